This is an optimization exercise on Yosys and OpenROAD, whose aim is small area, a short achievable clock period and few clock cycles per item, not a production implementation.
Where RTL was checked, it was by simulation tests only, not by an equivalence proof against the original.
Order is by start time. A run may have started before the one above it ended, and the first run may already hold edits.
The series may have gaps, and a smaller design here may also do less where the tests do not look.
For runs 3 to 8 and 13 to 17, only the layout was checked, not whether the RTL still works.

### run.sh
#!/bin/bash
# synth_recipe.tcl (not shown) runs the flow's synth.tcl, then flattens the netlist and writes it again
# the make line also repeats each setting of config.mk as NAME=value (left out here)
make -C /OpenROAD-flow-scripts/flow DESIGN_CONFIG=/design/flow/config.mk WORK_HOME=/design/flow/orfs CLKGATE_MAP_FILE= SYNTH_SCRIPT=/design/flow/synth_recipe.tcl finish
### config.mk
export PLATFORM = sky130hd
export DESIGN_NAME = fsync_refmgr
export DESIGN_NICKNAME = fsync_refmgr
export VERILOG_FILES = /design/flow/design.v
export SDC_FILE = /design/flow/constraint.sdc
export NUM_CORES = 4
export LEC_CHECK = 0
export CAP_MARGIN = 20
export CORE_MARGIN = 2
export CORE_UTILIZATION = 40
export SLEW_MARGIN = 20
### constraint.sdc
create_clock -name core_clock -period 8.0 [get_ports {clk}]
set_input_delay 1.6000 -clock core_clock [delete_from_list [all_inputs] [get_ports {clk}]]
set_output_delay 1.6000 -clock core_clock [all_outputs]
set_load 0.01 [all_outputs]
### design.v
module fsync_evq #(
    parameter DEPTH = 32,
    parameter AW    = 5,
    parameter W     = 52
) (
    input  wire          clk,
    input  wire          rst,
    input  wire          clear,
    input  wire          push,
    input  wire [W-1:0]  push_data,
    input  wire          pop,
    output wire [W-1:0]  head_data,
    output reg  [AW:0]   count
);
    reg [W-1:0]  mem [0:DEPTH-1];
    reg [AW-1:0] rd_ptr;
    reg [AW-1:0] wr_ptr;
    assign head_data = mem[rd_ptr];
    always @(posedge clk) begin
        if (push)
            mem[wr_ptr] <= push_data;
    end
    always @(posedge clk) begin
        if (rst || clear) begin
            rd_ptr <= {AW{1'b0}};
            wr_ptr <= {AW{1'b0}};
            count  <= {(AW+1){1'b0}};
        end else begin
            if (push)
                wr_ptr <= wr_ptr + 1'b1;
            if (pop)
                rd_ptr <= rd_ptr + 1'b1;
            case ({push, pop})
                2'b10:   count <= count + 1'b1;
                2'b01:   count <= count - 1'b1;
                default: count <= count;
            endcase
        end
    end
endmodule
module fsync_ring #(
    parameter DEPTH = 16,
    parameter AW    = 4,
    parameter W     = 16
) (
    input  wire          clk,
    input  wire          rst,
    input  wire          clear,
    input  wire          push,
    input  wire [W-1:0]  push_data,
    input  wire          pop,
    output wire [W-1:0]  head_data,
    output reg  [AW:0]   count
);
    reg [W-1:0]  mem [0:DEPTH-1];
    reg [AW-1:0] rd_ptr;
    reg [AW-1:0] wr_ptr;
    assign head_data = mem[rd_ptr];
    always @(posedge clk) begin
        if (push)
            mem[wr_ptr] <= push_data;
    end
    always @(posedge clk) begin
        if (rst || clear) begin
            rd_ptr <= {AW{1'b0}};
            wr_ptr <= {AW{1'b0}};
            count  <= {(AW+1){1'b0}};
        end else begin
            if (push)
                wr_ptr <= wr_ptr + 1'b1;
            if (pop)
                rd_ptr <= rd_ptr + 1'b1;
            case ({push, pop})
                2'b10:   count <= count + 1'b1;
                2'b01:   count <= count - 1'b1;
                default: count <= count;
            endcase
        end
    end
endmodule
module fsync_refmgr (
    input  wire        clk,
    input  wire        rst,
    input  wire        cmd_valid,
    output wire        cmd_ready,
    input  wire [31:0] cmd,
    output reg         done,
    output reg  [7:0]  status_code,
    output reg  [7:0]  last_opc,
    output reg  [31:0] result0,
    output reg  [31:0] result1,
    output reg         direction,
    output reg  [1:0]  p_refs,
    output reg  [1:0]  ref_count,
    output wire [15:0] ref0,
    output wire [15:0] ref1,
    output reg  [1:0]  prep_count,
    output wire [15:0] prep0,
    output wire [15:0] prep1,
    output wire [4:0]  ring_count,
    output reg  [31:0] next_display,
    output wire [5:0]  evq_count
);
    localparam MAX_REFS = 2;
    localparam RING_CAP = 16;
    localparam EVQ_CAP  = 32;
    localparam OP_NOP        = 8'h00;
    localparam OP_RESET      = 8'h01;
    localparam OP_EV_POP     = 8'h02;
    localparam OP_SET_DIR    = 8'h40;
    localparam OP_SET_PREFS  = 8'h41;
    localparam OP_REF_PREP   = 8'h42;
    localparam OP_REF_UPD    = 8'h43;
    localparam OP_POST_DEC   = 8'h44;
    localparam OP_REV_REMOVE = 8'h45;
    localparam ST_OK          = 8'h00;
    localparam ST_SELF_REF    = 8'h04;
    localparam ST_EMPTY       = 8'h05;
    localparam ST_INSUFF_REFS = 8'h14;
    localparam ST_ILLEGAL     = 8'h20;
    localparam ST_RING_FULL   = 8'h23;
    localparam ST_EVQ_FULL    = 8'h24;
    localparam ST_NOT_IN_LIST = 8'h25;
    localparam ST_STATE       = 8'h26;
    localparam [3:0] EV_RELEASE = 4'd1;
    localparam [3:0] EV_NUMBER  = 4'd2;
    localparam S_IDLE  = 2'd0;    
    localparam S_DRAIN = 2'd1;    
    localparam S_REL2  = 2'd2;    
    reg  [1:0]  state;
    reg  [15:0] reflist0;         
    reg  [15:0] reflist1;
    reg  [15:0] prep_r0;
    reg  [15:0] prep_r1;
    reg  [15:0] rel2_frame;       
    assign ref0  = (ref_count  >= 2'd1) ? reflist0 : 16'd0;
    assign ref1  = (ref_count  == 2'd2) ? reflist1 : 16'd0;
    assign prep0 = (prep_count >= 2'd1) ? prep_r0  : 16'd0;
    assign prep1 = (prep_count == 2'd2) ? prep_r1  : 16'd0;
    assign cmd_ready = (state == S_IDLE);
    wire accept = cmd_valid && cmd_ready;
    reg         evq_clear;
    reg         evq_push;
    reg  [51:0] evq_push_data;
    reg         evq_pop;
    wire [51:0] evq_head;
    reg         ring_clear;
    reg         ring_push;
    reg         ring_pop;
    wire [15:0] ring_head;
    fsync_evq #(.DEPTH(EVQ_CAP), .AW(5), .W(52)) u_evq (
        .clk       (clk),
        .rst       (rst),
        .clear     (evq_clear),
        .push      (evq_push),
        .push_data (evq_push_data),
        .pop       (evq_pop),
        .head_data (evq_head),
        .count     (evq_count)
    );
    fsync_ring #(.DEPTH(RING_CAP), .AW(4), .W(16)) u_ring (
        .clk       (clk),
        .rst       (rst),
        .clear     (ring_clear),
        .push      (ring_push),
        .push_data (cmd[15:0]),
        .pop       (ring_pop),
        .head_data (ring_head),
        .count     (ring_count)
    );
    wire [7:0]  opc    = cmd[31:24];
    wire        fld    = cmd[20];
    wire        refb   = cmd[19];
    wire [2:0]  ptype  = cmd[18:16];
    wire [15:0] frame  = cmd[15:0];
    reg legal;
    always @(*) begin
        case (opc)
            OP_NOP, OP_RESET, OP_EV_POP:
                legal = (cmd[23:0] == 24'd0);
            OP_SET_DIR:
                legal = (cmd[23:1] == 23'd0);
            OP_SET_PREFS:
                legal = (cmd[23:2] == 22'd0) && (cmd[1:0] == 2'd1 || cmd[1:0] == 2'd2);
            OP_REF_PREP:
                legal = (cmd[23:21] == 3'd0) && !refb && (ptype <= 3'd3);
            OP_REF_UPD:
                legal = (cmd[23:21] == 3'd0) && (ptype == 3'd0);
            OP_POST_DEC:
                legal = (cmd[23:20] == 4'd0) && (ptype == 3'd0);
            OP_REV_REMOVE:
                legal = (cmd[23:21] == 3'd0) && !refb && (ptype == 3'd0);
            default:
                legal = 1'b0;
        endcase
    end
    reg [1:0] req;
    always @(*) begin
        case (ptype[1:0])
            2'd1:    req = p_refs;
            2'd2:    req = 2'd2;
            default: req = 2'd0;
        endcase
    end
    wire [6:0] evq_free = EVQ_CAP - {1'b0, evq_count};
    wire hit0 = (ref_count >= 2'd1) && (reflist0 == frame);
    wire hit1 = (ref_count == 2'd2) && (reflist1 == frame);
    always @(*) begin
        evq_clear     = 1'b0;
        evq_push      = 1'b0;
        evq_push_data = 52'd0;
        evq_pop       = 1'b0;
        ring_clear    = 1'b0;
        ring_push     = 1'b0;
        ring_pop      = 1'b0;
        if (state == S_DRAIN) begin
            evq_push      = 1'b1;
            evq_push_data = {EV_NUMBER, ring_head, next_display};
            ring_pop      = 1'b1;
        end else if (state == S_REL2) begin
            evq_push      = 1'b1;
            evq_push_data = {EV_RELEASE, rel2_frame, 32'd0};
        end else if (accept && legal) begin
            case (opc)
                OP_RESET: begin
                    evq_clear  = 1'b1;
                    ring_clear = 1'b1;
                end
                OP_EV_POP: begin
                    evq_pop = (evq_count != 6'd0);
                end
                OP_REF_UPD: begin
                    if (refb && fld && ref_count == MAX_REFS) begin
                        if (evq_free >= 7'd1) begin
                            evq_push      = 1'b1;
                            evq_push_data = {EV_RELEASE, reflist0, 32'd0};
                        end
                    end else if (!refb) begin
                        if (evq_free >= 7'd1) begin
                            evq_push      = 1'b1;
                            evq_push_data = {EV_RELEASE, frame, 32'd0};
                        end
                    end
                end
                OP_POST_DEC: begin
                    if (!direction) begin
                        if (evq_free >= 7'd1) begin
                            evq_push      = 1'b1;
                            evq_push_data = {EV_NUMBER, frame, next_display};
                        end
                    end else if (!refb) begin
                        if (ring_count != RING_CAP)
                            ring_push = 1'b1;
                    end else begin
                        if (evq_free >= 7'd1 + {2'b00, ring_count}) begin
                            evq_push      = 1'b1;
                            evq_push_data = {EV_NUMBER, frame, next_display};
                        end
                    end
                end
                OP_REV_REMOVE: begin
                    if ((hit0 || hit1) && evq_free >= (fld ? 7'd2 : 7'd1)) begin
                        evq_push      = 1'b1;
                        evq_push_data = {EV_RELEASE, frame, 32'd0};
                    end
                end
                default: ;
            endcase
        end
    end
    always @(posedge clk) begin
        if (rst) begin
            state        <= S_IDLE;
            done         <= 1'b0;
            status_code  <= ST_OK;
            last_opc     <= 8'h00;
            result0      <= 32'd0;
            result1      <= 32'd0;
            direction    <= 1'b0;
            p_refs       <= 2'd1;
            ref_count    <= 2'd0;
            reflist0     <= 16'd0;
            reflist1     <= 16'd0;
            prep_count   <= 2'd0;
            prep_r0      <= 16'd0;
            prep_r1      <= 16'd0;
            rel2_frame   <= 16'd0;
            next_display <= 32'd0;
        end else begin
            done <= 1'b0;
            case (state)
                S_DRAIN: begin
                    next_display <= next_display + 32'd1;
                    if (ring_count == 5'd1) begin
                        state <= S_IDLE;
                        done  <= 1'b1;
                    end
                end
                S_REL2: begin
                    state <= S_IDLE;
                    done  <= 1'b1;
                end
                default: begin
                    if (accept) begin
                        last_opc <= opc;
                        done     <= 1'b1;
                        if (!legal) begin
                            status_code <= ST_ILLEGAL;
                        end else begin
                            status_code <= ST_OK;
                            case (opc)
                                OP_NOP: ;
                                OP_RESET: begin
                                    result0      <= 32'd0;
                                    result1      <= 32'd0;
                                    ref_count    <= 2'd0;
                                    reflist0     <= 16'd0;
                                    reflist1     <= 16'd0;
                                    prep_count   <= 2'd0;
                                    prep_r0      <= 16'd0;
                                    prep_r1      <= 16'd0;
                                    next_display <= 32'd0;
                                end
                                OP_EV_POP: begin
                                    if (evq_count == 6'd0) begin
                                        status_code <= ST_EMPTY;
                                        result0     <= 32'd0;
                                        result1     <= 32'd0;
                                    end else begin
                                        result0 <= {evq_head[51:48], 12'd0, evq_head[47:32]};
                                        result1 <= evq_head[31:0];
                                    end
                                end
                                OP_SET_DIR: begin
                                    if (ring_count != 5'd0)
                                        status_code <= ST_STATE;
                                    else
                                        direction <= cmd[0];
                                end
                                OP_SET_PREFS: begin
                                    p_refs <= cmd[1:0];
                                end
                                OP_REF_PREP: begin
                                    if (ref_count >= req) begin
                                        prep_count <= req;
                                        result0    <= {30'd0, req};
                                        if (req == 2'd2) begin
                                            prep_r0 <= reflist0;
                                            prep_r1 <= reflist1;
                                        end else if (req == 2'd1) begin
                                            prep_r0 <= (ref_count == 2'd2) ? reflist1 : reflist0;
                                        end
                                    end else if (fld && req == 2'd1 && ref_count == 2'd0) begin
                                        prep_count  <= 2'd1;
                                        prep_r0     <= frame;
                                        result0     <= 32'd1;
                                        status_code <= ST_SELF_REF;
                                    end else begin
                                        prep_count  <= 2'd0;
                                        result0     <= 32'd0;
                                        status_code <= ST_INSUFF_REFS;
                                    end
                                end
                                OP_REF_UPD: begin
                                    if (refb && fld) begin
                                        if (ref_count == MAX_REFS) begin
                                            if (evq_free < 7'd1) begin
                                                status_code <= ST_EVQ_FULL;
                                            end else begin
                                                reflist0 <= reflist1;
                                                reflist1 <= frame;
                                                result0  <= {30'd0, ref_count};
                                            end
                                        end else begin
                                            if (ref_count == 2'd0)
                                                reflist0 <= frame;
                                            else
                                                reflist1 <= frame;
                                            ref_count <= ref_count + 2'd1;
                                            result0   <= {30'd0, ref_count + 2'd1};
                                        end
                                    end else if (!refb) begin
                                        if (evq_free < 7'd1)
                                            status_code <= ST_EVQ_FULL;
                                        else
                                            result0 <= {30'd0, ref_count};
                                    end else begin
                                        result0 <= {30'd0, ref_count};
                                    end
                                end
                                OP_POST_DEC: begin
                                    if (!direction) begin
                                        if (evq_free < 7'd1) begin
                                            status_code <= ST_EVQ_FULL;
                                        end else begin
                                            next_display <= next_display + 32'd1;
                                            result0      <= 32'd1;
                                            result1      <= next_display + 32'd1;
                                        end
                                    end else if (!refb) begin
                                        if (ring_count == RING_CAP) begin
                                            status_code <= ST_RING_FULL;
                                        end else begin
                                            result0 <= 32'd0;
                                            result1 <= next_display;
                                        end
                                    end else begin
                                        if (evq_free < 7'd1 + {2'b00, ring_count}) begin
                                            status_code <= ST_EVQ_FULL;
                                        end else begin
                                            next_display <= next_display + 32'd1;
                                            result0      <= 32'd1 + {27'd0, ring_count};
                                            result1      <= next_display + 32'd1 + {27'd0, ring_count};
                                            if (ring_count != 5'd0) begin
                                                state <= S_DRAIN;
                                                done  <= 1'b0;
                                            end
                                        end
                                    end
                                end
                                OP_REV_REMOVE: begin
                                    if (!(hit0 || hit1)) begin
                                        status_code <= ST_NOT_IN_LIST;
                                    end else if (evq_free < (fld ? 7'd2 : 7'd1)) begin
                                        status_code <= ST_EVQ_FULL;
                                    end else begin
                                        if (hit0)
                                            reflist0 <= reflist1;
                                        ref_count <= ref_count - 2'd1;
                                        result0   <= {30'd0, ref_count - 2'd1};
                                        if (fld) begin
                                            rel2_frame <= frame;
                                            state      <= S_REL2;
                                            done       <= 1'b0;
                                        end
                                    end
                                end
                                default: ;
                            endcase
                        end
                    end
                end
            endcase
        end
    end
endmodule
==> flow_metrics.py, run 1 <==
metrics = {
    "run_status": {
        "outcome": "no timing/DRC/antenna violations",
    },
    "placement": {
        "dpl.hpwl_um": 143000,
        "pre_cts_slack_ns": 1.58,
        "io_buffer_count": 227,
        "place.gp.congestion": 0.894,
    },
    "detailed_routing": {
        "drcViolationCount": 0,
        "first_pass_iters": 6,
        "drt-wirelength-per-cell_um": 30.0,
        "wl_um": 239000,
        "first_iter_violations": 5750,
        "vias": 47200,
        "ant_nets": 0,
        "post_drt_via_cell_ratio": 5.92,
    },
    "synth": {
        "yosysMostFrequentCell": "edfxtp_1",
        "synth_area_um2": 85000,
        "synth_area_leaders": "edfxtp_1 (66%), mux4_2 (15%), dfxtp_1 (5.6%)",
        "avgSynthCellArea_um2": 18.3,
        "yosys.area.top_type": "edfxtp_1",
        "ys_ff_latch": 2093,
        "yosys_warnings": 3,
        "synthFlopType": "edfxtp_1",
        "ys_types": 100,
        "synth_edf_count": 1856,
        "async_reset_ff_frac": 0,
        "syn_inst": 4637,
        "ys_seq_area_frac": 0.711,
        "yosysTopAreaCellShare": 0.656,
        "yosys-top-cells-count": "edfxtp_1 (1856), mux4_2 (580), nor2_1 (251)",
    },
    "min_path": {
        "hp-class": "reg -> reg",
    },
    "setup_path": {
        "r2r_slack_ns": 2.45,
        "critPathBufInv": 2,
        "cp_cell_sequence": "clkdlybuf4s50_1 -> inv_1 -> ha_1 -> a31oi_1 -> nor4b_1 -> o21a_1 -> o221ai_1 -> a31oi_4 -> nor2_2 -> ha_1 -> and3b_1 -> a21oi_1 -> o22ai_1 -> a21o_1 -> a22oi_1 -> o21a_1 -> nor2_1 -> xnor2_1 -> nor2_1",
        "crit_required_ns": 8.70,
        "r2r-start": "u_evq.count[0]",
        "reg2regPathDepth": 19,
        "worst-path-stages": 19,
        "end_kind": "flip-flop",
        "startpoint_type": "input port",
        "r2r_end": "u_evq.count[5]",
        "cp_slowest_cell": "clkdlybuf4s50_1",
        "cp.arrival_ns": 6.33,
        "startpoint": "cmd[1]",
        "crit_end": "u_evq.count[5]",
        "crit_family": "compound AO/OA/AOI/OAI gates",
        "max_stage_delay_ns": 0.86,
        "crit_type": "in -> reg",
        "worstPathMaxFanout": 13,
    },
    "final_layout": {
        "final_nets": 5040,
        "area_delta_synth_final_pct": 15.8,
        "fillCellCount": 17700,
        "final_core_util": 0.465,
        "drive_above_1_share": 0.233,
    },
    "floorplanning": {
        "die_w_um": 465,
        "die_h_um": 465,
        "start_util": 0.402,
        "dieArea_um2": 216000,
        "fp-row-count": 169,
        "core-area_um2": 212000,
        "pin_count": 231,
    },
    "global_routing": {
        "grt_pass1_wl_um": 342000,
        "grt_overflow": 0,
        "grtUsageTotal": 0.218,
        "antenna_found_initial": 18,
        "grt_max_degree": 134,
        "grt_pass1_vias": 46100,
    },
    "clock_tree": {
        "h-tree-depth": 4,
        "path_clk_slew_ns": 0.06,
        "clkLatencyLatePin_ns": 0.85,
        "cts.path.max_buffers": 3,
        "cts_inserted_buffers": 213,
        "post_cts_resized": 0,
        "cts_tree": "done",
        "numClockSinks": 2093,
        "cts-hold-fix-buffers": 0,
        "postCtsSetupBuffers": 0,
        "cts_root_buf": "clkbuf_16",
    },
    "sta": {
        "final_hold_viol_count": 0,
        "totalNegativeSetupSlack_ns": 0,
        "period_share": 0.704,
        "rsz0062_at_grt": "no",
        "final-max-slew-violation-count": 0,
        "clock_skew_ns": 0.0688,
        "worst_pin_slew_ns": 1.16,
        "slew_headroom": 0.215,
        "finalSetupViolCount": 0,
        "min_period_ns": 5.63,
        "worst_slack_ns": 2.37,
        "max_freq_mhz": 178,
    },
    "flow_run": {
        "maxCapViolations": 0,
    },
}
-- sequential cells by signal, summed over array words and instances, names as in the netlist, 5 cells and up, named ones only --
register and flops:
u_ring.count 5, u_ring.mem 256, last_opc 8, u_evq.wr_ptr 5, prep_r1 16, prep_r0 16, result0 32, result1 32
next_display 32, u_evq.rd_ptr 5, u_evq.count 6, u_evq.mem 1600, status_code 5, reflist1 16, rel2_frame 16, reflist0 16
-- cell type report --
type	count	area, um^2	share of cell area
Clock inverter	123	1050	0.0107
Timing Repair Buffer	408	3850	0.0391
Antenna cell	5	12.5	0.000127
Tap cell	2821	3530	0.0359
Sequential cell	2093	60500	0.615
Multi-Input combinational cell	2203	23600	0.240
Inverter	41	156	0.00159
Clock buffer	273	5720	0.0581
-- stage by stage --
| step | instance area, um^2 | cells | hold WS, ns |
|---|---|---|---|
| global route | 98400 | 7963 | 0.471 |
| floorplan | 85000 | 4639 | 0.427 |
| CTS | 98400 | 7962 | 0.447 |
| detailed placement | 91600 | 7566 | 0.441 |
| finish | 98400 | 7967 | 0.443 |
| global placement | 91600 | 7566 | 0.438 |
-- per-layer routing --
metal / track usage / vias up / routed length [um]
met4: 0.0578 / 8 / 6260
met3: 0.0394 / 427 / 19100
li1: - / 19400 / -
met2: 0.345 / 2278 / 113000
met5: 0 / - / 76
met1: 0.311 / 25100 / 101000
-- cell usage in the layout (no fill, tap or decap), drive strengths merged, types with 13 or more instances in the layout --
cell type / netlist / routed
a211oi: 26 / 26
a21oi: 159 / 159
a221oi: 18 / 18
a22oi: 38 / 38
a31oi: 22 / 22
and2: 85 / 85
and3: 14 / 14
buf: 98 / 183
clkbuf: 204 / 273
clkdlybuf4s50: 0 / 225
clkinv: 2 / 97
dfxtp: 237 / 237
edfxtp: 1856 / 1856
ha: 44 / 44
inv: 39 / 48
mux2: 16 / 16
mux2i: 81 / 81
mux4: 580 / 580
nand2: 218 / 218
nand2b: 16 / 16
nand3: 79 / 79
nand3b: 14 / 14
nand4: 30 / 30
nor2: 254 / 254
nor2b: 48 / 48
nor3: 43 / 43
nor4: 27 / 27
o2111ai: 24 / 24
o21ai: 75 / 75
o22ai: 13 / 13
o2bb2ai: 13 / 13
or3: 20 / 20
xnor2: 61 / 61
xor2: 41 / 41
-- worst min path at each step --
| stage | from | endpoint | slack [ns] | depth (start not counted) |
|---|---|---|---|---|
| after floorplan | prep_r1[10] | prep_r1[10] | 0.43 | 2 |
| after global placement | prep_r0[3] | prep_r0[3] | 0.44 | 2 |
| after detailed placement | prep_r1[4] | prep_r1[4] | 0.44 | 2 |
| after CTS | prep_r1[4] | prep_r1[4] | 0.45 | 2 |
| after global routing | prep_r0[0] | prep_r0[0] | 0.47 | 2 |
| final | prep_r1[4] | prep_r1[4] | 0.44 | 2 |
-- kinds of logic after synthesis --
logic type	count (synthesis)	share of synthesized area
DFF	2093	0.711
and+or+nand+nor	895	0.0525
muxes	677	0.165
AOI/OAI and AO/OA	481	0.0376
buffers and inverters	343	0.0160
xor gates and xnor gates	102	0.0105
adders and majority gates	45	0.00671
other	1	0.0000441
-- worst register-to-register path, stage by stage (launching register included) --
cell and delay [ns]:
dfxtp_1 0.47, inv_1 0.27, ha_1 0.28, or4b_1 0.59, o21ai_0 0.14, o2111a_1 0.44, a311oi_1 0.16, a211oi_1 0.67
a31oi_4 0.27, nor2_2 0.34, ha_1 0.50, and3b_1 0.23, a21oi_1 0.11, o22ai_1 0.14, nor4b_1 0.31, a21oi_1 0.07
o21a_1 0.12, nor2_1 0.12, xnor2_1 0.14, nor2_1 0.06
Testbench counts, summed over its fixed seeds: cycles 19,253, commands 18,562.
Power of run 1 is not shown: the default activity estimate is doubtful for this run.
==> run 2, diff against run 1 <==
==> design.v (replaced) <==
module fsync_evq #(
    parameter DEPTH = 32,
    parameter AW    = 5,
    parameter W     = 17
) (
    input  wire          clk,
    input  wire          rst,
    input  wire          clear,
    input  wire          push,
    input  wire [W-1:0]  push_data,
    input  wire          pop,
    output wire [W-1:0]  head_data,
    output wire [W-1:0]  last_data,
    output reg  [AW:0]   count
);
    reg [DEPTH*W-1:0] sr;
    reg [AW-1:0]      hidx;       
    assign head_data = sr[hidx*W +: W];
    assign last_data = sr[W-1:0];
    always @(posedge clk) begin
        if (push)
            sr <= {sr[(DEPTH-1)*W-1:0], push_data};
    end
    always @(posedge clk) begin
        if (rst || clear) begin
            count <= {(AW+1){1'b0}};
            hidx  <= {AW{1'b1}};
        end else if (push) begin
            count <= count + 1'b1;
            hidx  <= hidx + 1'b1;
        end else if (pop) begin
            count <= count - 1'b1;
            hidx  <= hidx - 1'b1;
        end
    end
endmodule
module fsync_ring #(
    parameter DEPTH = 16,
    parameter AW    = 4,
    parameter W     = 16
) (
    input  wire          clk,
    input  wire          rst,
    input  wire          clear,
    input  wire          push,
    input  wire [W-1:0]  push_data,
    input  wire          pop,
    output wire [W-1:0]  head_data,
    output reg  [AW:0]   count
);
    reg [DEPTH*W-1:0] sr;
    reg [AW-1:0]      hidx;       
    assign head_data = sr[hidx*W +: W];
    always @(posedge clk) begin
        if (push)
            sr <= {sr[(DEPTH-1)*W-1:0], push_data};
    end
    always @(posedge clk) begin
        if (rst || clear) begin
            count <= {(AW+1){1'b0}};
            hidx  <= {AW{1'b1}};
        end else if (push) begin
            count <= count + 1'b1;
            hidx  <= hidx + 1'b1;
        end else if (pop) begin
            count <= count - 1'b1;
            hidx  <= hidx - 1'b1;
        end
    end
endmodule
module fsync_refmgr (
    input  wire        clk,
    input  wire        rst,
    input  wire        cmd_valid,
    output wire        cmd_ready,
    input  wire [31:0] cmd,
    output reg         done,
    output reg  [7:0]  status_code,
    output reg  [7:0]  last_opc,
    output reg  [31:0] result0,
    output reg  [31:0] result1,
    output reg         direction,
    output reg  [1:0]  p_refs,
    output reg  [1:0]  ref_count,
    output reg  [15:0] ref0,
    output reg  [15:0] ref1,
    output reg  [1:0]  prep_count,
    output reg  [15:0] prep0,
    output reg  [15:0] prep1,
    output wire [4:0]  ring_count,
    output reg  [31:0] next_display,
    output wire [5:0]  evq_count
);
    localparam MAX_REFS = 2;
    localparam RING_CAP = 16;
    localparam EVQ_CAP  = 32;
    localparam OP_NOP        = 8'h00;
    localparam OP_RESET      = 8'h01;
    localparam OP_EV_POP     = 8'h02;
    localparam OP_SET_DIR    = 8'h40;
    localparam OP_SET_PREFS  = 8'h41;
    localparam OP_REF_PREP   = 8'h42;
    localparam OP_REF_UPD    = 8'h43;
    localparam OP_POST_DEC   = 8'h44;
    localparam OP_REV_REMOVE = 8'h45;
    localparam ST_OK          = 8'h00;
    localparam ST_SELF_REF    = 8'h04;
    localparam ST_EMPTY       = 8'h05;
    localparam ST_INSUFF_REFS = 8'h14;
    localparam ST_ILLEGAL     = 8'h20;
    localparam ST_RING_FULL   = 8'h23;
    localparam ST_EVQ_FULL    = 8'h24;
    localparam ST_NOT_IN_LIST = 8'h25;
    localparam ST_STATE       = 8'h26;
    reg         idle;             
    reg         drain;            
    reg         rel2;             
    reg  [31:0] cmd_q;
    reg         cmd_v;
    assign cmd_ready = idle;
    always @(posedge clk) begin
        if (idle)
            cmd_q <= cmd;
    end
    always @(posedge clk) begin
        if (rst)
            cmd_v <= 1'b0;
        else if (idle)
            cmd_v <= cmd_valid;
    end
    wire exec = idle && cmd_v;
    reg         evq_clear;
    reg         evq_push;
    reg  [16:0] evq_push_data;
    reg         evq_pop;
    wire [16:0] evq_head;
    wire [16:0] evq_last;
    reg         ring_clear;
    reg         ring_push;
    reg         ring_pop;
    wire [15:0] ring_head;
    fsync_evq #(.DEPTH(EVQ_CAP), .AW(5), .W(17)) u_evq (
        .clk       (clk),
        .rst       (rst),
        .clear     (evq_clear),
        .push      (evq_push),
        .push_data (evq_push_data),
        .pop       (evq_pop),
        .head_data (evq_head),
        .last_data (evq_last),
        .count     (evq_count)
    );
    fsync_ring #(.DEPTH(RING_CAP), .AW(4), .W(16)) u_ring (
        .clk       (clk),
        .rst       (rst),
        .clear     (ring_clear),
        .push      (ring_push),
        .push_data (cmd_q[15:0]),
        .pop       (ring_pop),
        .head_data (ring_head),
        .count     (ring_count)
    );
    wire [7:0]  opc    = cmd_q[31:24];
    wire        fld    = cmd_q[20];
    wire        refb   = cmd_q[19];
    wire [2:0]  ptype  = cmd_q[18:16];
    wire [15:0] frame  = cmd_q[15:0];
    reg legal;
    always @(*) begin
        case (opc)
            OP_NOP, OP_RESET, OP_EV_POP:
                legal = (cmd_q[23:0] == 24'd0);
            OP_SET_DIR:
                legal = (cmd_q[23:1] == 23'd0);
            OP_SET_PREFS:
                legal = (cmd_q[23:2] == 22'd0) && (cmd_q[1:0] == 2'd1 || cmd_q[1:0] == 2'd2);
            OP_REF_PREP:
                legal = (cmd_q[23:21] == 3'd0) && !refb && (ptype <= 3'd3);
            OP_REF_UPD:
                legal = (cmd_q[23:21] == 3'd0) && (ptype == 3'd0);
            OP_POST_DEC:
                legal = (cmd_q[23:20] == 4'd0) && (ptype == 3'd0);
            OP_REV_REMOVE:
                legal = (cmd_q[23:21] == 3'd0) && !refb && (ptype == 3'd0);
            default:
                legal = 1'b0;
        endcase
    end
    reg [1:0] req;
    always @(*) begin
        case (ptype[1:0])
            2'd1:    req = p_refs;
            2'd2:    req = 2'd2;
            default: req = 2'd0;
        endcase
    end
    wire evq_full  = evq_count[5];                               
    wire evq_room2 = (evq_count <= 6'd30);
    wire [6:0] evq_need = {1'b0, evq_count} + {2'b00, ring_count};
    wire evq_room_drain = (evq_need <= 7'd31);                   
    wire ring_full = ring_count[4];
    wire hit0 = (ref_count != 2'd0) && (ref0 == frame);
    wire hit1 = ref_count[1] && (ref1 == frame);
    reg  [31:0] pop_disp;
    wire [31:0] nd_inc = next_display + 32'd1;
    always @(*) begin
        evq_clear     = 1'b0;
        evq_push      = 1'b0;
        evq_push_data = {1'b0, frame};
        evq_pop       = 1'b0;
        ring_clear    = 1'b0;
        ring_push     = 1'b0;
        ring_pop      = 1'b0;
        if (drain) begin
            evq_push      = 1'b1;
            evq_push_data = {1'b1, ring_head};
            ring_pop      = 1'b1;
        end else if (rel2) begin
            evq_push      = 1'b1;
            evq_push_data = evq_last;
        end else if (exec && legal) begin
            case (opc)
                OP_RESET: begin
                    evq_clear  = 1'b1;
                    ring_clear = 1'b1;
                end
                OP_EV_POP: begin
                    evq_pop = (evq_count != 6'd0);
                end
                OP_REF_UPD: begin
                    if (refb && fld && ref_count == MAX_REFS) begin
                        evq_push      = !evq_full;
                        evq_push_data = {1'b0, ref0};
                    end else if (!refb) begin
                        evq_push      = !evq_full;
                    end
                end
                OP_POST_DEC: begin
                    evq_push_data = {1'b1, frame};
                    if (!direction)
                        evq_push = !evq_full;
                    else if (!refb)
                        ring_push = !ring_full;
                    else
                        evq_push = evq_room_drain;
                end
                OP_REV_REMOVE: begin
                    evq_push = (hit0 || hit1) && (fld ? evq_room2 : !evq_full);
                end
                default: ;
            endcase
        end
    end
    always @(posedge clk) begin
        if (rst) begin
            idle         <= 1'b1;
            drain        <= 1'b0;
            rel2         <= 1'b0;
            done         <= 1'b0;
            status_code  <= ST_OK;
            last_opc     <= 8'h00;
            result0      <= 32'd0;
            result1      <= 32'd0;
            direction    <= 1'b0;
            p_refs       <= 2'd1;
            ref_count    <= 2'd0;
            ref0         <= 16'd0;
            ref1         <= 16'd0;
            prep_count   <= 2'd0;
            prep0        <= 16'd0;
            prep1        <= 16'd0;
            next_display <= 32'd0;
            pop_disp     <= 32'd0;
        end else begin
            done <= 1'b0;
            if (drain) begin
                next_display <= nd_inc;
                result1      <= nd_inc;
                if (ring_count == 5'd1) begin
                    drain <= 1'b0;
                    idle  <= 1'b1;
                    done  <= 1'b1;
                end
            end else if (rel2) begin
                rel2 <= 1'b0;
                idle <= 1'b1;
                done <= 1'b1;
            end else if (exec) begin
                last_opc <= opc;
                done     <= 1'b1;
                if (!legal) begin
                    status_code <= ST_ILLEGAL;
                end else begin
                    status_code <= ST_OK;
                    case (opc)
                        OP_NOP: ;
                        OP_RESET: begin
                            result0      <= 32'd0;
                            result1      <= 32'd0;
                            ref_count    <= 2'd0;
                            ref0         <= 16'd0;
                            ref1         <= 16'd0;
                            prep_count   <= 2'd0;
                            prep0        <= 16'd0;
                            prep1        <= 16'd0;
                            next_display <= 32'd0;
                            pop_disp     <= 32'd0;
                        end
                        OP_EV_POP: begin
                            if (evq_count == 6'd0) begin
                                status_code <= ST_EMPTY;
                                result0     <= 32'd0;
                                result1     <= 32'd0;
                            end else begin
                                result0 <= {2'b00, evq_head[16], !evq_head[16], 12'd0, evq_head[15:0]};
                                if (evq_head[16]) begin
                                    result1  <= pop_disp;
                                    pop_disp <= pop_disp + 32'd1;
                                end else begin
                                    result1  <= 32'd0;
                                end
                            end
                        end
                        OP_SET_DIR: begin
                            if (ring_count != 5'd0)
                                status_code <= ST_STATE;
                            else
                                direction <= cmd_q[0];
                        end
                        OP_SET_PREFS: begin
                            p_refs <= cmd_q[1:0];
                        end
                        OP_REF_PREP: begin
                            if (ref_count >= req) begin
                                prep_count <= req;
                                result0    <= {30'd0, req};
                                if (req == 2'd2) begin
                                    prep0 <= ref0;
                                    prep1 <= ref1;
                                end else if (req == 2'd1) begin
                                    prep0 <= ref_count[1] ? ref1 : ref0;
                                    prep1 <= 16'd0;
                                end else begin
                                    prep0 <= 16'd0;
                                    prep1 <= 16'd0;
                                end
                            end else if (fld && req == 2'd1 && ref_count == 2'd0) begin
                                prep_count  <= 2'd1;
                                prep0       <= frame;
                                prep1       <= 16'd0;
                                result0     <= 32'd1;
                                status_code <= ST_SELF_REF;
                            end else begin
                                prep_count  <= 2'd0;
                                prep0       <= 16'd0;
                                prep1       <= 16'd0;
                                result0     <= 32'd0;
                                status_code <= ST_INSUFF_REFS;
                            end
                        end
                        OP_REF_UPD: begin
                            if (refb && fld) begin
                                if (ref_count == MAX_REFS) begin
                                    if (evq_full) begin
                                        status_code <= ST_EVQ_FULL;
                                    end else begin
                                        ref0    <= ref1;
                                        ref1    <= frame;
                                        result0 <= {30'd0, ref_count};
                                    end
                                end else begin
                                    if (ref_count == 2'd0)
                                        ref0 <= frame;
                                    else
                                        ref1 <= frame;
                                    ref_count <= ref_count + 2'd1;
                                    result0   <= {30'd0, ref_count + 2'd1};
                                end
                            end else if (!refb) begin
                                if (evq_full)
                                    status_code <= ST_EVQ_FULL;
                                else
                                    result0 <= {30'd0, ref_count};
                            end else begin
                                result0 <= {30'd0, ref_count};
                            end
                        end
                        OP_POST_DEC: begin
                            if (!direction) begin
                                if (evq_full) begin
                                    status_code <= ST_EVQ_FULL;
                                end else begin
                                    next_display <= nd_inc;
                                    result0      <= 32'd1;
                                    result1      <= nd_inc;
                                end
                            end else if (!refb) begin
                                if (ring_full) begin
                                    status_code <= ST_RING_FULL;
                                end else begin
                                    result0 <= 32'd0;
                                    result1 <= next_display;
                                end
                            end else begin
                                if (!evq_room_drain) begin
                                    status_code <= ST_EVQ_FULL;
                                end else begin
                                    next_display <= nd_inc;
                                    result0      <= {27'd0, ring_count} + 32'd1;
                                    result1      <= nd_inc;
                                    if (ring_count != 5'd0) begin
                                        drain <= 1'b1;
                                        idle  <= 1'b0;
                                        done  <= 1'b0;
                                    end
                                end
                            end
                        end
                        OP_REV_REMOVE: begin
                            if (!(hit0 || hit1)) begin
                                status_code <= ST_NOT_IN_LIST;
                            end else if (fld ? !evq_room2 : evq_full) begin
                                status_code <= ST_EVQ_FULL;
                            end else begin
                                if (hit0)
                                    ref0 <= ref1;
                                ref1      <= 16'd0;
                                ref_count <= ref_count - 2'd1;
                                result0   <= {30'd0, ref_count - 2'd1};
                                if (fld) begin
                                    rel2 <= 1'b1;
                                    idle <= 1'b0;
                                    done <= 1'b0;
                                end
                            end
                        end
                        default: ;
                    endcase
                end
            end
        end
    end
endmodule
==> flow_metrics.py, run 2 <==
metrics = {
    "run_status": {
        "outcome": "no timing/DRC/antenna violations",
    },
    "setup_path": {
        "startpoint_type": "flip-flop",
        "crit_family": "buffers and inverters",
        "worstPathMaxFanout": 177,
        "cp_slowest_cell": "buf_4",
        "max_stage_delay_ns": 0.73,
        "cp_cell_sequence": "or4b_1 -> nor3_4 -> nand4_1 -> a211o_1 -> a22oi_2 -> nor2_4 -> clkinvlp_4 -> buf_12 -> buf_4",
        "r2r_slack_ns": 2.66,
        "startpoint": "cmd_q[30]",
        "r2r-start": "cmd_q[30]",
        "crit_type": "reg -> reg",
        "end_kind": "flip-flop",
        "crit_required_ns": 8.33,
        "cp.arrival_ns": 5.66,
        "critPathBufInv": 3,
    },
    "final_layout": {
        "antennaDiodeCount": 0,
        "fin_cells": 4627,
        "drive_above_1_share": 0.167,
        "fillCellCount": 9343,
        "regMostFlops": "u_evq.sr",
        "multi_input_area_um2": 13800,
        "area.sequential_um2": 29800,
        "area_delta_synth_final_pct": 16.8,
        "final_common_cell": "edfxtp_1",
        "most-common-layout-cells": "edfxtp_1 (832), mux4_2 (248), clkdlybuf4s50_1 (226), dfxtp_1 (225), nand2_1 (173)",
        "final_nets": 3112,
        "largest_register_ffs": 544,
        "biggestRegsByFlops": "u_evq.sr: 544 flops, u_ring.sr: 256 flops",
    },
    "global_routing": {
        "grtUsageTotal": 0.192,
        "grt_pass1_vias": 26200,
        "grt_overflow": 0,
        "grt_max_degree": 178,
        "grt_pass1_wl_um": 167000,
        "antenna_found_initial": 0,
    },
    "placement": {
        "dpl.hpwl_um": 70500,
        "dp.cells": 4418,
        "place.gp.congestion": 0.913,
        "io_buffer_count": 227,
    },
    "synth": {
        "ys_seq_area_frac": 0.670,
        "syn_inst": 2861,
        "ys_ff_latch": 1069,
        "synth_area_um2": 44400,
        "synth_area_leaders": "edfxtp_1 (56%), mux4_2 (13%), dfxtp_1 (11%)",
        "synth_edf_count": 832,
        "avgSynthCellArea_um2": 15.5,
        "synthFlopType": "edfxtp_1",
        "yosys.area.top_type": "edfxtp_1",
        "yosys-top-cells-count": "edfxtp_1 (832), mux4_2 (248), dfxtp_1 (237)",
        "yosysMostFrequentCell": "edfxtp_1",
        "yosysTopAreaCellShare": 0.563,
        "async_reset_ff_frac": 0,
        "yosys_warnings": 3,
        "ys_types": 89,
    },
    "detailed_routing": {
        "wl_um": 110000,
        "drt-wirelength-per-cell_um": 23.8,
        "ant_nets": 0,
        "vias": 26700,
        "post_drt_via_cell_ratio": 5.76,
        "drcViolationCount": 0,
        "first_pass_iters": 6,
        "first_iter_violations": 2747,
    },
    "min_path": {
        "min_from": "u_ring.sr[116]",
        "hp-class": "reg -> reg",
    },
    "clock_tree": {
        "clkLatencyLatePin_ns": 0.71,
        "cts.path.max_buffers": 3,
        "cts_tree": "done",
        "h-tree-depth": 3,
        "cts-hold-fix-buffers": 0,
        "cts_root_buf": "clkbuf_16",
        "post_cts_resized": 0,
        "numClockSinks": 1069,
        "postCtsSetupBuffers": 0,
        "cts_inserted_buffers": 110,
        "path_clk_slew_ns": 0.06,
    },
    "sta": {
        "worst_pin_slew_ns": 1.11,
        "finalSetupViolCount": 0,
        "period_share": 0.667,
        "max_freq_mhz": 187,
        "clock_skew_ns": 0.0346,
        "slew_headroom": 0.257,
        "final-max-slew-violation-count": 0,
        "final_hold_viol_count": 0,
        "min_period_ns": 5.34,
        "rsz0062_at_grt": "no",
    },
    "floorplanning": {
        "fp-row-count": 122,
        "start_util": 0.402,
        "dieArea_um2": 114000,
        "core-area_um2": 110000,
        "pin_count": 231,
        "die_h_um": 337,
        "die_w_um": 337,
    },
    "flow_run": {
        "maxCapViolations": 0,
    },
}
## run 2: cell types whose count changed in the layout (fill, tap and decap cells not counted), moves of 45 or more
cell       before  now
edfxtp_1     1856  832
a21oi_1       142   96
mux4_2        580  248
buf_4         163   38
nor2_1        218  162
clkbuf_16     216  111
nand2_1       218  173
and2_1         81   23
## run 2: area by class of cell
| cell class | count | share of cell area |
|---|---|---|
| multi-input combinational | 1553 | 0.266 |
| inverter | 40 | 0.00311 |
| tap | 1488 | 0.0359 |
| sequential | 1069 | 0.574 |
| timing repair buffer | 269 | 0.0510 |
| clock buffer | 129 | 0.0551 |
| clock inverter | 79 | 0.0152 |
## run 2: path summary, 6_finish.rpt
path	to	depth (start not counted)
setup / recovery	u_evq.sr[443]	9
hold / removal	u_ring.sr[132]	0
setup reg to reg	u_evq.sr[443]	9
hold reg to reg	u_ring.sr[132]	0
## run 2: worst reg2reg max path, stage by stage, from the launching register on
cell        delay, ns
edfxtp_1         0.60
or4b_1           0.67
nor3_4           0.28
nand4_1          0.22
a211o_1          0.41
a22oi_2          0.38
nor2_4           0.14
clkinvlp_4       0.58
buf_12           0.70
buf_4            0.93
## run 2: logic make-up after synthesis
logic type / count (synthesis) / synth area share
DFF: 1069 / 0.670
and+or+nand+nor: 667 / 0.0741
AOI/OAI and AO/OA: 477 / 0.0718
muxes: 304 / 0.138
buffers and inverters: 241 / 0.0220
xor gates and xnor gates: 68 / 0.0134
adders and majority gates: 34 / 0.0103
other: 1 / 0.0000845
## run 2: through the flow
step	setup slack (ns)	setup TNS (ns)	area [um^2]	utilization	hold slack [ns]
after global routing	2.35	0	51900	0.470	0.441
after detailed placement	2.74	0	48200	0.436	0.428
after floorplan	-3.60	-1129.68	44400	-	0.421
final	2.66	0	51900	0.470	0.429
after CTS	2.75	0	51800	0.469	0.430
after global placement	2.95	0	48100	0.436	0.421
## run 2: metal layers
layer / share of wire / routed length (um) / GRT usage
met5: 0 / 0 / 0
met3: 0.071 / 7850 / 0.0372
met4: 0.026 / 2890 / 0.0574
met2: 0.45 / 49600 / 0.283
met1: 0.45 / 49700 / 0.287
Testbench counts for the RTL of run 2, summed over its fixed seeds: cycles 19,261, commands 18,562.
Power of run 2 is not shown: the default activity estimate is doubtful for this run.
==> run 3, diff against run 2 <==
--- a/design.v
+++ b/design.v
@@ -16,8 +16,12 @@
     reg [DEPTH*W-1:0] sr;
-    reg [AW-1:0]      hidx;       
-    assign head_data = sr[hidx*W +: W];
-    assign last_data = sr[W-1:0];
-    always @(posedge clk) begin
-        if (push)
-            sr <= {sr[(DEPTH-1)*W-1:0], push_data};
+    reg               wq_push;    
+    reg [W-1:0]       wq_data;    
+    reg [AW-1:0]      pidx;       
+    reg               pempty;     
+    assign head_data = pempty ? wq_data : sr[pidx*W +: W];
+    assign last_data = wq_data;
+    always @(posedge clk) begin
+        wq_data <= push_data;
+        if (wq_push)
+            sr <= {sr[(DEPTH-1)*W-1:0], wq_data};
     end
@@ -25,10 +29,19 @@
         if (rst || clear) begin
-            count <= {(AW+1){1'b0}};
-            hidx  <= {AW{1'b1}};
-        end else if (push) begin
-            count <= count + 1'b1;
-            hidx  <= hidx + 1'b1;
-        end else if (pop) begin
-            count <= count - 1'b1;
-            hidx  <= hidx - 1'b1;
+            count   <= {(AW+1){1'b0}};
+            wq_push <= 1'b0;
+            pidx    <= {AW{1'b1}};
+            pempty  <= 1'b1;
+        end else begin
+            wq_push <= push;
+            if (push)
+                count <= count + 1'b1;
+            else if (pop)
+                count <= count - 1'b1;
+            if (wq_push && !pop) begin
+                pidx   <= pidx + 1'b1;
+                pempty <= 1'b0;
+            end else if (!wq_push && pop) begin
+                pidx   <= pidx - 1'b1;
+                pempty <= (pidx == {AW{1'b0}});
+            end
         end
@@ -51,2 +64,3 @@
     reg [DEPTH*W-1:0] sr;
+    reg               wr;         
     reg [AW-1:0]      hidx;       
@@ -54,3 +68,3 @@
     always @(posedge clk) begin
-        if (push)
+        if (wr)
             sr <= {sr[(DEPTH-1)*W-1:0], push_data};
@@ -59,10 +73,14 @@
         if (rst || clear) begin
+            wr    <= 1'b0;
             count <= {(AW+1){1'b0}};
             hidx  <= {AW{1'b1}};
-        end else if (push) begin
-            count <= count + 1'b1;
-            hidx  <= hidx + 1'b1;
-        end else if (pop) begin
-            count <= count - 1'b1;
-            hidx  <= hidx - 1'b1;
+        end else begin
+            wr <= push;
+            if (push) begin
+                count <= count + 1'b1;
+                hidx  <= hidx + 1'b1;
+            end else if (pop) begin
+                count <= count - 1'b1;
+                hidx  <= hidx - 1'b1;
+            end
         end
@@ -157,3 +175,3 @@
         .push      (ring_push),
-        .push_data (cmd_q[15:0]),
+        .push_data (evq_last[15:0]),
         .pop       (ring_pop),
==> flow_metrics.py, run 3 <==
metrics = {
    "global_routing": {
        "grt_overflow": 0,
        "antenna_found_initial": 0,
        "grtUsageTotal": 0.179,
        "grt_max_degree": 224,
        "grt_pass1_vias": 26600,
        "grt_pass1_wl_um": 163000,
    },
    "clock_tree": {
        "cts_root_buf": "clkbuf_16",
        "cts_inserted_buffers": 107,
        "clkLatencyLatePin_ns": 0.68,
        "numClockSinks": 1089,
        "path_clk_slew_ns": 0.07,
        "cts.path.max_buffers": 3,
        "post_cts_resized": 0,
        "postCtsSetupBuffers": 0,
        "cts-hold-fix-buffers": 0,
        "cts_tree": "done",
        "h-tree-depth": 3,
    },
    "synth": {
        "ys_types": 76,
        "ys_ff_latch": 1089,
        "ys_seq_area_frac": 0.677,
        "avgSynthCellArea_um2": 15.6,
        "synth_area_um2": 44700,
        "syn_inst": 2865,
        "synthFlopType": "edfxtp_1",
        "yosys_warnings": 3,
        "yosysTopAreaCellShare": 0.569,
        "yosys.area.top_type": "edfxtp_1",
        "async_reset_ff_frac": 0,
        "yosysMostFrequentCell": "edfxtp_1",
        "synth_area_leaders": "edfxtp_1 (57%), mux4_2 (12%), dfxtp_1 (11%)",
        "yosys-top-cells-count": "edfxtp_1 (848), mux4_2 (243), dfxtp_1 (241)",
        "synth_edf_count": 848,
    },
    "sta": {
        "final_hold_viol_count": 0,
        "period_share": 0.635,
        "slew_headroom": 0.262,
        "min_period_ns": 5.08,
        "finalSetupViolCount": 0,
        "max_freq_mhz": 197,
        "totalNegativeSetupSlack_ns": 0,
        "worst_pin_slew_ns": 1.10,
        "final-max-slew-violation-count": 0,
        "rsz0062_at_grt": "no",
        "clock_skew_ns": 0.0296,
    },
    "detailed_routing": {
        "dr.max_layer_used": "met4",
        "wl_met2_um": 49700,
        "wl_um": 105000,
        "vias": 26300,
        "first_iter_violations": 2572,
        "drcViolationCount": 0,
        "drt-wirelength-per-cell_um": 22.6,
        "route.met3.wl_um": 5960,
        "ant_nets": 0,
        "post_drt_via_cell_ratio": 5.67,
        "first_pass_iters": 6,
        "drt-met1-wl_um": 46400,
    },
    "floorplanning": {
        "dieArea_um2": 115000,
        "core-area_um2": 111000,
        "die_w_um": 338,
        "fp-row-count": 122,
        "start_util": 0.404,
        "pin_count": 231,
        "die_h_um": 338,
    },
    "setup_path": {
        "crit_family": "simple AND/OR/NAND/NOR gates",
        "crit_required_ns": 8.55,
        "worstPathMaxFanout": 19,
        "end_kind": "flip-flop",
        "startpoint_type": "flip-flop",
        "max_stage_delay_ns": 0.73,
        "crit_type": "reg -> reg",
        "cp_slowest_cell": "or4_1",
        "critPathBufInv": 1,
        "critPathMostFrequentCell": "a21oi_1",
        "cp.arrival_ns": 5.63,
        "cp_cell_sequence": "or4_1 -> nor2_2 -> nand3_1 -> a211oi_1 -> o21a_1 -> inv_1 -> ha_1 -> a21o_1 -> a21oi_1 -> nor2b_1 -> o21ai_0 -> nand2b_1 -> or3_1 -> a21oi_1 -> nor3b_1",
    },
    "placement": {
        "dpl.hpwl_um": 65400,
        "place.gp.congestion": 0.868,
        "io_buffer_count": 227,
    },
    "final_layout": {
        "final_common_cell": "edfxtp_1",
        "regMostFlops": "u_evq.sr",
        "fillCellCount": 9563,
        "largest_register_ffs": 544,
        "final_nets": 3120,
        "biggestRegsByFlops": "u_evq.sr: 544 flops, u_ring.sr: 256 flops",
        "drive_above_1_share": 0.155,
        "most-common-layout-cells": "edfxtp_1 (848), mux4_2 (243), dfxtp_1 (231), clkdlybuf4s50_1 (226)",
        "area_delta_synth_final_pct": 16.6,
    },
    "flow_run": {
        "maxCapViolations": 0,
    },
    "run_status": {
        "outcome": "no timing/DRC/antenna violations",
    },
    "min_path": {
        "hp-class": "reg -> reg",
    },
}
-- run 3: cell types whose count changed after synthesis, moves of 11 or more --
cell / previous run / this run
o21ai_0: 103 / 134
nand3_1: 92 / 68
xor2_1: 45 / 67
a21oi_1: 97 / 116
a22oi_1: 40 / 59
o211ai_1: 24 / 5
and3_1: 25 / 42
nor3_1: 52 / 35
edfxtp_1: 832 / 848
a31o_2: 16 / 1
a211oi_1: 39 / 27
nor2b_1: 5 / 17
a31oi_1: 22 / 11
o21a_1: 14 / 3
-- run 3: cells by family after synthesis --
group                      Yosys count  share of synthesized area
AOI/OAI and AO/OA                  462                     0.0656
xor gates and xnor gates            98                     0.0192
adders and majority gates           35                     0.0105
buffers and inverters              224                     0.0201
DFF                               1089                      0.677
muxes                              309                      0.137
other                                1                  0.0000838
and+or+nand+nor                    647                     0.0704
-- run 3: per-layer routing --
metal | global-route usage | up-vias
met4 | 0.0572 | 0
met1 | 0.251 | 13700
met3 | 0.0306 | 177
met2 | 0.285 | 820
li1 | - | 11600
met5 | 0 | -
-- run 3: cell type report --
class | instances | area (um^2) | area share
clock inverter | 61 | 667 | 0.0128
multi-input combinational | 1554 | 13600 | 0.261
tap | 1488 | 1860 | 0.0357
sequential | 1089 | 30300 | 0.581
inverter | 32 | 120 | 0.00230
clock buffer | 142 | 2930 | 0.0563
timing repair buffer | 266 | 2620 | 0.0502
antenna | 2 | 5.00 | 0.0000960
-- run 3: worst reg2reg max path: cells and delay by family (launching register included) --
family                     cells  cell delay [ns]
AOI/OAI and AO/OA              6             1.52
DFF                            1             0.42
buffers and inverters          1             0.23
adders and majority gates      1             0.37
and+or+nand+nor                7             2.43
-- run 3: stage by stage --
| step | util | area [um^2] | setup slack, ns | hold WS, ns | std cells |
|---|---|---|---|---|---|
| global route | 0.471 | 52200 | 2.60 | 0.441 | 4632 |
| floorplan | - | 44800 | 1.47 | 0.420 | 2867 |
| detailed placement | 0.438 | 48500 | 2.62 | 0.429 | 4427 |
| CTS | 0.470 | 52100 | 2.56 | 0.433 | 4630 |
| global placement | 0.437 | 48500 | 2.77 | 0.426 | 4427 |
| finish | 0.471 | 52200 | 2.92 | 0.429 | 4634 |
-- run 3: worst paths after layout --
path / start / endpoint / slack (ns) / cells after the start
worst max-delay path: cmd_q[31] / u_evq.count[5] / 2.92 / 15
worst min-delay path: u_evq.sr[486] / u_evq.sr[503] / 0.43 / 0
worst max register to register: cmd_q[31] / u_evq.count[5] / 2.92 / 15
worst min register to register: u_evq.sr[486] / u_evq.sr[503] / 0.43 / 0
Power of run 3 is not shown: the default activity estimate is doubtful for this run.
==> run 4, diff against run 3 <==
--- a/config.mk
+++ b/config.mk
@@ -10,2 +10,3 @@
 export CORE_UTILIZATION = 40
+export SETUP_SLACK_MARGIN = 4.5
 export SLEW_MARGIN = 20
==> flow_metrics.py, run 4 <==
metrics = {
    "run_status": {
        "outcome": "no timing/DRC/antenna violations",
    },
    "flow_run": {
        "maxCapViolations": 0,
    },
    "sta": {
        "final-max-slew-violation-count": 0,
        "totalNegativeSetupSlack_ns": 0,
        "finalSetupViolCount": 0,
        "final_hold_viol_count": 0,
        "period_share": 0.464,
        "min_period_ns": 3.71,
        "clock_skew_ns": 0.0345,
        "max_freq_mhz": 269,
        "slew_headroom": 0.286,
        "worst_pin_slew_ns": 1.07,
        "rsz0062_at_grt": "yes",
    },
    "synth": {
        "yosys.area.top_type": "edfxtp_1",
        "yosys-top-cells-count": "edfxtp_1 (848), mux4_2 (243), dfxtp_1 (241)",
        "synth-compound-area-share": 0.0656,
        "synth_area_um2": 44700,
        "yosys.area_share.simple": 0.0704,
        "ys_seq_area_frac": 0.677,
        "syn_inst": 2865,
        "async_reset_ff_frac": 0,
        "ys_types": 76,
        "synth_edf_count": 848,
        "avgSynthCellArea_um2": 15.6,
        "synth_comb_area_leader": "multiplexers",
        "yosysMostFrequentCell": "edfxtp_1",
        "synthAdderAreaFrac": 0.0105,
        "yosysTopAreaCellShare": 0.569,
        "synth_area_leaders": "edfxtp_1 (57%), mux4_2 (12%), dfxtp_1 (11%)",
        "muxShareOfSynthArea": 0.137,
        "yosys_warnings": 3,
        "synthFlopType": "edfxtp_1",
        "synthXorXnorAreaFrac": 0.0192,
        "ys_ff_latch": 1089,
    },
    "final_layout": {
        "antennaDiodeCount": 0,
        "biggestRegsByFlops": "u_evq.sr: 544 flops, u_ring.sr: 256 flops",
        "final_nets": 3189,
        "largest_register_ffs": 544,
        "area_delta_synth_final_pct": 18.9,
        "most-common-layout-cells": "edfxtp_1 (848), mux4_2 (243), clkdlybuf4s50_1 (220), dfxtp_1 (218), nor2_1 (171)",
        "final_common_cell": "edfxtp_1",
        "design_area_um2": 53200,
        "regMostFlops": "u_evq.sr",
        "fillCellCount": 9404,
        "drive_above_1_share": 0.193,
    },
    "detailed_routing": {
        "drcViolationCount": 0,
        "drt-met1-wl_um": 46600,
        "drt-wirelength-per-cell_um": 22.7,
        "ant_nets": 0,
        "first_pass_iters": 6,
        "wl_um": 107000,
        "dr.max_layer_used": "met4",
        "post_drt_via_cell_ratio": 5.67,
        "route.met3.wl_um": 6430,
        "vias": 26600,
        "first_iter_violations": 2435,
        "wl_met2_um": 51300,
    },
    "floorplanning": {
        "fp-row-count": 122,
        "die_w_um": 338,
        "die_h_um": 338,
        "pin_count": 231,
        "start_util": 0.404,
        "dieArea_um2": 115000,
        "core-area_um2": 111000,
    },
    "setup_path": {
        "critPathMostFrequentCell": "a21oi_2",
        "crit_required_ns": 8.57,
        "worst-path-stages": 17,
        "max_stage_delay_ns": 0.42,
        "startpoint_type": "flip-flop",
        "reg2regPathDepth": 17,
        "cp_slowest_cell": "edfxtp_1",
        "crit_family": "simple AND/OR/NAND/NOR gates",
        "cp_cell_sequence": "buf_4 -> nor4_1 -> nand2_1 -> and4bb_2 -> a211oi_4 -> o31ai_4 -> o21a_1 -> inv_4 -> ha_1 -> a21o_1 -> a21oi_2 -> nor2b_1 -> o21ai_1 -> nand2b_1 -> or3_1 -> a21oi_2 -> nor3b_2",
        "end_kind": "flip-flop",
        "cp.arrival_ns": 4.28,
        "startpoint": "cmd_q[13]",
        "critPathBufInv": 2,
        "crit_type": "reg -> reg",
        "worstPathMaxFanout": 6,
        "r2r-start": "cmd_q[13]",
    },
    "global_routing": {
        "grt_pass1_vias": 26900,
        "grt_max_degree": 219,
        "grt_overflow": 0,
        "grtUsageTotal": 0.183,
        "antenna_found_initial": 3,
        "grt_pass1_wl_um": 165000,
    },
    "placement": {
        "place.gp.congestion": 0.892,
        "io_buffer_count": 227,
        "place_area_um2": 48500,
        "dpl.hpwl_um": 65700,
    },
    "clock_tree": {
        "cts.path.max_buffers": 3,
        "cts_inserted_buffers": 109,
        "cts_root_buf": "clkbuf_16",
        "path_clk_slew_ns": 0.07,
        "cts_tree": "done",
        "clkLatencyLatePin_ns": 0.70,
        "h-tree-depth": 3,
        "numClockSinks": 1089,
    },
    "min_path": {
        "holdPathStages": 0,
        "min_from": "u_evq.sr[114]",
        "hp-class": "reg -> reg",
    },
}
run 4: cells by family (layout without fill, tap and decap cells):
| kind of cell | count (synthesis) | in the layout |
|---|---|---|
| mux | 309 | 309 |
| other cells | 1 | 3 |
| flops | 1089 | 1089 |
| simple gates | 647 | 647 |
| buf+inv | 224 | 568 |
| compound gates | 462 | 462 |
| fa+ha+maj | 35 | 35 |
| xor+xnor | 98 | 98 |
run 4: cell type report:
type / count / area (um^2) / share of cell area
Clock buffer: 148 / 3010 / 0.0565
Clock inverter: 55 / 729 / 0.0137
Inverter: 32 / 129 / 0.00242
Multi-Input combinational cell: 1554 / 13900 / 0.261
Sequential cell: 1089 / 30300 / 0.570
Tap cell: 1488 / 1860 / 0.0350
Timing Repair Buffer: 333 / 3240 / 0.0609
run 4: worst register-to-register path, delay by kind of cell (launching register included):
kind                     cells  cell delay, ns
adder cells (fa/ha/maj)      1            0.27
flip-flops                   1            0.42
buffers and inverters        2            0.25
AO/OA/AOI/OAI                7            1.17
AND/OR/NAND/NOR              7            1.47
run 4: worst paths after layout:
kind,endpoint,slack (ns)
max,u_evq.count[5],4.29
min,u_evq.sr[131],0.43
max reg2reg,u_evq.count[5],4.29
min reg2reg,u_evq.sr[131],0.43
run 4: what timing repair did:
action / CTS / global route
gates cloned: 1 / 0
resized for setup: 54 / 43
endpoints found under the setup margin: 246 / 218
pin swaps: 9 / 19
setup buffers: 38 / 29
hold buffers: 0 / 0
run 4: through the flow:
step | cells | hold WS [ns] | util | worst slack (ns)
finish | 4699 | 0.428 | 0.480 | 4.29
global route | 4699 | 0.439 | 0.480 | 4.20
CTS | 4669 | 0.424 | 0.476 | 4.33
detailed placement | 4427 | 0.427 | 0.438 | 3.49
global placement | 4426 | 0.426 | 0.438 | 3.56
floorplan | 2867 | 0.420 | - | 2.20
run 4: layer usage:
metal  global-route usage  vias to the layer above
met4               0.0532                        0
met5                    0                        -
met2                0.296                      916
li1                     -                    11800
met1                0.253                    13800
met3               0.0309                      168
Power of run 4 is not shown: the default activity estimate is doubtful for this run.
==> run 5, diff against run 4 <==
--- a/config.mk
+++ b/config.mk
@@ -10,3 +10,3 @@
 export CORE_UTILIZATION = 40
-export SETUP_SLACK_MARGIN = 4.5
+export SETUP_SLACK_MARGIN = 5
 export SLEW_MARGIN = 20
==> flow_metrics.py, run 5 <==
metrics = {
    "clock_tree": {
        "cts_tree": "done",
        "clkLatencyLatePin_ns": 0.69,
        "cts-hold-fix-buffers": 0,
        "cts.path.max_buffers": 3,
        "h-tree-depth": 3,
        "numClockSinks": 1089,
        "cts_inserted_buffers": 113,
        "path_clk_slew_ns": 0.07,
        "cts_root_buf": "clkbuf_16",
    },
    "final_layout": {
        "fillCellCount": 9166,
        "biggestRegsByFlops": "u_evq.sr: 544 flops, u_ring.sr: 256 flops",
        "final_nets": 3326,
        "antennaDiodeCount": 0,
        "final_common_cell": "edfxtp_1",
        "regMostFlops": "u_evq.sr",
        "largest_register_ffs": 544,
        "drive_above_1_share": 0.291,
        "most-common-layout-cells": "edfxtp_1 (848), mux4_2 (243), nor2_1 (164), nand2_1 (162), dfxtp_1 (145)",
        "area_delta_synth_final_pct": 25.2,
    },
    "floorplanning": {
        "fp-row-count": 122,
        "core-area_um2": 111000,
        "die_h_um": 338,
        "start_util": 0.404,
        "dieArea_um2": 115000,
        "die_w_um": 338,
        "pin_count": 231,
    },
    "synth": {
        "syn_inst": 2865,
        "ys_ff_latch": 1089,
        "async_reset_ff_frac": 0,
        "yosys.area_share.simple": 0.0704,
        "avgSynthCellArea_um2": 15.6,
        "synth-compound-area-share": 0.0656,
        "synthXorXnorAreaFrac": 0.0192,
        "synth_comb_area_leader": "multiplexers",
        "yosysMostFrequentCell": "edfxtp_1",
        "ys_seq_area_frac": 0.677,
        "synth_area_leaders": "edfxtp_1 (57%), mux4_2 (12%), dfxtp_1 (11%)",
        "synthFlopType": "edfxtp_1",
        "synthAdderAreaFrac": 0.0105,
        "synth_edf_count": 848,
        "ys_types": 76,
        "muxShareOfSynthArea": 0.137,
        "yosys-top-cells-count": "edfxtp_1 (848), mux4_2 (243), dfxtp_1 (241)",
        "yosys_warnings": 3,
        "yosysTopAreaCellShare": 0.569,
        "yosys.area.top_type": "edfxtp_1",
        "synth_area_um2": 44700,
    },
    "setup_path": {
        "r2r_slack_ns": 4.43,
        "crit_type": "reg -> reg",
        "startpoint": "cmd_q[4]",
        "r2r_end": "u_evq.count[5]",
        "startpoint_type": "flip-flop",
        "r2r-start": "cmd_q[4]",
        "reg2regPathDepth": 18,
        "cp.arrival_ns": 4.19,
        "crit_required_ns": 8.62,
        "end_kind": "flip-flop",
        "worstPathMaxFanout": 6,
    },
    "placement": {
        "io_buffer_count": 227,
        "dpl.hpwl_um": 67600,
        "place.gp.congestion": 0.876,
    },
    "sta": {
        "clock_skew_ns": 0.0263,
        "finalSetupViolCount": 0,
        "period_share": 0.446,
        "slew_headroom": 0.258,
        "totalNegativeSetupSlack_ns": 0,
        "rsz0062_at_grt": "yes",
        "worst_pin_slew_ns": 1.11,
        "min_period_ns": 3.57,
        "final_hold_viol_count": 0,
        "max_freq_mhz": 280,
        "final-max-slew-violation-count": 0,
    },
    "min_path": {
        "whs_endpoint": "u_evq.sr[352]",
        "hp-class": "reg -> reg",
        "holdPathStages": 0,
        "min_from": "u_evq.sr[335]",
    },
    "detailed_routing": {
        "vias": 27900,
        "post_drt_via_cell_ratio": 5.77,
        "first_iter_violations": 2732,
        "first_pass_iters": 6,
        "ant_nets": 0,
        "drt-wirelength-per-cell_um": 24.4,
        "drcViolationCount": 0,
        "wl_um": 118000,
    },
    "global_routing": {
        "grtUsageTotal": 0.195,
        "antenna_found_initial": 8,
        "grt_max_degree": 201,
        "grt_overflow": 0,
        "grt_pass1_vias": 27500,
        "grt_pass1_wl_um": 174000,
    },
    "flow_run": {
        "maxCapViolations": 0,
    },
    "run_status": {
        "outcome": "no timing/DRC/antenna violations",
    },
}
run 5: cell families after synthesis:
logic type / Yosys count
AOI/OAI and AO/OA: 462
xor gates and xnor gates: 98
adders and majority gates: 35
buffers and inverters: 224
DFF: 1089
muxes: 309
other: 1
and+or+nand+nor: 647
run 5: repair_timing:
item / in CTS / in global routing
pin swaps: 64 / 69
setup endpoints to repair: 601 / 416
gates cloned: 18 / 12
setup buffers: 93 / 79
gates resized for setup: 675 / 189
run 5: stage by stage:
step | cell area (um^2) | setup WS, ns | cells | hold WS, ns | utilization
after floorplan | 44900 | 2.20 | 2867 | 0.420 | -
after global placement | 48600 | 3.31 | 4427 | 0.425 | 0.438
after CTS | 54400 | 4.36 | 4741 | 0.440 | 0.491
final | 56000 | 4.43 | 4832 | 0.436 | 0.505
after global routing | 56000 | 4.24 | 4832 | 0.444 | 0.505
after detailed placement | 48600 | 3.38 | 4427 | 0.429 | 0.439
run 5: final cells by class:
| cell class | count | area, um^2 | share of cell area |
|---|---|---|---|
| flip-flops and latches | 1089 | 30600 | 0.546 |
| well taps | 1488 | 1860 | 0.0332 |
| inverters | 32 | 131 | 0.00235 |
| repair inverters | 1 | 7.51 | 0.000134 |
| clock buffers | 158 | 3140 | 0.0561 |
| clock inverters | 45 | 292 | 0.00521 |
| multi-input cells | 1559 | 15100 | 0.270 |
| repair buffers | 460 | 4920 | 0.0878 |
run 5: per-layer routing:
metal | wire length (um) | track usage | vias up | part of all wire
li1 | - | - | 12100 | -
met1 | 50000 | 0.267 | 14500 | 0.42
met2 | 56900 | 0.316 | 1050 | 0.48
met3 | 7860 | 0.0379 | 201 | 0.067
met4 | 3250 | 0.0631 | 0 | 0.028
met5 | 0 | 0 | - | 0
run 5: critical path, stage by stage, from the launching register on:
cell      delay [ns]
edfxtp_1        0.48
buf_4           0.19
nor4_4          0.27
nand2_1         0.12
and4bb_2        0.37
a211oi_4        0.08
buf_6           0.14
o31ai_4         0.18
o21a_1          0.22
inv_4           0.07
ha_4            0.21
a21o_1          0.18
a21oi_2         0.13
nor2b_1         0.07
o21ai_1         0.12
nand2b_1        0.09
or3_4           0.34
nand3_1         0.08
nor3b_2         0.14
run 5: worst max path at each step:
stage / slack, ns / to
6_report: 4.43 / u_evq.count[5]
5_1_grt: 4.24 / u_evq.count[5]
4_1_cts: 4.36 / u_evq.count[5]
3_5_place_dp: 3.38 / u_evq.pidx[4]
3_3_place_gp: 3.31 / u_evq.pidx[4]
2_1_floorplan: 2.20 / u_evq.pidx[4]
Power of run 5 is not shown: the default activity estimate is doubtful for this run.
==> run 6, diff against run 5 <==
--- a/config.mk
+++ b/config.mk
@@ -7,2 +7,3 @@
 export LEC_CHECK = 0
+export ABC_AREA = 1
 export CAP_MARGIN = 20
==> flow_metrics.py, run 6 <==
metrics = {
    "synth": {
        "yosysMostFrequentCell": "edfxtp_1",
        "synthXorXnorAreaFrac": 0.0122,
        "ys_types": 59,
        "synthFlopType": "edfxtp_1",
        "yosys-top-cells-count": "edfxtp_1 (848), nor2_1 (832), nand2_1 (735)",
        "syn_inst": 4762,
        "synth_edf_count": 848,
        "yosys.area.top_type": "edfxtp_1",
        "synth_comb_area_leader": "simple AND/OR/NAND/NOR gates",
        "synthAdderAreaFrac": 0.00974,
        "yosysTopAreaCellShare": 0.530,
        "ys_seq_area_frac": 0.631,
        "yosys_warnings": 3,
        "synth_area_um2": 48000,
        "avgSynthCellArea_um2": 10.1,
        "muxShareOfSynthArea": 0.00875,
        "synth_area_leaders": "edfxtp_1 (53%), dfxtp_1 (10%), nor2_1 (6.5%)",
        "synth-compound-area-share": 0.130,
        "ys_ff_latch": 1089,
        "async_reset_ff_frac": 0,
        "yosys.area_share.simple": 0.160,
    },
    "sta": {
        "max_freq_mhz": 322,
        "slew_headroom": 0.264,
        "final-max-slew-violation-count": 0,
        "finalSetupViolCount": 0,
        "rsz0062_at_grt": "yes",
        "clock_skew_ns": 0.0493,
        "totalNegativeSetupSlack_ns": 0,
        "min_period_ns": 3.11,
        "worst_pin_slew_ns": 1.10,
        "worst_slack_ns": 4.89,
        "final_hold_viol_count": 0,
        "period_share": 0.389,
    },
    "clock_tree": {
        "cts.path.max_buffers": 3,
        "clkLatencyLatePin_ns": 0.73,
        "path_clk_slew_ns": 0.07,
        "cts_inserted_buffers": 115,
        "h-tree-depth": 3,
        "cts_tree": "done",
        "cts_root_buf": "clkbuf_16",
        "numClockSinks": 1089,
    },
    "setup_path": {
        "r2r_slack_ns": 4.90,
        "r2r-start": "cmd_q[16]",
        "reg2regPathDepth": 20,
        "r2r_end": "u_evq.count[5]",
        "startpoint_type": "flip-flop",
        "end_kind": "primary output",
        "worstPathMaxFanout": 4,
        "crit_required_ns": 6.40,
        "crit_type": "reg -> out",
        "cp.arrival_ns": 1.51,
    },
    "global_routing": {
        "antenna_found_initial": 0,
        "grt_max_degree": 211,
        "grt_pass1_vias": 34200,
        "grt_overflow": 0,
        "grtUsageTotal": 0.212,
        "grt_pass1_wl_um": 205000,
    },
    "floorplanning": {
        "start_util": 0.402,
        "dieArea_um2": 123000,
        "core-area_um2": 119000,
        "die_h_um": 351,
        "die_w_um": 351,
        "pin_count": 231,
        "fp-row-count": 127,
    },
    "final_layout": {
        "final_nets": 5065,
        "area_delta_synth_final_pct": 18.7,
        "final_core_util": 0.477,
        "largest_register_ffs": 544,
        "final_common_cell": "edfxtp_1",
        "fillCellCount": 11100,
        "most-common-layout-cells": "edfxtp_1 (848), nor2_1 (809), nand2_1 (721), o21ai_0 (488), a21oi_1 (240)",
        "drive_above_1_share": 0.132,
        "regMostFlops": "u_evq.sr",
        "biggestRegsByFlops": "u_evq.sr: 544 flops, u_ring.sr: 256 flops",
    },
    "detailed_routing": {
        "drcViolationCount": 0,
        "drt-met1-wl_um": 60700,
        "vias": 36300,
        "wl_met2_um": 59500,
        "first_pass_iters": 6,
        "route.met3.wl_um": 10200,
        "first_iter_violations": 3933,
        "wl_um": 135000,
        "drt-wirelength-per-cell_um": 20.1,
        "dr.max_layer_used": "met4",
        "post_drt_via_cell_ratio": 5.41,
        "ant_nets": 0,
    },
    "min_path": {
        "holdPathStages": 0,
        "min_from": "u_ring.sr[28]",
        "whs_endpoint": "u_ring.sr[44]",
        "hp-class": "reg -> reg",
    },
    "flow_run": {
        "maxCapViolations": 0,
    },
    "placement": {
        "place.gp.congestion": 0.941,
        "pre_cts_slack_ns": 4.20,
        "dpl.hpwl_um": 81800,
        "io_buffer_count": 227,
    },
    "run_status": {
        "outcome": "no timing/DRC/antenna violations",
    },
}
-- run 6: metrics by stage --
step / hold slack (ns) / instance area (um^2) / instances
after global routing: 0.428 / 57000 / 6709
after global placement: 0.421 / 51500 / 6364
after detailed placement: 0.427 / 51500 / 6364
final: 0.421 / 57000 / 6711
after floorplan: 0.417 / 48100 / 4764
after CTS: 0.413 / 56100 / 6636
-- run 6: metal layers --
layer  up-vias  global-route usage
li1      17200                   -
met3       228              0.0455
met4         0              0.0773
met5         -                   0
met2      1310               0.319
met1     17600               0.302
-- run 6: layout make-up --
class,instances,area (um^2),area share
tap,1612,2020,0.0354
multi-input combinational,3114,15900,0.278
timing repair inverter,4,22.5,0.000395
antenna,2,5.00,0.0000878
inverter,279,1140,0.0201
clock inverter,75,761,0.0133
timing repair buffer,392,3590,0.0629
clock buffer,144,3090,0.0542
sequential,1089,30500,0.536
-- run 6: worst max-delay path by stage --
stage	slack, ns	start	cells after the start	to
floorplan	2.31	u_evq.wq_push	10	u_evq.pidx[4]
global placement	4.22	cmd_q[29]	17	u_evq.pidx[4]
detailed placement	4.20	cmd_q[28]	17	u_evq.pidx[4]
CTS	4.73	cmd_q[26]	20	u_evq.count[5]
global route	4.72	cmd_q[27]	23	u_evq.count[5]
finish	4.89	u_ring.count[0]	3	ring_count[0]
-- run 6: cells by family after synthesis --
kind of cell    after synthesis
mux                          42
fa+ha+maj                    35
compound gates             1080
xor+xnor                     67
other cells                   1
buf+inv                     561
flops                      1089
simple gates               1887
-- run 6: critical path, stage by stage, from the launching register on --
cell,delay (ns)
dfxtp_4,0.36
buf_4,0.14
buf_4,0.13
buf_2,0.16
-- run 6: timing repair --
action | CTS | global route
setup buffers | 50 | 70
resized for setup | 611 | 146
hold buffers | 0 | 0
pin swaps | 4 | 42
cloned | 3 | 2
endpoints found under the setup margin | 482 | 287
Power of run 6 is not shown: the default activity estimate is doubtful for this run.
==> run 7, diff against run 6 <==
==> design.v (replaced) <==
module fsync_evq #(
    parameter DEPTH = 32,
    parameter AW    = 5,
    parameter W     = 17
) (
    input  wire          clk,
    input  wire          rst,
    input  wire          clear,
    input  wire          push,
    input  wire [W-1:0]  push_data,
    input  wire          pop,
    output wire [W-1:0]  head_data,
    output wire [W-1:0]  last_data,
    output reg  [AW:0]   count
);
    reg [DEPTH*W-1:0] sr;
    reg               wq_push;    
    reg [W-1:0]       wq_data;    
    reg [AW-1:0]      pidx;       
    reg               pempty;     
    assign head_data = pempty ? wq_data : sr[pidx*W +: W];
    assign last_data = wq_data;
    always @(posedge clk) begin
        wq_data <= push_data;
        if (wq_push)
            sr <= {sr[(DEPTH-1)*W-1:0], wq_data};
    end
    always @(posedge clk) begin
        if (rst || clear) begin
            count   <= {(AW+1){1'b0}};
            wq_push <= 1'b0;
            pidx    <= {AW{1'b1}};
            pempty  <= 1'b1;
        end else begin
            wq_push <= push;
            if (push)
                count <= count + 1'b1;
            else if (pop)
                count <= count - 1'b1;
            if (wq_push && !pop) begin
                pidx   <= pidx + 1'b1;
                pempty <= 1'b0;
            end else if (!wq_push && pop) begin
                pidx   <= pidx - 1'b1;
                pempty <= (pidx == {AW{1'b0}});
            end
        end
    end
endmodule
module fsync_ring #(
    parameter DEPTH = 16,
    parameter AW    = 4,
    parameter W     = 16
) (
    input  wire          clk,
    input  wire          rst,
    input  wire          clear,
    input  wire          push,
    input  wire [W-1:0]  push_data,
    input  wire          pop,
    output wire [W-1:0]  head_data,
    output reg  [AW:0]   count
);
    reg [DEPTH*W-1:0] sr;
    reg               wr;         
    reg [AW-1:0]      hidx;       
    assign head_data = sr[hidx*W +: W];
    always @(posedge clk) begin
        if (wr)
            sr <= {sr[(DEPTH-1)*W-1:0], push_data};
    end
    always @(posedge clk) begin
        if (rst || clear) begin
            wr    <= 1'b0;
            count <= {(AW+1){1'b0}};
            hidx  <= {AW{1'b1}};
        end else begin
            wr <= push;
            if (push) begin
                count <= count + 1'b1;
                hidx  <= hidx + 1'b1;
            end else if (pop) begin
                count <= count - 1'b1;
                hidx  <= hidx - 1'b1;
            end
        end
    end
endmodule
module fsync_refmgr (
    input  wire        clk,
    input  wire        rst,
    input  wire        cmd_valid,
    output wire        cmd_ready,
    input  wire [31:0] cmd,
    output reg         done,
    output reg  [7:0]  status_code,
    output reg  [7:0]  last_opc,
    output reg  [31:0] result0,
    output reg  [31:0] result1,
    output reg         direction,
    output reg  [1:0]  p_refs,
    output reg  [1:0]  ref_count,
    output reg  [15:0] ref0,
    output reg  [15:0] ref1,
    output reg  [1:0]  prep_count,
    output reg  [15:0] prep0,
    output reg  [15:0] prep1,
    output wire [4:0]  ring_count,
    output reg  [31:0] next_display,
    output wire [5:0]  evq_count
);
    localparam MAX_REFS = 2;
    localparam RING_CAP = 16;
    localparam EVQ_CAP  = 32;
    localparam OP_NOP        = 8'h00;
    localparam OP_RESET      = 8'h01;
    localparam OP_EV_POP     = 8'h02;
    localparam OP_SET_DIR    = 8'h40;
    localparam OP_SET_PREFS  = 8'h41;
    localparam OP_REF_PREP   = 8'h42;
    localparam OP_REF_UPD    = 8'h43;
    localparam OP_POST_DEC   = 8'h44;
    localparam OP_REV_REMOVE = 8'h45;
    localparam ST_OK          = 8'h00;
    localparam ST_SELF_REF    = 8'h04;
    localparam ST_EMPTY       = 8'h05;
    localparam ST_INSUFF_REFS = 8'h14;
    localparam ST_ILLEGAL     = 8'h20;
    localparam ST_RING_FULL   = 8'h23;
    localparam ST_EVQ_FULL    = 8'h24;
    localparam ST_NOT_IN_LIST = 8'h25;
    localparam ST_STATE       = 8'h26;
    reg         idle;             
    reg         drain;            
    reg         rel2;             
    reg         cmd_v;
    assign cmd_ready = idle;
    reg  [7:0]  opc;
    reg         fld, refb;
    reg  [1:0]  ptype;
    reg  [15:0] frame;
    reg         op_ill, op_reset, op_pop, op_dir, op_prefs;
    reg         op_prep, op_upd, op_post, op_rem;
    wire [7:0] i_opc = cmd[31:24];
    wire       i_z23 = (cmd[23:0] == 24'd0);
    wire       i_z21 = (cmd[23:21] == 3'd0);
    wire       i_pt0 = (cmd[18:16] == 3'd0);
    wire       i_dir   = (i_opc == OP_SET_DIR) && (cmd[23:1] == 23'd0);
    wire       i_prefs = (i_opc == OP_SET_PREFS) && (cmd[23:2] == 22'd0) && (cmd[1] ^ cmd[0]);
    wire       i_prep  = (i_opc == OP_REF_PREP) && i_z21 && !cmd[19] && !cmd[18];
    wire       i_upd   = (i_opc == OP_REF_UPD) && i_z21 && i_pt0;
    wire       i_post  = (i_opc == OP_POST_DEC) && i_z21 && !cmd[20] && i_pt0;
    wire       i_rem   = (i_opc == OP_REV_REMOVE) && i_z21 && !cmd[19] && i_pt0;
    wire       i_nop   = (i_opc == OP_NOP) && i_z23;
    wire       i_reset = (i_opc == OP_RESET) && i_z23;
    wire       i_pop   = (i_opc == OP_EV_POP) && i_z23;
    wire       i_ill   = !(i_nop || i_reset || i_pop || i_dir || i_prefs ||
                           i_prep || i_upd || i_post || i_rem);
    always @(posedge clk) begin
        if (idle) begin
            opc      <= i_opc;
            fld      <= cmd[20];
            refb     <= cmd[19];
            ptype    <= cmd[17:16];
            frame    <= cmd[15:0];
            op_ill   <= i_ill;
            op_reset <= i_reset;
            op_pop   <= i_pop;
            op_dir   <= i_dir;
            op_prefs <= i_prefs;
            op_prep  <= i_prep;
            op_upd   <= i_upd;
            op_post  <= i_post;
            op_rem   <= i_rem;
        end
    end
    always @(posedge clk) begin
        if (rst)
            cmd_v <= 1'b0;
        else if (idle)
            cmd_v <= cmd_valid;
    end
    wire exec = idle && cmd_v;
    reg         evq_clear;
    reg         evq_push;
    reg  [16:0] evq_push_data;
    reg         evq_pop;
    wire [16:0] evq_head;
    wire [16:0] evq_last;
    reg         ring_clear;
    reg         ring_push;
    reg         ring_pop;
    wire [15:0] ring_head;
    fsync_evq #(.DEPTH(EVQ_CAP), .AW(5), .W(17)) u_evq (
        .clk       (clk),
        .rst       (rst),
        .clear     (evq_clear),
        .push      (evq_push),
        .push_data (evq_push_data),
        .pop       (evq_pop),
        .head_data (evq_head),
        .last_data (evq_last),
        .count     (evq_count)
    );
    fsync_ring #(.DEPTH(RING_CAP), .AW(4), .W(16)) u_ring (
        .clk       (clk),
        .rst       (rst),
        .clear     (ring_clear),
        .push      (ring_push),
        .push_data (evq_last[15:0]),
        .pop       (ring_pop),
        .head_data (ring_head),
        .count     (ring_count)
    );
    reg [1:0] req;
    always @(*) begin
        case (ptype)
            2'd1:    req = p_refs;
            2'd2:    req = 2'd2;
            default: req = 2'd0;
        endcase
    end
    wire evq_full  = evq_count[5];                               
    wire evq_room2 = (evq_count <= 6'd30);
    wire [6:0] evq_need = {1'b0, evq_count} + {2'b00, ring_count};
    wire evq_room_drain = (evq_need <= 7'd31);                   
    wire ring_full = ring_count[4];
    wire hit0 = (ref_count != 2'd0) && (ref0 == frame);
    wire hit1 = ref_count[1] && (ref1 == frame);
    reg  [31:0] pop_disp;
    wire [31:0] nd_inc = next_display + 32'd1;
    always @(*) begin
        evq_clear     = 1'b0;
        evq_push      = 1'b0;
        evq_push_data = {op_post, frame};
        evq_pop       = 1'b0;
        ring_clear    = 1'b0;
        ring_push     = 1'b0;
        ring_pop      = 1'b0;
        if (drain) begin
            evq_push      = 1'b1;
            evq_push_data = {1'b1, ring_head};
            ring_pop      = 1'b1;
        end else if (rel2) begin
            evq_push      = 1'b1;
            evq_push_data = evq_last;
        end else if (exec) begin
            if (op_reset) begin
                evq_clear  = 1'b1;
                ring_clear = 1'b1;
            end
            if (op_pop)
                evq_pop = (evq_count != 6'd0);
            if (op_upd) begin
                if (refb && fld && ref_count == MAX_REFS) begin
                    evq_push      = !evq_full;
                    evq_push_data = {1'b0, ref0};
                end else if (!refb) begin
                    evq_push      = !evq_full;
                end
            end
            if (op_post) begin
                if (!direction)
                    evq_push = !evq_full;
                else if (!refb)
                    ring_push = !ring_full;
                else
                    evq_push = evq_room_drain;
            end
            if (op_rem)
                evq_push = (hit0 || hit1) && (fld ? evq_room2 : !evq_full);
        end
    end
    always @(posedge clk) begin
        if (rst) begin
            idle         <= 1'b1;
            drain        <= 1'b0;
            rel2         <= 1'b0;
            done         <= 1'b0;
            status_code  <= ST_OK;
            last_opc     <= 8'h00;
            result0      <= 32'd0;
            result1      <= 32'd0;
            direction    <= 1'b0;
            p_refs       <= 2'd1;
            ref_count    <= 2'd0;
            ref0         <= 16'd0;
            ref1         <= 16'd0;
            prep_count   <= 2'd0;
            prep0        <= 16'd0;
            prep1        <= 16'd0;
            next_display <= 32'd0;
            pop_disp     <= 32'd0;
        end else begin
            done <= 1'b0;
            if (drain) begin
                next_display <= nd_inc;
                result1      <= nd_inc;
                if (ring_count == 5'd1) begin
                    drain <= 1'b0;
                    idle  <= 1'b1;
                    done  <= 1'b1;
                end
            end else if (rel2) begin
                rel2 <= 1'b0;
                idle <= 1'b1;
                done <= 1'b1;
            end else if (exec) begin
                last_opc    <= opc;
                done        <= 1'b1;
                status_code <= op_ill ? ST_ILLEGAL : ST_OK;
                if (op_reset) begin
                    result0      <= 32'd0;
                    result1      <= 32'd0;
                    ref_count    <= 2'd0;
                    ref0         <= 16'd0;
                    ref1         <= 16'd0;
                    prep_count   <= 2'd0;
                    prep0        <= 16'd0;
                    prep1        <= 16'd0;
                    next_display <= 32'd0;
                    pop_disp     <= 32'd0;
                end
                if (op_pop) begin
                    if (evq_count == 6'd0) begin
                        status_code <= ST_EMPTY;
                        result0     <= 32'd0;
                        result1     <= 32'd0;
                    end else begin
                        result0 <= {2'b00, evq_head[16], !evq_head[16], 12'd0, evq_head[15:0]};
                        if (evq_head[16]) begin
                            result1  <= pop_disp;
                            pop_disp <= pop_disp + 32'd1;
                        end else begin
                            result1  <= 32'd0;
                        end
                    end
                end
                if (op_dir) begin
                    if (ring_count != 5'd0)
                        status_code <= ST_STATE;
                    else
                        direction <= frame[0];
                end
                if (op_prefs)
                    p_refs <= frame[1:0];
                if (op_prep) begin
                    if (ref_count >= req) begin
                        prep_count <= req;
                        result0    <= {30'd0, req};
                        if (req == 2'd2) begin
                            prep0 <= ref0;
                            prep1 <= ref1;
                        end else if (req == 2'd1) begin
                            prep0 <= ref_count[1] ? ref1 : ref0;
                            prep1 <= 16'd0;
                        end else begin
                            prep0 <= 16'd0;
                            prep1 <= 16'd0;
                        end
                    end else if (fld && req == 2'd1 && ref_count == 2'd0) begin
                        prep_count  <= 2'd1;
                        prep0       <= frame;
                        prep1       <= 16'd0;
                        result0     <= 32'd1;
                        status_code <= ST_SELF_REF;
                    end else begin
                        prep_count  <= 2'd0;
                        prep0       <= 16'd0;
                        prep1       <= 16'd0;
                        result0     <= 32'd0;
                        status_code <= ST_INSUFF_REFS;
                    end
                end
                if (op_upd) begin
                    if (refb && fld) begin
                        if (ref_count == MAX_REFS) begin
                            if (evq_full) begin
                                status_code <= ST_EVQ_FULL;
                            end else begin
                                ref0    <= ref1;
                                ref1    <= frame;
                                result0 <= {30'd0, ref_count};
                            end
                        end else begin
                            if (ref_count == 2'd0)
                                ref0 <= frame;
                            else
                                ref1 <= frame;
                            ref_count <= ref_count + 2'd1;
                            result0   <= {30'd0, ref_count + 2'd1};
                        end
                    end else if (!refb) begin
                        if (evq_full)
                            status_code <= ST_EVQ_FULL;
                        else
                            result0 <= {30'd0, ref_count};
                    end else begin
                        result0 <= {30'd0, ref_count};
                    end
                end
                if (op_post) begin
                    if (!direction) begin
                        if (evq_full) begin
                            status_code <= ST_EVQ_FULL;
                        end else begin
                            next_display <= nd_inc;
                            result0      <= 32'd1;
                            result1      <= nd_inc;
                        end
                    end else if (!refb) begin
                        if (ring_full) begin
                            status_code <= ST_RING_FULL;
                        end else begin
                            result0 <= 32'd0;
                            result1 <= next_display;
                        end
                    end else begin
                        if (!evq_room_drain) begin
                            status_code <= ST_EVQ_FULL;
                        end else begin
                            next_display <= nd_inc;
                            result0      <= {27'd0, ring_count} + 32'd1;
                            result1      <= nd_inc;
                            if (ring_count != 5'd0) begin
                                drain <= 1'b1;
                                idle  <= 1'b0;
                                done  <= 1'b0;
                            end
                        end
                    end
                end
                if (op_rem) begin
                    if (!(hit0 || hit1)) begin
                        status_code <= ST_NOT_IN_LIST;
                    end else if (fld ? !evq_room2 : evq_full) begin
                        status_code <= ST_EVQ_FULL;
                    end else begin
                        if (hit0)
                            ref0 <= ref1;
                        ref1      <= 16'd0;
                        ref_count <= ref_count - 2'd1;
                        result0   <= {30'd0, ref_count - 2'd1};
                        if (fld) begin
                            rel2 <= 1'b1;
                            idle <= 1'b0;
                            done <= 1'b0;
                        end
                    end
                end
            end
        end
    end
endmodule
--- a/config.mk
+++ b/config.mk
@@ -7,3 +7,2 @@
 export LEC_CHECK = 0
-export ABC_AREA = 1
 export CAP_MARGIN = 20
@@ -11,3 +10,3 @@
 export CORE_UTILIZATION = 40
-export SETUP_SLACK_MARGIN = 5
+export SETUP_SLACK_MARGIN = 4.5
 export SLEW_MARGIN = 20
==> flow_metrics.py, run 7 <==
metrics = {
    "run_status": {
        "outcome": "no timing/DRC/antenna violations",
    },
    "global_routing": {
        "grt_util_met3": 0.0404,
        "grt_overflow": 0,
        "use_met2": 0.285,
        "grtUsageTotal": 0.191,
        "grt_pass1_vias": 26700,
        "use_met1": 0.281,
        "grt_pass1_wl_um": 173000,
        "busiest_layer": "met2",
        "grt_max_degree": 190,
        "antenna_found_initial": 0,
    },
    "sta": {
        "max_freq_mhz": 285,
        "period_share": 0.439,
        "min_period_ns": 3.51,
        "clock_skew_ns": 0.0228,
        "final-max-slew-violation-count": 0,
        "slew_headroom": 0.236,
        "rsz0062_at_grt": "yes",
        "final_hold_viol_count": 0,
        "finalSetupViolCount": 0,
        "totalNegativeSetupSlack_ns": 0,
        "worst_pin_slew_ns": 1.14,
        "whs_ns": 0.431,
    },
    "clock_tree": {
        "cts_root_buf": "clkbuf_16",
        "clkLatencyLatePin_ns": 0.70,
        "cts_inserted_buffers": 115,
        "h-tree-depth": 3,
        "path_clk_slew_ns": 0.06,
        "cts.path.max_buffers": 3,
        "cts-hold-fix-buffers": 0,
        "numClockSinks": 1094,
        "cts_tree": "done",
    },
    "flow_run": {
        "maxCapViolations": 0,
    },
    "final_layout": {
        "area_delta_synth_final_pct": 17.1,
        "biggestRegsByFlops": "u_evq.sr: 544 flops, u_ring.sr: 256 flops",
        "largest_register_ffs": 544,
        "final_nets": 3243,
        "antennaDiodeCount": 0,
        "regMostFlops": "u_evq.sr",
        "final_common_cell": "edfxtp_1",
        "most-common-layout-cells": "edfxtp_1 (853), mux4_2 (243), clkdlybuf4s50_1 (217), nand2_1 (214), dfxtp_1 (201)",
        "drive_above_1_share": 0.179,
    },
    "placement": {
        "dpl.hpwl_um": 71100,
        "io_buffer_count": 227,
        "place.gp.congestion": 0.879,
    },
    "synth": {
        "synth_area_um2": 45700,
        "avgSynthCellArea_um2": 15.3,
        "yosys-top-cells-count": "edfxtp_1 (853), mux4_2 (243), dfxtp_1 (241)",
        "yosysMostFrequentCell": "edfxtp_1",
        "yosys.area_share.simple": 0.0717,
        "yosys_warnings": 3,
        "ys_seq_area_frac": 0.666,
        "synthFlopType": "edfxtp_1",
        "synth-compound-area-share": 0.0809,
        "yosysTopAreaCellShare": 0.560,
        "syn_inst": 2980,
        "synth_comb_area_leader": "multiplexers",
        "synthXorXnorAreaFrac": 0.0151,
        "synth_area_leaders": "edfxtp_1 (56%), mux4_2 (12%), dfxtp_1 (11%)",
        "async_reset_ff_frac": 0,
        "ys_types": 91,
        "muxShareOfSynthArea": 0.132,
        "ys_ff_latch": 1094,
        "yosys.area.top_type": "edfxtp_1",
        "synthAdderAreaFrac": 0.00969,
        "synth_edf_count": 853,
    },
    "detailed_routing": {
        "post_drt_via_cell_ratio": 5.79,
        "drcViolationCount": 0,
        "first_pass_iters": 8,
        "drt-wirelength-per-cell_um": 23.8,
        "first_iter_violations": 3083,
        "wl_um": 114000,
        "ant_nets": 0,
        "vias": 27700,
    },
    "setup_path": {
        "worst-path-stages": 17,
        "startpoint_type": "flip-flop",
        "crit_family": "compound AO/OA/AOI/OAI gates",
        "reg2regPathDepth": 17,
        "max_stage_delay_ns": 0.50,
        "cp.arrival_ns": 4.07,
        "crit_required_ns": 8.55,
        "cp_slowest_cell": "or4_4",
        "crit_type": "reg -> reg",
        "worstPathMaxFanout": 6,
        "end_kind": "flip-flop",
        "cp_cell_sequence": "ha_1 -> inv_1 -> fa_1 -> nand2_1 -> or4_4 -> a211o_4 -> a31oi_4 -> a21oi_4 -> ha_1 -> a21o_1 -> a21oi_2 -> o21bai_1 -> a21oi_1 -> nor2b_2 -> o21ai_2 -> a21oi_2 -> nor3b_2",
        "critPathBufInv": 1,
    },
    "floorplanning": {
        "start_util": 0.401,
        "die_w_um": 342,
        "dieArea_um2": 117000,
        "core-area_um2": 114000,
        "pin_count": 231,
        "fp-row-count": 124,
        "die_h_um": 342,
    },
    "min_path": {
        "holdPathStages": 0,
        "hp-class": "reg -> reg",
    },
}
==> run 7: changes by cell type after synthesis, moves of 35 or more <==
cell,change
a21oi_1,-139
a22oi_1,+84
buf_2,-36
clkbuf_1,-35
inv_1,-210
mux4_2,+243
nand2_1,-518
nand3_1,-90
nor2_1,-678
o211ai_1,-101
o21ai_0,-389
o221ai_1,-54
o22ai_1,-45
==> run 7: stage by stage <==
stage | cell area [um^2] | setup slack (ns) | instances | utilization
after global placement | 49400 | 3.70 | 4556 | 0.434
after floorplan | 45700 | 2.18 | 2982 | -
after CTS | 53300 | 4.50 | 4781 | 0.468
after global routing | 53500 | 4.29 | 4787 | 0.470
final | 53500 | 4.49 | 4787 | 0.470
after detailed placement | 49400 | 3.70 | 4556 | 0.434
==> run 7: what timing repair did <==
item                                    CTS  global route
endpoints found under the setup margin  110           159
gates cloned                              2             0
gates resized for setup                  50            37
pin swaps                                 6             6
setup buffers                             6             6
hold endpoints to repair                  0             0
==> run 7: cell type report <==
cell class | instances | area [um^2]
fillers | 9766 | 60300
flip-flops and latches | 1094 | 30500
multi-input cells | 1631 | 14400
clock buffers | 145 | 3120
repair buffers | 286 | 2890
well taps | 1512 | 1890
clock inverters | 72 | 586
inverters | 47 | 176
==> run 7: worst paths after layout <==
check / start / endpoint / slack (ns)
min: u_ring.sr[163] / u_ring.sr[179] / 0.43
max reg2reg: u_ring.count[0] / u_evq.count[5] / 4.49
max: u_ring.count[0] / u_evq.count[5] / 4.49
min reg2reg: u_ring.sr[163] / u_ring.sr[179] / 0.43
==> run 7: logic make-up after synthesis <==
| logic type | Yosys count |
|---|---|
| DFF | 1094 |
| and+or+nand+nor | 676 |
| AOI/OAI and AO/OA | 542 |
| muxes | 299 |
| buffers and inverters | 257 |
| xor gates and xnor gates | 78 |
| adders and majority gates | 33 |
| other | 1 |
==> run 7: worst register-to-register path, delay by kind of cell (launching register included) <==
family	cells	cell delay, ns
compound gates	9	1.51
flops	1	0.36
simple gates	4	0.78
buf+inv	1	0.07
fa+ha+maj	3	0.65
==> run 7: metal layers <==
| metal | share of wire | wire length [um] |
|---|---|---|
| met5 | 0 | 0 |
| met3 | 0.074 | 8430 |
| met4 | 0.029 | 3270 |
| met2 | 0.45 | 51700 |
| met1 | 0.44 | 50700 |
Power of run 7 is not shown: the default activity estimate is doubtful for this run.
==> run 8, diff against run 7 <==
--- a/config.mk
+++ b/config.mk
@@ -10,3 +10,3 @@
 export CORE_UTILIZATION = 40
-export SETUP_SLACK_MARGIN = 4.5
+export SETUP_SLACK_MARGIN = 5
 export SLEW_MARGIN = 20
==> flow_metrics.py, run 8 <==
metrics = {
    "synth": {
        "synth_area_um2": 45700,
        "yosysTopAreaCellShare": 0.560,
        "ys_ff_latch": 1094,
        "yosys.area.top_type": "edfxtp_1",
        "yosys_warnings": 3,
        "synth_area_leaders": "edfxtp_1 (56%), mux4_2 (12%), dfxtp_1 (11%)",
        "yosysMostFrequentCell": "edfxtp_1",
        "syn_inst": 2980,
        "synth_edf_count": 853,
        "synthFlopType": "edfxtp_1",
        "avgSynthCellArea_um2": 15.3,
        "ys_seq_area_frac": 0.666,
        "ys_types": 91,
        "async_reset_ff_frac": 0,
        "yosys-top-cells-count": "edfxtp_1 (853), mux4_2 (243), dfxtp_1 (241)",
    },
    "sta": {
        "rsz0062_at_grt": "yes",
        "min_period_ns": 3.34,
        "whs_ns": 0.421,
        "max_freq_mhz": 299,
        "clock_skew_ns": 0.0398,
        "finalSetupViolCount": 0,
        "slew_headroom": 0.267,
        "final_hold_viol_count": 0,
        "totalNegativeSetupSlack_ns": 0,
        "final-max-slew-violation-count": 0,
        "worst_pin_slew_ns": 1.10,
        "period_share": 0.417,
    },
    "final_layout": {
        "final_common_cell": "edfxtp_1",
        "design_area_um2": 54900,
        "regMostFlops": "u_evq.sr",
        "area_delta_synth_final_pct": 20.1,
        "final_core_util": 0.482,
        "most-common-layout-cells": "edfxtp_1 (853), mux4_2 (243), nand2_1 (210), nor2_1 (146), dfxtp_1 (128)",
        "drive_above_1_share": 0.257,
        "biggestRegsByFlops": "u_evq.sr: 544 flops, u_ring.sr: 256 flops",
        "final_nets": 3323,
        "antennaDiodeCount": 0,
        "largest_register_ffs": 544,
    },
    "setup_path": {
        "end_kind": "flip-flop",
        "crit_type": "reg -> reg",
        "startpoint_type": "flip-flop",
        "cp_cell_sequence": "ha_4 -> nand3_2 -> or4_4 -> a211o_4 -> a31oi_4 -> a21oi_4 -> buf_6 -> ha_4 -> inv_1 -> o21bai_1 -> a21oi_1 -> or3_1 -> a21oi_2 -> nor3b_2",
        "crit_required_ns": 8.60,
        "cp_slowest_cell": "or4_4",
        "critPathMostFrequentCell": "ha_4",
        "worstPathMaxFanout": 6,
        "r2r_slack_ns": 4.66,
        "max_stage_delay_ns": 0.51,
        "cp.arrival_ns": 3.94,
    },
    "placement": {
        "io_buffer_count": 227,
        "place_area_um2": 49500,
        "dpl.hpwl_um": 69300,
        "place.gp.congestion": 0.865,
    },
    "floorplanning": {
        "dieArea_um2": 117000,
        "start_util": 0.401,
        "pin_count": 231,
        "die_h_um": 342,
        "fp-row-count": 124,
        "core-area_um2": 114000,
        "die_w_um": 342,
    },
    "global_routing": {
        "grtUsageTotal": 0.195,
        "grt_pass1_wl_um": 175000,
        "antenna_found_initial": 1,
        "grt_overflow": 0,
        "grt_pass1_vias": 27400,
        "grt_max_degree": 196,
    },
    "clock_tree": {
        "clkLatencyLatePin_ns": 0.72,
        "path_clk_slew_ns": 0.06,
        "h-tree-depth": 3,
        "cts_inserted_buffers": 115,
        "numClockSinks": 1094,
        "cts_tree": "done",
        "cts.path.max_buffers": 3,
        "cts_root_buf": "clkbuf_16",
    },
    "detailed_routing": {
        "first_iter_violations": 2856,
        "wl_um": 116000,
        "ant_nets": 0,
        "drcViolationCount": 0,
        "drt-wirelength-per-cell_um": 23.9,
        "post_drt_via_cell_ratio": 5.80,
        "vias": 28200,
        "first_pass_iters": 8,
    },
    "min_path": {
        "hp-class": "reg -> reg",
    },
    "flow_run": {
        "maxCapViolations": 0,
    },
    "run_status": {
        "outcome": "no timing/DRC/antenna violations",
    },
}
-- run 8: worst paths after layout --
| kind | from | endpoint | cells after the start |
|---|---|---|---|
| worst min-delay path | u_ring.sr[45] | u_ring.sr[61] | 0 |
| worst min register to register | u_ring.sr[45] | u_ring.sr[61] | 0 |
| worst max-delay path | u_evq.count[4] | u_evq.count[5] | 14 |
| worst max register to register | u_evq.count[4] | u_evq.count[5] | 14 |
-- run 8: final cells by class --
class | instances | area [um^2]
fill | 9721 | 59000
sequential | 1094 | 30800
multi-input combinational | 1633 | 14800
timing repair buffer | 364 | 3570
clock buffer | 151 | 3180
tap | 1512 | 1890
clock inverter | 63 | 507
inverter | 47 | 183
-- run 8: kinds of logic (layout without fill, tap and decap cells) --
logic type	after synthesis	count (layout)	share of synthesized area
mux	299	299	0.132
other cells	1	3	0.0000821
flops	1094	1094	0.666
simple gates	676	678	0.0717
xor+xnor	78	78	0.0151
fa+ha+maj	33	33	0.00969
buf+inv	257	625	0.0246
compound gates	542	542	0.0809
-- run 8: critical path: cells and delay by family (launching register included) --
kind	cells	cell delay (ns)
simple gates	4	1.06
buf+inv	2	0.18
fa+ha+maj	2	0.57
flops	1	0.38
compound gates	6	1.03
-- run 8: routing by layer --
metal | up-vias | GRT usage | part of all wire
li1 | 12400 | - | -
met1 | 14400 | 0.284 | 0.44
met2 | 1165 | 0.291 | 0.45
met3 | 257 | 0.0361 | 0.078
met4 | 0 | 0.0693 | 0.033
met5 | - | 0 | 0
-- run 8: per-stage QoR --
step	instances	setup WS, ns
2_1_floorplan	2982	2.18
4_1_cts	4825	4.54
3_3_place_gp	4553	3.46
6_report	4864	4.66
5_1_grt	4864	4.56
3_5_place_dp	4553	3.41
-- run 8: repair_timing --
item / 4_1_cts / 5_1_grt
cloned: 5 / 0
setup buffers: 53 / 39
setup endpoints to repair: 393 / 136
pin swaps: 32 / 30
resized for setup: 708 / 75
hold buffers: 0 / 0
Power of run 8 is not shown: the default activity estimate is doubtful for this run.
==> run 9, diff against run 8 <==
--- a/design.v
+++ b/design.v
@@ -12,4 +12,3 @@
     output wire [W-1:0]  head_data,
-    output wire [W-1:0]  last_data,
-    output reg  [AW:0]   count
+    output wire [W-1:0]  last_data
 );
@@ -29,3 +28,2 @@
         if (rst || clear) begin
-            count   <= {(AW+1){1'b0}};
             wq_push <= 1'b0;
@@ -35,6 +33,2 @@
             wq_push <= push;
-            if (push)
-                count <= count + 1'b1;
-            else if (pop)
-                count <= count - 1'b1;
             if (wq_push && !pop) begin
@@ -60,4 +54,3 @@
     input  wire          pop,
-    output wire [W-1:0]  head_data,
-    output reg  [AW:0]   count
+    output wire [W-1:0]  head_data
 );
@@ -65,4 +58,4 @@
     reg               wr;         
-    reg [AW-1:0]      hidx;       
-    assign head_data = sr[hidx*W +: W];
+    reg [AW-1:0]      pidx;       
+    assign head_data = sr[pidx*W +: W];
     always @(posedge clk) begin
@@ -73,14 +66,10 @@
         if (rst || clear) begin
-            wr    <= 1'b0;
-            count <= {(AW+1){1'b0}};
-            hidx  <= {AW{1'b1}};
+            wr   <= 1'b0;
+            pidx <= {AW{1'b1}};
         end else begin
             wr <= push;
-            if (push) begin
-                count <= count + 1'b1;
-                hidx  <= hidx + 1'b1;
-            end else if (pop) begin
-                count <= count - 1'b1;
-                hidx  <= hidx - 1'b1;
-            end
+            if (wr && !pop)
+                pidx <= pidx + 1'b1;
+            else if (!wr && pop)
+                pidx <= pidx - 1'b1;
         end
@@ -107,5 +96,5 @@
     output reg  [15:0] prep1,
-    output wire [4:0]  ring_count,
+    output reg  [4:0]  ring_count,
     output reg  [31:0] next_display,
-    output wire [5:0]  evq_count
+    output reg  [5:0]  evq_count
 );
@@ -132,7 +121,5 @@
     localparam ST_STATE       = 8'h26;
-    reg         idle;             
-    reg         drain;            
-    reg         rel2;             
+    reg         ready;
     reg         cmd_v;
-    assign cmd_ready = idle;
+    assign cmd_ready = ready;
     reg  [7:0]  opc;
@@ -143,2 +130,3 @@
     reg         op_prep, op_upd, op_post, op_rem;
+    reg         pusher;           
     wire [7:0] i_opc = cmd[31:24];
@@ -158,4 +146,6 @@
                            i_prep || i_upd || i_post || i_rem);
+    wire       i_pusher = (i_opc == OP_REF_UPD) || (i_opc == OP_POST_DEC) ||
+                          (i_opc == OP_REV_REMOVE);
     always @(posedge clk) begin
-        if (idle) begin
+        if (ready) begin
             opc      <= i_opc;
@@ -174,21 +164,19 @@
             op_rem   <= i_rem;
+            pusher   <= i_pusher;
         end
     end
-    always @(posedge clk) begin
-        if (rst)
-            cmd_v <= 1'b0;
-        else if (idle)
-            cmd_v <= cmd_valid;
-    end
-    wire exec = idle && cmd_v;
-    reg         evq_clear;
+    reg  [4:0]  xfer;             
+    reg         rel2p;            
+    wire        busy  = rel2p || (xfer != 5'd0);
+    wire        stall = cmd_v && pusher && busy;
+    wire        exec  = cmd_v && !stall;
     reg         evq_push;
     reg  [16:0] evq_push_data;
-    reg         evq_pop;
+    wire        evq_pop;
     wire [16:0] evq_head;
     wire [16:0] evq_last;
-    reg         ring_clear;
     reg         ring_push;
-    reg         ring_pop;
+    wire        ring_pop = !rel2p && (xfer != 5'd0);
     wire [15:0] ring_head;
+    wire        clear = exec && op_reset;
     fsync_evq #(.DEPTH(EVQ_CAP), .AW(5), .W(17)) u_evq (
@@ -196,3 +184,3 @@
         .rst       (rst),
-        .clear     (evq_clear),
+        .clear     (clear),
         .push      (evq_push),
@@ -201,4 +189,3 @@
         .head_data (evq_head),
-        .last_data (evq_last),
-        .count     (evq_count)
+        .last_data (evq_last)
     );
@@ -207,3 +194,3 @@
         .rst       (rst),
-        .clear     (ring_clear),
+        .clear     (clear),
         .push      (ring_push),
@@ -211,4 +198,3 @@
         .pop       (ring_pop),
-        .head_data (ring_head),
-        .count     (ring_count)
+        .head_data (ring_head)
     );
@@ -222,2 +208,3 @@
     end
+    wire evq_empty = (evq_count == 6'd0);
     wire evq_full  = evq_count[5];                               
@@ -229,44 +216,48 @@
     wire hit1 = ref_count[1] && (ref1 == frame);
+    wire upd_rel   = op_upd && ((refb && fld && ref_count == MAX_REFS) || !refb);
+    wire upd_ok    = !upd_rel || !evq_full;
+    wire post_ok   = !direction ? !evq_full : (refb ? evq_room_drain : !ring_full);
+    wire rem_ok    = (hit0 || hit1) && (fld ? evq_room2 : !evq_full);
+    assign evq_pop = exec && op_pop && !evq_empty;
     reg  [31:0] pop_disp;
-    wire [31:0] nd_inc = next_display + 32'd1;
+    wire [31:0] nd_inc  = next_display + 32'd1;
+    wire [31:0] nd_ring = next_display + {27'd0, ring_count} + 32'd1;
     always @(*) begin
-        evq_clear     = 1'b0;
         evq_push      = 1'b0;
         evq_push_data = {op_post, frame};
-        evq_pop       = 1'b0;
-        ring_clear    = 1'b0;
         ring_push     = 1'b0;
-        ring_pop      = 1'b0;
-        if (drain) begin
-            evq_push      = 1'b1;
-            evq_push_data = {1'b1, ring_head};
-            ring_pop      = 1'b1;
-        end else if (rel2) begin
+        if (rel2p) begin
             evq_push      = 1'b1;
             evq_push_data = evq_last;
+        end else if (xfer != 5'd0) begin
+            evq_push      = 1'b1;
+            evq_push_data = {1'b1, ring_head};
         end else if (exec) begin
-            if (op_reset) begin
-                evq_clear  = 1'b1;
-                ring_clear = 1'b1;
-            end
-            if (op_pop)
-                evq_pop = (evq_count != 6'd0);
-            if (op_upd) begin
-                if (refb && fld && ref_count == MAX_REFS) begin
-                    evq_push      = !evq_full;
+            if (upd_rel) begin
+                evq_push = !evq_full;
+                if (refb)
                     evq_push_data = {1'b0, ref0};
-                end else if (!refb) begin
-                    evq_push      = !evq_full;
-                end
             end
             if (op_post) begin
-                if (!direction)
-                    evq_push = !evq_full;
-                else if (!refb)
+                if (direction && !refb)
                     ring_push = !ring_full;
                 else
-                    evq_push = evq_room_drain;
+                    evq_push = post_ok;
             end
             if (op_rem)
-                evq_push = (hit0 || hit1) && (fld ? evq_room2 : !evq_full);
+                evq_push = rem_ok;
+        end
+    end
+    wire busy_next = (xfer > 5'd1) ||
+                     (exec && op_post && direction && refb && ring_count != 5'd0) ||
+                     (exec && op_rem && fld);
+    wire v_next      = ready ? cmd_valid : stall;
+    wire pusher_next = ready ? i_pusher : pusher;
+    always @(posedge clk) begin
+        if (rst) begin
+            ready <= 1'b1;
+            cmd_v <= 1'b0;
+        end else begin
+            ready <= !(v_next && pusher_next && busy_next);
+            cmd_v <= v_next;
         end
@@ -275,6 +266,5 @@
         if (rst) begin
-            idle         <= 1'b1;
-            drain        <= 1'b0;
-            rel2         <= 1'b0;
             done         <= 1'b0;
+            xfer         <= 5'd0;
+            rel2p        <= 1'b0;
             status_code  <= ST_OK;
@@ -291,2 +281,4 @@
             prep1        <= 16'd0;
+            ring_count   <= 5'd0;
+            evq_count    <= 6'd0;
             next_display <= 32'd0;
@@ -294,20 +286,11 @@
         end else begin
-            done <= 1'b0;
-            if (drain) begin
-                next_display <= nd_inc;
-                result1      <= nd_inc;
-                if (ring_count == 5'd1) begin
-                    drain <= 1'b0;
-                    idle  <= 1'b1;
-                    done  <= 1'b1;
-                end
-            end else if (rel2) begin
-                rel2 <= 1'b0;
-                idle <= 1'b1;
-                done <= 1'b1;
-            end else if (exec) begin
+            done  <= exec;
+            rel2p <= 1'b0;
+            if (!rel2p && xfer != 5'd0)
+                xfer <= xfer - 5'd1;
+            if (exec) begin
                 last_opc    <= opc;
-                done        <= 1'b1;
                 status_code <= op_ill ? ST_ILLEGAL : ST_OK;
                 if (op_reset) begin
+                    xfer         <= 5'd0;
                     result0      <= 32'd0;
@@ -320,2 +303,4 @@
                     prep1        <= 16'd0;
+                    ring_count   <= 5'd0;
+                    evq_count    <= 6'd0;
                     next_display <= 32'd0;
@@ -324,3 +309,3 @@
                 if (op_pop) begin
-                    if (evq_count == 6'd0) begin
+                    if (evq_empty) begin
                         status_code <= ST_EMPTY;
@@ -329,3 +314,4 @@
                     end else begin
-                        result0 <= {2'b00, evq_head[16], !evq_head[16], 12'd0, evq_head[15:0]};
+                        evq_count <= evq_count - 6'd1;
+                        result0   <= {2'b00, evq_head[16], !evq_head[16], 12'd0, evq_head[15:0]};
                         if (evq_head[16]) begin
@@ -375,26 +361,23 @@
                 if (op_upd) begin
-                    if (refb && fld) begin
-                        if (ref_count == MAX_REFS) begin
-                            if (evq_full) begin
-                                status_code <= ST_EVQ_FULL;
+                    if (!upd_ok) begin
+                        status_code <= ST_EVQ_FULL;
+                    end else begin
+                        if (upd_rel)
+                            evq_count <= evq_count + 6'd1;
+                        if (refb && fld) begin
+                            if (ref_count == MAX_REFS) begin
+                                ref0 <= ref1;
+                                ref1 <= frame;
                             end else begin
-                                ref0    <= ref1;
-                                ref1    <= frame;
-                                result0 <= {30'd0, ref_count};
+                                if (ref_count == 2'd0)
+                                    ref0 <= frame;
+                                else
+                                    ref1 <= frame;
+                                ref_count <= ref_count + 2'd1;
                             end
-                        end else begin
-                            if (ref_count == 2'd0)
-                                ref0 <= frame;
-                            else
-                                ref1 <= frame;
-                            ref_count <= ref_count + 2'd1;
-                            result0   <= {30'd0, ref_count + 2'd1};
                         end
-                    end else if (!refb) begin
-                        if (evq_full)
-                            status_code <= ST_EVQ_FULL;
+                        if (refb && fld && ref_count != MAX_REFS)
+                            result0 <= {30'd0, ref_count + 2'd1};
                         else
                             result0 <= {30'd0, ref_count};
-                    end else begin
-                        result0 <= {30'd0, ref_count};
                     end
@@ -402,30 +385,20 @@
                 if (op_post) begin
-                    if (!direction) begin
-                        if (evq_full) begin
-                            status_code <= ST_EVQ_FULL;
-                        end else begin
-                            next_display <= nd_inc;
-                            result0      <= 32'd1;
-                            result1      <= nd_inc;
-                        end
+                    if (!post_ok) begin
+                        status_code <= !direction || refb ? ST_EVQ_FULL : ST_RING_FULL;
+                    end else if (!direction) begin
+                        evq_count    <= evq_count + 6'd1;
+                        next_display <= nd_inc;
+                        result0      <= 32'd1;
+                        result1      <= nd_inc;
                     end else if (!refb) begin
-                        if (ring_full) begin
-                            status_code <= ST_RING_FULL;
-                        end else begin
-                            result0 <= 32'd0;
-                            result1 <= next_display;
-                        end
+                        ring_count <= ring_count + 5'd1;
+                        result0    <= 32'd0;
+                        result1    <= next_display;
                     end else begin
-                        if (!evq_room_drain) begin
-                            status_code <= ST_EVQ_FULL;
-                        end else begin
-                            next_display <= nd_inc;
-                            result0      <= {27'd0, ring_count} + 32'd1;
-                            result1      <= nd_inc;
-                            if (ring_count != 5'd0) begin
-                                drain <= 1'b1;
-                                idle  <= 1'b0;
-                                done  <= 1'b0;
-                            end
-                        end
+                        evq_count    <= evq_need[5:0] + 6'd1;
+                        ring_count   <= 5'd0;
+                        xfer         <= ring_count;
+                        next_display <= nd_ring;
+                        result0      <= {27'd0, ring_count} + 32'd1;
+                        result1      <= nd_ring;
                     end
@@ -435,5 +408,7 @@
                         status_code <= ST_NOT_IN_LIST;
-                    end else if (fld ? !evq_room2 : evq_full) begin
+                    end else if (!rem_ok) begin
                         status_code <= ST_EVQ_FULL;
                     end else begin
+                        evq_count <= evq_count + (fld ? 6'd2 : 6'd1);
+                        rel2p     <= fld;
                         if (hit0)
@@ -443,7 +418,2 @@
                         result0   <= {30'd0, ref_count - 2'd1};
-                        if (fld) begin
-                            rel2 <= 1'b1;
-                            idle <= 1'b0;
-                            done <= 1'b0;
-                        end
                     end
--- a/config.mk
+++ b/config.mk
@@ -7,2 +7,3 @@
 export LEC_CHECK = 0
+export ABC_AREA = 1
 export CAP_MARGIN = 20
==> flow_metrics.py, run 9 <==
metrics = {
    "clock_tree": {
        "cts_root_buf": "clkbuf_16",
        "cts.path.max_buffers": 3,
        "h-tree-depth": 3,
        "path_clk_slew_ns": 0.06,
        "cts_inserted_buffers": 118,
        "clkLatencyLatePin_ns": 0.72,
        "cts_tree": "done",
        "cts-hold-fix-buffers": 0,
        "numClockSinks": 1099,
    },
    "floorplanning": {
        "die_h_um": 359,
        "core-area_um2": 125000,
        "die_w_um": 359,
        "dieArea_um2": 129000,
        "start_util": 0.402,
        "pin_count": 231,
        "fp-row-count": 130,
    },
    "global_routing": {
        "grt_overflow": 0,
        "antenna_found_initial": 0,
        "grt_util_met3": 0.0340,
        "grt_max_degree": 215,
        "grt_pass1_vias": 37500,
        "use_met1": 0.303,
        "grt_pass1_wl_um": 225000,
        "grtUsageTotal": 0.219,
        "use_met2": 0.349,
        "busiest_layer": "met2",
    },
    "setup_path": {
        "cp.arrival_ns": 3.58,
        "crit_required_ns": 8.59,
        "startpoint_type": "flip-flop",
        "crit_type": "reg -> reg",
        "end_kind": "flip-flop",
        "worstPathMaxFanout": 37,
    },
    "synth": {
        "ys_types": 59,
        "synth_area_leaders": "edfxtp_1 (51%), dfxtp_1 (9.7%), nand2_1 (6.7%)",
        "syn_inst": 5247,
        "yosys-top-cells-count": "nand2_1 (899), edfxtp_1 (854), nor2_1 (721)",
        "synth_edf_count": 854,
        "yosysMostFrequentCell": "nand2_1",
        "async_reset_ff_frac": 0,
        "avgSynthCellArea_um2": 9.61,
        "yosys.area.top_type": "edfxtp_1",
        "ys_ff_latch": 1099,
        "synth_area_um2": 50400,
        "yosys_warnings": 3,
        "synthFlopType": "edfxtp_1",
        "ys_seq_area_frac": 0.606,
        "yosysTopAreaCellShare": 0.509,
    },
    "detailed_routing": {
        "drcViolationCount": 0,
        "ant_nets": 0,
        "post_drt_via_cell_ratio": 5.63,
        "wl_um": 149000,
        "drt-wirelength-per-cell_um": 20.8,
        "first_pass_iters": 6,
        "first_iter_violations": 4548,
        "vias": 40300,
    },
    "sta": {
        "min_period_ns": 2.99,
        "finalSetupViolCount": 0,
        "max_freq_mhz": 334,
        "final_hold_viol_count": 0,
        "final-max-slew-violation-count": 0,
        "slew_headroom": 0.263,
        "clock_skew_ns": 0.0300,
        "period_share": 0.374,
        "rsz0062_at_grt": "yes",
        "worst_pin_slew_ns": 1.11,
        "totalNegativeSetupSlack_ns": 0,
    },
    "placement": {
        "dp.cells": 6832,
        "dpl.hpwl_um": 84800,
        "place.gp.congestion": 0.881,
        "io_buffer_count": 227,
    },
    "run_status": {
        "outcome": "no timing/DRC/antenna violations",
    },
    "final_layout": {
        "fillCellCount": 11600,
        "regMostFlops": "u_evq.sr",
        "final_core_util": 0.473,
        "area_delta_synth_final_pct": 17.6,
        "fin_cells": 7158,
        "most-common-layout-cells": "nand2_1 (887), edfxtp_1 (854), nor2_1 (706), o21ai_0 (610), nand3_1 (359)",
        "biggestRegsByFlops": "u_evq.sr: 544 flops, u_ring.sr: 256 flops",
        "largest_register_ffs": 544,
        "antennaDiodeCount": 0,
        "drive_above_1_share": 0.120,
        "final_nets": 5479,
        "final_common_cell": "nand2_1",
    },
    "min_path": {
        "hp-class": "reg -> reg",
    },
    "flow_run": {
        "maxCapViolations": 0,
    },
}
==> run 9: changes by cell type after synthesis, moves of 60 or more <==
cell	delta
o21ai_0	+515
o211ai_1	+130
nor2_1	+567
mux4_2	-243
a21oi_1	+163
nand2_1	+682
o221ai_1	+73
clkbuf_1	+70
o22ai_1	+60
nand3_1	+275
a22oi_1	-83
inv_1	+251
==> run 9: through the flow <==
step / cell area, um^2 / setup slack, ns / hold slack, ns
2_1_floorplan: 50500 / 2.30 / 0.417
3_3_place_gp: 53700 / 3.47 / 0.421
3_5_place_dp: 53700 / 3.41 / 0.426
4_1_cts: 58600 / 4.88 / 0.435
5_1_grt: 59300 / 4.77 / 0.440
6_report: 59300 / 5.01 / 0.437
==> run 9: kinds of logic (layout without fill, tap and decap cells) <==
logic type | count (synthesis) | count (layout) | share of synthesized area
other | 1 | 3 | 0.0000744
adder cells (fa/ha/maj) | 41 | 41 | 0.0109
flip-flops | 1099 | 1099 | 0.606
AND/OR/NAND/NOR | 2151 | 2155 | 0.178
buffers and inverters | 652 | 907 | 0.0544
XOR/XNOR | 59 | 59 | 0.0102
AO/OA/AOI/OAI | 1244 | 1244 | 0.141
==> run 9: path summary, 6_finish.rpt <==
check	slack (ns)	end	depth (start not counted)	startpoint
worst max-delay path	5.01	u_evq.pidx[4]	18	evq_count[0]
worst min-delay path	0.44	u_ring.sr[115]	0	u_ring.sr[99]
worst max register to register	5.01	u_evq.pidx[4]	18	evq_count[0]
worst min register to register	0.44	u_ring.sr[115]	0	u_ring.sr[99]
==> run 9: cell type report <==
| class | instances | area (um^2) | share of cell area |
|---|---|---|---|
| multi-input combinational | 3502 | 17600 | 0.297 |
| tap | 1650 | 2060 | 0.0348 |
| clock inverter | 74 | 618 | 0.0104 |
| inverter | 316 | 1290 | 0.0218 |
| timing repair inverter | 6 | 71.3 | 0.00120 |
| clock buffer | 151 | 3130 | 0.0527 |
| sequential | 1099 | 30900 | 0.520 |
| timing repair buffer | 360 | 3670 | 0.0619 |
==> run 9: what timing repair did <==
action	4_1_cts	5_1_grt
pin swaps	11	18
setup buffers	53	28
endpoints found under the hold margin	0	0
resized for setup	664	115
endpoints found under the setup margin	452	337
cloned	13	7
==> run 9: critical path, cell delays in order (launching register included) <==
cell and delay (ns):
dfxtp_4 0.39, clkinvlp_4 0.17, ha_1 0.27, nand2_1 0.10
nor2_1 0.07, nand2_2 0.17, nand2_8 0.09, inv_12 0.20
nand2_1 0.10, ha_1 0.24, inv_2 0.12, ha_1 0.28
nand2_1 0.09, nand2_1 0.06, a21oi_2 0.14, nor2_1 0.06
nor2_1 0.11, xor2_1 0.15, nand2_1 0.06
==> run 9: routing by layer <==
metal / part of all wire / up-vias
li1: - / 18800
met1: 0.44 / 19700
met2: 0.46 / 1542
met3: 0.068 / 310
met4: 0.034 / 0
met5: 0 / -
Testbench counts for the RTL of run 9, summed over its fixed seeds: cycles 18,671, commands 18,562.
Power of run 9 is not shown: the default activity estimate is doubtful for this run.
==> run 10, diff against run 9 <==
--- a/config.mk
+++ b/config.mk
@@ -7,6 +7,5 @@
 export LEC_CHECK = 0
-export ABC_AREA = 1
 export CAP_MARGIN = 20
 export CORE_MARGIN = 2
-export CORE_UTILIZATION = 40
+export CORE_UTILIZATION = 60
 export SETUP_SLACK_MARGIN = 5
==> flow_metrics.py, run 10 <==
metrics = {
    "detailed_routing": {
        "first_iter_violations": 3899,
        "drt-wirelength-per-cell_um": 27.8,
        "post_drt_via_cell_ratio": 6.70,
        "ant_nets": 0,
        "vias": 30800,
        "first_pass_iters": 6,
        "wl_um": 128000,
        "drcViolationCount": 0,
    },
    "floorplanning": {
        "pin_count": 231,
        "die_h_um": 283,
        "fp-row-count": 102,
        "start_util": 0.604,
        "dieArea_um2": 79900,
        "die_w_um": 283,
        "core-area_um2": 77200,
    },
    "placement": {
        "place.gp.congestion": 0.914,
        "dpl.hpwl_um": 76100,
        "io_buffer_count": 227,
    },
    "sta": {
        "final_hold_viol_count": 0,
        "period_share": 0.387,
        "clock_skew_ns": 0.0438,
        "min_period_ns": 3.10,
        "max_freq_mhz": 323,
        "totalNegativeSetupSlack_ns": 0,
        "final-max-slew-violation-count": 0,
        "finalSetupViolCount": 0,
        "worst_pin_slew_ns": 1.14,
        "rsz0062_at_grt": "yes",
        "slew_headroom": 0.242,
    },
    "setup_path": {
        "startpoint_type": "flip-flop",
        "worstPathMaxFanout": 8,
        "crit_required_ns": 8.57,
        "reg2regPathDepth": 15,
        "end_kind": "flip-flop",
        "cp.arrival_ns": 3.67,
        "crit_type": "reg -> reg",
    },
    "synth": {
        "syn_inst": 3158,
        "ys_seq_area_frac": 0.655,
        "async_reset_ff_frac": 0,
        "ys_ff_latch": 1099,
        "yosysTopAreaCellShare": 0.550,
        "yosys_warnings": 3,
        "yosys.area.top_type": "edfxtp_1",
        "synthFlopType": "edfxtp_1",
        "synth_edf_count": 854,
        "yosysMostFrequentCell": "edfxtp_1",
        "ys_types": 94,
        "avgSynthCellArea_um2": 14.8,
        "synth_area_um2": 46600,
        "synth_area_leaders": "edfxtp_1 (55%), mux4_2 (12%), dfxtp_1 (11%)",
        "yosys-top-cells-count": "edfxtp_1 (854), nand2_1 (271), dfxtp_1 (245)",
    },
    "final_layout": {
        "biggestRegsByFlops": "u_evq.sr: 544 flops, u_ring.sr: 256 flops",
        "largest_register_ffs": 544,
        "area_delta_synth_final_pct": 19.8,
        "antennaDiodeCount": 0,
        "regMostFlops": "u_evq.sr",
        "final_common_cell": "edfxtp_1",
        "most-common-layout-cells": "edfxtp_1 (854), nand2_1 (247), mux4_2 (244), o21ai_0 (150), nor2_1 (145)",
        "final_nets": 3534,
        "drive_above_1_share": 0.259,
    },
    "global_routing": {
        "antenna_found_initial": 4,
        "grt_overflow": 0,
        "grt_max_degree": 207,
        "grt_pass1_vias": 29400,
        "grt_pass1_wl_um": 188000,
        "grtUsageTotal": 0.316,
    },
    "clock_tree": {
        "cts.path.max_buffers": 3,
        "numClockSinks": 1099,
        "cts_inserted_buffers": 108,
        "path_clk_slew_ns": 0.06,
        "h-tree-depth": 3,
        "clkLatencyLatePin_ns": 0.70,
        "cts_tree": "done",
        "cts_root_buf": "clkbuf_16",
    },
    "run_status": {
        "outcome": "no timing/DRC/antenna violations",
    },
    "min_path": {
        "holdPathStages": 0,
        "hp-class": "reg -> reg",
    },
    "flow_run": {
        "maxCapViolations": 0,
    },
}
-- run 10: final timing paths --
path	start	end	slack [ns]
max reg2reg	ring_count[0]	next_display[28]	4.90
min	u_evq.sr[107]	u_evq.sr[124]	0.41
max	ring_count[0]	next_display[28]	4.90
min reg2reg	u_evq.sr[107]	u_evq.sr[124]	0.41
-- run 10: cell type report --
type,instances,area [um^2]
Clock buffer,138,2990
Clock inverter,67,727
Fill cell,4963,21400
Inverter,45,184
Multi-Input combinational cell,1803,15800
Sequential cell,1099,30900
Tap cell,1040,1300
Timing Repair Buffer,401,3930
-- run 10: metal layers --
| layer | global-route usage | routed length [um] | vias up |
|---|---|---|---|
| li1 | - | - | 13100 |
| met1 | 0.445 | 50800 | 15700 |
| met2 | 0.487 | 60300 | 1683 |
| met3 | 0.0706 | 11500 | 289 |
| met4 | 0.121 | 5180 | 2 |
| met5 | 0 | 13 | - |
-- run 10: per-stage QoR --
step	util	instances	cell area (um^2)	setup slack, ns	hold WS (ns)
CTS	0.709	4539	54700	4.98	0.413
floorplan	-	3160	46700	2.20	0.420
detailed placement	0.644	4256	49800	3.61	0.427
global route	0.723	4593	55800	4.84	0.426
global placement	0.644	4255	49700	3.64	0.424
finish	0.723	4593	55800	4.90	0.407
-- run 10: worst max-delay path: stages (launching register included) --
cell,delay (ns)
dfxtp_4,0.39
ha_4,0.15
inv_2,0.03
fa_2,0.37
xnor2_2,0.21
and4_1,0.24
mux2i_2,0.10
o311ai_4,0.28
buf_6,0.17
a21oi_4,0.09
buf_12,0.18
a31oi_4,0.34
buf_12,0.17
buf_16,0.16
nand2_4,0.05
o31ai_2,0.05
-- run 10: cells by family after synthesis --
family	Yosys count	share of synthesized area
DFF	1099	0.655
and+or+nand+nor	736	0.0751
AOI/OAI and AO/OA	645	0.0893
muxes	301	0.130
buffers and inverters	260	0.0239
xor gates and xnor gates	75	0.0141
adders and majority gates	41	0.0118
other	1	0.0000805
-- run 10: timing repair --
action | CTS | global route
pin swaps | 15 | 54
setup buffers | 69 | 48
gates resized for setup | 543 | 212
hold buffers | 0 | 0
gates cloned | 9 | 5
endpoints found under the setup margin | 452 | 253
Power of run 10 is not shown: the default activity estimate is doubtful for this run.
==> run 11, diff against run 10 <==
==> flow/run.sh (new file) <==
#!/bin/bash
set -euo pipefail
echo "export SETUP_SLACK_MARGIN = 5.5" >> config.mk
bash standard.sh > standard.log 2>&1
==> standard.sh (new file) <==
#!/bin/bash
# synth_recipe.tcl (not shown) runs the flow's synth.tcl, then flattens the netlist and writes it again
# the make line also repeats each setting of config.mk as NAME=value (left out here)
make -C /OpenROAD-flow-scripts/flow DESIGN_CONFIG=/design/flow/config.mk WORK_HOME=/design/flow/orfs CLKGATE_MAP_FILE= SYNTH_SCRIPT=/design/flow/synth_recipe.tcl "${@:-finish}"
--- a/config.mk
+++ b/config.mk
@@ -7,2 +7,3 @@
 export LEC_CHECK = 0
+export ABC_AREA = 1
 export CAP_MARGIN = 20
@@ -10,3 +11,3 @@
 export CORE_UTILIZATION = 60
-export SETUP_SLACK_MARGIN = 5
 export SLEW_MARGIN = 20
+export SETUP_SLACK_MARGIN = 5.5
removed: run.sh
==> flow_metrics.py, run 11 <==
metrics = {
    "global_routing": {
        "grt_overflow": 0,
        "grt_max_degree": 177,
        "antenna_found_initial": 1,
        "grtUsageTotal": 0.342,
        "grt_pass1_vias": 38900,
        "grt_pass1_wl_um": 230000,
    },
    "sta": {
        "worst_pin_slew_ns": 1.14,
        "final-max-slew-violation-count": 0,
        "clock_skew_ns": 0.0375,
        "slew_headroom": 0.238,
        "max_freq_mhz": 339,
        "finalSetupViolCount": 0,
        "min_period_ns": 2.95,
        "period_share": 0.369,
        "totalNegativeSetupSlack_ns": 0,
        "final_hold_viol_count": 0,
        "rsz0062_at_grt": "yes",
    },
    "synth": {
        "yosys.area_share.simple": 0.178,
        "synth_comb_area_leader": "simple AND/OR/NAND/NOR gates",
        "muxShareOfSynthArea": 0,
        "synth-compound-area-share": 0.141,
        "synthXorXnorAreaFrac": 0.0102,
        "yosysMostFrequentCell": "nand2_1",
        "yosys_warnings": 3,
        "yosys-top-cells-count": "nand2_1 (899), edfxtp_1 (854), nor2_1 (721)",
        "avgSynthCellArea_um2": 9.61,
        "ys_types": 59,
        "ys_ff_latch": 1099,
        "yosysTopAreaCellShare": 0.509,
        "syn_inst": 5247,
        "ys_seq_area_frac": 0.606,
        "synth_area_um2": 50400,
        "synthAdderAreaFrac": 0.0109,
        "async_reset_ff_frac": 0,
        "synth_area_leaders": "edfxtp_1 (51%), dfxtp_1 (9.7%), nand2_1 (6.7%)",
        "synth_edf_count": 854,
        "yosys.area.top_type": "edfxtp_1",
        "synthFlopType": "edfxtp_1",
    },
    "setup_path": {
        "cp_slowest_cell": "fa_2",
        "end_kind": "flip-flop",
        "critPathMostFrequentCell": "buf_6",
        "cp.arrival_ns": 3.56,
        "crit_type": "reg -> reg",
        "startpoint_type": "flip-flop",
        "crit_required_ns": 8.61,
        "max_stage_delay_ns": 0.44,
        "worstPathMaxFanout": 5,
        "cp_cell_sequence": "ha_4 -> inv_2 -> fa_2 -> inv_2 -> nand2_2 -> nor2_2 -> nand3_2 -> nor2_4 -> nand2_2 -> nand3_4 -> nand2_4 -> buf_6 -> buf_6 -> buf_6 -> nand3_4 -> buf_6 -> nand3_1 -> nand3_1 -> nand2_1 -> a21oi_1",
    },
    "clock_tree": {
        "h-tree-depth": 3,
        "cts_tree": "done",
        "cts.path.max_buffers": 3,
        "cts_inserted_buffers": 111,
        "clkLatencyLatePin_ns": 0.70,
        "numClockSinks": 1099,
        "cts_root_buf": "clkbuf_16",
        "path_clk_slew_ns": 0.07,
    },
    "floorplanning": {
        "start_util": 0.604,
        "die_h_um": 294,
        "dieArea_um2": 86400,
        "fp-row-count": 106,
        "core-area_um2": 83400,
        "pin_count": 231,
        "die_w_um": 294,
    },
    "run_status": {
        "outcome": "no timing/DRC/antenna violations",
    },
    "flow_run": {
        "maxCapViolations": 0,
    },
    "placement": {
        "io_buffer_count": 227,
        "dpl.hpwl_um": 82800,
        "place.gp.congestion": 0.961,
    },
    "final_layout": {
        "largest_register_ffs": 544,
        "regMostFlops": "u_evq.sr",
        "biggestRegsByFlops": "u_evq.sr: 544 flops, u_ring.sr: 256 flops",
        "multi_input_area_um2": 19000,
        "fillCellCount": 5536,
        "area_delta_synth_final_pct": 25.2,
        "most-common-layout-cells": "edfxtp_1 (854), nand2_1 (852), nor2_1 (684), o21ai_0 (572), nand3_1 (307)",
        "final_nets": 5732,
        "final_common_cell": "edfxtp_1",
        "area.sequential_um2": 31100,
        "drive_above_1_share": 0.229,
    },
    "detailed_routing": {
        "post_drt_via_cell_ratio": 6.26,
        "drcViolationCount": 0,
        "ant_nets": 0,
        "vias": 42800,
        "first_pass_iters": 8,
        "first_iter_violations": 5498,
        "wl_um": 156000,
        "drt-wirelength-per-cell_um": 22.8,
    },
    "min_path": {
        "hp-class": "reg -> reg",
    },
}
## run 11: cell types whose count changed after synthesis, moves of 59 or more
cell      previous run  this run
clkbuf_1           140       199
o211ai_1            21       138
nand2_1            271       899
nand3_1             90       367
o21ai_0            169       617
a21oi_1            141       270
o221ai_1             6        73
mux4_2             244         0
inv_1               41       296
o22ai_1             11        82
nor2_1             151       721
## run 11: logic make-up (layout without fill, tap and decap cells)
logic type / after synthesis / in the layout
and+or+nand+nor: 2151 / 2165
AOI/OAI and AO/OA: 1244 / 1244
DFF: 1099 / 1099
buffers and inverters: 652 / 1139
xor gates and xnor gates: 59 / 59
adders and majority gates: 41 / 41
other: 1 / 4
## run 11: timing repair
| item | 4_1_cts | 5_1_grt |
|---|---|---|
| setup buffers | 242 | 69 |
| gates resized for setup | 1710 | 214 |
| cloned | 37 | 11 |
| hold buffers | 0 | 0 |
| setup endpoints to repair | 670 | 584 |
| pin swaps | 105 | 104 |
## run 11: layout make-up
cell class | count | share of cell area
inverter | 316 | 0.0218
timing repair buffer | 604 | 0.105
multi-input combinational | 3512 | 0.300
tap | 1080 | 0.0214
sequential | 1099 | 0.492
timing repair inverter | 12 | 0.00202
clock buffer | 160 | 0.0507
clock inverter | 47 | 0.00705
antenna | 1 | 0.0000396
## run 11: final timing paths
| kind | from | end | slack [ns] | depth (start not counted) |
|---|---|---|---|---|
| max | evq_count[0] | result0[1] | 5.05 | 20 |
| min | u_ring.sr[78] | u_ring.sr[94] | 0.43 | 0 |
| max reg2reg | evq_count[0] | result0[1] | 5.05 | 20 |
| min reg2reg | u_ring.sr[78] | u_ring.sr[94] | 0.43 | 0 |
## run 11: routing by layer
layer  track usage  routed length, um  part of all wire  vias to the layer above
met4         0.156               7960             0.051                        2
met1         0.489              63300              0.41                    20400
met2         0.510              69400              0.45                     2530
met5             0                 13          0.000083                        -
met3        0.0637              15200             0.097                      534
li1              -                  -                 -                    19300
## run 11: metrics by stage
step / area, um^2 / util / worst slack (ns) / hold slack, ns / instances
floorplan: 50500 / - / 2.30 / 0.417 / 5249
global placement: 53000 / 0.635 / 3.64 / 0.421 / 6264
detailed placement: 53000 / 0.635 / 3.50 / 0.426 / 6264
CTS: 61600 / 0.738 / 5.10 / 0.428 / 6750
global route: 63200 / 0.757 / 4.95 / 0.443 / 6830
finish: 63200 / 0.757 / 5.05 / 0.434 / 6831
## run 11: critical path: cells and delay by family (launching register included)
kind | cells | cell delay, ns
flip-flops | 1 | 0.37
buffers and inverters | 6 | 0.71
AO/OA/AOI/OAI | 1 | 0.12
AND/OR/NAND/NOR | 11 | 1.07
adder cells (fa/ha/maj) | 2 | 0.61
Power of run 11 is not shown: the default activity estimate is doubtful for this run.
==> run 12, diff against run 11 <==
==> run.sh (new file) <==
#!/bin/bash
# synth_recipe.tcl (not shown) runs the flow's synth.tcl, then flattens the netlist and writes it again
# the make line also repeats each setting of config.mk as NAME=value (left out here)
make -C /OpenROAD-flow-scripts/flow DESIGN_CONFIG=/design/flow/config.mk WORK_HOME=/design/flow/orfs CLKGATE_MAP_FILE= SYNTH_SCRIPT=/design/flow/synth_recipe.tcl finish
--- a/config.mk
+++ b/config.mk
@@ -11,3 +11,3 @@
 export CORE_UTILIZATION = 60
+export SETUP_SLACK_MARGIN = 5
 export SLEW_MARGIN = 20
-export SETUP_SLACK_MARGIN = 5.5
removed: flow/run.sh
removed: standard.sh
==> flow_metrics.py, run 12 <==
metrics = {
    "run_status": {
        "outcome": "no timing/DRC/antenna violations",
    },
    "floorplanning": {
        "core-area_um2": 83400,
        "fp-row-count": 106,
        "dieArea_um2": 86400,
        "pin_count": 231,
        "start_util": 0.604,
        "die_w_um": 294,
        "die_h_um": 294,
    },
    "setup_path": {
        "r2r-start": "evq_count[0]",
        "critPathBufInv": 1,
        "cp.arrival_ns": 1.39,
        "cp_slowest_cell": "dfxtp_4",
        "r2r_slack_ns": 5.10,
        "cp_cell_sequence": "dlygate4sd2_1",
        "crit_required_ns": 6.40,
        "crit_type": "reg -> out",
        "startpoint": "evq_count[0]",
        "startpoint_type": "flip-flop",
        "worstPathMaxFanout": 6,
        "crit_family": "flip-flops",
        "end_kind": "primary output",
        "r2r_end": "u_evq.wq_push",
        "crit_end": "evq_count[0]",
        "max_stage_delay_ns": 0.41,
        "reg2regPathDepth": 16,
        "worst-path-stages": 1,
    },
    "sta": {
        "min_period_ns": 2.99,
        "period_share": 0.374,
        "finalSetupViolCount": 0,
        "final_hold_viol_count": 0,
        "final-max-slew-violation-count": 0,
        "totalNegativeSetupSlack_ns": 0,
        "worst_pin_slew_ns": 1.07,
        "slew_headroom": 0.287,
        "rsz0062_at_grt": "yes",
        "worst_slack_ns": 5.01,
        "max_freq_mhz": 335,
        "clock_skew_ns": 0.0543,
    },
    "detailed_routing": {
        "vias": 40100,
        "drt-wirelength-per-cell_um": 21.5,
        "first_pass_iters": 6,
        "ant_nets": 0,
        "drcViolationCount": 0,
        "first_iter_violations": 4417,
        "wl_um": 141000,
        "post_drt_via_cell_ratio": 6.12,
    },
    "synth": {
        "async_reset_ff_frac": 0,
        "avgSynthCellArea_um2": 9.61,
        "synth_area_um2": 50400,
        "yosys.area.top_type": "edfxtp_1",
        "synth_area_leaders": "edfxtp_1 (51%), dfxtp_1 (9.7%), nand2_1 (6.7%)",
        "yosysMostFrequentCell": "nand2_1",
        "yosysTopAreaCellShare": 0.509,
        "ys_seq_area_frac": 0.606,
        "ys_types": 59,
        "yosys-top-cells-count": "nand2_1 (899), edfxtp_1 (854), nor2_1 (721)",
        "synth_edf_count": 854,
        "yosys_warnings": 3,
        "ys_ff_latch": 1099,
        "synthFlopType": "edfxtp_1",
        "syn_inst": 5247,
    },
    "final_layout": {
        "regMostFlops": "u_evq.sr",
        "area_delta_synth_final_pct": 15.6,
        "final_core_util": 0.699,
        "design_area_um2": 58300,
        "biggestRegsByFlops": "u_evq.sr: 544 flops, u_ring.sr: 256 flops",
        "fillCellCount": 6403,
        "antennaDiodeCount": 0,
        "most-common-layout-cells": "nand2_1 (891), edfxtp_1 (854), nor2_1 (710), o21ai_0 (614), nand3_1 (364)",
        "drive_above_1_share": 0.102,
        "largest_register_ffs": 544,
        "final_nets": 5458,
        "final_common_cell": "nand2_1",
    },
    "global_routing": {
        "grtUsageTotal": 0.317,
        "grt_overflow": 0,
        "grt_pass1_wl_um": 215000,
        "grt_pass1_vias": 36800,
        "grt_max_degree": 179,
        "antenna_found_initial": 1,
    },
    "min_path": {
        "hp-class": "reg -> reg",
        "min_from": "u_ring.sr[37]",
    },
    "clock_tree": {
        "cts_inserted_buffers": 112,
        "path_clk_slew_ns": 0.06,
        "cts-hold-fix-buffers": 0,
        "clkLatencyLatePin_ns": 0.70,
        "h-tree-depth": 3,
        "cts.path.max_buffers": 3,
        "cts_tree": "done",
        "cts_root_buf": "clkbuf_16",
        "numClockSinks": 1099,
    },
    "placement": {
        "pre_cts_slack_ns": 3.69,
        "io_buffer_count": 227,
        "dpl.hpwl_um": 83100,
        "place_area_um2": 53000,
        "place.gp.congestion": 0.943,
    },
    "flow_run": {
        "maxCapViolations": 0,
    },
}
-- run 12: through the flow --
stage / hold slack, ns / std cells
4_1_cts: 0.430 / 6531
6_report: 0.430 / 6557
3_5_place_dp: 0.426 / 6266
3_3_place_gp: 0.421 / 6266
5_1_grt: 0.432 / 6557
2_1_floorplan: 0.417 / 5249
-- run 12: worst min-delay path by stage --
stage,endpoint,cells after the start
floorplan,u_evq.sr[90],0
global placement,u_ring.sr[60],0
detailed placement,u_ring.sr[171],0
CTS,u_evq.sr[220],0
global route,u_ring.sr[53],0
finish,u_ring.sr[53],0
-- run 12: timing repair --
action	CTS	global route
gates resized for setup	502	101
endpoints found under the setup margin	730	306
pin swaps	9	12
setup buffers	43	19
gates cloned	13	6
-- run 12: worst reg2reg max path, stage by stage (launching register included) --
cell	delay, ns
dfxtp_4	0.38
ha_4	0.18
inv_1	0.07
fa_2	0.43
inv_2	0.07
nand2_1	0.08
nor2_2	0.12
nand3_2	0.11
nor2_2	0.14
nand2_2	0.07
nand3_2	0.08
nand2_4	0.08
buf_4	0.15
nand3_2	0.22
inv_1	0.16
o21ai_0	0.36
a21oi_1	0.12
-- run 12: metal layers --
| metal | GRT usage | part of all wire | vias to the layer above |
|---|---|---|---|
| met1 | 0.464 | 0.43 | 19200 |
| met4 | 0.103 | 0.034 | 2 |
| met5 | 0 | 0.000085 | - |
| met3 | 0.0562 | 0.089 | 321 |
| li1 | - | - | 18800 |
| met2 | 0.483 | 0.45 | 1877 |
-- run 12: area by class of cell --
class	instances	area (um^2)	share of cell area
flip-flops and latches	1099	30900	0.529
clock inverters	75	786	0.0135
repair inverters	4	33.8	0.000580
repair buffers	345	3480	0.0597
multi-input cells	3504	17500	0.301
well taps	1080	1350	0.0232
clock buffers	134	2960	0.0507
inverters	316	1310	0.0224
-- run 12: cell families (layout without fill, tap and decap cells) --
kind of cell	count (synthesis)	in the layout	share of synthesized area
buffers and inverters	652	874	0.0544
AOI/OAI and AO/OA	1244	1244	0.141
DFF	1099	1099	0.606
other	1	3	0.0000744
adders and majority gates	41	41	0.0109
and+or+nand+nor	2151	2157	0.178
xor gates and xnor gates	59	59	0.0102
Power of run 12 is not shown: the default activity estimate is doubtful for this run.
==> run 13, diff against run 12 <==
--- a/design.v
+++ b/design.v
@@ -222,4 +222,4 @@
     reg  [31:0] pop_disp;
-    wire [31:0] nd_inc  = next_display + 32'd1;
-    wire [31:0] nd_ring = next_display + {27'd0, ring_count} + 32'd1;
+    wire [4:0]  nd_skip = (direction && refb) ? ring_count : 5'd0;
+    wire [31:0] nd_next = next_display + {27'd0, nd_skip} + 32'd1;
     always @(*) begin
@@ -389,5 +389,5 @@
                         evq_count    <= evq_count + 6'd1;
-                        next_display <= nd_inc;
+                        next_display <= nd_next;
                         result0      <= 32'd1;
-                        result1      <= nd_inc;
+                        result1      <= nd_next;
                     end else if (!refb) begin
@@ -400,5 +400,5 @@
                         xfer         <= ring_count;
-                        next_display <= nd_ring;
+                        next_display <= nd_next;
                         result0      <= {27'd0, ring_count} + 32'd1;
-                        result1      <= nd_ring;
+                        result1      <= nd_next;
                     end
--- a/config.mk
+++ b/config.mk
@@ -7,3 +7,2 @@
 export LEC_CHECK = 0
-export ABC_AREA = 1
 export CAP_MARGIN = 20
==> flow_metrics.py, run 13 <==
metrics = {
    "placement": {
        "place.gp.congestion": 0.927,
        "dpl.hpwl_um": 69400,
        "io_buffer_count": 227,
        "pre_cts_slack_ns": 3.53,
        "dp.cells": 4209,
    },
    "sta": {
        "final-max-slew-violation-count": 0,
        "worst_pin_slew_ns": 1.14,
        "rsz0062_at_grt": "yes",
        "slew_headroom": 0.241,
        "worst_slack_ns": 4.89,
        "max_freq_mhz": 321,
        "period_share": 0.389,
        "min_period_ns": 3.11,
        "finalSetupViolCount": 0,
        "clock_skew_ns": 0.0323,
        "final_hold_viol_count": 0,
        "totalNegativeSetupSlack_ns": 0,
    },
    "flow_run": {
        "maxCapViolations": 0,
    },
    "floorplanning": {
        "core-area_um2": 76200,
        "dieArea_um2": 79500,
        "fp-row-count": 101,
        "die_h_um": 282,
        "die_w_um": 282,
        "start_util": 0.608,
        "pin_count": 231,
    },
    "synth": {
        "synth_edf_count": 854,
        "syn_inst": 3122,
        "yosysMostFrequentCell": "edfxtp_1",
        "ys_seq_area_frac": 0.659,
        "synth_area_leaders": "edfxtp_1 (55%), mux4_2 (12%), dfxtp_1 (11%)",
        "yosys_warnings": 3,
        "avgSynthCellArea_um2": 14.9,
        "async_reset_ff_frac": 0,
        "yosys.area.top_type": "edfxtp_1",
        "synthFlopType": "edfxtp_1",
        "yosysTopAreaCellShare": 0.553,
        "ys_types": 82,
        "ys_ff_latch": 1099,
        "yosys-top-cells-count": "edfxtp_1 (854), nand2_1 (274), dfxtp_1 (245), mux4_2 (245), a21oi_1 (160)",
        "synth_area_um2": 46400,
    },
    "final_layout": {
        "fillCellCount": 4851,
        "final_common_cell": "edfxtp_1",
        "biggestRegsByFlops": "u_evq.sr: 544 flops, u_ring.sr: 256 flops",
        "antennaDiodeCount": 0,
        "largest_register_ffs": 544,
        "regMostFlops": "u_evq.sr",
        "final_core_util": 0.734,
        "final_nets": 3505,
        "fin_cells": 4554,
        "drive_above_1_share": 0.255,
        "area_delta_synth_final_pct": 20.6,
        "multi_input_area_um2": 15900,
        "area.sequential_um2": 30800,
        "most-common-layout-cells": "edfxtp_1 (854), nand2_1 (264), mux4_2 (245), a21oi_1 (145), dfxtp_1 (141)",
    },
    "detailed_routing": {
        "first_pass_iters": 6,
        "vias": 30100,
        "post_drt_via_cell_ratio": 6.61,
        "drt-wirelength-per-cell_um": 26.4,
        "ant_nets": 0,
        "first_iter_violations": 3805,
        "wl_um": 120000,
        "drcViolationCount": 0,
    },
    "setup_path": {
        "crit_required_ns": 8.52,
        "worstPathMaxFanout": 14,
        "startpoint_type": "flip-flop",
        "crit_type": "reg -> reg",
        "cp.arrival_ns": 3.63,
        "end_kind": "flip-flop",
    },
    "clock_tree": {
        "path_clk_slew_ns": 0.06,
        "cts_tree": "done",
        "cts_inserted_buffers": 112,
        "clkLatencyLatePin_ns": 0.69,
        "cts.path.max_buffers": 3,
        "cts_root_buf": "clkbuf_16",
        "numClockSinks": 1099,
        "h-tree-depth": 3,
        "cts-hold-fix-buffers": 0,
    },
    "global_routing": {
        "grt_pass1_wl_um": 178000,
        "antenna_found_initial": 3,
        "grtUsageTotal": 0.295,
        "grt_overflow": 0,
        "grt_pass1_vias": 28900,
        "grt_max_degree": 209,
    },
    "run_status": {
        "outcome": "no timing/DRC/antenna violations",
    },
    "min_path": {
        "hp-class": "reg -> reg",
    },
}
==> run 13: cell count changes in the layout (fill, tap and decap cells not counted), sizes merged, moves of 63 or more <==
cell | previous run | this run
nand3 | 371 | 82
a21oi | 270 | 161
nor2 | 737 | 147
mux4 | 0 | 245
a22oi | 1 | 69
o21ai | 634 | 160
nand2 | 913 | 274
inv | 310 | 45
o221ai | 73 | 10
o211ai | 138 | 28
==> run 13: stage by stage <==
| stage | hold WS, ns | cell area, um^2 |
|---|---|---|
| after CTS | 0.426 | 54600 |
| after floorplan | 0.421 | 46400 |
| after global routing | 0.431 | 55900 |
| after global placement | 0.425 | 49500 |
| final | 0.437 | 55900 |
| after detailed placement | 0.429 | 49500 |
==> run 13: routing by layer <==
metal	vias to the layer above	global-route usage	part of all wire
li1	12900	-	-
met1	15300	0.433	0.41
met2	1569	0.454	0.47
met3	280	0.0592	0.088
met4	2	0.0824	0.031
met5	-	0	0.00011
==> run 13: cells by family after synthesis <==
logic type / count (synthesis) / share of synthesized area
other: 1 / 0.0000809
buffers and inverters: 257 / 0.0231
and+or+nand+nor: 727 / 0.0745
muxes: 308 / 0.133
adders and majority gates: 40 / 0.0116
xor gates and xnor gates: 68 / 0.0128
DFF: 1099 / 0.659
AOI/OAI and AO/OA: 622 / 0.0862
==> run 13: final timing paths <==
kind	start	endpoint	slack (ns)	cells after the start
max	evq_count[0]	next_display[28]	4.89	14
min	u_ring.sr[64]	u_ring.sr[80]	0.44	0
max reg2reg	evq_count[0]	next_display[28]	4.89	14
min reg2reg	u_ring.sr[64]	u_ring.sr[80]	0.44	0
==> run 13: what timing repair did <==
action,in CTS,in global routing
setup buffers,59,55
resized for setup,538,193
pin swaps,30,83
endpoints found under the setup margin,453,230
gates cloned,11,12
==> run 13: area by class of cell <==
cell class,instances,area share
sequential,1099,0.551
multi-input combinational,1774,0.284
timing repair buffer,402,0.0741
clock buffer,148,0.0542
tap,1030,0.0230
clock inverter,60,0.0109
inverter,41,0.00293
==> run 13: critical path: stages (launching register included) <==
cell       delay (ns)
dfxtp_4          0.39
ha_4             0.16
inv_2            0.04
fa_2             0.52
inv_2            0.05
and3_4           0.18
nor2b_4          0.13
a311o_1          0.38
o22ai_4          0.20
buf_4            0.17
buf_12           0.12
o21ai_4          0.10
clkbuf_16        0.24
a22oi_1          0.21
nor2_1           0.06
Power of run 13 is not shown: the default activity estimate is doubtful for this run.
==> run 14, diff against run 13 <==
--- a/config.mk
+++ b/config.mk
@@ -12 +12,2 @@
 export SLEW_MARGIN = 20
+export TNS_END_PERCENT = 10
==> flow_metrics.py, run 14 <==
metrics = {
    "floorplanning": {
        "dieArea_um2": 79500,
        "core-area_um2": 76200,
        "start_util": 0.608,
        "pin_count": 231,
        "fp-row-count": 101,
        "die_h_um": 282,
        "die_w_um": 282,
    },
    "final_layout": {
        "drive_above_1_share": 0.222,
        "biggestRegsByFlops": "u_evq.sr: 544 flops, u_ring.sr: 256 flops",
        "design_area_um2": 55500,
        "area_delta_synth_final_pct": 19.6,
        "largest_register_ffs": 544,
        "final_nets": 3469,
        "most-common-layout-cells": "edfxtp_1 (854), nand2_1 (262), mux4_2 (245), clkdlybuf4s50_1 (176), dfxtp_1 (160)",
        "regMostFlops": "u_evq.sr",
        "antennaDiodeCount": 0,
        "final_common_cell": "edfxtp_1",
    },
    "sta": {
        "clock_skew_ns": 0.0556,
        "max_freq_mhz": 302,
        "min_period_ns": 3.31,
        "final-max-slew-violation-count": 0,
        "rsz0062_at_grt": "yes",
        "worst_pin_slew_ns": 1.11,
        "finalSetupViolCount": 0,
        "period_share": 0.414,
        "totalNegativeSetupSlack_ns": 0,
        "slew_headroom": 0.259,
        "final_hold_viol_count": 0,
    },
    "run_status": {
        "outcome": "no timing/DRC/antenna violations",
    },
    "synth": {
        "avgSynthCellArea_um2": 14.9,
        "ys_ff_latch": 1099,
        "synth_area_leaders": "edfxtp_1 (55%), mux4_2 (12%), dfxtp_1 (11%)",
        "yosys_warnings": 3,
        "yosysMostFrequentCell": "edfxtp_1",
        "syn_inst": 3122,
        "synthFlopType": "edfxtp_1",
        "async_reset_ff_frac": 0,
        "yosysTopAreaCellShare": 0.553,
        "synth_edf_count": 854,
        "yosys.area.top_type": "edfxtp_1",
        "ys_types": 82,
        "ys_seq_area_frac": 0.659,
        "synth_area_um2": 46400,
        "yosys-top-cells-count": "edfxtp_1 (854), nand2_1 (274), dfxtp_1 (245), mux4_2 (245), a21oi_1 (160)",
    },
    "placement": {
        "dpl.hpwl_um": 69200,
        "place_area_um2": 49400,
        "place.gp.congestion": 0.932,
        "io_buffer_count": 227,
    },
    "global_routing": {
        "grt_pass1_vias": 28300,
        "grt_max_degree": 209,
        "grt_pass1_wl_um": 174000,
        "grtUsageTotal": 0.287,
        "grt_overflow": 0,
        "antenna_found_initial": 3,
    },
    "detailed_routing": {
        "first_iter_violations": 3462,
        "drt-wirelength-per-cell_um": 26.1,
        "drcViolationCount": 0,
        "ant_nets": 0,
        "wl_um": 118000,
        "post_drt_via_cell_ratio": 6.55,
        "vias": 29600,
        "first_pass_iters": 5,
    },
    "setup_path": {
        "max_stage_delay_ns": 0.58,
        "reg2regPathDepth": 13,
        "crit_type": "reg -> out",
        "end_kind": "primary output",
        "cp.arrival_ns": 1.71,
        "worstPathMaxFanout": 6,
        "worst-path-stages": 1,
        "startpoint_type": "flip-flop",
        "crit_required_ns": 6.40,
        "crit_family": "buffers and inverters",
        "critPathBufInv": 1,
        "cp_slowest_cell": "clkdlybuf4s50_1",
        "cp_cell_sequence": "clkdlybuf4s50_1",
    },
    "flow_run": {
        "maxCapViolations": 0,
    },
    "clock_tree": {
        "cts_root_buf": "clkbuf_16",
        "numClockSinks": 1099,
        "clkLatencyLatePin_ns": 0.70,
        "cts_tree": "done",
        "cts_inserted_buffers": 112,
        "path_clk_slew_ns": 0.06,
        "cts.path.max_buffers": 3,
        "h-tree-depth": 3,
    },
    "min_path": {
        "hp-class": "reg -> reg",
        "holdPathStages": 0,
    },
}
[run 14: cell counts after synthesis]
No cell type changed its count.
[run 14: final timing paths]
check,start,to,slack [ns]
setup / recovery,next_display[16],next_display[16],4.69
hold / removal,u_ring.sr[167],u_ring.sr[183],0.44
setup reg to reg,ring_count[0],result1[19],4.82
hold reg to reg,u_ring.sr[167],u_ring.sr[183],0.44
[run 14: cell families after synthesis]
logic type / share of synthesized area
AOI/OAI and AO/OA: 0.0862
xor gates and xnor gates: 0.0128
and+or+nand+nor: 0.0745
muxes: 0.133
DFF: 0.659
other: 0.0000809
buffers and inverters: 0.0231
adders and majority gates: 0.0116
[run 14: through the flow]
| step | std cells | utilization | hold WS [ns] | setup WS (ns) |
|---|---|---|---|---|
| 4_1_cts | 4451 | 0.712 | 0.436 | 4.70 |
| 6_report | 4521 | 0.728 | 0.438 | 4.69 |
| 2_1_floorplan | 3124 | - | 0.421 | 2.20 |
| 3_5_place_dp | 4206 | 0.649 | 0.427 | 2.76 |
| 3_3_place_gp | 4206 | 0.649 | 0.425 | 2.98 |
| 5_1_grt | 4521 | 0.728 | 0.435 | 4.65 |
[run 14: timing repair]
action                                  CTS  global route
pin swaps                                 9            47
setup buffers                            27            61
gates resized for setup                 230           119
endpoints found under the setup margin  454           422
gates cloned                              7             9
hold buffers                              0             0
[run 14: routing by layer]
layer / up-vias / track usage / part of all wire / routed length, um
li1: 12900 / - / - / -
met1: 15000 / 0.430 / 0.42 / 49500
met2: 1553 / 0.443 / 0.47 / 55400
met3: 183 / 0.0505 / 0.088 / 10400
met4: 0 / 0.0701 / 0.023 / 2660
met5: - / 0 / 0 / 0
[run 14: final cells by class]
cell class / count / area [um^2]
inverters: 41 / 169
clock inverters: 77 / 891
fillers: 4907 / 20700
repair buffers: 370 / 3960
flip-flops and latches: 1099 / 30700
multi-input cells: 1770 / 15400
clock buffers: 134 / 3000
well taps: 1030 / 1290
Power of run 14 is not shown: the default activity estimate is doubtful for this run.
==> run 15, diff against run 14 <==
--- a/design.v
+++ b/design.v
@@ -212,3 +212,4 @@
     wire [6:0] evq_need = {1'b0, evq_count} + {2'b00, ring_count};
-    wire evq_room_drain = (evq_need <= 7'd31);                   
+    reg  [6:0] room;
+    wire evq_room_drain = !room[6];
     wire ring_full = ring_count[4];
@@ -285,2 +286,3 @@
             pop_disp     <= 32'd0;
+            room         <= 7'd31;
         end else begin
@@ -307,2 +309,3 @@
                     pop_disp     <= 32'd0;
+                    room         <= 7'd31;
                 end
@@ -315,2 +318,3 @@
                         evq_count <= evq_count - 6'd1;
+                        room      <= room + 7'd1;
                         result0   <= {2'b00, evq_head[16], !evq_head[16], 12'd0, evq_head[15:0]};
@@ -364,4 +368,6 @@
                     end else begin
-                        if (upd_rel)
+                        if (upd_rel) begin
                             evq_count <= evq_count + 6'd1;
+                            room      <= room - 7'd1;
+                        end
                         if (refb && fld) begin
@@ -385,2 +391,4 @@
                 if (op_post) begin
+                    if (post_ok)
+                        room <= room - 7'd1;
                     if (!post_ok) begin
@@ -412,2 +420,3 @@
                         evq_count <= evq_count + (fld ? 6'd2 : 6'd1);
+                        room      <= room - (fld ? 7'd2 : 7'd1);
                         rel2p     <= fld;
--- a/config.mk
+++ b/config.mk
@@ -12,2 +12 @@
 export SLEW_MARGIN = 20
-export TNS_END_PERCENT = 10
==> flow_metrics.py, run 15 <==
metrics = {
    "run_status": {
        "outcome": "no timing/DRC/antenna violations",
    },
    "global_routing": {
        "grt_pass1_vias": 30300,
        "antenna_found_initial": 6,
        "grt_max_degree": 209,
        "grtUsageTotal": 0.317,
        "grt_pass1_wl_um": 195000,
        "grt_overflow": 0,
    },
    "setup_path": {
        "end_kind": "primary output",
        "crit_family": "flip-flops",
        "critPathBufInv": 1,
        "reg2regPathDepth": 9,
        "crit_type": "reg -> out",
        "r2r-start": "u_evq.pidx[1]",
        "cp_cell_sequence": "dlygate4sd2_1",
        "max_stage_delay_ns": 0.44,
        "cp_slowest_cell": "dfxtp_2",
        "worstPathMaxFanout": 4,
        "r2r_end": "result0[1]",
        "worst-path-stages": 1,
        "cp.arrival_ns": 1.41,
        "r2r_slack_ns": 4.99,
        "startpoint_type": "flip-flop",
        "crit_required_ns": 6.40,
    },
    "clock_tree": {
        "cts-hold-fix-buffers": 0,
        "cts.path.max_buffers": 3,
        "h-tree-depth": 3,
        "path_clk_slew_ns": 0.06,
        "cts_inserted_buffers": 109,
        "numClockSinks": 1106,
        "cts_root_buf": "clkbuf_16",
        "clkLatencyLatePin_ns": 0.70,
        "cts_tree": "done",
    },
    "detailed_routing": {
        "wl_um": 132000,
        "vias": 31400,
        "first_pass_iters": 6,
        "drcViolationCount": 0,
        "first_iter_violations": 4007,
        "drt-wirelength-per-cell_um": 28.2,
        "post_drt_via_cell_ratio": 6.72,
        "ant_nets": 0,
    },
    "final_layout": {
        "final_common_cell": "edfxtp_1",
        "area_delta_synth_final_pct": 18.9,
        "final_nets": 3611,
        "regMostFlops": "u_evq.sr",
        "fin_cells": 4663,
        "drive_above_1_share": 0.230,
        "largest_register_ffs": 544,
        "most-common-layout-cells": "edfxtp_1 (854), nand2_1 (261), mux4_2 (231), o21ai_0 (192), nor2_1 (176)",
        "antennaDiodeCount": 0,
        "biggestRegsByFlops": "u_evq.sr: 544 flops, u_ring.sr: 256 flops",
        "fillCellCount": 5088,
    },
    "synth": {
        "synth-compound-area-share": 0.0938,
        "synthAdderAreaFrac": 0.0129,
        "synth_area_leaders": "edfxtp_1 (54%), mux4_2 (11%), dfxtp_1 (11%)",
        "async_reset_ff_frac": 0,
        "muxShareOfSynthArea": 0.126,
        "yosys_warnings": 3,
        "syn_inst": 3269,
        "synth_edf_count": 854,
        "yosys.area.top_type": "edfxtp_1",
        "yosysMostFrequentCell": "edfxtp_1",
        "yosys.area_share.simple": 0.0800,
        "ys_seq_area_frac": 0.651,
        "synth_area_um2": 47100,
        "yosys-top-cells-count": "edfxtp_1 (854), nand2_1 (269), dfxtp_1 (252)",
        "synthFlopType": "edfxtp_1",
        "yosysTopAreaCellShare": 0.544,
        "synthXorXnorAreaFrac": 0.0111,
        "avgSynthCellArea_um2": 14.4,
        "ys_types": 84,
        "synth_comb_area_leader": "multiplexers",
        "ys_ff_latch": 1106,
    },
    "placement": {
        "dp.cells": 4344,
        "io_buffer_count": 227,
        "dpl.hpwl_um": 74800,
        "place.gp.congestion": 0.899,
    },
    "flow_run": {
        "maxCapViolations": 0,
    },
    "min_path": {
        "min_from": "u_evq.sr[183]",
        "hp-class": "reg -> reg",
        "whs_endpoint": "u_evq.sr[200]",
        "holdPathStages": 0,
    },
    "sta": {
        "period_share": 0.377,
        "final-max-slew-violation-count": 0,
        "rsz0062_at_grt": "yes",
        "final_hold_viol_count": 0,
        "clock_skew_ns": 0.0344,
        "worst_pin_slew_ns": 1.22,
        "totalNegativeSetupSlack_ns": 0,
        "finalSetupViolCount": 0,
        "slew_headroom": 0.188,
        "max_freq_mhz": 332,
        "min_period_ns": 3.01,
    },
    "floorplanning": {
        "fp-row-count": 102,
        "die_h_um": 284,
        "die_w_um": 284,
        "pin_count": 231,
        "core-area_um2": 77600,
        "dieArea_um2": 80800,
        "start_util": 0.608,
    },
}
-- run 15: changes by cell type after synthesis, moves of 15 or more --
cell / previous run / this run
o21ai_0: 149 / 207
nor2_1: 146 / 188
nand3_1: 82 / 53
nor3_1: 39 / 61
a22o_1: 4 / 23
clkbuf_1: 146 / 164
nor2b_1: 8 / 25
o211ai_1: 28 / 11
mux2_2: 7 / 22
-- run 15: how the worst max path moves through the flow --
stage               startpoint              end  slack [ns]
2_1_floorplan    u_evq.wq_push    u_evq.pidx[4]        2.19
3_3_place_gp     u_evq.pidx[0]     pop_disp[21]        3.47
3_5_place_dp     u_evq.pidx[0]     pop_disp[21]        3.36
4_1_cts          u_evq.pidx[0]     pop_disp[30]        4.96
5_1_grt          u_evq.pidx[1]       result0[1]        4.87
6_report       next_display[3]  next_display[3]        4.99
-- run 15: worst register-to-register path: stages, from the launching register on --
cell,delay (ns)
dfxtp_4,0.40
buf_4,0.17
buf_4,0.15
clkbuf_8,0.43
mux4_2,0.42
mux4_2,0.50
mux2i_1,0.32
nor3_1,0.18
o21ai_0,0.21
a21oi_1,0.08
-- run 15: cells by family (layout without fill, tap and decap cells) --
kind of cell	after synthesis	after routing
AO/OA/AOI/OAI	681	682
XOR/XNOR	60	60
adder cells (fa/ha/maj)	45	45
buffers and inverters	281	625
flip-flops	1106	1106
multiplexers	304	304
other	1	3
AND/OR/NAND/NOR	791	798
-- run 15: cell type report --
cell class	instances	area, um^2	area share
Clock inverter	65	614	0.0110
Tap cell	1040	1300	0.0232
Sequential cell	1106	31000	0.553
Clock buffer	138	2940	0.0524
Multi-Input combinational cell	1892	16100	0.288
Timing Repair Buffer	379	3900	0.0696
Inverter	43	168	0.00299
-- run 15: layer usage --
metal,part of all wire,routed length (um),vias to the layer above,global-route usage
met1,0.39,51400,15900,0.451
met5,0.00020,26,-,0
met2,0.48,62500,1823,0.496
met3,0.097,12700,307,0.0621
met4,0.037,4800,4,0.113
li1,-,-,13300,-
-- run 15: what timing repair did --
item,in CTS,in global routing
pin swaps,15,29
endpoints found under the setup margin,457,201
setup buffers,58,35
endpoints found under the hold margin,0,0
gates resized for setup,523,125
cloned,14,9
-- run 15: metrics by stage --
step / setup slack, ns / instance area, um^2 / hold slack, ns / util
floorplan: 2.19 / 47200 / 0.420 / -
global placement: 3.47 / 50200 / 0.424 / 0.647
detailed placement: 3.36 / 50200 / 0.430 / 0.647
CTS: 4.96 / 55200 / 0.427 / 0.711
global route: 4.87 / 56000 / 0.428 / 0.722
finish: 4.99 / 56000 / 0.431 / 0.722
Power of run 15 is not shown: the default activity estimate is doubtful for this run.
==> run 16, diff against run 15 <==
--- a/config.mk
+++ b/config.mk
@@ -10,2 +10,3 @@
 export CORE_UTILIZATION = 60
+export CTS_BUF_LIST = sky130_fd_sc_hd__clkbuf_8
 export SETUP_SLACK_MARGIN = 5
==> flow_metrics.py, run 16 <==
metrics = {
    "setup_path": {
        "startpoint": "refb",
        "cp.arrival_ns": 3.79,
        "reg2regPathDepth": 12,
        "r2r_end": "result1[18]",
        "r2r-start": "refb",
        "crit_required_ns": 8.72,
        "r2r_slack_ns": 4.92,
        "crit_type": "reg -> reg",
        "startpoint_type": "flip-flop",
        "crit_end": "result1[18]",
        "worstPathMaxFanout": 8,
        "end_kind": "flip-flop",
    },
    "synth": {
        "yosysMostFrequentCell": "edfxtp_1",
        "ys_ff_latch": 1106,
        "ys_types": 84,
        "yosys_warnings": 3,
        "synth_area_um2": 47100,
        "syn_inst": 3269,
        "avgSynthCellArea_um2": 14.4,
        "ys_seq_area_frac": 0.651,
        "yosysTopAreaCellShare": 0.544,
        "yosys.area.top_type": "edfxtp_1",
        "synth_edf_count": 854,
        "synthFlopType": "edfxtp_1",
        "async_reset_ff_frac": 0,
        "yosys-top-cells-count": "edfxtp_1 (854), nand2_1 (269), dfxtp_1 (252)",
        "synth_area_leaders": "edfxtp_1 (54%), mux4_2 (11%), dfxtp_1 (11%)",
    },
    "global_routing": {
        "grt_pass1_wl_um": 194000,
        "grtUsageTotal": 0.315,
        "antenna_found_initial": 10,
        "grt_overflow": 0,
        "grt_max_degree": 209,
        "grt_pass1_vias": 31200,
    },
    "floorplanning": {
        "dieArea_um2": 80800,
        "start_util": 0.608,
        "fp-row-count": 102,
        "die_h_um": 284,
        "pin_count": 231,
        "die_w_um": 284,
        "core-area_um2": 77600,
    },
    "final_layout": {
        "largest_register_ffs": 544,
        "biggestRegsByFlops": "u_evq.sr: 544 flops, u_ring.sr: 256 flops",
        "final_nets": 3749,
        "regMostFlops": "u_evq.sr",
        "most-common-layout-cells": "edfxtp_1 (854), nand2_1 (263), mux4_2 (231), buf_4 (205), o21ai_0 (192)",
        "final_common_cell": "edfxtp_1",
        "area_delta_synth_final_pct": 18.0,
        "drive_above_1_share": 0.304,
    },
    "sta": {
        "finalSetupViolCount": 0,
        "slew_headroom": 0.261,
        "worst_pin_slew_ns": 1.11,
        "final-max-slew-violation-count": 0,
        "totalNegativeSetupSlack_ns": 0,
        "rsz0062_at_grt": "yes",
        "period_share": 0.384,
        "max_freq_mhz": 325,
        "min_period_ns": 3.08,
        "clock_skew_ns": 0.0482,
        "final_hold_viol_count": 0,
    },
    "clock_tree": {
        "cts_root_buf": "clkbuf_8",
        "cts_inserted_buffers": 173,
        "cts_tree": "done",
        "cts-hold-fix-buffers": 0,
        "clkLatencyLatePin_ns": 0.84,
        "numClockSinks": 1106,
        "h-tree-depth": 4,
        "cts.path.max_buffers": 3,
        "path_clk_slew_ns": 0.06,
    },
    "placement": {
        "dpl.hpwl_um": 74800,
        "io_buffer_count": 227,
        "place.gp.congestion": 0.899,
    },
    "run_status": {
        "outcome": "no timing/DRC/antenna violations",
    },
    "detailed_routing": {
        "post_drt_via_cell_ratio": 6.53,
        "drt-wirelength-per-cell_um": 26.5,
        "vias": 31700,
        "first_pass_iters": 5,
        "wl_um": 129000,
        "drcViolationCount": 0,
        "ant_nets": 0,
        "first_iter_violations": 3830,
    },
    "min_path": {
        "hp-class": "reg -> reg",
        "min_from": "u_ring.sr[124]",
    },
    "flow_run": {
        "maxCapViolations": 0,
    },
}
-- run 16: cells by family (layout without fill, tap and decap cells) --
family	Yosys count	in the layout	synth area share
AOI/OAI and AO/OA	681	682	0.0938
xor gates and xnor gates	60	60	0.0111
adders and majority gates	45	45	0.0129
buffers and inverters	281	818	0.0246
DFF	1106	1106	0.651
muxes	304	304	0.126
other	1	7	0.0000796
and+or+nand+nor	791	794	0.0800
-- run 16: layout make-up --
type                            count  area [um^2]
Multi-Input combinational cell   1888        16000
Inverter                           43          168
Fill cell                        5233        22000
Tap cell                         1040         1300
Antenna cell                        4         10.0
Sequential cell                  1106        31100
Clock buffer                      186         2560
Clock inverter                    132          752
Timing Repair Buffer              457         3740
-- run 16: routing by layer --
metal | global-route usage | routed length [um] | up-vias
met2 | 0.464 | 58500 | 1698
met1 | 0.445 | 51900 | 16000
met3 | 0.0827 | 12800 | 356
met5 | 0 | 69 | -
met4 | 0.140 | 5380 | 12
li1 | - | - | 13600
-- run 16: how the worst min path moves through the flow --
stage                     endpoint  slack, ns  cells after the start
floorplan             u_evq.sr[51]       0.42                      0
global placement     u_evq.sr[496]       0.42                      0
detailed placement   u_evq.sr[417]       0.43                      0
CTS                 u_ring.sr[140]       0.42                      0
global route         u_evq.sr[494]       0.43                      0
finish              u_ring.sr[140]       0.43                      0
-- run 16: critical path: stages (launching register included) --
cell and delay, ns:
edfxtp_1 0.43, buf_12 0.17, buf_4 0.17, and3_1 0.22, ha_1 0.35, a21boi_4 0.26
o21a_4 0.18, o21ai_1 0.07, buf_4 0.22, o31ai_4 0.28, o31ai_4 0.16, a21o_1 0.21
a32o_1 0.24
-- run 16: stage by stage --
step	worst slack [ns]	instance area (um^2)	cells	util	hold WS (ns)
floorplan	2.19	47200	3271	-	0.420
detailed placement	3.36	50200	4344	0.647	0.430
CTS	4.94	54900	4805	0.707	0.423
global route	4.87	55600	4853	0.717	0.433
global placement	3.47	50200	4344	0.647	0.424
finish	4.92	55600	4856	0.717	0.428
-- run 16: repair_timing --
item | 4_1_cts | 5_1_grt
pin swaps | 11 | 24
resized for setup | 1128 | 78
setup buffers | 128 | 44
cloned | 15 | 3
hold endpoints to repair | 0 | 0
endpoints found under the setup margin | 459 | 196
Power of run 16 is not shown: the default activity estimate is doubtful for this run.
==> run 17, diff against run 16 <==
--- a/config.mk
+++ b/config.mk
@@ -10,3 +10,3 @@
 export CORE_UTILIZATION = 60
-export CTS_BUF_LIST = sky130_fd_sc_hd__clkbuf_8
+export CTS_BUF_LIST = sky130_fd_sc_hd__clkbuf_4 sky130_fd_sc_hd__clkbuf_8
 export SETUP_SLACK_MARGIN = 5
==> flow_metrics.py, run 17 <==
metrics = {
    "placement": {
        "place_area_um2": 50200,
        "dp.cells": 4344,
        "pre_cts_slack_ns": 3.36,
        "place.gp.congestion": 0.899,
        "dpl.hpwl_um": 74800,
        "io_buffer_count": 227,
    },
    "sta": {
        "worst_slack_ns": 4.91,
        "min_period_ns": 3.09,
        "worst_pin_slew_ns": 1.09,
        "clock_skew_ns": 0.0541,
        "final-max-slew-violation-count": 0,
        "max_freq_mhz": 324,
        "rsz0062_at_grt": "yes",
        "final_hold_viol_count": 0,
        "finalSetupViolCount": 0,
        "period_share": 0.386,
        "totalNegativeSetupSlack_ns": 0,
        "slew_headroom": 0.270,
    },
    "final_layout": {
        "largest_register_ffs": 544,
        "area_delta_synth_final_pct": 18.3,
        "biggestRegsByFlops": "u_evq.sr: 544 flops, u_ring.sr: 256 flops",
        "fin_cells": 4850,
        "regMostFlops": "u_evq.sr",
        "fillCellCount": 5201,
        "design_area_um2": 55800,
        "most-common-layout-cells": "edfxtp_1 (854), nand2_1 (262), mux4_2 (231), buf_4 (199), o21ai_0 (194)",
        "drive_above_1_share": 0.318,
        "final_common_cell": "edfxtp_1",
        "final_nets": 3743,
    },
    "clock_tree": {
        "numClockSinks": 1106,
        "path_clk_slew_ns": 0.06,
        "cts_root_buf": "clkbuf_8",
        "cts_inserted_buffers": 173,
        "cts.path.max_buffers": 3,
        "clkLatencyLatePin_ns": 0.85,
        "h-tree-depth": 4,
        "cts_tree": "done",
    },
    "global_routing": {
        "grt_overflow": 0,
        "antenna_found_initial": 10,
        "grt_pass1_wl_um": 194000,
        "grt_pass1_vias": 31200,
        "grt_max_degree": 209,
        "grtUsageTotal": 0.315,
    },
    "floorplanning": {
        "die_h_um": 284,
        "fp-row-count": 102,
        "core-area_um2": 77600,
        "die_w_um": 284,
        "start_util": 0.608,
        "dieArea_um2": 80800,
        "pin_count": 231,
    },
    "synth": {
        "yosys-top-cells-count": "edfxtp_1 (854), nand2_1 (269), dfxtp_1 (252)",
        "synth_edf_count": 854,
        "ys_types": 84,
        "yosysTopAreaCellShare": 0.544,
        "synth_area_um2": 47100,
        "ys_seq_area_frac": 0.651,
        "async_reset_ff_frac": 0,
        "avgSynthCellArea_um2": 14.4,
        "synthFlopType": "edfxtp_1",
        "yosys.area.top_type": "edfxtp_1",
        "ys_ff_latch": 1106,
        "syn_inst": 3269,
        "synth_area_leaders": "edfxtp_1 (54%), mux4_2 (11%), dfxtp_1 (11%)",
        "yosys_warnings": 3,
        "yosysMostFrequentCell": "edfxtp_1",
    },
    "setup_path": {
        "r2r-start": "refb",
        "end_kind": "flip-flop",
        "reg2regPathDepth": 13,
        "startpoint": "refb",
        "cp.arrival_ns": 3.80,
        "startpoint_type": "flip-flop",
        "r2r_slack_ns": 4.91,
        "critPathMostFrequentCell": "o31ai_4",
        "crit_type": "reg -> reg",
        "cp_cell_sequence": "buf_12 -> nand3_1 -> ha_2 -> fa_2 -> nand2b_4 -> a21boi_4 -> o21a_4 -> o21ai_1 -> buf_4 -> o31ai_4 -> o31ai_4 -> a21o_1 -> a32o_1",
        "max_stage_delay_ns": 0.40,
        "crit_required_ns": 8.71,
        "cp_slowest_cell": "fa_2",
        "r2r_end": "result1[18]",
        "worstPathMaxFanout": 8,
    },
    "run_status": {
        "outcome": "no timing/DRC/antenna violations",
    },
    "min_path": {
        "holdPathStages": 0,
        "hp-class": "reg -> reg",
        "whs_endpoint": "u_evq.sr[373]",
        "min_from": "u_evq.sr[356]",
    },
    "flow_run": {
        "maxCapViolations": 0,
    },
    "detailed_routing": {
        "ant_nets": 0,
        "wl_um": 129000,
        "drt-wirelength-per-cell_um": 26.6,
        "first_pass_iters": 6,
        "drcViolationCount": 0,
        "first_iter_violations": 3859,
        "vias": 31800,
        "post_drt_via_cell_ratio": 6.55,
    },
}
==> run 17: cell counts after synthesis <==
Identical to the previous run, type by type.
==> run 17: cell families (layout without fill, tap and decap cells) <==
group                      after synthesis  after routing  synth area share
adders and majority gates               45             45            0.0129
xor gates and xnor gates                60             60            0.0111
and+or+nand+nor                        791            794            0.0800
DFF                                   1106           1106             0.651
muxes                                  304            304             0.126
AOI/OAI and AO/OA                      681            682            0.0938
buffers and inverters                  281            812            0.0246
other                                    1              7         0.0000796
==> run 17: worst max-delay path: cells and delay by family (launching register included) <==
| family | cells | cell delay, ns |
|---|---|---|
| and+or+nand+nor | 2 | 0.25 |
| adders and majority gates | 2 | 0.61 |
| DFF | 1 | 0.39 |
| buffers and inverters | 2 | 0.37 |
| AOI/OAI and AO/OA | 7 | 1.32 |
==> run 17: worst max path at each step <==
stage / to / slack (ns)
global placement: pop_disp[21] / 3.47
global route: result1[18] / 4.83
detailed placement: pop_disp[21] / 3.36
floorplan: u_evq.pidx[4] / 2.19
finish: result1[18] / 4.91
CTS: cmd_ready / 4.94
==> run 17: routing by layer <==
metal  up-vias  GRT usage  wire [um]
met5         -          0         72
met4        12      0.135       5330
met3       329     0.0841      12900
met2      1710      0.466      58500
met1     16100      0.446      52200
li1      13600          -          -
==> run 17: per-stage QoR <==
stage | util | hold slack, ns
after floorplan | - | 0.420
after global routing | 0.719 | 0.439
final | 0.719 | 0.427
after detailed placement | 0.647 | 0.430
after CTS | 0.710 | 0.418
after global placement | 0.647 | 0.424
==> run 17: final cells by class <==
type,instances,area [um^2],area share
antenna,4,10.0,0.000179
clock buffer,250,3040,0.0545
multi-input combinational,1888,15900,0.285
timing repair buffer,451,3710,0.0666
tap,1040,1300,0.0233
inverter,43,168,0.00301
sequential,1106,31100,0.558
clock inverter,68,512,0.00918
==> run 17: what timing repair did <==
item,in CTS,in global routing
setup endpoints to repair,459,196
pin swaps,11,26
gates cloned,15,2
setup buffers,127,40
gates resized for setup,1127,64
hold buffers,0,0
Power of run 17 is not shown: the default activity estimate is doubtful for this run.
==> run 18, diff against run 17 <==
--- a/design.v
+++ b/design.v
@@ -223,4 +223,4 @@
     reg  [31:0] pop_disp;
-    wire [4:0]  nd_skip = (direction && refb) ? ring_count : 5'd0;
-    wire [31:0] nd_next = next_display + {27'd0, nd_skip} + 32'd1;
+    wire [31:0] nd_inc  = next_display + 32'd1;
+    wire [31:0] nd_ring = next_display + {27'd0, ring_count} + 32'd1;
     always @(*) begin
@@ -397,5 +397,5 @@
                         evq_count    <= evq_count + 6'd1;
-                        next_display <= nd_next;
+                        next_display <= nd_inc;
                         result0      <= 32'd1;
-                        result1      <= nd_next;
+                        result1      <= nd_inc;
                     end else if (!refb) begin
@@ -408,5 +408,5 @@
                         xfer         <= ring_count;
-                        next_display <= nd_next;
+                        next_display <= nd_ring;
                         result0      <= {27'd0, ring_count} + 32'd1;
-                        result1      <= nd_next;
+                        result1      <= nd_ring;
                     end
--- a/config.mk
+++ b/config.mk
@@ -10,3 +10,2 @@
 export CORE_UTILIZATION = 60
-export CTS_BUF_LIST = sky130_fd_sc_hd__clkbuf_4 sky130_fd_sc_hd__clkbuf_8
 export SETUP_SLACK_MARGIN = 5
==> flow_metrics.py, run 18 <==
metrics = {
    "run_status": {
        "outcome": "no timing/DRC/antenna violations",
    },
    "sta": {
        "finalSetupViolCount": 0,
        "clock_skew_ns": 0.0453,
        "min_period_ns": 3.03,
        "slew_headroom": 0.257,
        "final-max-slew-violation-count": 0,
        "totalNegativeSetupSlack_ns": 0,
        "max_freq_mhz": 331,
        "worst_pin_slew_ns": 1.12,
        "period_share": 0.378,
        "final_hold_viol_count": 0,
        "rsz0062_at_grt": "yes",
    },
    "final_layout": {
        "regMostFlops": "u_evq.sr",
        "most-common-layout-cells": "edfxtp_1 (854), nand2_1 (288), mux4_2 (233), a21oi_1 (181), o21ai_0 (166)",
        "drive_above_1_share": 0.219,
        "largest_register_ffs": 544,
        "biggestRegsByFlops": "u_evq.sr: 544 flops, u_ring.sr: 256 flops",
        "fillCellCount": 5176,
        "antennaDiodeCount": 0,
        "area_delta_synth_final_pct": 17.7,
        "final_common_cell": "edfxtp_1",
        "final_nets": 3685,
    },
    "synth": {
        "yosysTopAreaCellShare": 0.536,
        "synth_area_um2": 47900,
        "yosys-top-cells-count": "edfxtp_1 (854), nand2_1 (298), dfxtp_1 (252)",
        "ys_types": 90,
        "yosysMostFrequentCell": "edfxtp_1",
        "syn_inst": 3353,
        "yosys.area.top_type": "edfxtp_1",
        "synth_area_leaders": "edfxtp_1 (54%), mux4_2 (11%), dfxtp_1 (11%)",
        "synth_edf_count": 854,
        "async_reset_ff_frac": 0,
        "yosys_warnings": 3,
        "avgSynthCellArea_um2": 14.3,
        "ys_ff_latch": 1106,
        "ys_seq_area_frac": 0.641,
        "synthFlopType": "edfxtp_1",
    },
    "setup_path": {
        "cp.arrival_ns": 1.43,
        "end_kind": "primary output",
        "crit_type": "reg -> out",
        "r2r-start": "xfer[1]",
        "startpoint_type": "flip-flop",
        "startpoint": "next_display[0]",
        "worstPathMaxFanout": 7,
        "crit_required_ns": 6.40,
    },
    "global_routing": {
        "grt_max_degree": 225,
        "antenna_found_initial": 3,
        "grt_pass1_wl_um": 194000,
        "grt_overflow": 0,
        "grtUsageTotal": 0.310,
        "grt_pass1_vias": 30800,
    },
    "placement": {
        "place.gp.congestion": 0.958,
        "dpl.hpwl_um": 77200,
        "io_buffer_count": 227,
    },
    "clock_tree": {
        "cts.path.max_buffers": 3,
        "cts_root_buf": "clkbuf_16",
        "clkLatencyLatePin_ns": 0.70,
        "cts_inserted_buffers": 112,
        "h-tree-depth": 3,
        "cts-hold-fix-buffers": 0,
        "numClockSinks": 1106,
        "cts_tree": "done",
        "path_clk_slew_ns": 0.06,
    },
    "detailed_routing": {
        "first_iter_violations": 3791,
        "post_drt_via_cell_ratio": 6.68,
        "ant_nets": 0,
        "first_pass_iters": 8,
        "wl_um": 129000,
        "drt-wirelength-per-cell_um": 27.2,
        "vias": 31700,
        "drcViolationCount": 0,
    },
    "floorplanning": {
        "core-area_um2": 79000,
        "start_util": 0.606,
        "die_w_um": 286,
        "die_h_um": 286,
        "fp-row-count": 103,
        "dieArea_um2": 82100,
        "pin_count": 231,
    },
    "min_path": {
        "hp-class": "reg -> reg",
        "min_from": "u_ring.sr[33]",
    },
    "flow_run": {
        "maxCapViolations": 0,
    },
}
## run 18: what timing repair did
item	4_1_cts	5_1_grt
gates resized for setup	514	106
gates cloned	7	3
pin swaps	12	24
endpoints found under the hold margin	0	0
setup endpoints to repair	685	461
setup buffers	61	37
## run 18: worst max-delay path, stage by stage (launching register included)
cell,delay [ns]
dfxtp_4,0.40
buf_12,0.12
clkdlybuf4s15_1,0.23
## run 18: logic make-up (layout without fill, tap and decap cells)
family,count (synthesis),in the layout,share of synthesized area
xor+xnor,81,81,0.0148
buf+inv,299,645,0.0278
fa+ha+maj,46,46,0.0130
other cells,1,3,0.0000783
simple gates,816,817,0.0810
compound gates,701,701,0.0945
mux,303,303,0.128
flops,1106,1106,0.641
## run 18: final cells by class
| type | count | area (um^2) | share of cell area |
|---|---|---|---|
| Inverter | 55 | 224 | 0.00397 |
| Clock inverter | 51 | 648 | 0.0115 |
| Clock buffer | 161 | 3120 | 0.0553 |
| Tap cell | 1050 | 1310 | 0.0233 |
| Sequential cell | 1106 | 31000 | 0.550 |
| Multi-Input combinational cell | 1951 | 16400 | 0.291 |
| Timing Repair Buffer | 377 | 3660 | 0.0650 |
| Timing Repair inverter | 1 | 5.00 | 0.0000888 |
## run 18: metrics by stage
| step | worst slack, ns | hold WS, ns | cells | cell area (um^2) | util |
|---|---|---|---|---|---|
| 2_1_floorplan | 2.20 | 0.417 | 3355 | 47900 | - |
| 3_3_place_gp | 3.46 | 0.424 | 4432 | 50800 | 0.643 |
| 3_5_place_dp | 3.34 | 0.428 | 4432 | 50800 | 0.643 |
| 4_1_cts | 4.98 | 0.395 | 4712 | 55800 | 0.706 |
| 5_1_grt | 4.94 | 0.422 | 4752 | 56400 | 0.713 |
| 6_report | 4.97 | 0.411 | 4752 | 56400 | 0.713 |
## run 18: metal layers
layer,up-vias,track usage,routed length (um)
li1,13600,-,-
met1,16100,0.460,53600
met2,1736,0.467,59300
met3,277,0.0634,12100
met4,2,0.0971,4100
met5,-,0,13
## run 18: path summary, 6_finish.rpt
kind         cells past startpoint  slack, ns              end
max                              2       4.97  next_display[0]
min                              0       0.41    u_ring.sr[49]
min reg2reg                      0       0.41    u_ring.sr[49]
max reg2reg                     12       5.03      pop_disp[2]
Testbench counts for the RTL of run 18, summed over its fixed seeds: cycles 18,671, commands 18,562.
Power of run 18 is not shown: the default activity estimate is doubtful for this run.
==> run 19, diff against run 18 <==
--- a/config.mk
+++ b/config.mk
@@ -7,2 +7,3 @@
 export LEC_CHECK = 0
+export ABC_AREA = 1
 export CAP_MARGIN = 20
==> flow_metrics.py, run 19 <==
metrics = {
    "detailed_routing": {
        "drcViolationCount": 0,
        "wl_um": 152000,
        "first_iter_violations": 5357,
        "post_drt_via_cell_ratio": 6.00,
        "vias": 43100,
        "drt-wirelength-per-cell_um": 21.2,
        "first_pass_iters": 6,
        "ant_nets": 0,
    },
    "synth": {
        "ys_ff_latch": 1106,
        "yosys_warnings": 3,
        "yosys-top-cells-count": "nand2_1 (1403), edfxtp_1 (854), nor2_1 (703)",
        "async_reset_ff_frac": 0,
        "synth_area_leaders": "edfxtp_1 (49%), nand2_1 (10%), dfxtp_1 (9.6%)",
        "yosysTopAreaCellShare": 0.489,
        "ys_types": 62,
        "avgSynthCellArea_um2": 9.00,
        "ys_seq_area_frac": 0.585,
        "syn_inst": 5829,
        "synth_area_um2": 52500,
        "yosysMostFrequentCell": "nand2_1",
        "yosys.area.top_type": "edfxtp_1",
        "synth_edf_count": 854,
        "synthFlopType": "edfxtp_1",
    },
    "floorplanning": {
        "fp-row-count": 108,
        "start_util": 0.605,
        "die_h_um": 300,
        "core-area_um2": 86800,
        "dieArea_um2": 89800,
        "pin_count": 231,
        "die_w_um": 300,
    },
    "sta": {
        "final_hold_viol_count": 0,
        "worst_pin_slew_ns": 1.15,
        "totalNegativeSetupSlack_ns": 0,
        "clock_skew_ns": 0.0365,
        "period_share": 0.371,
        "finalSetupViolCount": 0,
        "min_period_ns": 2.97,
        "rsz0062_at_grt": "yes",
        "slew_headroom": 0.234,
        "worst_slack_ns": 5.03,
        "final-max-slew-violation-count": 0,
        "max_freq_mhz": 337,
        "whs_ns": 0.434,
    },
    "run_status": {
        "outcome": "no timing/DRC/antenna violations",
    },
    "placement": {
        "pre_cts_slack_ns": 3.24,
        "place_area_um2": 55100,
        "io_buffer_count": 227,
        "dpl.hpwl_um": 89700,
        "place.gp.congestion": 0.959,
    },
    "final_layout": {
        "regMostFlops": "u_evq.sr",
        "largest_register_ffs": 544,
        "final_nets": 6016,
        "most-common-layout-cells": "nand2_1 (1396), edfxtp_1 (854), nor2_1 (696), o21ai_0 (458), nand3_1 (431)",
        "biggestRegsByFlops": "u_evq.sr: 544 flops, u_ring.sr: 256 flops",
        "fillCellCount": 6831,
        "final_common_cell": "nand2_1",
        "area_delta_synth_final_pct": 14.7,
        "design_area_um2": 60100,
        "antennaDiodeCount": 0,
        "drive_above_1_share": 0.0914,
    },
    "global_routing": {
        "grt_pass1_vias": 40000,
        "grtUsageTotal": 0.331,
        "antenna_found_initial": 4,
        "grt_overflow": 0,
        "grt_max_degree": 198,
        "grt_pass1_wl_um": 233000,
    },
    "clock_tree": {
        "numClockSinks": 1106,
        "cts-hold-fix-buffers": 0,
        "cts_tree": "done",
        "cts_root_buf": "clkbuf_16",
        "h-tree-depth": 3,
        "clkLatencyLatePin_ns": 0.70,
        "cts_inserted_buffers": 112,
        "cts.path.max_buffers": 3,
        "path_clk_slew_ns": 0.06,
    },
    "setup_path": {
        "r2r-start": "evq_count[1]",
        "reg2regPathDepth": 20,
        "worstPathMaxFanout": 3,
        "critPathBufInv": 1,
        "crit_type": "reg -> out",
        "max_stage_delay_ns": 0.41,
        "crit_required_ns": 6.40,
        "cp_slowest_cell": "dfxtp_2",
        "end_kind": "primary output",
        "startpoint_type": "flip-flop",
        "cp_cell_sequence": "clkdlybuf4s15_2",
        "r2r_slack_ns": 5.04,
        "cp.arrival_ns": 1.37,
        "crit_family": "flip-flops",
        "r2r_end": "u_evq.pidx[4]",
    },
    "min_path": {
        "holdPathStages": 0,
        "hp-class": "reg -> reg",
        "whs_endpoint": "u_ring.sr[191]",
        "min_from": "u_ring.sr[175]",
    },
    "flow_run": {
        "maxCapViolations": 0,
    },
}
run 19: logic make-up after synthesis:
kind of cell    synth area share
mux                     0.000191
simple gates               0.207
other cells            0.0000715
buf+inv                   0.0608
fa+ha+maj                 0.0118
xor+xnor                  0.0104
flops                      0.585
compound gates             0.124
run 19: cell type report:
type | instances | area, um^2 | share of cell area
multi-input combinational | 3939 | 18900 | 0.313
timing repair inverter | 3 | 32.5 | 0.000541
timing repair buffer | 336 | 3360 | 0.0559
sequential | 1106 | 31100 | 0.516
clock buffer | 144 | 3020 | 0.0502
tap | 1155 | 1450 | 0.0240
inverter | 437 | 1750 | 0.0291
clock inverter | 64 | 629 | 0.0105
run 19: stage by stage:
stage | utilization | std cells
floorplan | - | 5831
global placement | 0.635 | 6909
detailed placement | 0.635 | 6909
CTS | 0.689 | 7161
global route | 0.693 | 7184
finish | 0.693 | 7184
run 19: layer usage:
metal  routed length [um]  GRT usage
met1                64600      0.475
met2                67600      0.499
met3                13300     0.0590
met4                 6780      0.140
met5                   41          0
run 19: worst max-delay path by stage:
stage / startpoint / end / slack, ns / depth (start not counted)
6_report: result0[11] / result0[11] / 5.03 / 1
3_3_place_gp: xfer[0] / u_evq.pidx[4] / 3.22 / 17
4_1_cts: evq_count[0] / u_evq.pidx[4] / 4.80 / 20
3_5_place_dp: xfer[0] / u_evq.pidx[4] / 3.24 / 17
2_1_floorplan: u_evq.wq_push / u_evq.pidx[4] / 2.24 / 10
5_1_grt: evq_count[1] / u_evq.pidx[4] / 4.86 / 20
run 19: what timing repair did:
item,4_1_cts,5_1_grt
endpoints found under the setup margin,617,461
setup buffers,33,19
gates cloned,11,3
resized for setup,558,104
pin swaps,7,2
Power of run 19 is not shown: the default activity estimate is doubtful for this run.
==> run 20, diff against run 19 <==
--- a/config.mk
+++ b/config.mk
@@ -7,6 +7,5 @@
 export LEC_CHECK = 0
-export ABC_AREA = 1
 export CAP_MARGIN = 20
 export CORE_MARGIN = 2
-export CORE_UTILIZATION = 60
+export CORE_UTILIZATION = 50
 export SETUP_SLACK_MARGIN = 5
==> flow_metrics.py, run 20 <==
metrics = {
    "setup_path": {
        "crit_type": "reg -> reg",
        "max_stage_delay_ns": 0.41,
        "cp_cell_sequence": "inv_2 -> ha_4 -> or3b_4 -> o31a_4 -> nand2_4 -> ha_4 -> inv_6 -> fa_2 -> a21o_1 -> a21oi_2 -> xnor2_1 -> nor2_1 -> xnor2_1 -> nand2_1",
        "worstPathMaxFanout": 13,
        "startpoint_type": "flip-flop",
        "end_kind": "flip-flop",
        "cp.arrival_ns": 3.60,
        "crit_required_ns": 8.54,
        "r2r_slack_ns": 4.94,
        "cp_slowest_cell": "dfxtp_4",
        "reg2regPathDepth": 14,
    },
    "final_layout": {
        "multi_input_area_um2": 16400,
        "drive_above_1_share": 0.244,
        "fillCellCount": 7425,
        "most-common-layout-cells": "edfxtp_1 (854), nand2_1 (288), mux4_2 (233), a21oi_1 (180), o21ai_0 (165)",
        "design_area_um2": 57100,
        "area_delta_synth_final_pct": 19.4,
        "regMostFlops": "u_evq.sr",
        "final_nets": 3731,
        "final_core_util": 0.601,
        "largest_register_ffs": 544,
        "area.sequential_um2": 31000,
        "biggestRegsByFlops": "u_evq.sr: 544 flops, u_ring.sr: 256 flops",
        "final_common_cell": "edfxtp_1",
        "antennaDiodeCount": 0,
    },
    "min_path": {
        "hp-class": "reg -> reg",
        "holdPathStages": 0,
    },
    "synth": {
        "async_reset_ff_frac": 0,
        "synth_area_leaders": "edfxtp_1 (54%), mux4_2 (11%), dfxtp_1 (11%)",
        "ys_ff_latch": 1106,
        "syn_inst": 3353,
        "yosys-top-cells-count": "edfxtp_1 (854), nand2_1 (298), dfxtp_1 (252)",
        "ys_types": 90,
        "ys_seq_area_frac": 0.641,
        "yosysMostFrequentCell": "edfxtp_1",
        "synth_area_um2": 47900,
        "synth_edf_count": 854,
        "yosys_warnings": 3,
        "yosysTopAreaCellShare": 0.536,
        "yosys.area.top_type": "edfxtp_1",
        "synthFlopType": "edfxtp_1",
        "avgSynthCellArea_um2": 14.3,
    },
    "floorplanning": {
        "pin_count": 231,
        "fp-row-count": 113,
        "core-area_um2": 95000,
        "die_h_um": 313,
        "dieArea_um2": 98200,
        "die_w_um": 313,
        "start_util": 0.504,
    },
    "placement": {
        "place_area_um2": 51100,
        "dpl.hpwl_um": 79400,
        "io_buffer_count": 227,
        "place.gp.congestion": 0.951,
    },
    "sta": {
        "period_share": 0.382,
        "rsz0062_at_grt": "yes",
        "final-max-slew-violation-count": 0,
        "final_hold_viol_count": 0,
        "slew_headroom": 0.284,
        "clock_skew_ns": 0.0267,
        "max_freq_mhz": 327,
        "finalSetupViolCount": 0,
        "totalNegativeSetupSlack_ns": 0,
        "worst_pin_slew_ns": 1.07,
        "min_period_ns": 3.06,
    },
    "clock_tree": {
        "numClockSinks": 1106,
        "cts_root_buf": "clkbuf_16",
        "path_clk_slew_ns": 0.06,
        "cts_tree": "done",
        "cts_inserted_buffers": 114,
        "clkLatencyLatePin_ns": 0.71,
        "h-tree-depth": 3,
        "cts-hold-fix-buffers": 0,
        "cts.path.max_buffers": 3,
    },
    "detailed_routing": {
        "drt-wirelength-per-cell_um": 26.1,
        "ant_nets": 0,
        "first_pass_iters": 6,
        "wl_um": 131000,
        "drcViolationCount": 0,
        "vias": 31800,
        "first_iter_violations": 3289,
        "post_drt_via_cell_ratio": 6.34,
    },
    "global_routing": {
        "grt_max_degree": 209,
        "antenna_found_initial": 4,
        "grt_pass1_vias": 31000,
        "grt_pass1_wl_um": 197000,
        "grt_overflow": 0,
        "grtUsageTotal": 0.263,
    },
    "run_status": {
        "outcome": "no timing/DRC/antenna violations",
    },
    "flow_run": {
        "maxCapViolations": 0,
    },
}
-- run 20: cell types whose count changed in the layout (fill, tap and decap cells not counted), moves of 51 or more --
cell / previous run / this run
o21ai_0: 458 / 165
nor2_1: 696 / 153
mux2i_1: 1 / 56
nand2_1: 1396 / 288
o211ai_1: 85 / 31
inv_1: 395 / 45
mux4_2: 0 / 233
buf_4: 70 / 153
nand3_1: 431 / 75
a21oi_1: 374 / 180
a22oi_1: 2 / 53
-- run 20: critical path: cells and delay by family (launching register included) --
family	cells	cell delay, ns
compound gates	3	0.72
xor+xnor	2	0.27
fa+ha+maj	3	0.67
buf+inv	2	0.18
flops	1	0.41
simple gates	4	0.63
-- run 20: cell families (layout without fill, tap and decap cells) --
group | count (synthesis) | count (layout) | share of synthesized area
AOI/OAI and AO/OA | 701 | 701 | 0.0945
and+or+nand+nor | 816 | 817 | 0.0810
DFF | 1106 | 1106 | 0.641
other | 1 | 3 | 0.0000783
buffers and inverters | 299 | 691 | 0.0278
muxes | 303 | 303 | 0.128
adders and majority gates | 46 | 46 | 0.0130
xor gates and xnor gates | 81 | 81 | 0.0148
-- run 20: metal layers --
metal	up-vias	routed length [um]	share of wire	track usage
met3	280	11200	0.086	0.0517
met1	16300	57000	0.44	0.391
met4	2	4530	0.035	0.0898
met5	-	9	0.000069	0
met2	1496	58100	0.44	0.389
li1	13700	-	-	-
-- run 20: path summary, 6_finish.rpt --
kind,start,end
min reg2reg,u_evq.sr[178],u_evq.sr[195]
min,u_evq.sr[178],u_evq.sr[195]
max reg2reg,evq_count[0],u_evq.pidx[4]
max,evq_count[0],u_evq.pidx[4]
-- run 20: repair_timing --
item,4_1_cts,5_1_grt
endpoints found under the setup margin,449,226
gates resized for setup,669,110
cloned,9,1
setup buffers,82,52
pin swaps,13,24
-- run 20: area by class of cell --
type / count / area share
clock inverter: 71 / 0.0123
tap: 1265 / 0.0277
inverter: 55 / 0.00390
timing repair buffer: 421 / 0.0714
sequential: 1106 / 0.543
multi-input combinational: 1951 / 0.288
clock buffer: 143 / 0.0536
timing repair inverter: 1 / 0.000131
-- run 20: stage by stage --
| stage | instances | hold slack (ns) | setup slack (ns) |
|---|---|---|---|
| 5_1_grt | 5013 | 0.447 | 4.84 |
| 6_report | 5013 | 0.438 | 4.94 |
| 4_1_cts | 4958 | 0.431 | 4.87 |
| 3_3_place_gp | 4653 | 0.425 | 3.63 |
| 3_5_place_dp | 4653 | 0.428 | 3.59 |
| 2_1_floorplan | 3355 | 0.417 | 2.20 |
Power of run 20 is not shown: the default activity estimate is doubtful for this run.
==> run 21, diff against run 20 <==
--- a/config.mk
+++ b/config.mk
@@ -9,3 +9,4 @@
 export CORE_MARGIN = 2
-export CORE_UTILIZATION = 50
+export CORE_UTILIZATION = 60
+export PLACE_DENSITY = 0.7
 export SETUP_SLACK_MARGIN = 5
==> flow_metrics.py, run 21 <==
metrics = {
    "setup_path": {
        "cp_slowest_cell": "or4b_4",
        "crit_type": "reg -> reg",
        "startpoint": "xfer[0]",
        "critPathMostFrequentCell": "buf_4",
        "end_kind": "flip-flop",
        "cp.arrival_ns": 3.63,
        "r2r_slack_ns": 4.91,
        "cp_cell_sequence": "inv_2 -> ha_4 -> or4b_4 -> o21ai_4 -> buf_4 -> nand2_2 -> buf_8 -> nor2_4 -> buf_4 -> nor2_2 -> buf_4 -> a22oi_1 -> nor2_1",
        "worstPathMaxFanout": 55,
        "reg2regPathDepth": 13,
        "startpoint_type": "flip-flop",
        "max_stage_delay_ns": 0.50,
        "crit_end": "prep0[12]",
        "crit_required_ns": 8.54,
        "r2r_end": "prep0[12]",
        "r2r-start": "xfer[0]",
    },
    "floorplanning": {
        "die_w_um": 286,
        "die_h_um": 286,
        "core-area_um2": 79000,
        "start_util": 0.606,
        "dieArea_um2": 82100,
        "fp-row-count": 103,
        "pin_count": 231,
    },
    "detailed_routing": {
        "first_pass_iters": 12,
        "post_drt_via_cell_ratio": 6.75,
        "wl_um": 130000,
        "drcViolationCount": 0,
        "drt-wirelength-per-cell_um": 27.5,
        "ant_nets": 0,
        "first_iter_violations": 4344,
        "vias": 32000,
    },
    "synth": {
        "synthFlopType": "edfxtp_1",
        "synth_edf_count": 854,
        "synth_area_um2": 47900,
        "yosys-top-cells-count": "edfxtp_1 (854), nand2_1 (298), dfxtp_1 (252)",
        "yosysMostFrequentCell": "edfxtp_1",
        "yosysTopAreaCellShare": 0.536,
        "ys_types": 90,
        "yosys_warnings": 3,
        "ys_ff_latch": 1106,
        "yosys.area.top_type": "edfxtp_1",
        "avgSynthCellArea_um2": 14.3,
        "async_reset_ff_frac": 0,
        "ys_seq_area_frac": 0.641,
        "synth_area_leaders": "edfxtp_1 (54%), mux4_2 (11%), dfxtp_1 (11%)",
        "syn_inst": 3353,
    },
    "clock_tree": {
        "h-tree-depth": 3,
        "clkLatencyLatePin_ns": 0.70,
        "cts_inserted_buffers": 109,
        "cts-hold-fix-buffers": 0,
        "cts.path.max_buffers": 3,
        "cts_tree": "done",
        "numClockSinks": 1106,
        "cts_root_buf": "clkbuf_16",
        "path_clk_slew_ns": 0.06,
    },
    "final_layout": {
        "biggestRegsByFlops": "u_evq.sr: 544 flops, u_ring.sr: 256 flops",
        "fin_cells": 4731,
        "drive_above_1_share": 0.211,
        "area_delta_synth_final_pct": 16.9,
        "largest_register_ffs": 544,
        "final_common_cell": "edfxtp_1",
        "regMostFlops": "u_evq.sr",
        "most-common-layout-cells": "edfxtp_1 (854), nand2_1 (289), mux4_2 (233), a21oi_1 (177), o21ai_0 (167)",
        "final_nets": 3668,
    },
    "sta": {
        "final_hold_viol_count": 0,
        "worst_pin_slew_ns": 1.20,
        "final-max-slew-violation-count": 0,
        "slew_headroom": 0.201,
        "whs_ns": 0.428,
        "max_freq_mhz": 324,
        "finalSetupViolCount": 0,
        "clock_skew_ns": 0.0455,
        "totalNegativeSetupSlack_ns": 0,
        "rsz0062_at_grt": "yes",
        "min_period_ns": 3.09,
        "worst_slack_ns": 4.91,
        "period_share": 0.386,
    },
    "placement": {
        "pre_cts_slack_ns": 3.11,
        "dp.cells": 4432,
        "io_buffer_count": 227,
        "dpl.hpwl_um": 77900,
        "place.gp.congestion": 0.954,
    },
    "global_routing": {
        "grt_overflow": 0,
        "grt_max_degree": 230,
        "grtUsageTotal": 0.312,
        "grt_pass1_wl_um": 195000,
        "antenna_found_initial": 5,
        "grt_pass1_vias": 31100,
    },
    "flow_run": {
        "maxCapViolations": 0,
    },
    "min_path": {
        "hp-class": "reg -> reg",
    },
    "run_status": {
        "outcome": "no timing/DRC/antenna violations",
    },
}
run 21: cell count changes in the layout (fill, tap and decap cells not counted), sizes merged, moves of 2 or more:
cell,previous run,this run
buf,205,136
dlygate4sd2,69,128
clkdlybuf4s15,92,51
clkinv,50,38
bufinv,11,7
inv,60,56
clkinvlp,6,8
run 21: metrics by stage:
| stage | instance area, um^2 | util |
|---|---|---|
| after floorplan | 47900 | - |
| after global placement | 50800 | 0.643 |
| after detailed placement | 50800 | 0.643 |
| after CTS | 55400 | 0.702 |
| after global routing | 56000 | 0.708 |
| final | 56000 | 0.709 |
run 21: logic make-up after synthesis:
family | after synthesis | share of synthesized area
other | 1 | 0.0000783
DFF | 1106 | 0.641
muxes | 303 | 0.128
buffers and inverters | 299 | 0.0278
and+or+nand+nor | 816 | 0.0810
xor gates and xnor gates | 81 | 0.0148
adders and majority gates | 46 | 0.0130
AOI/OAI and AO/OA | 701 | 0.0945
run 21: metal layers:
| metal | track usage | wire [um] |
|---|---|---|
| met2 | 0.467 | 59400 |
| met5 | 0 | 34 |
| met4 | 0.109 | 4660 |
| met1 | 0.454 | 52800 |
| met3 | 0.0738 | 13300 |
run 21: worst max-delay path, delay by kind of cell, from the launching register on:
kind | cells | cell delay [ns]
compound gates | 2 | 0.41
simple gates | 5 | 0.97
buf+inv | 5 | 1.06
flops | 1 | 0.35
fa+ha+maj | 1 | 0.15
run 21: layout make-up:
type                       instances  area [um^2]
antenna                            1         2.50
clock buffer                     152         2970
clock inverter                    52          524
fill                            5196        23000
inverter                          55          219
multi-input combinational       1952        16300
sequential                      1106        31000
tap                             1050         1310
timing repair buffer             361         3580
timing repair inverter             2         12.5
run 21: worst min-delay path by stage:
stage / from / endpoint / slack, ns / depth (start not counted)
final: u_evq.sr[393] / u_evq.sr[410] / 0.43 / 0
after global routing: u_ring.sr[0] / u_ring.sr[16] / 0.43 / 0
after CTS: u_evq.sr[58] / u_evq.sr[75] / 0.43 / 0
after detailed placement: u_evq.sr[254] / u_evq.sr[271] / 0.43 / 0
after global placement: u_evq.sr[203] / u_evq.sr[220] / 0.42 / 0
after floorplan: u_evq.sr[101] / u_evq.sr[118] / 0.42 / 0
run 21: timing repair:
action,in CTS,in global routing
setup buffers,51,28
gates cloned,12,2
gates resized for setup,537,80
endpoints found under the setup margin,446,177
pin swaps,10,11
Power of run 21 is not shown: the default activity estimate is doubtful for this run.

[afterwards: timing with drivers on the ports]
In the flow no input, the clock included, has a driving cell. The finished layouts below were timed again as built, in two steps.
Step 1 assumes that a clkbuf_16 drives the clock port and a buf_2 every other input.
Step 2 adds t to the input delays and takes it off the output delays; t is the mean of the earliest and latest rising clock arrival at the registers after step 1. Input paths then give back, and output paths get back, about the clock's delay inside the block.
Three values: ideal, step 1, step 2; two values: the first two.
run	shift t [ns]	setup WS [ns]	worst hold slack (ns)
run 1	0.899	2.371 / 2.420 / 1.521	0.443 / 0.443 / 0.443
run 2	0.759	2.662 / 2.662 / 2.662	0.429 / 0.429 / 0.429
run 3	0.738	2.920 / 2.920 / 2.920	0.429 / 0.429 / 0.429
run 4	0.752	4.288 / 4.288 / 4.288	0.428 / 0.428 / 0.428
run 5	0.748	4.435 / 4.435 / 4.302	0.436 / 0.436 / 0.436
run 6	0.787	4.891 / 4.811 / 4.291	0.421 / 0.421 / 0.421
run 7	0.758	4.487 / 4.474 / 3.937	0.431 / 0.431 / 0.431
run 8	0.774	4.660 / 4.660 / 4.247	0.421 / 0.421 / 0.421
run 9	0.784	5.008 / 4.945 / 4.322	0.437 / 0.437 / 0.437
run 10	0.749	4.902 / 4.853 / 4.297	0.407 / 0.407 / 0.407
run 11	0.753	5.050 / 5.007 / 4.743	0.434 / 0.434 / 0.434
run 12	0.744	5.011 / 4.935 / 4.443	0.430 / 0.430 / 0.430
run 13	0.748	4.886 / 4.886 / 4.313	0.437 / 0.437 / 0.437
run 14	0.737	4.691 / 4.624 / 4.340	0.438 / 0.438 / 0.438
run 15	0.752	4.986 / 4.914 / 4.357	0.431 / 0.431 / 0.431
run 16	0.887	4.925 / 4.924 / 4.322	0.428 / 0.428 / 0.428
run 17	0.887	4.910 / 4.910 / 4.319	0.427 / 0.427 / 0.427
run 18	0.748	4.975 / 4.903 / 4.383	0.411 / 0.411 / 0.411
run 19	0.758	5.033 / 4.962 / 4.407	0.434 / 0.434 / 0.434
run 20	0.774	4.942 / 4.942 / 4.369	0.438 / 0.438 / 0.438
run 21	0.744	4.913 / 4.913 / 4.339	0.428 / 0.428 / 0.428
After both steps every run listed still meets setup and hold. The setup slack of run 1, which loses most, moves by +0.049 ns with the drivers and by -0.850 ns with both steps.
